This design comes from an exercise in tuning for small area, a short achievable clock period and few clock cycles per item on the open sky130 flow, not from production work. In this exercise RTL edits were held to simulation tests only and were not proved equivalent to the original. Runs are listed by start time; runs that overlapped did not see each other's results, and the first one shown may already differ from the original design. Not every run is shown, and edits may drop behaviour that the tests do not exercise. Power and IR drop assume default switching activity.

### flow/run.sh
#!/bin/bash
# synth_recipe.tcl (not shown) runs the flow's synth.tcl, then flattens the netlist and writes it again
# the make line also repeats each setting of config.mk as NAME=value (left out here)
make -C /OpenROAD-flow-scripts/flow DESIGN_CONFIG=/design/flow/config.mk WORK_HOME=/design/flow/orfs CLKGATE_MAP_FILE= SYNTH_SCRIPT=/design/flow/synth_recipe.tcl finish
### flow/constraint.sdc
create_clock -name core_clock -period 12.0 [get_ports {clk}]
set_input_delay 2.4000 -clock core_clock [delete_from_list [all_inputs] [get_ports {clk}]]
set_output_delay 2.4000 -clock core_clock [all_outputs]
set_load 0.01 [all_outputs]
### flow/config.mk
export PLATFORM = sky130hd
export DESIGN_NAME = s16_encoder
export DESIGN_NICKNAME = s16_encoder
export VERILOG_FILES = /design/flow/design.v
export SDC_FILE = /design/flow/constraint.sdc
export NUM_CORES = 4
export LEC_CHECK = 0
export CAP_MARGIN = 40
export CORE_MARGIN = 2
export CORE_UTILIZATION = 25
export PLACE_DENSITY = 0.35
export SLEW_MARGIN = 40
### flow/design.v
module s16_encoder (
    input  wire        clk,
    input  wire        rst,         
    input  wire        in_valid,
    output wire        in_ready,
    input  wire [27:0] in_data,
    input  wire        in_last,
    output reg         out_valid,
    input  wire        out_ready,
    output reg  [31:0] out_word,
    output reg         out_last
);
    localparam integer DEPTH = 28;    
    localparam integer VW    = 28;    
    function automatic integer slot_w(input integer s, input integer j);
        begin
            case (s)
                0:  slot_w = (j < 28) ? 1 : 0;
                1:  slot_w = (j < 7) ? 2 : (j < 21) ? 1 : 0;
                2:  slot_w = (j < 7) ? 1 : (j < 14) ? 2 : (j < 21) ? 1 : 0;
                3:  slot_w = (j < 14) ? 1 : (j < 21) ? 2 : 0;
                4:  slot_w = (j < 14) ? 2 : 0;
                5:  slot_w = (j < 1) ? 4 : (j < 9) ? 3 : 0;
                6:  slot_w = (j < 1) ? 3 : (j < 5) ? 4 : (j < 8) ? 3 : 0;
                7:  slot_w = (j < 7) ? 4 : 0;
                8:  slot_w = (j < 4) ? 5 : (j < 6) ? 4 : 0;
                9:  slot_w = (j < 2) ? 4 : (j < 6) ? 5 : 0;
                10: slot_w = (j < 3) ? 6 : (j < 5) ? 5 : 0;
                11: slot_w = (j < 2) ? 5 : (j < 5) ? 6 : 0;
                12: slot_w = (j < 4) ? 7 : 0;
                13: slot_w = (j < 1) ? 10 : (j < 3) ? 9 : 0;
                14: slot_w = (j < 2) ? 14 : 0;
                default: slot_w = (j < 1) ? 28 : 0;
            endcase
        end
    endfunction
    function automatic integer slot_off(input integer s, input integer j);
        integer k;
        begin
            slot_off = 0;
            for (k = 0; k < j; k = k + 1)
                slot_off = slot_off + slot_w(s, k);
        end
    endfunction
    function automatic integer slot_cnt(input integer s);
        integer k;
        begin
            slot_cnt = 0;
            for (k = 0; k < DEPTH; k = k + 1)
                if (slot_w(s, k) != 0)
                    slot_cnt = slot_cnt + 1;
        end
    endfunction
    reg [DEPTH*VW-1:0] win;
    reg [5:0]          cnt;         
    reg                have_last;   
    wire out_free = !out_valid || out_ready;
    wire can_emit = (cnt == DEPTH[5:0]) || (have_last && cnt != 0);
    wire emit     = can_emit && out_free;
    assign in_ready = (cnt != DEPTH[5:0]) && !have_last;
    wire accept   = in_valid && in_ready;
    wire [15:0]    fit;
    wire [16*28-1:0] payload;    
    wire [16*6-1:0]  slots;      
    genvar gs, gj;
    generate
        for (gs = 0; gs < 16; gs = gs + 1) begin : g_sel
            localparam integer C = slot_cnt(gs);
            wire [DEPTH-1:0] slot_ok;
            wire [27:0]      pl;
            for (gj = 0; gj < DEPTH; gj = gj + 1) begin : g_slot
                localparam integer W   = slot_w(gs, gj);
                localparam integer OFF = slot_off(gs, gj);
                wire [VW-1:0] v    = win[gj*VW +: VW];
                wire          here = (gj < cnt);
                if (W == 0) begin : g_none
                    assign slot_ok[gj] = 1'b1;
                end else begin : g_used
                    if (W < VW) begin : g_chk
                        assign slot_ok[gj] = !here || (v[VW-1:W] == 0);
                    end else begin : g_full
                        assign slot_ok[gj] = 1'b1;
                    end
                    assign pl[OFF +: W] = here ? v[W-1:0] : {W{1'b0}};
                end
            end
            assign fit[gs] = &slot_ok;
            assign payload[gs*28 +: 28] = pl;
            assign slots[gs*6 +: 6]     = C[5:0];
        end
    endgenerate
    reg [3:0] sel;
    integer   s;
    always @* begin
        sel = 4'd15;
        for (s = 15; s >= 0; s = s - 1)
            if (fit[s])
                sel = s[3:0];
    end
    wire [5:0] sel_cnt = slots[sel*6 +: 6];
    wire [5:0] take = (sel_cnt < cnt) ? sel_cnt : cnt;
    reg [DEPTH*VW-1:0] shifted;
    integer            b;
    always @* begin
        shifted = win;
        for (b = 0; b < 5; b = b + 1)
            if (take[b])
                shifted = shifted >> (VW << b);
    end
    integer i;
    always @(posedge clk) begin
        if (rst) begin
            cnt       <= 6'd0;
            have_last <= 1'b0;
            out_valid <= 1'b0;
        end else begin
            if (out_valid && out_ready)
                out_valid <= 1'b0;
            if (emit) begin
                out_valid <= 1'b1;
                out_word  <= {sel, payload[sel*28 +: 28]};
                out_last  <= have_last && (take == cnt);
                win       <= shifted;
                cnt       <= cnt - take;
                if (take == cnt)
                    have_last <= 1'b0;
            end else if (accept) begin
                for (i = 0; i < DEPTH; i = i + 1)
                    if (cnt == i)
                        win[i*VW +: VW] <= in_data;
                cnt       <= cnt + 6'd1;
                have_last <= in_last;
            end
        end
    end
endmodule
==> results of run 1 <==
cell usage in the layout, fill, tap and decap left out, types with 119 or more instances in the layout:
cell type and instances:
clkbuf_16 122, mux2i_1 1358, mux2_2 207, a211oi_1 246, nand3_1 159, buf_4 265, edfxtp_1 817, o21ai_0 508
a21oi_1 436, and3_1 137, nand2_1 875, a221oi_1 138, nor4_1 119, nor2_1 296
area by class of cell:
class	instances	area [um^2]	share of cell area
multi-input cells	5967	43000	0.532
flip-flops and latches	825	24700	0.305
well taps	3724	4660	0.0576
repair buffers	427	4520	0.0559
clock buffers	146	3180	0.0393
clock inverters	70	622	0.00769
diodes	38	95.1	0.00118
inverters	20	83.8	0.00104
logic make-up after synthesis:
logic type                 Yosys count  share of synthesized area
DFF                                825                      0.352
adders and majority gates           12                    0.00214
xor gates and xnor gates             9                    0.00112
AOI/OAI and AO/OA                 2401                      0.236
muxes                             1567                      0.227
buffers and inverters              793                     0.0524
and+or+nand+nor                   1978                      0.129
flip-flops by register name (all words and copies together) (netlist names):
| name | cells |
|---|---|
| out_valid | 1 |
| win | 784 |
| out_last | 1 |
| out_word | 32 |
| cnt | 6 |
| have_last | 1 |
through the flow:
| stage | cell area (um^2) | utilization | setup WS (ns) | instances |
|---|---|---|---|---|
| 3_3_place_gp | 76200 | 0.273 | 1.44 | 10947 |
| 2_1_floorplan | 70200 | - | 2.47 | 7585 |
| 6_report | 80900 | 0.290 | 1.42 | 11217 |
| 4_1_cts | 80700 | 0.289 | 1.65 | 11178 |
| 3_5_place_dp | 76900 | 0.275 | 1.71 | 10962 |
| 5_1_grt | 80800 | 0.289 | 1.11 | 11182 |
critical path: cells and delay by family (launching register included):
| family | cells | cell delay, ns |
|---|---|---|
| compound gates | 11 | 3.84 |
| fa+ha+maj | 2 | 0.62 |
| buf+inv | 6 | 1.49 |
| flops | 1 | 0.61 |
| mux | 2 | 0.76 |
| simple gates | 6 | 2.70 |
metal layers:
layer	part of all wire	vias up	wire length, um
li1	-	29528	-
met1	0.41	39129	222000
met2	0.41	5744	226000
met3	0.11	1255	57800
met4	0.070	28	38000
met5	0.00038	-	208
worst paths after layout:
check             slack [ns]  cells past startpoint           to  startpoint
hold reg to reg         0.53                      1  out_word[0]      win[0]
hold / removal          0.53                      1  out_word[0]      win[0]
setup reg to reg        1.42                     27      win[42]     win[55]
setup / recovery        1.42                     27      win[42]     win[55]
==> flow_summary.toml, run 1 <==
[run_status]
status = "finished clean"

[synthesis]
yosys_warnings = 1
async_flop_share = 0
synth_area_leaders = "edfxtp_1, mux2i_1, nand2_1, o21ai_0, mux2_2"
syn_nets = 7630
synthFlopType = "edfxtp_1"
synth_top_cell_area_share = 0.349
synth-edff-count = 817
synth_seq_area_share = 0.352
ys_seq_elements = 825
synthesis.area_um2 = 70200
postSynthAreaPerCell_um2 = 9.26
synth_commonest_cells = "mux2i_1, nand2_1, edfxtp_1"
syn_inst = 7585
synth_area_leader_cell = "edfxtp_1"
synth.distinct_cells = 96
synth.most_common_cell = "mux2i_1"

[clock_network]
cts_tree = "done"
cts_sinks = 825
cts_root_buf = "clkbuf_16"
clock_insertion_delay_worst_skew_ns = 0.82
cts_buffer_depth = 3
ctsResizeCount = 0
htree_num_levels = 3
cts_inserted_buffers = 117
cts_setup_buffers = 0
cts_hold_buffers = 0
path_clk_slew_ns = 0.06

[grt]
grtUsageTotal = 0.365
grt_overflow = 0
grtUsageMet2 = 0.532
grt_pass1_vias = 69875
grtUsageMet3 = 0.0955
grt_max_degree = 122
grt.busiest_layer = "met2"
grt_pass1_wl_um = 707000
antenna_found_initial = 64
gr-usage-met1 = 0.482

[layout]
area_growth_pct = 15.2
nNetsFinal = 7403
layout-drive-gt1-share = 0.128
n_fill_cell = 29244

[setup_path]
critPathSlowestCell = "o41ai_1"
crit_path_max_incr_delay_ns = 0.78
cp-end-kind = "flip-flop"
critPathLaunchType = "flip-flop"
crit_arrival_ns = 11.11
cp.required_ns = 12.53
crit_fanout = 81
crit_type = "reg -> reg"

[floorplan]
initial_core_util = 0.251
dieArea_um2 = 285000
io-pin-count = 68
die_h_um = 534
core-area_um2 = 279000
die_w_um = 534
rows = 194

[placement]
gp_congestion = 1.01
dp_hpwl_um = 379000
numPortBuffers = 67

[sta]
hold_viol_final = 0
fin_tns_setup_ns = 0
min_period_ns = 10.58
hold-worst-slack_ns = 0.528
post-route-period-util = 0.882
setup_viol = 0
skew_ns = 0.0587
maxSlewViolCount = 0
max_slew_margin = 0.273
worstMarginPinSlew_ns = 1.08
fmax_mhz = 94.5
rsz0062_at_grt = "false"

[routing]
detail_route.wl_per_cell_um = 48.5
postRouteAntennaNets = 0
drt_iter0_markers = 11890
drtPass1Iterations = 7
drc_errors = 0
via_per_inst = 6.75
vias = 75684
drt_wl_total_um = 544000

[flow_run]
max_cap_viol_count = 0

[hold_path]
hold_class = "reg -> reg"
Testbench counts, summed over its fixed seeds: cycles 46,631, items 33,203.
Power of run 1 is not shown: default switching activity piles up to over one toggle a cycle in this logic, so the estimate is an artifact.
==> inputs of run 2 (changes only) <==
==> flow/design.v (replaced) <==
module s16_encoder (
    input  wire        clk,
    input  wire        rst,         
    input  wire        in_valid,
    output wire        in_ready,
    input  wire [27:0] in_data,
    input  wire        in_last,
    output reg         out_valid,
    input  wire        out_ready,
    output reg  [31:0] out_word,
    output reg         out_last
);
    reg  [27:0] w0;   
    reg  [13:0] w1;   
    reg  [8:0] w2;   
    reg  [6:0] w3;   
    reg  [5:0] w4;   
    reg  [4:0] w5;   
    reg  [3:0] w6;   
    reg  [2:0] w7;   
    reg  [2:0] w8;   
    reg  [1:0] w9;   
    reg  [1:0] w10;   
    reg  [1:0] w11;   
    reg  [1:0] w12;   
    reg  [1:0] w13;   
    reg  [1:0] w14;   
    reg  [1:0] w15;   
    reg  [1:0] w16;   
    reg  [1:0] w17;   
    reg  [1:0] w18;   
    reg  [1:0] w19;   
    reg  [1:0] w20;   
    reg  [0:0] w21;   
    reg  [0:0] w22;   
    reg  [0:0] w23;   
    reg  [0:0] w24;   
    reg  [0:0] w25;   
    reg  [0:0] w26;   
    reg  [0:0] w27;   
    reg  [28:0] koh;    
    reg         wlast;  
    reg         r_v, r_l, s_v, s_l;
    reg  [27:0] r_d, s_d;
    assign in_ready = !s_v;
    wire rf1 = ~|r_d[27:1];
    wire rf2 = ~|r_d[27:2];
    wire rf3 = ~|r_d[27:3];
    wire rf4 = ~|r_d[27:4];
    wire rf5 = ~|r_d[27:5];
    wire rf6 = ~|r_d[27:6];
    wire rf7 = ~|r_d[27:7];
    wire rf9 = ~|r_d[27:9];
    wire rf10 = ~|r_d[27:10];
    wire rf14 = ~|r_d[27:14];
    wire rf28 = 1'b1;
    wire fw0 = ~|w0[27:1] & ~|w1[13:1] & ~|w2[8:1] & ~|w3[6:1] & ~|w4[5:1] & ~|w5[4:1] & ~|w6[3:1] & ~|w7[2:1] & ~|w8[2:1] & ~|w9[1:1] & ~|w10[1:1] & ~|w11[1:1] & ~|w12[1:1] & ~|w13[1:1] & ~|w14[1:1] & ~|w15[1:1] & ~|w16[1:1] & ~|w17[1:1] & ~|w18[1:1] & ~|w19[1:1] & ~|w20[1:1];
    wire fw1 = ~|w0[27:2] & ~|w1[13:2] & ~|w2[8:2] & ~|w3[6:2] & ~|w4[5:2] & ~|w5[4:2] & ~|w6[3:2] & ~|w7[2:1] & ~|w8[2:1] & ~|w9[1:1] & ~|w10[1:1] & ~|w11[1:1] & ~|w12[1:1] & ~|w13[1:1] & ~|w14[1:1] & ~|w15[1:1] & ~|w16[1:1] & ~|w17[1:1] & ~|w18[1:1] & ~|w19[1:1] & ~|w20[1:1];
    wire fw2 = ~|w0[27:1] & ~|w1[13:1] & ~|w2[8:1] & ~|w3[6:1] & ~|w4[5:1] & ~|w5[4:1] & ~|w6[3:1] & ~|w7[2:2] & ~|w8[2:2] & ~|w14[1:1] & ~|w15[1:1] & ~|w16[1:1] & ~|w17[1:1] & ~|w18[1:1] & ~|w19[1:1] & ~|w20[1:1];
    wire fw3 = ~|w0[27:1] & ~|w1[13:1] & ~|w2[8:1] & ~|w3[6:1] & ~|w4[5:1] & ~|w5[4:1] & ~|w6[3:1] & ~|w7[2:1] & ~|w8[2:1] & ~|w9[1:1] & ~|w10[1:1] & ~|w11[1:1] & ~|w12[1:1] & ~|w13[1:1];
    wire fw4 = ~|w0[27:2] & ~|w1[13:2] & ~|w2[8:2] & ~|w3[6:2] & ~|w4[5:2] & ~|w5[4:2] & ~|w6[3:2] & ~|w7[2:2] & ~|w8[2:2];
    wire fw5 = ~|w0[27:4] & ~|w1[13:3] & ~|w2[8:3] & ~|w3[6:3] & ~|w4[5:3] & ~|w5[4:3] & ~|w6[3:3];
    wire fw6 = ~|w0[27:3] & ~|w1[13:4] & ~|w2[8:4] & ~|w3[6:4] & ~|w4[5:4] & ~|w5[4:3] & ~|w6[3:3];
    wire fw7 = ~|w0[27:4] & ~|w1[13:4] & ~|w2[8:4] & ~|w3[6:4] & ~|w4[5:4] & ~|w5[4:4];
    wire fw8 = ~|w0[27:5] & ~|w1[13:5] & ~|w2[8:5] & ~|w3[6:5] & ~|w4[5:4] & ~|w5[4:4];
    wire fw9 = ~|w0[27:4] & ~|w1[13:4] & ~|w2[8:5] & ~|w3[6:5] & ~|w4[5:5];
    wire fw10 = ~|w0[27:6] & ~|w1[13:6] & ~|w2[8:6] & ~|w3[6:5] & ~|w4[5:5];
    wire fw11 = ~|w0[27:5] & ~|w1[13:5] & ~|w2[8:6] & ~|w3[6:6];
    wire fw12 = ~|w0[27:7] & ~|w1[13:7] & ~|w2[8:7];
    wire fw13 = ~|w0[27:10] & ~|w1[13:9];
    wire fw14 = ~|w0[27:14];
    wire fw15 = 1'b1;
    wire fr0 = ~((~rf1 & (koh[0] | koh[1] | koh[2] | koh[3] | koh[4] | koh[5] | koh[6] | koh[7] | koh[8] | koh[9] | koh[10] | koh[11] | koh[12] | koh[13] | koh[14] | koh[15] | koh[16] | koh[17] | koh[18] | koh[19] | koh[20] | koh[21] | koh[22] | koh[23] | koh[24] | koh[25] | koh[26] | koh[27])));
    wire fr1 = ~((~rf1 & (koh[7] | koh[8] | koh[9] | koh[10] | koh[11] | koh[12] | koh[13] | koh[14] | koh[15] | koh[16] | koh[17] | koh[18] | koh[19] | koh[20])) | (~rf2 & (koh[0] | koh[1] | koh[2] | koh[3] | koh[4] | koh[5] | koh[6])));
    wire fr2 = ~((~rf1 & (koh[0] | koh[1] | koh[2] | koh[3] | koh[4] | koh[5] | koh[6] | koh[14] | koh[15] | koh[16] | koh[17] | koh[18] | koh[19] | koh[20])) | (~rf2 & (koh[7] | koh[8] | koh[9] | koh[10] | koh[11] | koh[12] | koh[13])));
    wire fr3 = ~((~rf1 & (koh[0] | koh[1] | koh[2] | koh[3] | koh[4] | koh[5] | koh[6] | koh[7] | koh[8] | koh[9] | koh[10] | koh[11] | koh[12] | koh[13])) | (~rf2 & (koh[14] | koh[15] | koh[16] | koh[17] | koh[18] | koh[19] | koh[20])));
    wire fr4 = ~((~rf2 & (koh[0] | koh[1] | koh[2] | koh[3] | koh[4] | koh[5] | koh[6] | koh[7] | koh[8] | koh[9] | koh[10] | koh[11] | koh[12] | koh[13])));
    wire fr5 = ~((~rf3 & (koh[1] | koh[2] | koh[3] | koh[4] | koh[5] | koh[6] | koh[7] | koh[8])) | (~rf4 & (koh[0])));
    wire fr6 = ~((~rf3 & (koh[0] | koh[5] | koh[6] | koh[7])) | (~rf4 & (koh[1] | koh[2] | koh[3] | koh[4])));
    wire fr7 = ~((~rf4 & (koh[0] | koh[1] | koh[2] | koh[3] | koh[4] | koh[5] | koh[6])));
    wire fr8 = ~((~rf4 & (koh[4] | koh[5])) | (~rf5 & (koh[0] | koh[1] | koh[2] | koh[3])));
    wire fr9 = ~((~rf4 & (koh[0] | koh[1])) | (~rf5 & (koh[2] | koh[3] | koh[4] | koh[5])));
    wire fr10 = ~((~rf5 & (koh[3] | koh[4])) | (~rf6 & (koh[0] | koh[1] | koh[2])));
    wire fr11 = ~((~rf5 & (koh[0] | koh[1])) | (~rf6 & (koh[2] | koh[3] | koh[4])));
    wire fr12 = ~((~rf7 & (koh[0] | koh[1] | koh[2] | koh[3])));
    wire fr13 = ~((~rf9 & (koh[1] | koh[2])) | (~rf10 & (koh[0])));
    wire fr14 = ~((~rf14 & (koh[0] | koh[1])));
    wire fr15 = 1'b1;
    wire caseA = wlast;
    wire use_r = !wlast && r_v;
    wire [15:0] fit;
    assign fit[0] = fw0 & (~use_r | fr0);
    assign fit[1] = fw1 & (~use_r | fr1);
    assign fit[2] = fw2 & (~use_r | fr2);
    assign fit[3] = fw3 & (~use_r | fr3);
    assign fit[4] = fw4 & (~use_r | fr4);
    assign fit[5] = fw5 & (~use_r | fr5);
    assign fit[6] = fw6 & (~use_r | fr6);
    assign fit[7] = fw7 & (~use_r | fr7);
    assign fit[8] = fw8 & (~use_r | fr8);
    assign fit[9] = fw9 & (~use_r | fr9);
    assign fit[10] = fw10 & (~use_r | fr10);
    assign fit[11] = fw11 & (~use_r | fr11);
    assign fit[12] = fw12 & (~use_r | fr12);
    assign fit[13] = fw13 & (~use_r | fr13);
    assign fit[14] = fw14 & (~use_r | fr14);
    assign fit[15] = fw15 & (~use_r | fr15);
    wire [15:0] oh;    
    assign oh[0] = fit[0];
    assign oh[1] = fit[1] & ~|fit[0:0];
    assign oh[2] = fit[2] & ~|fit[1:0];
    assign oh[3] = fit[3] & ~|fit[2:0];
    assign oh[4] = fit[4] & ~|fit[3:0];
    assign oh[5] = fit[5] & ~|fit[4:0];
    assign oh[6] = fit[6] & ~|fit[5:0];
    assign oh[7] = fit[7] & ~|fit[6:0];
    assign oh[8] = fit[8] & ~|fit[7:0];
    assign oh[9] = fit[9] & ~|fit[8:0];
    assign oh[10] = fit[10] & ~|fit[9:0];
    assign oh[11] = fit[11] & ~|fit[10:0];
    assign oh[12] = fit[12] & ~|fit[11:0];
    assign oh[13] = fit[13] & ~|fit[12:0];
    assign oh[14] = fit[14] & ~|fit[13:0];
    assign oh[15] = fit[15] & ~|fit[14:0];
    wire le0 = koh[28];
    wire ge0 = koh[0] | koh[1] | koh[2] | koh[3] | koh[4] | koh[5] | koh[6] | koh[7] | koh[8] | koh[9] | koh[10] | koh[11] | koh[12] | koh[13] | koh[14] | koh[15] | koh[16] | koh[17] | koh[18] | koh[19] | koh[20] | koh[21] | koh[22] | koh[23] | koh[24] | koh[25] | koh[26] | koh[27] | koh[28];
    wire le1 = koh[21] | koh[22] | koh[23] | koh[24] | koh[25] | koh[26] | koh[27] | koh[28];
    wire ge1 = koh[0] | koh[1] | koh[2] | koh[3] | koh[4] | koh[5] | koh[6] | koh[7] | koh[8] | koh[9] | koh[10] | koh[11] | koh[12] | koh[13] | koh[14] | koh[15] | koh[16] | koh[17] | koh[18] | koh[19] | koh[20] | koh[21];
    wire le2 = koh[21] | koh[22] | koh[23] | koh[24] | koh[25] | koh[26] | koh[27] | koh[28];
    wire ge2 = koh[0] | koh[1] | koh[2] | koh[3] | koh[4] | koh[5] | koh[6] | koh[7] | koh[8] | koh[9] | koh[10] | koh[11] | koh[12] | koh[13] | koh[14] | koh[15] | koh[16] | koh[17] | koh[18] | koh[19] | koh[20] | koh[21];
    wire le3 = koh[21] | koh[22] | koh[23] | koh[24] | koh[25] | koh[26] | koh[27] | koh[28];
    wire ge3 = koh[0] | koh[1] | koh[2] | koh[3] | koh[4] | koh[5] | koh[6] | koh[7] | koh[8] | koh[9] | koh[10] | koh[11] | koh[12] | koh[13] | koh[14] | koh[15] | koh[16] | koh[17] | koh[18] | koh[19] | koh[20] | koh[21];
    wire le4 = koh[14] | koh[15] | koh[16] | koh[17] | koh[18] | koh[19] | koh[20] | koh[21] | koh[22] | koh[23] | koh[24] | koh[25] | koh[26] | koh[27] | koh[28];
    wire ge4 = koh[0] | koh[1] | koh[2] | koh[3] | koh[4] | koh[5] | koh[6] | koh[7] | koh[8] | koh[9] | koh[10] | koh[11] | koh[12] | koh[13] | koh[14];
    wire le5 = koh[9] | koh[10] | koh[11] | koh[12] | koh[13] | koh[14] | koh[15] | koh[16] | koh[17] | koh[18] | koh[19] | koh[20] | koh[21] | koh[22] | koh[23] | koh[24] | koh[25] | koh[26] | koh[27] | koh[28];
    wire ge5 = koh[0] | koh[1] | koh[2] | koh[3] | koh[4] | koh[5] | koh[6] | koh[7] | koh[8] | koh[9];
    wire le6 = koh[8] | koh[9] | koh[10] | koh[11] | koh[12] | koh[13] | koh[14] | koh[15] | koh[16] | koh[17] | koh[18] | koh[19] | koh[20] | koh[21] | koh[22] | koh[23] | koh[24] | koh[25] | koh[26] | koh[27] | koh[28];
    wire ge6 = koh[0] | koh[1] | koh[2] | koh[3] | koh[4] | koh[5] | koh[6] | koh[7] | koh[8];
    wire le7 = koh[7] | koh[8] | koh[9] | koh[10] | koh[11] | koh[12] | koh[13] | koh[14] | koh[15] | koh[16] | koh[17] | koh[18] | koh[19] | koh[20] | koh[21] | koh[22] | koh[23] | koh[24] | koh[25] | koh[26] | koh[27] | koh[28];
    wire ge7 = koh[0] | koh[1] | koh[2] | koh[3] | koh[4] | koh[5] | koh[6] | koh[7];
    wire le8 = koh[6] | koh[7] | koh[8] | koh[9] | koh[10] | koh[11] | koh[12] | koh[13] | koh[14] | koh[15] | koh[16] | koh[17] | koh[18] | koh[19] | koh[20] | koh[21] | koh[22] | koh[23] | koh[24] | koh[25] | koh[26] | koh[27] | koh[28];
    wire ge8 = koh[0] | koh[1] | koh[2] | koh[3] | koh[4] | koh[5] | koh[6];
    wire le9 = koh[6] | koh[7] | koh[8] | koh[9] | koh[10] | koh[11] | koh[12] | koh[13] | koh[14] | koh[15] | koh[16] | koh[17] | koh[18] | koh[19] | koh[20] | koh[21] | koh[22] | koh[23] | koh[24] | koh[25] | koh[26] | koh[27] | koh[28];
    wire ge9 = koh[0] | koh[1] | koh[2] | koh[3] | koh[4] | koh[5] | koh[6];
    wire le10 = koh[5] | koh[6] | koh[7] | koh[8] | koh[9] | koh[10] | koh[11] | koh[12] | koh[13] | koh[14] | koh[15] | koh[16] | koh[17] | koh[18] | koh[19] | koh[20] | koh[21] | koh[22] | koh[23] | koh[24] | koh[25] | koh[26] | koh[27] | koh[28];
    wire ge10 = koh[0] | koh[1] | koh[2] | koh[3] | koh[4] | koh[5];
    wire le11 = koh[5] | koh[6] | koh[7] | koh[8] | koh[9] | koh[10] | koh[11] | koh[12] | koh[13] | koh[14] | koh[15] | koh[16] | koh[17] | koh[18] | koh[19] | koh[20] | koh[21] | koh[22] | koh[23] | koh[24] | koh[25] | koh[26] | koh[27] | koh[28];
    wire ge11 = koh[0] | koh[1] | koh[2] | koh[3] | koh[4] | koh[5];
    wire le12 = koh[4] | koh[5] | koh[6] | koh[7] | koh[8] | koh[9] | koh[10] | koh[11] | koh[12] | koh[13] | koh[14] | koh[15] | koh[16] | koh[17] | koh[18] | koh[19] | koh[20] | koh[21] | koh[22] | koh[23] | koh[24] | koh[25] | koh[26] | koh[27] | koh[28];
    wire ge12 = koh[0] | koh[1] | koh[2] | koh[3] | koh[4];
    wire le13 = koh[3] | koh[4] | koh[5] | koh[6] | koh[7] | koh[8] | koh[9] | koh[10] | koh[11] | koh[12] | koh[13] | koh[14] | koh[15] | koh[16] | koh[17] | koh[18] | koh[19] | koh[20] | koh[21] | koh[22] | koh[23] | koh[24] | koh[25] | koh[26] | koh[27] | koh[28];
    wire ge13 = koh[0] | koh[1] | koh[2] | koh[3];
    wire le14 = koh[2] | koh[3] | koh[4] | koh[5] | koh[6] | koh[7] | koh[8] | koh[9] | koh[10] | koh[11] | koh[12] | koh[13] | koh[14] | koh[15] | koh[16] | koh[17] | koh[18] | koh[19] | koh[20] | koh[21] | koh[22] | koh[23] | koh[24] | koh[25] | koh[26] | koh[27] | koh[28];
    wire ge14 = koh[0] | koh[1] | koh[2];
    wire le15 = koh[1] | koh[2] | koh[3] | koh[4] | koh[5] | koh[6] | koh[7] | koh[8] | koh[9] | koh[10] | koh[11] | koh[12] | koh[13] | koh[14] | koh[15] | koh[16] | koh[17] | koh[18] | koh[19] | koh[20] | koh[21] | koh[22] | koh[23] | koh[24] | koh[25] | koh[26] | koh[27] | koh[28];
    wire ge15 = koh[0] | koh[1];
    wire fin_nor = (oh[0] & le0) | (oh[1] & le1) | (oh[2] & le2) | (oh[3] & le3) | (oh[4] & le4) | (oh[5] & le5) | (oh[6] & le6) | (oh[7] & le7) | (oh[8] & le8) | (oh[9] & le9) | (oh[10] & le10) | (oh[11] & le11) | (oh[12] & le12) | (oh[13] & le13) | (oh[14] & le14) | (oh[15] & le15);
    wire lastw   = (oh[0] & ge0) | (oh[1] & ge1) | (oh[2] & ge2) | (oh[3] & ge3) | (oh[4] & ge4) | (oh[5] & ge5) | (oh[6] & ge6) | (oh[7] & ge7) | (oh[8] & ge8) | (oh[9] & ge9) | (oh[10] & ge10) | (oh[11] & ge11) | (oh[12] & ge12) | (oh[13] & ge13) | (oh[14] & ge14) | (oh[15] & ge15);
    wire fin     = caseA | fin_nor;
    wire out_free = !out_valid || out_ready;
    wire emit    = fin && out_free;
    wire keep    = !emit;
    wire clr     = emit && caseA && lastw;
    wire sh1 = emit & ((oh[15] & le15));
    wire sh2 = emit & ((oh[14] & le14));
    wire sh3 = emit & ((oh[13] & le13));
    wire sh4 = emit & ((oh[12] & le12));
    wire sh5 = emit & ((oh[10] & le10) | (oh[11] & le11));
    wire sh6 = emit & ((oh[8] & le8) | (oh[9] & le9));
    wire sh7 = emit & ((oh[7] & le7));
    wire sh8 = emit & ((oh[6] & le6));
    wire sh9 = emit & ((oh[5] & le5));
    wire sh14 = emit & ((oh[4] & le4));
    wire sh21 = emit & ((oh[1] & le1) | (oh[2] & le2) | (oh[3] & le3));
    wire sh28 = emit & ((oh[0] & le0));
    wire [27:0] nw0 = ({28{keep}} & w0) | ({28{sh1}} & {14'b0, w1}) | ({28{sh2}} & {19'b0, w2}) | ({28{sh3}} & {21'b0, w3}) | ({28{sh4}} & {22'b0, w4}) | ({28{sh5}} & {23'b0, w5}) | ({28{sh6}} & {24'b0, w6}) | ({28{sh7}} & {25'b0, w7}) | ({28{sh8}} & {25'b0, w8}) | ({28{sh9}} & {26'b0, w9}) | ({28{sh14}} & {26'b0, w14}) | ({28{sh21}} & {27'b0, w21});
    wire [13:0] nw1 = ({14{keep}} & w1) | ({14{sh1}} & {5'b0, w2}) | ({14{sh2}} & {7'b0, w3}) | ({14{sh3}} & {8'b0, w4}) | ({14{sh4}} & {9'b0, w5}) | ({14{sh5}} & {10'b0, w6}) | ({14{sh6}} & {11'b0, w7}) | ({14{sh7}} & {11'b0, w8}) | ({14{sh8}} & {12'b0, w9}) | ({14{sh9}} & {12'b0, w10}) | ({14{sh14}} & {12'b0, w15}) | ({14{sh21}} & {13'b0, w22});
    wire [8:0] nw2 = ({9{keep}} & w2) | ({9{sh1}} & {2'b0, w3}) | ({9{sh2}} & {3'b0, w4}) | ({9{sh3}} & {4'b0, w5}) | ({9{sh4}} & {5'b0, w6}) | ({9{sh5}} & {6'b0, w7}) | ({9{sh6}} & {6'b0, w8}) | ({9{sh7}} & {7'b0, w9}) | ({9{sh8}} & {7'b0, w10}) | ({9{sh9}} & {7'b0, w11}) | ({9{sh14}} & {7'b0, w16}) | ({9{sh21}} & {8'b0, w23});
    wire [6:0] nw3 = ({7{keep}} & w3) | ({7{sh1}} & {1'b0, w4}) | ({7{sh2}} & {2'b0, w5}) | ({7{sh3}} & {3'b0, w6}) | ({7{sh4}} & {4'b0, w7}) | ({7{sh5}} & {4'b0, w8}) | ({7{sh6}} & {5'b0, w9}) | ({7{sh7}} & {5'b0, w10}) | ({7{sh8}} & {5'b0, w11}) | ({7{sh9}} & {5'b0, w12}) | ({7{sh14}} & {5'b0, w17}) | ({7{sh21}} & {6'b0, w24});
    wire [5:0] nw4 = ({6{keep}} & w4) | ({6{sh1}} & {1'b0, w5}) | ({6{sh2}} & {2'b0, w6}) | ({6{sh3}} & {3'b0, w7}) | ({6{sh4}} & {3'b0, w8}) | ({6{sh5}} & {4'b0, w9}) | ({6{sh6}} & {4'b0, w10}) | ({6{sh7}} & {4'b0, w11}) | ({6{sh8}} & {4'b0, w12}) | ({6{sh9}} & {4'b0, w13}) | ({6{sh14}} & {4'b0, w18}) | ({6{sh21}} & {5'b0, w25});
    wire [4:0] nw5 = ({5{keep}} & w5) | ({5{sh1}} & {1'b0, w6}) | ({5{sh2}} & {2'b0, w7}) | ({5{sh3}} & {2'b0, w8}) | ({5{sh4}} & {3'b0, w9}) | ({5{sh5}} & {3'b0, w10}) | ({5{sh6}} & {3'b0, w11}) | ({5{sh7}} & {3'b0, w12}) | ({5{sh8}} & {3'b0, w13}) | ({5{sh9}} & {3'b0, w14}) | ({5{sh14}} & {3'b0, w19}) | ({5{sh21}} & {4'b0, w26});
    wire [3:0] nw6 = ({4{keep}} & w6) | ({4{sh1}} & {1'b0, w7}) | ({4{sh2}} & {1'b0, w8}) | ({4{sh3}} & {2'b0, w9}) | ({4{sh4}} & {2'b0, w10}) | ({4{sh5}} & {2'b0, w11}) | ({4{sh6}} & {2'b0, w12}) | ({4{sh7}} & {2'b0, w13}) | ({4{sh8}} & {2'b0, w14}) | ({4{sh9}} & {2'b0, w15}) | ({4{sh14}} & {2'b0, w20}) | ({4{sh21}} & {3'b0, w27});
    wire [2:0] nw7 = ({3{keep}} & w7) | ({3{sh1}} & w8) | ({3{sh2}} & {1'b0, w9}) | ({3{sh3}} & {1'b0, w10}) | ({3{sh4}} & {1'b0, w11}) | ({3{sh5}} & {1'b0, w12}) | ({3{sh6}} & {1'b0, w13}) | ({3{sh7}} & {1'b0, w14}) | ({3{sh8}} & {1'b0, w15}) | ({3{sh9}} & {1'b0, w16}) | ({3{sh14}} & {2'b0, w21});
    wire [2:0] nw8 = ({3{keep}} & w8) | ({3{sh1}} & {1'b0, w9}) | ({3{sh2}} & {1'b0, w10}) | ({3{sh3}} & {1'b0, w11}) | ({3{sh4}} & {1'b0, w12}) | ({3{sh5}} & {1'b0, w13}) | ({3{sh6}} & {1'b0, w14}) | ({3{sh7}} & {1'b0, w15}) | ({3{sh8}} & {1'b0, w16}) | ({3{sh9}} & {1'b0, w17}) | ({3{sh14}} & {2'b0, w22});
    wire [1:0] nw9 = ({2{keep}} & w9) | ({2{sh1}} & w10) | ({2{sh2}} & w11) | ({2{sh3}} & w12) | ({2{sh4}} & w13) | ({2{sh5}} & w14) | ({2{sh6}} & w15) | ({2{sh7}} & w16) | ({2{sh8}} & w17) | ({2{sh9}} & w18) | ({2{sh14}} & {1'b0, w23});
    wire [1:0] nw10 = ({2{keep}} & w10) | ({2{sh1}} & w11) | ({2{sh2}} & w12) | ({2{sh3}} & w13) | ({2{sh4}} & w14) | ({2{sh5}} & w15) | ({2{sh6}} & w16) | ({2{sh7}} & w17) | ({2{sh8}} & w18) | ({2{sh9}} & w19) | ({2{sh14}} & {1'b0, w24});
    wire [1:0] nw11 = ({2{keep}} & w11) | ({2{sh1}} & w12) | ({2{sh2}} & w13) | ({2{sh3}} & w14) | ({2{sh4}} & w15) | ({2{sh5}} & w16) | ({2{sh6}} & w17) | ({2{sh7}} & w18) | ({2{sh8}} & w19) | ({2{sh9}} & w20) | ({2{sh14}} & {1'b0, w25});
    wire [1:0] nw12 = ({2{keep}} & w12) | ({2{sh1}} & w13) | ({2{sh2}} & w14) | ({2{sh3}} & w15) | ({2{sh4}} & w16) | ({2{sh5}} & w17) | ({2{sh6}} & w18) | ({2{sh7}} & w19) | ({2{sh8}} & w20) | ({2{sh9}} & {1'b0, w21}) | ({2{sh14}} & {1'b0, w26});
    wire [1:0] nw13 = ({2{keep}} & w13) | ({2{sh1}} & w14) | ({2{sh2}} & w15) | ({2{sh3}} & w16) | ({2{sh4}} & w17) | ({2{sh5}} & w18) | ({2{sh6}} & w19) | ({2{sh7}} & w20) | ({2{sh8}} & {1'b0, w21}) | ({2{sh9}} & {1'b0, w22}) | ({2{sh14}} & {1'b0, w27});
    wire [1:0] nw14 = ({2{keep}} & w14) | ({2{sh1}} & w15) | ({2{sh2}} & w16) | ({2{sh3}} & w17) | ({2{sh4}} & w18) | ({2{sh5}} & w19) | ({2{sh6}} & w20) | ({2{sh7}} & {1'b0, w21}) | ({2{sh8}} & {1'b0, w22}) | ({2{sh9}} & {1'b0, w23});
    wire [1:0] nw15 = ({2{keep}} & w15) | ({2{sh1}} & w16) | ({2{sh2}} & w17) | ({2{sh3}} & w18) | ({2{sh4}} & w19) | ({2{sh5}} & w20) | ({2{sh6}} & {1'b0, w21}) | ({2{sh7}} & {1'b0, w22}) | ({2{sh8}} & {1'b0, w23}) | ({2{sh9}} & {1'b0, w24});
    wire [1:0] nw16 = ({2{keep}} & w16) | ({2{sh1}} & w17) | ({2{sh2}} & w18) | ({2{sh3}} & w19) | ({2{sh4}} & w20) | ({2{sh5}} & {1'b0, w21}) | ({2{sh6}} & {1'b0, w22}) | ({2{sh7}} & {1'b0, w23}) | ({2{sh8}} & {1'b0, w24}) | ({2{sh9}} & {1'b0, w25});
    wire [1:0] nw17 = ({2{keep}} & w17) | ({2{sh1}} & w18) | ({2{sh2}} & w19) | ({2{sh3}} & w20) | ({2{sh4}} & {1'b0, w21}) | ({2{sh5}} & {1'b0, w22}) | ({2{sh6}} & {1'b0, w23}) | ({2{sh7}} & {1'b0, w24}) | ({2{sh8}} & {1'b0, w25}) | ({2{sh9}} & {1'b0, w26});
    wire [1:0] nw18 = ({2{keep}} & w18) | ({2{sh1}} & w19) | ({2{sh2}} & w20) | ({2{sh3}} & {1'b0, w21}) | ({2{sh4}} & {1'b0, w22}) | ({2{sh5}} & {1'b0, w23}) | ({2{sh6}} & {1'b0, w24}) | ({2{sh7}} & {1'b0, w25}) | ({2{sh8}} & {1'b0, w26}) | ({2{sh9}} & {1'b0, w27});
    wire [1:0] nw19 = ({2{keep}} & w19) | ({2{sh1}} & w20) | ({2{sh2}} & {1'b0, w21}) | ({2{sh3}} & {1'b0, w22}) | ({2{sh4}} & {1'b0, w23}) | ({2{sh5}} & {1'b0, w24}) | ({2{sh6}} & {1'b0, w25}) | ({2{sh7}} & {1'b0, w26}) | ({2{sh8}} & {1'b0, w27});
    wire [1:0] nw20 = ({2{keep}} & w20) | ({2{sh1}} & {1'b0, w21}) | ({2{sh2}} & {1'b0, w22}) | ({2{sh3}} & {1'b0, w23}) | ({2{sh4}} & {1'b0, w24}) | ({2{sh5}} & {1'b0, w25}) | ({2{sh6}} & {1'b0, w26}) | ({2{sh7}} & {1'b0, w27});
    wire [0:0] nw21 = ({1{keep}} & w21) | ({1{sh1}} & w22) | ({1{sh2}} & w23) | ({1{sh3}} & w24) | ({1{sh4}} & w25) | ({1{sh5}} & w26) | ({1{sh6}} & w27);
    wire [0:0] nw22 = ({1{keep}} & w22) | ({1{sh1}} & w23) | ({1{sh2}} & w24) | ({1{sh3}} & w25) | ({1{sh4}} & w26) | ({1{sh5}} & w27);
    wire [0:0] nw23 = ({1{keep}} & w23) | ({1{sh1}} & w24) | ({1{sh2}} & w25) | ({1{sh3}} & w26) | ({1{sh4}} & w27);
    wire [0:0] nw24 = ({1{keep}} & w24) | ({1{sh1}} & w25) | ({1{sh2}} & w26) | ({1{sh3}} & w27);
    wire [0:0] nw25 = ({1{keep}} & w25) | ({1{sh1}} & w26) | ({1{sh2}} & w27);
    wire [0:0] nw26 = ({1{keep}} & w26) | ({1{sh1}} & w27);
    wire [0:0] nw27 = ({1{keep}} & w27);
    wire [28:0] poh;
    assign poh[0] = (keep & koh[0]) | (sh1 & koh[1]) | (sh2 & koh[2]) | (sh3 & koh[3]) | (sh4 & koh[4]) | (sh5 & koh[5]) | (sh6 & koh[6]) | (sh7 & koh[7]) | (sh8 & koh[8]) | (sh9 & koh[9]) | (sh14 & koh[14]) | (sh21 & koh[21]) | (sh28 & koh[28]) | clr;
    assign poh[1] = (keep & koh[1]) | (sh1 & koh[2]) | (sh2 & koh[3]) | (sh3 & koh[4]) | (sh4 & koh[5]) | (sh5 & koh[6]) | (sh6 & koh[7]) | (sh7 & koh[8]) | (sh8 & koh[9]) | (sh9 & koh[10]) | (sh14 & koh[15]) | (sh21 & koh[22]);
    assign poh[2] = (keep & koh[2]) | (sh1 & koh[3]) | (sh2 & koh[4]) | (sh3 & koh[5]) | (sh4 & koh[6]) | (sh5 & koh[7]) | (sh6 & koh[8]) | (sh7 & koh[9]) | (sh8 & koh[10]) | (sh9 & koh[11]) | (sh14 & koh[16]) | (sh21 & koh[23]);
    assign poh[3] = (keep & koh[3]) | (sh1 & koh[4]) | (sh2 & koh[5]) | (sh3 & koh[6]) | (sh4 & koh[7]) | (sh5 & koh[8]) | (sh6 & koh[9]) | (sh7 & koh[10]) | (sh8 & koh[11]) | (sh9 & koh[12]) | (sh14 & koh[17]) | (sh21 & koh[24]);
    assign poh[4] = (keep & koh[4]) | (sh1 & koh[5]) | (sh2 & koh[6]) | (sh3 & koh[7]) | (sh4 & koh[8]) | (sh5 & koh[9]) | (sh6 & koh[10]) | (sh7 & koh[11]) | (sh8 & koh[12]) | (sh9 & koh[13]) | (sh14 & koh[18]) | (sh21 & koh[25]);
    assign poh[5] = (keep & koh[5]) | (sh1 & koh[6]) | (sh2 & koh[7]) | (sh3 & koh[8]) | (sh4 & koh[9]) | (sh5 & koh[10]) | (sh6 & koh[11]) | (sh7 & koh[12]) | (sh8 & koh[13]) | (sh9 & koh[14]) | (sh14 & koh[19]) | (sh21 & koh[26]);
    assign poh[6] = (keep & koh[6]) | (sh1 & koh[7]) | (sh2 & koh[8]) | (sh3 & koh[9]) | (sh4 & koh[10]) | (sh5 & koh[11]) | (sh6 & koh[12]) | (sh7 & koh[13]) | (sh8 & koh[14]) | (sh9 & koh[15]) | (sh14 & koh[20]) | (sh21 & koh[27]);
    assign poh[7] = (keep & koh[7]) | (sh1 & koh[8]) | (sh2 & koh[9]) | (sh3 & koh[10]) | (sh4 & koh[11]) | (sh5 & koh[12]) | (sh6 & koh[13]) | (sh7 & koh[14]) | (sh8 & koh[15]) | (sh9 & koh[16]) | (sh14 & koh[21]) | (sh21 & koh[28]);
    assign poh[8] = (keep & koh[8]) | (sh1 & koh[9]) | (sh2 & koh[10]) | (sh3 & koh[11]) | (sh4 & koh[12]) | (sh5 & koh[13]) | (sh6 & koh[14]) | (sh7 & koh[15]) | (sh8 & koh[16]) | (sh9 & koh[17]) | (sh14 & koh[22]);
    assign poh[9] = (keep & koh[9]) | (sh1 & koh[10]) | (sh2 & koh[11]) | (sh3 & koh[12]) | (sh4 & koh[13]) | (sh5 & koh[14]) | (sh6 & koh[15]) | (sh7 & koh[16]) | (sh8 & koh[17]) | (sh9 & koh[18]) | (sh14 & koh[23]);
    assign poh[10] = (keep & koh[10]) | (sh1 & koh[11]) | (sh2 & koh[12]) | (sh3 & koh[13]) | (sh4 & koh[14]) | (sh5 & koh[15]) | (sh6 & koh[16]) | (sh7 & koh[17]) | (sh8 & koh[18]) | (sh9 & koh[19]) | (sh14 & koh[24]);
    assign poh[11] = (keep & koh[11]) | (sh1 & koh[12]) | (sh2 & koh[13]) | (sh3 & koh[14]) | (sh4 & koh[15]) | (sh5 & koh[16]) | (sh6 & koh[17]) | (sh7 & koh[18]) | (sh8 & koh[19]) | (sh9 & koh[20]) | (sh14 & koh[25]);
    assign poh[12] = (keep & koh[12]) | (sh1 & koh[13]) | (sh2 & koh[14]) | (sh3 & koh[15]) | (sh4 & koh[16]) | (sh5 & koh[17]) | (sh6 & koh[18]) | (sh7 & koh[19]) | (sh8 & koh[20]) | (sh9 & koh[21]) | (sh14 & koh[26]);
    assign poh[13] = (keep & koh[13]) | (sh1 & koh[14]) | (sh2 & koh[15]) | (sh3 & koh[16]) | (sh4 & koh[17]) | (sh5 & koh[18]) | (sh6 & koh[19]) | (sh7 & koh[20]) | (sh8 & koh[21]) | (sh9 & koh[22]) | (sh14 & koh[27]);
    assign poh[14] = (keep & koh[14]) | (sh1 & koh[15]) | (sh2 & koh[16]) | (sh3 & koh[17]) | (sh4 & koh[18]) | (sh5 & koh[19]) | (sh6 & koh[20]) | (sh7 & koh[21]) | (sh8 & koh[22]) | (sh9 & koh[23]) | (sh14 & koh[28]);
    assign poh[15] = (keep & koh[15]) | (sh1 & koh[16]) | (sh2 & koh[17]) | (sh3 & koh[18]) | (sh4 & koh[19]) | (sh5 & koh[20]) | (sh6 & koh[21]) | (sh7 & koh[22]) | (sh8 & koh[23]) | (sh9 & koh[24]);
    assign poh[16] = (keep & koh[16]) | (sh1 & koh[17]) | (sh2 & koh[18]) | (sh3 & koh[19]) | (sh4 & koh[20]) | (sh5 & koh[21]) | (sh6 & koh[22]) | (sh7 & koh[23]) | (sh8 & koh[24]) | (sh9 & koh[25]);
    assign poh[17] = (keep & koh[17]) | (sh1 & koh[18]) | (sh2 & koh[19]) | (sh3 & koh[20]) | (sh4 & koh[21]) | (sh5 & koh[22]) | (sh6 & koh[23]) | (sh7 & koh[24]) | (sh8 & koh[25]) | (sh9 & koh[26]);
    assign poh[18] = (keep & koh[18]) | (sh1 & koh[19]) | (sh2 & koh[20]) | (sh3 & koh[21]) | (sh4 & koh[22]) | (sh5 & koh[23]) | (sh6 & koh[24]) | (sh7 & koh[25]) | (sh8 & koh[26]) | (sh9 & koh[27]);
    assign poh[19] = (keep & koh[19]) | (sh1 & koh[20]) | (sh2 & koh[21]) | (sh3 & koh[22]) | (sh4 & koh[23]) | (sh5 & koh[24]) | (sh6 & koh[25]) | (sh7 & koh[26]) | (sh8 & koh[27]) | (sh9 & koh[28]);
    assign poh[20] = (keep & koh[20]) | (sh1 & koh[21]) | (sh2 & koh[22]) | (sh3 & koh[23]) | (sh4 & koh[24]) | (sh5 & koh[25]) | (sh6 & koh[26]) | (sh7 & koh[27]) | (sh8 & koh[28]);
    assign poh[21] = (keep & koh[21]) | (sh1 & koh[22]) | (sh2 & koh[23]) | (sh3 & koh[24]) | (sh4 & koh[25]) | (sh5 & koh[26]) | (sh6 & koh[27]) | (sh7 & koh[28]);
    assign poh[22] = (keep & koh[22]) | (sh1 & koh[23]) | (sh2 & koh[24]) | (sh3 & koh[25]) | (sh4 & koh[26]) | (sh5 & koh[27]) | (sh6 & koh[28]);
    assign poh[23] = (keep & koh[23]) | (sh1 & koh[24]) | (sh2 & koh[25]) | (sh3 & koh[26]) | (sh4 & koh[27]) | (sh5 & koh[28]);
    assign poh[24] = (keep & koh[24]) | (sh1 & koh[25]) | (sh2 & koh[26]) | (sh3 & koh[27]) | (sh4 & koh[28]);
    assign poh[25] = (keep & koh[25]) | (sh1 & koh[26]) | (sh2 & koh[27]) | (sh3 & koh[28]);
    assign poh[26] = (keep & koh[26]) | (sh1 & koh[27]) | (sh2 & koh[28]);
    assign poh[27] = (keep & koh[27]) | (sh1 & koh[28]);
    assign poh[28] = (keep & koh[28]);
    wire rfit = (poh[0] & rf28) | (poh[1] & rf14) | (poh[2] & rf9) | (poh[3] & rf7) | (poh[4] & rf6) | (poh[5] & rf5) | (poh[6] & rf4) | (poh[7] & rf3) | (poh[8] & rf3) | (poh[9] & rf2) | (poh[10] & rf2) | (poh[11] & rf2) | (poh[12] & rf2) | (poh[13] & rf2) | (poh[14] & rf2) | (poh[15] & rf2) | (poh[16] & rf2) | (poh[17] & rf2) | (poh[18] & rf2) | (poh[19] & rf2) | (poh[20] & rf2) | (poh[21] & rf1) | (poh[22] & rf1) | (poh[23] & rf1) | (poh[24] & rf1) | (poh[25] & rf1) | (poh[26] & rf1) | (poh[27] & rf1);
    wire app  = r_v && (!wlast || clr) && rfit;
    wire pl0 = (w0[0] & (oh[0] | oh[1] | oh[2] | oh[3] | oh[4] | oh[5] | oh[6] | oh[7] | oh[8] | oh[9] | oh[10] | oh[11] | oh[12] | oh[13] | oh[14] | oh[15]));
    wire pl1 = (w0[1] & (oh[1] | oh[4] | oh[5] | oh[6] | oh[7] | oh[8] | oh[9] | oh[10] | oh[11] | oh[12] | oh[13] | oh[14] | oh[15])) | (w1[0] & (oh[0] | oh[2] | oh[3]));
    wire pl2 = (w0[2] & (oh[5] | oh[6] | oh[7] | oh[8] | oh[9] | oh[10] | oh[11] | oh[12] | oh[13] | oh[14] | oh[15])) | (w1[0] & (oh[1] | oh[4])) | (w2[0] & (oh[0] | oh[2] | oh[3]));
    wire pl3 = (w0[3] & (oh[5] | oh[7] | oh[8] | oh[9] | oh[10] | oh[11] | oh[12] | oh[13] | oh[14] | oh[15])) | (w1[0] & (oh[6])) | (w1[1] & (oh[1] | oh[4])) | (w3[0] & (oh[0] | oh[2] | oh[3]));
    wire pl4 = (w0[4] & (oh[8] | oh[10] | oh[11] | oh[12] | oh[13] | oh[14] | oh[15])) | (w1[0] & (oh[5] | oh[7] | oh[9])) | (w1[1] & (oh[6])) | (w2[0] & (oh[1] | oh[4])) | (w4[0] & (oh[0] | oh[2] | oh[3]));
    wire pl5 = (w0[5] & (oh[10] | oh[12] | oh[13] | oh[14] | oh[15])) | (w1[0] & (oh[8] | oh[11])) | (w1[1] & (oh[5] | oh[7] | oh[9])) | (w1[2] & (oh[6])) | (w2[1] & (oh[1] | oh[4])) | (w5[0] & (oh[0] | oh[2] | oh[3]));
    wire pl6 = (w0[6] & (oh[12] | oh[13] | oh[14] | oh[15])) | (w1[0] & (oh[10])) | (w1[1] & (oh[8] | oh[11])) | (w1[2] & (oh[5] | oh[7] | oh[9])) | (w1[3] & (oh[6])) | (w3[0] & (oh[1] | oh[4])) | (w6[0] & (oh[0] | oh[2] | oh[3]));
    wire pl7 = (w0[7] & (oh[13] | oh[14] | oh[15])) | (w1[0] & (oh[12])) | (w1[1] & (oh[10])) | (w1[2] & (oh[8] | oh[11])) | (w1[3] & (oh[7] | oh[9])) | (w2[0] & (oh[5] | oh[6])) | (w3[1] & (oh[1] | oh[4])) | (w7[0] & (oh[0] | oh[2] | oh[3]));
    wire pl8 = (w0[8] & (oh[13] | oh[14] | oh[15])) | (w1[1] & (oh[12])) | (w1[2] & (oh[10])) | (w1[3] & (oh[8] | oh[11])) | (w2[0] & (oh[7] | oh[9])) | (w2[1] & (oh[5] | oh[6])) | (w4[0] & (oh[1] | oh[4])) | (w7[1] & (oh[2])) | (w8[0] & (oh[0] | oh[3]));
    wire pl9 = (w0[9] & (oh[13] | oh[14] | oh[15])) | (w1[2] & (oh[12])) | (w1[3] & (oh[10])) | (w1[4] & (oh[8] | oh[11])) | (w2[1] & (oh[7] | oh[9])) | (w2[2] & (oh[5] | oh[6])) | (w4[1] & (oh[1] | oh[4])) | (w8[0] & (oh[2])) | (w9[0] & (oh[0] | oh[3]));
    wire pl10 = (w0[10] & (oh[14] | oh[15])) | (w1[0] & (oh[13])) | (w1[3] & (oh[12])) | (w1[4] & (oh[10])) | (w2[0] & (oh[8] | oh[11])) | (w2[2] & (oh[7] | oh[9])) | (w2[3] & (oh[6])) | (w3[0] & (oh[5])) | (w5[0] & (oh[1] | oh[4])) | (w8[1] & (oh[2])) | (w10[0] & (oh[0] | oh[3]));
    wire pl11 = (w0[11] & (oh[14] | oh[15])) | (w1[1] & (oh[13])) | (w1[4] & (oh[12])) | (w1[5] & (oh[10])) | (w2[1] & (oh[8] | oh[11])) | (w2[3] & (oh[7] | oh[9])) | (w3[0] & (oh[6])) | (w3[1] & (oh[5])) | (w5[1] & (oh[1] | oh[4])) | (w9[0] & (oh[2])) | (w11[0] & (oh[0] | oh[3]));
    wire pl12 = (w0[12] & (oh[14] | oh[15])) | (w1[2] & (oh[13])) | (w1[5] & (oh[12])) | (w2[0] & (oh[10])) | (w2[2] & (oh[8] | oh[11])) | (w2[4] & (oh[9])) | (w3[0] & (oh[7])) | (w3[1] & (oh[6])) | (w3[2] & (oh[5])) | (w6[0] & (oh[1] | oh[4])) | (w9[1] & (oh[2])) | (w12[0] & (oh[0] | oh[3]));
    wire pl13 = (w0[13] & (oh[14] | oh[15])) | (w1[3] & (oh[13])) | (w1[6] & (oh[12])) | (w2[1] & (oh[10])) | (w2[3] & (oh[8] | oh[11])) | (w3[0] & (oh[9])) | (w3[1] & (oh[7])) | (w3[2] & (oh[6])) | (w4[0] & (oh[5])) | (w6[1] & (oh[1] | oh[4])) | (w10[0] & (oh[2])) | (w13[0] & (oh[0] | oh[3]));
    wire pl14 = (w0[14] & (oh[15])) | (w1[0] & (oh[14])) | (w1[4] & (oh[13])) | (w2[0] & (oh[12])) | (w2[2] & (oh[10])) | (w2[4] & (oh[8] | oh[11])) | (w3[1] & (oh[9])) | (w3[2] & (oh[7])) | (w3[3] & (oh[6])) | (w4[1] & (oh[5])) | (w7[0] & (oh[1] | oh[4])) | (w10[1] & (oh[2])) | (w14[0] & (oh[0] | oh[3]));
    wire pl15 = (w0[15] & (oh[15])) | (w1[1] & (oh[14])) | (w1[5] & (oh[13])) | (w2[1] & (oh[12])) | (w2[3] & (oh[10])) | (w2[5] & (oh[11])) | (w3[0] & (oh[8])) | (w3[2] & (oh[9])) | (w3[3] & (oh[7])) | (w4[0] & (oh[6])) | (w4[2] & (oh[5])) | (w7[1] & (oh[4])) | (w8[0] & (oh[1])) | (w11[0] & (oh[2])) | (w14[1] & (oh[3])) | (w15[0] & (oh[0]));
    wire pl16 = (w0[16] & (oh[15])) | (w1[2] & (oh[14])) | (w1[6] & (oh[13])) | (w2[2] & (oh[12])) | (w2[4] & (oh[10])) | (w3[0] & (oh[11])) | (w3[1] & (oh[8])) | (w3[3] & (oh[9])) | (w4[0] & (oh[7])) | (w4[1] & (oh[6])) | (w5[0] & (oh[5])) | (w8[0] & (oh[4])) | (w9[0] & (oh[1])) | (w11[1] & (oh[2])) | (w15[0] & (oh[3])) | (w16[0] & (oh[0]));
    wire pl17 = (w0[17] & (oh[15])) | (w1[3] & (oh[14])) | (w1[7] & (oh[13])) | (w2[3] & (oh[12])) | (w2[5] & (oh[10])) | (w3[1] & (oh[11])) | (w3[2] & (oh[8])) | (w3[4] & (oh[9])) | (w4[1] & (oh[7])) | (w4[2] & (oh[6])) | (w5[1] & (oh[5])) | (w8[1] & (oh[4])) | (w10[0] & (oh[1])) | (w12[0] & (oh[2])) | (w15[1] & (oh[3])) | (w17[0] & (oh[0]));
    wire pl18 = (w0[18] & (oh[15])) | (w1[4] & (oh[14])) | (w1[8] & (oh[13])) | (w2[4] & (oh[12])) | (w3[0] & (oh[10])) | (w3[2] & (oh[11])) | (w3[3] & (oh[8])) | (w4[0] & (oh[9])) | (w4[2] & (oh[7])) | (w4[3] & (oh[6])) | (w5[2] & (oh[5])) | (w9[0] & (oh[4])) | (w11[0] & (oh[1])) | (w12[1] & (oh[2])) | (w16[0] & (oh[3])) | (w18[0] & (oh[0]));
    wire pl19 = (w0[19] & (oh[15])) | (w1[5] & (oh[14])) | (w2[0] & (oh[13])) | (w2[5] & (oh[12])) | (w3[1] & (oh[10])) | (w3[3] & (oh[11])) | (w3[4] & (oh[8])) | (w4[1] & (oh[9])) | (w4[3] & (oh[7])) | (w5[0] & (oh[6])) | (w6[0] & (oh[5])) | (w9[1] & (oh[4])) | (w12[0] & (oh[1])) | (w13[0] & (oh[2])) | (w16[1] & (oh[3])) | (w19[0] & (oh[0]));
    wire pl20 = (w0[20] & (oh[15])) | (w1[6] & (oh[14])) | (w2[1] & (oh[13])) | (w2[6] & (oh[12])) | (w3[2] & (oh[10])) | (w3[4] & (oh[11])) | (w4[0] & (oh[8])) | (w4[2] & (oh[9])) | (w5[0] & (oh[7])) | (w5[1] & (oh[6])) | (w6[1] & (oh[5])) | (w10[0] & (oh[4])) | (w13[0] & (oh[1])) | (w13[1] & (oh[2])) | (w17[0] & (oh[3])) | (w20[0] & (oh[0]));
    wire pl21 = (w0[21] & (oh[15])) | (w1[7] & (oh[14])) | (w2[2] & (oh[13])) | (w3[0] & (oh[12])) | (w3[3] & (oh[10])) | (w3[5] & (oh[11])) | (w4[1] & (oh[8])) | (w4[3] & (oh[9])) | (w5[1] & (oh[7])) | (w5[2] & (oh[6])) | (w6[2] & (oh[5])) | (w10[1] & (oh[4])) | (w14[0] & (oh[1] | oh[2])) | (w17[1] & (oh[3])) | (w21[0] & (oh[0]));
    wire pl22 = (w0[22] & (oh[15])) | (w1[8] & (oh[14])) | (w2[3] & (oh[13])) | (w3[1] & (oh[12])) | (w3[4] & (oh[10])) | (w4[0] & (oh[11])) | (w4[2] & (oh[8])) | (w4[4] & (oh[9])) | (w5[2] & (oh[7])) | (w6[0] & (oh[6])) | (w7[0] & (oh[5])) | (w11[0] & (oh[4])) | (w15[0] & (oh[1] | oh[2])) | (w18[0] & (oh[3])) | (w22[0] & (oh[0]));
    wire pl23 = (w0[23] & (oh[15])) | (w1[9] & (oh[14])) | (w2[4] & (oh[13])) | (w3[2] & (oh[12])) | (w4[0] & (oh[10])) | (w4[1] & (oh[11])) | (w4[3] & (oh[8])) | (w5[0] & (oh[9])) | (w5[3] & (oh[7])) | (w6[1] & (oh[6])) | (w7[1] & (oh[5])) | (w11[1] & (oh[4])) | (w16[0] & (oh[1] | oh[2])) | (w18[1] & (oh[3])) | (w23[0] & (oh[0]));
    wire pl24 = (w0[24] & (oh[15])) | (w1[10] & (oh[14])) | (w2[5] & (oh[13])) | (w3[3] & (oh[12])) | (w4[1] & (oh[10])) | (w4[2] & (oh[11])) | (w5[0] & (oh[8])) | (w5[1] & (oh[9])) | (w6[0] & (oh[7])) | (w6[2] & (oh[6])) | (w7[2] & (oh[5])) | (w12[0] & (oh[4])) | (w17[0] & (oh[1] | oh[2])) | (w19[0] & (oh[3])) | (w24[0] & (oh[0]));
    wire pl25 = (w0[25] & (oh[15])) | (w1[11] & (oh[14])) | (w2[6] & (oh[13])) | (w3[4] & (oh[12])) | (w4[2] & (oh[10])) | (w4[3] & (oh[11])) | (w5[1] & (oh[8])) | (w5[2] & (oh[9])) | (w6[1] & (oh[7])) | (w7[0] & (oh[6])) | (w8[0] & (oh[5])) | (w12[1] & (oh[4])) | (w18[0] & (oh[1] | oh[2])) | (w19[1] & (oh[3])) | (w25[0] & (oh[0]));
    wire pl26 = (w0[26] & (oh[15])) | (w1[12] & (oh[14])) | (w2[7] & (oh[13])) | (w3[5] & (oh[12])) | (w4[3] & (oh[10])) | (w4[4] & (oh[11])) | (w5[2] & (oh[8])) | (w5[3] & (oh[9])) | (w6[2] & (oh[7])) | (w7[1] & (oh[6])) | (w8[1] & (oh[5])) | (w13[0] & (oh[4])) | (w19[0] & (oh[1] | oh[2])) | (w20[0] & (oh[3])) | (w26[0] & (oh[0]));
    wire pl27 = (w0[27] & (oh[15])) | (w1[13] & (oh[14])) | (w2[8] & (oh[13])) | (w3[6] & (oh[12])) | (w4[4] & (oh[10])) | (w4[5] & (oh[11])) | (w5[3] & (oh[8])) | (w5[4] & (oh[9])) | (w6[3] & (oh[7])) | (w7[2] & (oh[6])) | (w8[2] & (oh[5])) | (w13[1] & (oh[4])) | (w20[0] & (oh[1] | oh[2])) | (w20[1] & (oh[3])) | (w27[0] & (oh[0]));
    wire [27:0] payload = {pl27, pl26, pl25, pl24, pl23, pl22, pl21, pl20, pl19, pl18, pl17, pl16, pl15, pl14, pl13, pl12, pl11, pl10, pl9, pl8, pl7, pl6, pl5, pl4, pl3, pl2, pl1, pl0};
    wire sel0 = oh[1] | oh[3] | oh[5] | oh[7] | oh[9] | oh[11] | oh[13] | oh[15];
    wire sel1 = oh[2] | oh[3] | oh[6] | oh[7] | oh[10] | oh[11] | oh[14] | oh[15];
    wire sel2 = oh[4] | oh[5] | oh[6] | oh[7] | oh[12] | oh[13] | oh[14] | oh[15];
    wire sel3 = oh[8] | oh[9] | oh[10] | oh[11] | oh[12] | oh[13] | oh[14] | oh[15];
    always @(posedge clk) begin
        if (rst) begin
            w0 <= 28'd0;
            w1 <= 14'd0;
            w2 <= 9'd0;
            w3 <= 7'd0;
            w4 <= 6'd0;
            w5 <= 5'd0;
            w6 <= 4'd0;
            w7 <= 3'd0;
            w8 <= 3'd0;
            w9 <= 2'd0;
            w10 <= 2'd0;
            w11 <= 2'd0;
            w12 <= 2'd0;
            w13 <= 2'd0;
            w14 <= 2'd0;
            w15 <= 2'd0;
            w16 <= 2'd0;
            w17 <= 2'd0;
            w18 <= 2'd0;
            w19 <= 2'd0;
            w20 <= 2'd0;
            w21 <= 1'd0;
            w22 <= 1'd0;
            w23 <= 1'd0;
            w24 <= 1'd0;
            w25 <= 1'd0;
            w26 <= 1'd0;
            w27 <= 1'd0;
            koh       <= 29'd1;
            wlast     <= 1'b0;
            r_v       <= 1'b0;
            s_v       <= 1'b0;
            out_valid <= 1'b0;
        end else begin
            w0 <= nw0 | ({28{app & poh[0]}} & r_d[27:0]);
            w1 <= nw1 | ({14{app & poh[1]}} & r_d[13:0]);
            w2 <= nw2 | ({9{app & poh[2]}} & r_d[8:0]);
            w3 <= nw3 | ({7{app & poh[3]}} & r_d[6:0]);
            w4 <= nw4 | ({6{app & poh[4]}} & r_d[5:0]);
            w5 <= nw5 | ({5{app & poh[5]}} & r_d[4:0]);
            w6 <= nw6 | ({4{app & poh[6]}} & r_d[3:0]);
            w7 <= nw7 | ({3{app & poh[7]}} & r_d[2:0]);
            w8 <= nw8 | ({3{app & poh[8]}} & r_d[2:0]);
            w9 <= nw9 | ({2{app & poh[9]}} & r_d[1:0]);
            w10 <= nw10 | ({2{app & poh[10]}} & r_d[1:0]);
            w11 <= nw11 | ({2{app & poh[11]}} & r_d[1:0]);
            w12 <= nw12 | ({2{app & poh[12]}} & r_d[1:0]);
            w13 <= nw13 | ({2{app & poh[13]}} & r_d[1:0]);
            w14 <= nw14 | ({2{app & poh[14]}} & r_d[1:0]);
            w15 <= nw15 | ({2{app & poh[15]}} & r_d[1:0]);
            w16 <= nw16 | ({2{app & poh[16]}} & r_d[1:0]);
            w17 <= nw17 | ({2{app & poh[17]}} & r_d[1:0]);
            w18 <= nw18 | ({2{app & poh[18]}} & r_d[1:0]);
            w19 <= nw19 | ({2{app & poh[19]}} & r_d[1:0]);
            w20 <= nw20 | ({2{app & poh[20]}} & r_d[1:0]);
            w21 <= nw21 | ({1{app & poh[21]}} & r_d[0:0]);
            w22 <= nw22 | ({1{app & poh[22]}} & r_d[0:0]);
            w23 <= nw23 | ({1{app & poh[23]}} & r_d[0:0]);
            w24 <= nw24 | ({1{app & poh[24]}} & r_d[0:0]);
            w25 <= nw25 | ({1{app & poh[25]}} & r_d[0:0]);
            w26 <= nw26 | ({1{app & poh[26]}} & r_d[0:0]);
            w27 <= nw27 | ({1{app & poh[27]}} & r_d[0:0]);
            koh <= app ? {poh[27:0], 1'b0} : poh;
            if (clr)
                wlast <= app & r_l;
            else if (app)
                wlast <= r_l;
            if (!r_v || app) begin
                if (s_v) begin
                    r_v <= 1'b1; r_d <= s_d; r_l <= s_l; s_v <= 1'b0;
                end else begin
                    r_v <= in_valid; r_d <= in_data; r_l <= in_last;
                end
            end else if (in_valid && !s_v) begin
                s_v <= 1'b1; s_d <= in_data; s_l <= in_last;
            end
            if (emit) begin
                out_valid <= 1'b1;
                out_word  <= {sel3, sel2, sel1, sel0, payload};
                out_last  <= caseA & lastw;
            end else if (out_ready) begin
                out_valid <= 1'b0;
            end
        end
    end
endmodule
==> run 2 against run 1 <==
Sequential share of layout area decreased by 1.3 points. Final area down 76%. Via count down 75%. Wire length fell by 82%. Die area fell by 76%. First-iteration DRC count fell by 75%. Synthesized area down 76%. Critical endpoint is now s_d[19]. Setup slack improved by 3.1 ns. Non-clock buffer count is 271 lower. Critical path depth is 9 lower.
==> flow_summary.toml, run 2 <==
[run_status]
status = "finished clean"

[clock_network]
cts_inserted_buffers = 31
cts_hold_buffers = 0
clock_insertion_delay_worst_skew_ns = 0.60
ctsResizeCount = 0
htree_num_levels = 1
cts_setup_buffers = 0
cts_buffer_depth = 3
cts_root_buf = "clkbuf_16"
path_clk_slew_ns = 0.06
cts_sinks = 234
cts_tree = "done"

[routing]
drt_iter0_markers = 3029
drtPass1Iterations = 9
detail_route.wl_per_cell_um = 35.1
postRouteAntennaNets = 0
vias = 18849
drc_errors = 0
via_per_inst = 6.74
drt_wl_total_um = 98200

[sta]
worstMarginPinSlew_ns = 0.969
max_slew_margin = 0.354
hold_viol_final = 0
fin_tns_setup_ns = 0
rsz0062_at_grt = "false"
skew_ns = 0.0160
maxSlewViolCount = 0
post-route-period-util = 0.627
min_period_ns = 7.52
fmax_mhz = 133
setup_viol = 0

[synthesis]
synth.most_common_cell = "clkbuf_1"
postSynthAreaPerCell_um2 = 8.31
synth_top_cell_area_share = 0.173
synthFlopType = "dfxtp_1"
synth_seq_area_share = 0.338
async_flop_share = 0
syn_nets = 2023
synth-edff-count = 91
syn_inst = 1990
ys_seq_elements = 234
synth_area_leader_cell = "dfxtp_1"
synth_commonest_cells = "clkbuf_1, nand2_1, dfxtp_1"
synth.distinct_cells = 86
yosys_warnings = 1
synthesis.area_um2 = 16500
synth_area_leaders = "dfxtp_1, edfxtp_1, a221oi_1, clkbuf_1, nand2_1"

[setup_path]
cp-end-kind = "flip-flop"
crit_fanout = 48
cp.required_ns = 12.25
startpoint = "koh[17]"
crit_top_cell = "buf_4"
crit_arrival_ns = 7.77
critPathSlowestCell = "nor4_4"
crit_path_max_incr_delay_ns = 0.76
worstReg2RegStart = "koh[17]"
path_cells = "or4_1, or4_1, nor4_4, a21o_1, nor2_2, buf_4, or4_4, or4_4, o31ai_4, buf_4, nand2_1, a21oi_2, nand3_1, o31ai_2, a21oi_4, buf_4, nor2_2, buf_4"
critPathLaunchType = "flip-flop"
crit_type = "reg -> reg"

[grt]
grtUsageTotal = 0.278
grt_max_degree = 95
grt_pass1_vias = 17896
grt_overflow = 0
grt_pass1_wl_um = 139000
antenna_found_initial = 1

[hold_path]
hold_start = "w0[0]"
hold_class = "reg -> reg"

[flow_run]
max_cap_viol_count = 0

[floorplan]
die_h_um = 261
core-area_um2 = 65600
rows = 94
dieArea_um2 = 68200
initial_core_util = 0.252
io-pin-count = 68
die_w_um = 261

[placement]
gp_congestion = 0.906
numPortBuffers = 67
dp_hpwl_um = 65200

[layout]
n_fill_cell = 7000
layout_commonest_cell = "nand2_1"
area_growth_pct = 16.0
reg_top3 = "out_word: 32 flops, koh: 29 flops"
antenna_cells = 0
largest_reg_flops = 32
mostFrequentLayoutCells = "nand2_1, dfxtp_1, nand3_1"
nNetsFinal = 1942
layout-drive-gt1-share = 0.130
regMostFlops = "out_word"
==> run 2: changes by cell type after synthesis, sizes merged, moves of 139 or more <==
cell,previous run,this run
mux2,207,33
a21oi,447,82
edfxtp,817,91
mux2i,1358,20
nor4,175,36
nand2,890,220
a211oi,249,19
buf,380,29
o21ai,520,40
nor2,343,85
clkbuf,393,241
==> run 2: cells by family after synthesis <==
group / share of synthesized area
AOI/OAI and AO/OA: 0.346
and+or+nand+nor: 0.214
buffers and inverters: 0.0670
DFF: 0.338
muxes: 0.0346
==> run 2: path summary, 6_finish.rpt <==
check / end / cells after the start / slack, ns
setup / recovery: s_d[19] / 18 / 4.48
hold reg to reg: out_word[0] / 0 / 0.46
hold / removal: out_word[0] / 0 / 0.46
setup reg to reg: s_d[19] / 18 / 4.48
==> run 2: layout make-up <==
cell class	instances	area, um^2	area share
Tap cell	864	1080	0.0563
Clock buffer	43	871	0.0454
Sequential cell	234	5600	0.292
Clock inverter	15	194	0.0101
Multi-Input combinational cell	1473	10000	0.522
Timing Repair Buffer	156	1370	0.0716
Inverter	13	48.8	0.00254
==> run 2: per-stage QoR <==
stage | hold slack [ns] | instances | util | setup WS (ns) | cell area (um^2)
3_5_place_dp | 0.456 | 2740 | 0.276 | 4.37 | 18100
5_1_grt | 0.477 | 2798 | 0.292 | 4.04 | 19200
3_3_place_gp | 0.467 | 2737 | 0.275 | 4.44 | 18000
2_1_floorplan | 0.459 | 1990 | - | 5.32 | 16500
6_report | 0.463 | 2798 | 0.292 | 4.48 | 19200
4_1_cts | 0.471 | 2798 | 0.292 | 4.33 | 19200
==> run 2: per-layer routing <==
layer,GRT usage,part of all wire,routed length [um]
met2,0.430,0.44,43400
met1,0.378,0.42,40900
met4,0.113,0.047,4590
met5,0,0,0
met3,0.0576,0.095,9320
==> run 2: critical path, delay by kind of cell, from the launching register on <==
kind                   cells  cell delay (ns)
buffers and inverters      4             1.58
AND/OR/NAND/NOR            9             3.62
flip-flops                 1             0.49
AO/OA/AOI/OAI              5             1.38
Testbench counts for the RTL of run 2, summed over its fixed seeds: cycles 33,249, items 33,203.
Power of run 2 is left out for the same reason.
==> inputs of run 3 (changes only) <==
--- a/flow/design.v
+++ b/flow/design.v
@@ -11,47 +11,48 @@
     output reg         out_last
 );
-    reg  [27:0] w0;   
-    reg  [13:0] w1;   
-    reg  [8:0] w2;   
-    reg  [6:0] w3;   
-    reg  [5:0] w4;   
-    reg  [4:0] w5;   
-    reg  [3:0] w6;   
-    reg  [2:0] w7;   
-    reg  [2:0] w8;   
-    reg  [1:0] w9;   
-    reg  [1:0] w10;   
-    reg  [1:0] w11;   
-    reg  [1:0] w12;   
-    reg  [1:0] w13;   
-    reg  [1:0] w14;   
-    reg  [1:0] w15;   
-    reg  [1:0] w16;   
-    reg  [1:0] w17;   
-    reg  [1:0] w18;   
-    reg  [1:0] w19;   
-    reg  [1:0] w20;   
-    reg  [0:0] w21;   
-    reg  [0:0] w22;   
-    reg  [0:0] w23;   
-    reg  [0:0] w24;   
-    reg  [0:0] w25;   
-    reg  [0:0] w26;   
-    reg  [0:0] w27;   
+    reg  [27:0] w0;
+    reg  [13:0] w1;
+    reg  [8:0] w2;
+    reg  [6:0] w3;
+    reg  [5:0] w4;
+    reg  [4:0] w5;
+    reg  [3:0] w6;
+    reg  [2:0] w7;
+    reg  [2:0] w8;
+    reg  [1:0] w9;
+    reg  [1:0] w10;
+    reg  [1:0] w11;
+    reg  [1:0] w12;
+    reg  [1:0] w13;
+    reg  [1:0] w14;
+    reg  [1:0] w15;
+    reg  [1:0] w16;
+    reg  [1:0] w17;
+    reg  [1:0] w18;
+    reg  [1:0] w19;
+    reg  [1:0] w20;
+    reg  [0:0] w21;
+    reg  [0:0] w22;
+    reg  [0:0] w23;
+    reg  [0:0] w24;
+    reg  [0:0] w25;
+    reg  [0:0] w26;
+    reg  [0:0] w27;
     reg  [28:0] koh;    
     reg         wlast;  
     reg         r_v, r_l, s_v, s_l;
     reg  [27:0] r_d, s_d;
+    reg  [9:0] r_f;    
     assign in_ready = !s_v;
-    wire rf1 = ~|r_d[27:1];
-    wire rf2 = ~|r_d[27:2];
-    wire rf3 = ~|r_d[27:3];
-    wire rf4 = ~|r_d[27:4];
-    wire rf5 = ~|r_d[27:5];
-    wire rf6 = ~|r_d[27:6];
-    wire rf7 = ~|r_d[27:7];
-    wire rf9 = ~|r_d[27:9];
-    wire rf10 = ~|r_d[27:10];
-    wire rf14 = ~|r_d[27:14];
+    wire rf1 = r_f[0];
+    wire rf2 = r_f[1];
+    wire rf3 = r_f[2];
+    wire rf4 = r_f[3];
+    wire rf5 = r_f[4];
+    wire rf6 = r_f[5];
+    wire rf7 = r_f[6];
+    wire rf9 = r_f[7];
+    wire rf10 = r_f[8];
+    wire rf14 = r_f[9];
     wire rf28 = 1'b1;
     wire fw0 = ~|w0[27:1] & ~|w1[13:1] & ~|w2[8:1] & ~|w3[6:1] & ~|w4[5:1] & ~|w5[4:1] & ~|w6[3:1] & ~|w7[2:1] & ~|w8[2:1] & ~|w9[1:1] & ~|w10[1:1] & ~|w11[1:1] & ~|w12[1:1] & ~|w13[1:1] & ~|w14[1:1] & ~|w15[1:1] & ~|w16[1:1] & ~|w17[1:1] & ~|w18[1:1] & ~|w19[1:1] & ~|w20[1:1];
@@ -106,21 +107,4 @@
     assign fit[14] = fw14 & (~use_r | fr14);
     assign fit[15] = fw15 & (~use_r | fr15);
-    wire [15:0] oh;    
-    assign oh[0] = fit[0];
-    assign oh[1] = fit[1] & ~|fit[0:0];
-    assign oh[2] = fit[2] & ~|fit[1:0];
-    assign oh[3] = fit[3] & ~|fit[2:0];
-    assign oh[4] = fit[4] & ~|fit[3:0];
-    assign oh[5] = fit[5] & ~|fit[4:0];
-    assign oh[6] = fit[6] & ~|fit[5:0];
-    assign oh[7] = fit[7] & ~|fit[6:0];
-    assign oh[8] = fit[8] & ~|fit[7:0];
-    assign oh[9] = fit[9] & ~|fit[8:0];
-    assign oh[10] = fit[10] & ~|fit[9:0];
-    assign oh[11] = fit[11] & ~|fit[10:0];
-    assign oh[12] = fit[12] & ~|fit[11:0];
-    assign oh[13] = fit[13] & ~|fit[12:0];
-    assign oh[14] = fit[14] & ~|fit[13:0];
-    assign oh[15] = fit[15] & ~|fit[14:0];
     wire le0 = koh[28];
     wire ge0 = koh[0] | koh[1] | koh[2] | koh[3] | koh[4] | koh[5] | koh[6] | koh[7] | koh[8] | koh[9] | koh[10] | koh[11] | koh[12] | koh[13] | koh[14] | koh[15] | koh[16] | koh[17] | koh[18] | koh[19] | koh[20] | koh[21] | koh[22] | koh[23] | koh[24] | koh[25] | koh[26] | koh[27] | koh[28];
@@ -155,23 +139,39 @@
     wire le15 = koh[1] | koh[2] | koh[3] | koh[4] | koh[5] | koh[6] | koh[7] | koh[8] | koh[9] | koh[10] | koh[11] | koh[12] | koh[13] | koh[14] | koh[15] | koh[16] | koh[17] | koh[18] | koh[19] | koh[20] | koh[21] | koh[22] | koh[23] | koh[24] | koh[25] | koh[26] | koh[27] | koh[28];
     wire ge15 = koh[0] | koh[1];
-    wire fin_nor = (oh[0] & le0) | (oh[1] & le1) | (oh[2] & le2) | (oh[3] & le3) | (oh[4] & le4) | (oh[5] & le5) | (oh[6] & le6) | (oh[7] & le7) | (oh[8] & le8) | (oh[9] & le9) | (oh[10] & le10) | (oh[11] & le11) | (oh[12] & le12) | (oh[13] & le13) | (oh[14] & le14) | (oh[15] & le15);
-    wire lastw   = (oh[0] & ge0) | (oh[1] & ge1) | (oh[2] & ge2) | (oh[3] & ge3) | (oh[4] & ge4) | (oh[5] & ge5) | (oh[6] & ge6) | (oh[7] & ge7) | (oh[8] & ge8) | (oh[9] & ge9) | (oh[10] & ge10) | (oh[11] & ge11) | (oh[12] & ge12) | (oh[13] & ge13) | (oh[14] & ge14) | (oh[15] & ge15);
-    wire fin     = caseA | fin_nor;
+    wire fin_nor = ~((fit[0] & ~le0) | (fit[1] & ~le1) | (fit[2] & ~le2) | (fit[3] & ~le3) | (fit[4] & ~le4) | (fit[5] & ~le5) | (fit[6] & ~le6) | (fit[7] & ~le7) | (fit[8] & ~le8) | (fit[9] & ~le9) | (fit[10] & ~le10) | (fit[11] & ~le11) | (fit[12] & ~le12) | (fit[13] & ~le13) | (fit[14] & ~le14) | (fit[15] & ~le15));
+    wire allw    = (fit[0] & ge0) | (fit[1] & ge1) | (fit[2] & ge2) | (fit[3] & ge3) | (fit[4] & ge4) | (fit[5] & ge5) | (fit[6] & ge6) | (fit[7] & ge7) | (fit[8] & ge8) | (fit[9] & ge9) | (fit[10] & ge10) | (fit[11] & ge11) | (fit[12] & ge12) | (fit[13] & ge13) | (fit[14] & ge14) | (fit[15] & ge15);
     wire out_free = !out_valid || out_ready;
-    wire emit    = fin && out_free;
+    wire emit    = (caseA || fin_nor) && out_free;
     wire keep    = !emit;
-    wire clr     = emit && caseA && lastw;
-    wire sh1 = emit & ((oh[15] & le15));
-    wire sh2 = emit & ((oh[14] & le14));
-    wire sh3 = emit & ((oh[13] & le13));
-    wire sh4 = emit & ((oh[12] & le12));
-    wire sh5 = emit & ((oh[10] & le10) | (oh[11] & le11));
-    wire sh6 = emit & ((oh[8] & le8) | (oh[9] & le9));
-    wire sh7 = emit & ((oh[7] & le7));
-    wire sh8 = emit & ((oh[6] & le6));
-    wire sh9 = emit & ((oh[5] & le5));
-    wire sh14 = emit & ((oh[4] & le4));
-    wire sh21 = emit & ((oh[1] & le1) | (oh[2] & le2) | (oh[3] & le3));
-    wire sh28 = emit & ((oh[0] & le0));
+    wire clr     = emit && caseA && allw;
+    wire [15:0] oh;
+    assign oh[0] = fit[0];
+    assign oh[1] = fit[1] & ~|fit[0:0];
+    assign oh[2] = fit[2] & ~|fit[1:0];
+    assign oh[3] = fit[3] & ~|fit[2:0];
+    assign oh[4] = fit[4] & ~|fit[3:0];
+    assign oh[5] = fit[5] & ~|fit[4:0];
+    assign oh[6] = fit[6] & ~|fit[5:0];
+    assign oh[7] = fit[7] & ~|fit[6:0];
+    assign oh[8] = fit[8] & ~|fit[7:0];
+    assign oh[9] = fit[9] & ~|fit[8:0];
+    assign oh[10] = fit[10] & ~|fit[9:0];
+    assign oh[11] = fit[11] & ~|fit[10:0];
+    assign oh[12] = fit[12] & ~|fit[11:0];
+    assign oh[13] = fit[13] & ~|fit[12:0];
+    assign oh[14] = fit[14] & ~|fit[13:0];
+    assign oh[15] = fit[15] & ~|fit[14:0];
+    wire sh1 = emit & (oh[15]);
+    wire sh2 = emit & (oh[14]);
+    wire sh3 = emit & (oh[13]);
+    wire sh4 = emit & (oh[12]);
+    wire sh5 = emit & (oh[10] | oh[11]);
+    wire sh6 = emit & (oh[8] | oh[9]);
+    wire sh7 = emit & (oh[7]);
+    wire sh8 = emit & (oh[6]);
+    wire sh9 = emit & (oh[5]);
+    wire sh14 = emit & (oh[4]);
+    wire sh21 = emit & (oh[1] | oh[2] | oh[3]);
+    wire sh28 = emit & (oh[0]);
     wire [27:0] nw0 = ({28{keep}} & w0) | ({28{sh1}} & {14'b0, w1}) | ({28{sh2}} & {19'b0, w2}) | ({28{sh3}} & {21'b0, w3}) | ({28{sh4}} & {22'b0, w4}) | ({28{sh5}} & {23'b0, w5}) | ({28{sh6}} & {24'b0, w6}) | ({28{sh7}} & {25'b0, w7}) | ({28{sh8}} & {25'b0, w8}) | ({28{sh9}} & {26'b0, w9}) | ({28{sh14}} & {26'b0, w14}) | ({28{sh21}} & {27'b0, w21});
     wire [13:0] nw1 = ({14{keep}} & w1) | ({14{sh1}} & {5'b0, w2}) | ({14{sh2}} & {7'b0, w3}) | ({14{sh3}} & {8'b0, w4}) | ({14{sh4}} & {9'b0, w5}) | ({14{sh5}} & {10'b0, w6}) | ({14{sh6}} & {11'b0, w7}) | ({14{sh7}} & {11'b0, w8}) | ({14{sh8}} & {12'b0, w9}) | ({14{sh9}} & {12'b0, w10}) | ({14{sh14}} & {12'b0, w15}) | ({14{sh21}} & {13'b0, w22});
@@ -232,6 +232,48 @@
     assign poh[27] = (keep & koh[27]) | (sh1 & koh[28]);
     assign poh[28] = (keep & koh[28]);
-    wire rfit = (poh[0] & rf28) | (poh[1] & rf14) | (poh[2] & rf9) | (poh[3] & rf7) | (poh[4] & rf6) | (poh[5] & rf5) | (poh[6] & rf4) | (poh[7] & rf3) | (poh[8] & rf3) | (poh[9] & rf2) | (poh[10] & rf2) | (poh[11] & rf2) | (poh[12] & rf2) | (poh[13] & rf2) | (poh[14] & rf2) | (poh[15] & rf2) | (poh[16] & rf2) | (poh[17] & rf2) | (poh[18] & rf2) | (poh[19] & rf2) | (poh[20] & rf2) | (poh[21] & rf1) | (poh[22] & rf1) | (poh[23] & rf1) | (poh[24] & rf1) | (poh[25] & rf1) | (poh[26] & rf1) | (poh[27] & rf1);
-    wire app  = r_v && (!wlast || clr) && rfit;
+    wire r_go = r_v && (!wlast || clr);
+    wire [27:0] put;
+    assign put[0] = r_go & poh[0];
+    assign put[1] = r_go & poh[1] & rf14;
+    assign put[2] = r_go & poh[2] & rf9;
+    assign put[3] = r_go & poh[3] & rf7;
+    assign put[4] = r_go & poh[4] & rf6;
+    assign put[5] = r_go & poh[5] & rf5;
+    assign put[6] = r_go & poh[6] & rf4;
+    assign put[7] = r_go & poh[7] & rf3;
+    assign put[8] = r_go & poh[8] & rf3;
+    assign put[9] = r_go & poh[9] & rf2;
+    assign put[10] = r_go & poh[10] & rf2;
+    assign put[11] = r_go & poh[11] & rf2;
+    assign put[12] = r_go & poh[12] & rf2;
+    assign put[13] = r_go & poh[13] & rf2;
+    assign put[14] = r_go & poh[14] & rf2;
+    assign put[15] = r_go & poh[15] & rf2;
+    assign put[16] = r_go & poh[16] & rf2;
+    assign put[17] = r_go & poh[17] & rf2;
+    assign put[18] = r_go & poh[18] & rf2;
+    assign put[19] = r_go & poh[19] & rf2;
+    assign put[20] = r_go & poh[20] & rf2;
+    assign put[21] = r_go & poh[21] & rf1;
+    assign put[22] = r_go & poh[22] & rf1;
+    assign put[23] = r_go & poh[23] & rf1;
+    assign put[24] = r_go & poh[24] & rf1;
+    assign put[25] = r_go & poh[25] & rf1;
+    assign put[26] = r_go & poh[26] & rf1;
+    assign put[27] = r_go & poh[27] & rf1;
+    wire rfa0 = (koh[0] & rf28) | (koh[1] & rf14) | (koh[2] & rf9) | (koh[3] & rf7) | (koh[4] & rf6) | (koh[5] & rf5) | (koh[6] & rf4) | (koh[7] & rf3) | (koh[8] & rf3) | (koh[9] & rf2) | (koh[10] & rf2) | (koh[11] & rf2) | (koh[12] & rf2) | (koh[13] & rf2) | (koh[14] & rf2) | (koh[15] & rf2) | (koh[16] & rf2) | (koh[17] & rf2) | (koh[18] & rf2) | (koh[19] & rf2) | (koh[20] & rf2) | (koh[21] & rf1) | (koh[22] & rf1) | (koh[23] & rf1) | (koh[24] & rf1) | (koh[25] & rf1) | (koh[26] & rf1) | (koh[27] & rf1);
+    wire rfa1 = (koh[1] & rf28) | (koh[2] & rf14) | (koh[3] & rf9) | (koh[4] & rf7) | (koh[5] & rf6) | (koh[6] & rf5) | (koh[7] & rf4) | (koh[8] & rf3) | (koh[9] & rf3) | (koh[10] & rf2) | (koh[11] & rf2) | (koh[12] & rf2) | (koh[13] & rf2) | (koh[14] & rf2) | (koh[15] & rf2) | (koh[16] & rf2) | (koh[17] & rf2) | (koh[18] & rf2) | (koh[19] & rf2) | (koh[20] & rf2) | (koh[21] & rf2) | (koh[22] & rf1) | (koh[23] & rf1) | (koh[24] & rf1) | (koh[25] & rf1) | (koh[26] & rf1) | (koh[27] & rf1) | (koh[28] & rf1);
+    wire rfa2 = (koh[2] & rf28) | (koh[3] & rf14) | (koh[4] & rf9) | (koh[5] & rf7) | (koh[6] & rf6) | (koh[7] & rf5) | (koh[8] & rf4) | (koh[9] & rf3) | (koh[10] & rf3) | (koh[11] & rf2) | (koh[12] & rf2) | (koh[13] & rf2) | (koh[14] & rf2) | (koh[15] & rf2) | (koh[16] & rf2) | (koh[17] & rf2) | (koh[18] & rf2) | (koh[19] & rf2) | (koh[20] & rf2) | (koh[21] & rf2) | (koh[22] & rf2) | (koh[23] & rf1) | (koh[24] & rf1) | (koh[25] & rf1) | (koh[26] & rf1) | (koh[27] & rf1) | (koh[28] & rf1);
+    wire rfa3 = (koh[3] & rf28) | (koh[4] & rf14) | (koh[5] & rf9) | (koh[6] & rf7) | (koh[7] & rf6) | (koh[8] & rf5) | (koh[9] & rf4) | (koh[10] & rf3) | (koh[11] & rf3) | (koh[12] & rf2) | (koh[13] & rf2) | (koh[14] & rf2) | (koh[15] & rf2) | (koh[16] & rf2) | (koh[17] & rf2) | (koh[18] & rf2) | (koh[19] & rf2) | (koh[20] & rf2) | (koh[21] & rf2) | (koh[22] & rf2) | (koh[23] & rf2) | (koh[24] & rf1) | (koh[25] & rf1) | (koh[26] & rf1) | (koh[27] & rf1) | (koh[28] & rf1);
+    wire rfa4 = (koh[4] & rf28) | (koh[5] & rf14) | (koh[6] & rf9) | (koh[7] & rf7) | (koh[8] & rf6) | (koh[9] & rf5) | (koh[10] & rf4) | (koh[11] & rf3) | (koh[12] & rf3) | (koh[13] & rf2) | (koh[14] & rf2) | (koh[15] & rf2) | (koh[16] & rf2) | (koh[17] & rf2) | (koh[18] & rf2) | (koh[19] & rf2) | (koh[20] & rf2) | (koh[21] & rf2) | (koh[22] & rf2) | (koh[23] & rf2) | (koh[24] & rf2) | (koh[25] & rf1) | (koh[26] & rf1) | (koh[27] & rf1) | (koh[28] & rf1);
+    wire rfa5 = (koh[5] & rf28) | (koh[6] & rf14) | (koh[7] & rf9) | (koh[8] & rf7) | (koh[9] & rf6) | (koh[10] & rf5) | (koh[11] & rf4) | (koh[12] & rf3) | (koh[13] & rf3) | (koh[14] & rf2) | (koh[15] & rf2) | (koh[16] & rf2) | (koh[17] & rf2) | (koh[18] & rf2) | (koh[19] & rf2) | (koh[20] & rf2) | (koh[21] & rf2) | (koh[22] & rf2) | (koh[23] & rf2) | (koh[24] & rf2) | (koh[25] & rf2) | (koh[26] & rf1) | (koh[27] & rf1) | (koh[28] & rf1);
+    wire rfa6 = (koh[6] & rf28) | (koh[7] & rf14) | (koh[8] & rf9) | (koh[9] & rf7) | (koh[10] & rf6) | (koh[11] & rf5) | (koh[12] & rf4) | (koh[13] & rf3) | (koh[14] & rf3) | (koh[15] & rf2) | (koh[16] & rf2) | (koh[17] & rf2) | (koh[18] & rf2) | (koh[19] & rf2) | (koh[20] & rf2) | (koh[21] & rf2) | (koh[22] & rf2) | (koh[23] & rf2) | (koh[24] & rf2) | (koh[25] & rf2) | (koh[26] & rf2) | (koh[27] & rf1) | (koh[28] & rf1);
+    wire rfa7 = (koh[7] & rf28) | (koh[8] & rf14) | (koh[9] & rf9) | (koh[10] & rf7) | (koh[11] & rf6) | (koh[12] & rf5) | (koh[13] & rf4) | (koh[14] & rf3) | (koh[15] & rf3) | (koh[16] & rf2) | (koh[17] & rf2) | (koh[18] & rf2) | (koh[19] & rf2) | (koh[20] & rf2) | (koh[21] & rf2) | (koh[22] & rf2) | (koh[23] & rf2) | (koh[24] & rf2) | (koh[25] & rf2) | (koh[26] & rf2) | (koh[27] & rf2) | (koh[28] & rf1);
+    wire rfa8 = (koh[8] & rf28) | (koh[9] & rf14) | (koh[10] & rf9) | (koh[11] & rf7) | (koh[12] & rf6) | (koh[13] & rf5) | (koh[14] & rf4) | (koh[15] & rf3) | (koh[16] & rf3) | (koh[17] & rf2) | (koh[18] & rf2) | (koh[19] & rf2) | (koh[20] & rf2) | (koh[21] & rf2) | (koh[22] & rf2) | (koh[23] & rf2) | (koh[24] & rf2) | (koh[25] & rf2) | (koh[26] & rf2) | (koh[27] & rf2) | (koh[28] & rf2);
+    wire rfa9 = (koh[9] & rf28) | (koh[10] & rf14) | (koh[11] & rf9) | (koh[12] & rf7) | (koh[13] & rf6) | (koh[14] & rf5) | (koh[15] & rf4) | (koh[16] & rf3) | (koh[17] & rf3) | (koh[18] & rf2) | (koh[19] & rf2) | (koh[20] & rf2) | (koh[21] & rf2) | (koh[22] & rf2) | (koh[23] & rf2) | (koh[24] & rf2) | (koh[25] & rf2) | (koh[26] & rf2) | (koh[27] & rf2) | (koh[28] & rf2);
+    wire rfa14 = (koh[14] & rf28) | (koh[15] & rf14) | (koh[16] & rf9) | (koh[17] & rf7) | (koh[18] & rf6) | (koh[19] & rf5) | (koh[20] & rf4) | (koh[21] & rf3) | (koh[22] & rf3) | (koh[23] & rf2) | (koh[24] & rf2) | (koh[25] & rf2) | (koh[26] & rf2) | (koh[27] & rf2) | (koh[28] & rf2);
+    wire rfa21 = (koh[21] & rf28) | (koh[22] & rf14) | (koh[23] & rf9) | (koh[24] & rf7) | (koh[25] & rf6) | (koh[26] & rf5) | (koh[27] & rf4) | (koh[28] & rf3);
+    wire rfa28 = (koh[28] & rf28);
+    wire app = r_go & ((keep & rfa0) | (sh1 & rfa1) | (sh2 & rfa2) | (sh3 & rfa3) | (sh4 & rfa4) | (sh5 & rfa5) | (sh6 & rfa6) | (sh7 & rfa7) | (sh8 & rfa8) | (sh9 & rfa9) | (sh14 & rfa14) | (sh21 & rfa21) | (sh28 & rfa28) | clr);
     wire pl0 = (w0[0] & (oh[0] | oh[1] | oh[2] | oh[3] | oh[4] | oh[5] | oh[6] | oh[7] | oh[8] | oh[9] | oh[10] | oh[11] | oh[12] | oh[13] | oh[14] | oh[15]));
     wire pl1 = (w0[1] & (oh[1] | oh[4] | oh[5] | oh[6] | oh[7] | oh[8] | oh[9] | oh[10] | oh[11] | oh[12] | oh[13] | oh[14] | oh[15])) | (w1[0] & (oh[0] | oh[2] | oh[3]));
@@ -267,4 +309,7 @@
     wire sel2 = oh[4] | oh[5] | oh[6] | oh[7] | oh[12] | oh[13] | oh[14] | oh[15];
     wire sel3 = oh[8] | oh[9] | oh[10] | oh[11] | oh[12] | oh[13] | oh[14] | oh[15];
+    wire [27:0] n_d = s_v ? s_d : in_data;
+    wire        n_l = s_v ? s_l : in_last;
+    wire [9:0] n_f = {~|n_d[27:14], ~|n_d[27:10], ~|n_d[27:9], ~|n_d[27:7], ~|n_d[27:6], ~|n_d[27:5], ~|n_d[27:4], ~|n_d[27:3], ~|n_d[27:2], ~|n_d[27:1]};
     always @(posedge clk) begin
         if (rst) begin
@@ -303,32 +348,32 @@
             out_valid <= 1'b0;
         end else begin
-            w0 <= nw0 | ({28{app & poh[0]}} & r_d[27:0]);
-            w1 <= nw1 | ({14{app & poh[1]}} & r_d[13:0]);
-            w2 <= nw2 | ({9{app & poh[2]}} & r_d[8:0]);
-            w3 <= nw3 | ({7{app & poh[3]}} & r_d[6:0]);
-            w4 <= nw4 | ({6{app & poh[4]}} & r_d[5:0]);
-            w5 <= nw5 | ({5{app & poh[5]}} & r_d[4:0]);
-            w6 <= nw6 | ({4{app & poh[6]}} & r_d[3:0]);
-            w7 <= nw7 | ({3{app & poh[7]}} & r_d[2:0]);
-            w8 <= nw8 | ({3{app & poh[8]}} & r_d[2:0]);
-            w9 <= nw9 | ({2{app & poh[9]}} & r_d[1:0]);
-            w10 <= nw10 | ({2{app & poh[10]}} & r_d[1:0]);
-            w11 <= nw11 | ({2{app & poh[11]}} & r_d[1:0]);
-            w12 <= nw12 | ({2{app & poh[12]}} & r_d[1:0]);
-            w13 <= nw13 | ({2{app & poh[13]}} & r_d[1:0]);
-            w14 <= nw14 | ({2{app & poh[14]}} & r_d[1:0]);
-            w15 <= nw15 | ({2{app & poh[15]}} & r_d[1:0]);
-            w16 <= nw16 | ({2{app & poh[16]}} & r_d[1:0]);
-            w17 <= nw17 | ({2{app & poh[17]}} & r_d[1:0]);
-            w18 <= nw18 | ({2{app & poh[18]}} & r_d[1:0]);
-            w19 <= nw19 | ({2{app & poh[19]}} & r_d[1:0]);
-            w20 <= nw20 | ({2{app & poh[20]}} & r_d[1:0]);
-            w21 <= nw21 | ({1{app & poh[21]}} & r_d[0:0]);
-            w22 <= nw22 | ({1{app & poh[22]}} & r_d[0:0]);
-            w23 <= nw23 | ({1{app & poh[23]}} & r_d[0:0]);
-            w24 <= nw24 | ({1{app & poh[24]}} & r_d[0:0]);
-            w25 <= nw25 | ({1{app & poh[25]}} & r_d[0:0]);
-            w26 <= nw26 | ({1{app & poh[26]}} & r_d[0:0]);
-            w27 <= nw27 | ({1{app & poh[27]}} & r_d[0:0]);
+            w0 <= nw0 | ({28{put[0]}} & r_d[27:0]);
+            w1 <= nw1 | ({14{put[1]}} & r_d[13:0]);
+            w2 <= nw2 | ({9{put[2]}} & r_d[8:0]);
+            w3 <= nw3 | ({7{put[3]}} & r_d[6:0]);
+            w4 <= nw4 | ({6{put[4]}} & r_d[5:0]);
+            w5 <= nw5 | ({5{put[5]}} & r_d[4:0]);
+            w6 <= nw6 | ({4{put[6]}} & r_d[3:0]);
+            w7 <= nw7 | ({3{put[7]}} & r_d[2:0]);
+            w8 <= nw8 | ({3{put[8]}} & r_d[2:0]);
+            w9 <= nw9 | ({2{put[9]}} & r_d[1:0]);
+            w10 <= nw10 | ({2{put[10]}} & r_d[1:0]);
+            w11 <= nw11 | ({2{put[11]}} & r_d[1:0]);
+            w12 <= nw12 | ({2{put[12]}} & r_d[1:0]);
+            w13 <= nw13 | ({2{put[13]}} & r_d[1:0]);
+            w14 <= nw14 | ({2{put[14]}} & r_d[1:0]);
+            w15 <= nw15 | ({2{put[15]}} & r_d[1:0]);
+            w16 <= nw16 | ({2{put[16]}} & r_d[1:0]);
+            w17 <= nw17 | ({2{put[17]}} & r_d[1:0]);
+            w18 <= nw18 | ({2{put[18]}} & r_d[1:0]);
+            w19 <= nw19 | ({2{put[19]}} & r_d[1:0]);
+            w20 <= nw20 | ({2{put[20]}} & r_d[1:0]);
+            w21 <= nw21 | ({1{put[21]}} & r_d[0:0]);
+            w22 <= nw22 | ({1{put[22]}} & r_d[0:0]);
+            w23 <= nw23 | ({1{put[23]}} & r_d[0:0]);
+            w24 <= nw24 | ({1{put[24]}} & r_d[0:0]);
+            w25 <= nw25 | ({1{put[25]}} & r_d[0:0]);
+            w26 <= nw26 | ({1{put[26]}} & r_d[0:0]);
+            w27 <= nw27 | ({1{put[27]}} & r_d[0:0]);
             koh <= app ? {poh[27:0], 1'b0} : poh;
             if (clr)
@@ -337,9 +382,7 @@
                 wlast <= r_l;
             if (!r_v || app) begin
-                if (s_v) begin
-                    r_v <= 1'b1; r_d <= s_d; r_l <= s_l; s_v <= 1'b0;
-                end else begin
-                    r_v <= in_valid; r_d <= in_data; r_l <= in_last;
-                end
+                r_v <= s_v || in_valid;
+                r_d <= n_d; r_l <= n_l; r_f <= n_f;
+                s_v <= 1'b0;
             end else if (in_valid && !s_v) begin
                 s_v <= 1'b1; s_d <= in_data; s_l <= in_last;
@@ -348,5 +391,5 @@
                 out_valid <= 1'b1;
                 out_word  <= {sel3, sel2, sel1, sel0, payload};
-                out_last  <= caseA & lastw;
+                out_last  <= caseA & allw;
             end else if (out_ready) begin
                 out_valid <= 1'b0;
==> flow/flow/run.sh (new file) <==
#!/bin/bash
set -euo pipefail
bash standard.sh SETUP_SLACK_MARGIN=7.5 finish > standard_flow.log 2>&1
==> flow/standard.sh (new file) <==
#!/bin/bash
# synth_recipe.tcl (not shown) runs the flow's synth.tcl, then flattens the netlist and writes it again
# the make line also repeats each setting of config.mk as NAME=value (left out here)
make -C /OpenROAD-flow-scripts/flow DESIGN_CONFIG=/design/flow/config.mk WORK_HOME=/design/flow/orfs CLKGATE_MAP_FILE= SYNTH_SCRIPT=/design/flow/synth_recipe.tcl "${@:-finish}"
--- a/flow/config.mk
+++ b/flow/config.mk
@@ -8,5 +8,5 @@
 export CAP_MARGIN = 40
 export CORE_MARGIN = 2
-export CORE_UTILIZATION = 25
-export PLACE_DENSITY = 0.35
+export CORE_UTILIZATION = 50
+export PLACE_DENSITY = 0.7
 export SLEW_MARGIN = 40
removed: flow/run.sh
==> run 3 against run 2 <==
Wire length down 17%. Non-clock buffer count up 25. Fmax up 67%. Still clean on timing, DRC and antenna. Largest cell class unchanged. Via count up 8.0%. Critical path type unchanged. Sequential share of layout area about the same.
==> flow_summary.toml, run 3 <==
[run_status]
status = "finished clean"

[hold_path]
hold_start = "r_d[27]"
hold_class = "reg -> reg"
hold_end = "w0[27]"
whs_path_depth = 1

[routing]
via_per_inst = 8.25
drt_wl_total_um = 81100
postRouteAntennaNets = 0
vias = 20359
drtPass1Iterations = 14
drt_iter0_markers = 5517
drc_errors = 0
detail_route.wl_per_cell_um = 32.8

[grt]
grt_max_degree = 81
grt_overflow = 0
grtUsageMet3 = 0.143
grt.busiest_layer = "met2"
grt_pass1_vias = 18701
grtUsageTotal = 0.427
gr-usage-met1 = 0.554
grtUsageMet2 = 0.625
antenna_found_initial = 2
grt_pass1_wl_um = 120000

[clock_network]
clock_insertion_delay_worst_skew_ns = 0.60
cts_buffer_depth = 3
cts_inserted_buffers = 29
cts_sinks = 244
path_clk_slew_ns = 0.06
cts_hold_buffers = 0
htree_num_levels = 1
cts_root_buf = "clkbuf_16"
cts_tree = "done"

[floorplan]
die_h_um = 191
die_w_um = 191
core-area_um2 = 34500
initial_core_util = 0.506
io-pin-count = 68
dieArea_um2 = 36400
rows = 68

[flow_run]
max_cap_viol_count = 0

[layout]
reg_top3 = "out_word: 32 flops, koh: 29 flops"
nNetsFinal = 2024
n_fill_cell = 3047
seq_area_um2 = 5920
layout-drive-gt1-share = 0.175
largest_reg_flops = 32
mostFrequentLayoutCells = "a22oi_1, nand2_1, dfxtp_1"
final_core_util = 0.589
antenna_cells = 0
layout_commonest_cell = "a22oi_1"
multiInputGateArea_um2 = 11000
area_growth_pct = 16.3
regMostFlops = "out_word"

[sta]
rsz0062_at_grt = "false"
fmax_mhz = 222
maxSlewViolCount = 0
max_slew_margin = 0.369
worstMarginPinSlew_ns = 0.947
min_period_ns = 4.51
setup_slack_ns = 7.49
hold_viol_final = 0
skew_ns = 0.0150
setup_viol = 0
fin_tns_setup_ns = 0
hold-worst-slack_ns = 0.455
post-route-period-util = 0.375

[setup_path]
critPathLaunchType = "flip-flop"
crit_fanout = 55
cp.required_ns = 12.53
crit_arrival_ns = 5.04
crit_path_max_incr_delay_ns = 0.56
ff2ff_path_depth = 13
ff2ff_setup_slack_ns = 7.49
cp-end-kind = "flip-flop"
crit_top_cell = "or4b_4"
worstReg2RegStart = "w11[1]"
crit_type = "reg -> reg"
r2r_end = "w1[10]"
critPathSlowestCell = "or4b_4"
path_cells = "or4_4, nor4_4, or4b_4, or4b_4, a21boi_4, o21ai_4, buf_4, o21a_4, buf_16, a21oi_1, a211o_4, nor2_2, a22o_1"

[synthesis]
synth_commonest_cells = "clkbuf_1, a22oi_1, nand2_1"
synth-edff-count = 101
synthesis.area_um2 = 17400
ys_seq_elements = 244
yosys_warnings = 1
syn_inst = 2072
synth_seq_area_share = 0.338
synth_area_leader_cell = "edfxtp_1"
postSynthAreaPerCell_um2 = 8.42
synth.distinct_cells = 90
synth.most_common_cell = "clkbuf_1"
synth_top_cell_area_share = 0.174
synth_area_leaders = "edfxtp_1, dfxtp_1, a22oi_1, a222oi_1, clkbuf_1"
syn_nets = 2105
async_flop_share = 0
synthFlopType = "dfxtp_1"

[placement]
place_worst_setup_slack_ns = 5.66
dp_hpwl_um = 48800
numPortBuffers = 67
gp_congestion = 1.04
==> run 3: changes by cell type after synthesis, moves of 27 or more <==
| cell | previous run | this run |
|---|---|---|
| a221oi_1 | 105 | 73 |
| nor2_1 | 85 | 112 |
| buf_2 | 9 | 43 |
| o21ai_0 | 31 | 64 |
| nand2_1 | 220 | 162 |
| a222oi_1 | 65 | 113 |
| a22oi_1 | 84 | 170 |
==> run 3: per-layer routing <==
layer,part of all wire,vias to the layer above,routed length (um)
met5,0,-,0
met4,0.075,0,6120
met3,0.16,561,13300
met2,0.41,2095,33400
met1,0.35,9485,28200
li1,-,8218,-
==> run 3: cells by family (layout without fill, tap and decap cells) <==
logic type / count (synthesis) / count (layout) / synth area share
AO/OA/AOI/OAI: 827 / 829 / 0.367
AND/OR/NAND/NOR: 629 / 634 / 0.187
buffers and inverters: 320 / 255 / 0.0758
flip-flops: 244 / 244 / 0.338
multiplexers: 52 / 52 / 0.0316
==> run 3: cell type report <==
type                       instances  share of cell area
tap                              455              0.0281
clock buffer                      39              0.0387
clock inverter                    15             0.00691
multi-input combinational       1515               0.543
timing repair buffer             181              0.0870
inverter                          20             0.00389
sequential                       244               0.292
==> run 3: worst max path at each step <==
| stage | start | end | cells past startpoint |
|---|---|---|---|
| detailed placement | out_ready | s_d[13] | 9 |
| CTS | w1[5] | s_d[27] | 13 |
| finish | w11[1] | w1[10] | 13 |
| global route | in_data[21] | r_f[0] | 12 |
| floorplan | out_ready | r_d[0] | 9 |
| global placement | out_ready | r_d[11] | 9 |
==> run 3: what timing repair did <==
| action | 4_1_cts | 5_1_grt |
|---|---|---|
| gates cloned | 9 | 2 |
| setup endpoints to repair | 275 | 208 |
| pin swaps | 20 | 22 |
| gates resized for setup | 101 | 75 |
| setup buffers | 26 | 33 |
| hold endpoints to repair | 0 | 0 |
==> run 3: worst max-delay path, delay by kind of cell, from the launching register on <==
kind            cells  cell delay, ns
buf+inv             2            0.42
flops               1            0.41
simple gates        5            2.17
compound gates      6            1.41
==> run 3: metrics by stage <==
step,instances,instance area [um^2]
after floorplan,2072,17500
after global placement,2342,17900
after detailed placement,2345,18000
after CTS,2434,19700
after global routing,2469,20300
final,2469,20300
Testbench counts for the RTL of run 3, summed over its fixed seeds: cycles 33,249, items 33,203.
Power of run 3 is left out for the same reason.
==> inputs of run 4 (changes only) <==
==> flow/run.sh (new file) <==
#!/bin/bash
# synth_recipe.tcl (not shown) runs the flow's synth.tcl, then flattens the netlist and writes it again
# the make line also repeats each setting of config.mk as NAME=value (left out here)
make -C /OpenROAD-flow-scripts/flow DESIGN_CONFIG=/design/flow/config.mk WORK_HOME=/design/flow/orfs CLKGATE_MAP_FILE= SYNTH_SCRIPT=/design/flow/synth_recipe.tcl finish
--- a/flow/config.mk
+++ b/flow/config.mk
@@ -10,3 +10,4 @@
 export CORE_UTILIZATION = 50
 export PLACE_DENSITY = 0.7
+export SETUP_SLACK_MARGIN = 5
 export SLEW_MARGIN = 40
removed: flow/flow/run.sh
removed: flow/standard.sh
==> run 4 against run 3 <==
Final area is 6.3% lower. Wire length is 5.7% lower. Via count is 2.9% lower. Core utilization shrank 3.7 points. Sequential share of layout area is 1.8 points higher. First-iteration DRC count fell by 12%. Hold slack better by 0.0064 ns.
==> flow_summary.toml, run 4 <==
[hold_path]
hold_class = "reg -> reg"

[routing]
drt_iter0_markers = 4861
drt_wl_total_um = 76500
postRouteAntennaNets = 0
vias = 19775
via_per_inst = 8.24
drc_errors = 0
drtPass1Iterations = 15
detail_route.wl_per_cell_um = 31.9

[synthesis]
synth_area_leaders = "edfxtp_1, dfxtp_1, a22oi_1, a222oi_1, clkbuf_1"
ys_seq_elements = 244
synthesis.area_um2 = 17400
yosys_warnings = 1
postSynthAreaPerCell_um2 = 8.42
syn_nets = 2105
synthFlopType = "dfxtp_1"
synth_top_cell_area_share = 0.174
syn_inst = 2072
synth-edff-count = 101
synth_commonest_cells = "clkbuf_1, a22oi_1, nand2_1"
synth.most_common_cell = "clkbuf_1"
synth_seq_area_share = 0.338
synth.distinct_cells = 90
async_flop_share = 0
synth_area_leader_cell = "edfxtp_1"

[sta]
maxSlewViolCount = 0
post-route-period-util = 0.519
setup_viol = 0
min_period_ns = 6.23
fmax_mhz = 161
setup_slack_ns = 5.77
hold_viol_final = 0
fin_tns_setup_ns = 0
skew_ns = 0.0113
worstMarginPinSlew_ns = 0.931
max_slew_margin = 0.374
rsz0062_at_grt = "false"

[layout]
area_growth_pct = 9.03
regMostFlops = "out_word"
reg_top3 = "out_word: 32 flops, koh: 29 flops"
largest_reg_flops = 32
final_cells = 2401
layout_commonest_cell = "a22oi_1"
antenna_cells = 0
final_core_util = 0.552
layout-drive-gt1-share = 0.106
nNetsFinal = 1956
n_fill_cell = 3096
mostFrequentLayoutCells = "a22oi_1, nand2_1, dfxtp_1"

[setup_path]
crit_fanout = 58
crit_type = "reg -> reg"
crit_arrival_ns = 6.52
cp-end-kind = "flip-flop"
cp.required_ns = 12.29
critPathLaunchType = "flip-flop"

[grt]
grt_pass1_vias = 18177
grt_max_degree = 90
grt_pass1_wl_um = 116000
grt_overflow = 0
grtUsageTotal = 0.411
antenna_found_initial = 2

[placement]
gp_congestion = 1.02
numPortBuffers = 67
dp_hpwl_um = 48500
place_worst_setup_slack_ns = 5.91
dp.cells = 2346

[clock_network]
htree_num_levels = 1
clock_insertion_delay_worst_skew_ns = 0.59
cts_setup_buffers = 0
cts_sinks = 244
ctsResizeCount = 0
cts_root_buf = "clkbuf_16"
cts_inserted_buffers = 29
cts_buffer_depth = 3
cts_hold_buffers = 0
cts_tree = "done"
path_clk_slew_ns = 0.06

[floorplan]
rows = 68
die_w_um = 191
io-pin-count = 68
dieArea_um2 = 36400
die_h_um = 191
initial_core_util = 0.506
core-area_um2 = 34500

[run_status]
status = "finished clean"

[flow_run]
max_cap_viol_count = 0
==> run 4: stage by stage <==
step | instance area [um^2] | hold WS, ns
CTS | 19000 | 0.464
floorplan | 17400 | 0.436
finish | 19000 | 0.461
global placement | 17900 | 0.441
detailed placement | 18000 | 0.447
global route | 19000 | 0.497
==> run 4: final timing paths <==
kind	from	endpoint	slack [ns]	cells past startpoint
setup / recovery	w0[22]	r_d[5]	5.77	15
hold / removal	r_d[27]	w0[27]	0.46	1
setup reg to reg	w0[22]	r_d[5]	5.77	15
hold reg to reg	r_d[27]	w0[27]	0.46	1
==> run 4: layout make-up <==
class	count	area, um^2	area share
clock inverter	11	113	0.00592
multi-input combinational	1508	10400	0.545
tap	455	569	0.0299
clock buffer	43	867	0.0456
timing repair buffer	120	1130	0.0594
inverter	20	75.1	0.00395
sequential	244	5900	0.310
==> run 4: critical path: stages (launching register included) <==
cell and delay, ns:
dfxtp_1 0.34, nor4_2 0.53, nand4_1 0.72, or4b_4 0.80
or4b_1 0.58, a21boi_4 0.20, o21ai_1 0.29, o21ai_4 0.07
buf_4 0.32, and4_1 0.31, o22ai_4 0.38, buf_4 0.44
inv_1 0.22, a21oi_4 0.28, buf_8 0.22, buf_8 0.19
==> run 4: cell families (layout without fill, tap and decap cells) <==
kind of cell	after synthesis	count (layout)	synth area share
compound gates	827	827	0.367
simple gates	629	629	0.187
buf+inv	320	194	0.0758
flops	244	244	0.338
mux	52	52	0.0316
==> run 4: metal layers <==
| metal | global-route usage | up-vias | part of all wire |
|---|---|---|---|
| met2 | 0.582 | 2024 | 0.40 |
| met1 | 0.550 | 9207 | 0.36 |
| met5 | 0.0124 | - | 0.00088 |
| li1 | - | 8056 | - |
| met3 | 0.148 | 484 | 0.17 |
| met4 | 0.204 | 4 | 0.064 |
Power of run 4 is left out for the same reason.
==> inputs of run 5 (changes only) <==
--- a/flow/design.v
+++ b/flow/design.v
@@ -143,6 +143,6 @@
     wire out_free = !out_valid || out_ready;
     wire emit    = (caseA || fin_nor) && out_free;
-    wire keep    = !emit;
-    wire clr     = emit && caseA && allw;
+    wire keep    = !emit && !rst;
+    wire clr     = emit && caseA && allw && !rst;
     wire [15:0] oh;
     assign oh[0] = fit[0];
@@ -162,16 +162,16 @@
     assign oh[14] = fit[14] & ~|fit[13:0];
     assign oh[15] = fit[15] & ~|fit[14:0];
-    wire sh1 = emit & (oh[15]);
-    wire sh2 = emit & (oh[14]);
-    wire sh3 = emit & (oh[13]);
-    wire sh4 = emit & (oh[12]);
-    wire sh5 = emit & (oh[10] | oh[11]);
-    wire sh6 = emit & (oh[8] | oh[9]);
-    wire sh7 = emit & (oh[7]);
-    wire sh8 = emit & (oh[6]);
-    wire sh9 = emit & (oh[5]);
-    wire sh14 = emit & (oh[4]);
-    wire sh21 = emit & (oh[1] | oh[2] | oh[3]);
-    wire sh28 = emit & (oh[0]);
+    wire sh1 = emit & !rst & (oh[15]);
+    wire sh2 = emit & !rst & (oh[14]);
+    wire sh3 = emit & !rst & (oh[13]);
+    wire sh4 = emit & !rst & (oh[12]);
+    wire sh5 = emit & !rst & (oh[10] | oh[11]);
+    wire sh6 = emit & !rst & (oh[8] | oh[9]);
+    wire sh7 = emit & !rst & (oh[7]);
+    wire sh8 = emit & !rst & (oh[6]);
+    wire sh9 = emit & !rst & (oh[5]);
+    wire sh14 = emit & !rst & (oh[4]);
+    wire sh21 = emit & !rst & (oh[1] | oh[2] | oh[3]);
+    wire sh28 = emit & !rst & (oh[0]);
     wire [27:0] nw0 = ({28{keep}} & w0) | ({28{sh1}} & {14'b0, w1}) | ({28{sh2}} & {19'b0, w2}) | ({28{sh3}} & {21'b0, w3}) | ({28{sh4}} & {22'b0, w4}) | ({28{sh5}} & {23'b0, w5}) | ({28{sh6}} & {24'b0, w6}) | ({28{sh7}} & {25'b0, w7}) | ({28{sh8}} & {25'b0, w8}) | ({28{sh9}} & {26'b0, w9}) | ({28{sh14}} & {26'b0, w14}) | ({28{sh21}} & {27'b0, w21});
     wire [13:0] nw1 = ({14{keep}} & w1) | ({14{sh1}} & {5'b0, w2}) | ({14{sh2}} & {7'b0, w3}) | ({14{sh3}} & {8'b0, w4}) | ({14{sh4}} & {9'b0, w5}) | ({14{sh5}} & {10'b0, w6}) | ({14{sh6}} & {11'b0, w7}) | ({14{sh7}} & {11'b0, w8}) | ({14{sh8}} & {12'b0, w9}) | ({14{sh9}} & {12'b0, w10}) | ({14{sh14}} & {12'b0, w15}) | ({14{sh21}} & {13'b0, w22});
@@ -203,5 +203,5 @@
     wire [0:0] nw27 = ({1{keep}} & w27);
     wire [28:0] poh;
-    assign poh[0] = (keep & koh[0]) | (sh1 & koh[1]) | (sh2 & koh[2]) | (sh3 & koh[3]) | (sh4 & koh[4]) | (sh5 & koh[5]) | (sh6 & koh[6]) | (sh7 & koh[7]) | (sh8 & koh[8]) | (sh9 & koh[9]) | (sh14 & koh[14]) | (sh21 & koh[21]) | (sh28 & koh[28]) | clr;
+    assign poh[0] = (keep & koh[0]) | (sh1 & koh[1]) | (sh2 & koh[2]) | (sh3 & koh[3]) | (sh4 & koh[4]) | (sh5 & koh[5]) | (sh6 & koh[6]) | (sh7 & koh[7]) | (sh8 & koh[8]) | (sh9 & koh[9]) | (sh14 & koh[14]) | (sh21 & koh[21]) | (sh28 & koh[28]) | clr | rst;
     assign poh[1] = (keep & koh[1]) | (sh1 & koh[2]) | (sh2 & koh[3]) | (sh3 & koh[4]) | (sh4 & koh[5]) | (sh5 & koh[6]) | (sh6 & koh[7]) | (sh7 & koh[8]) | (sh8 & koh[9]) | (sh9 & koh[10]) | (sh14 & koh[15]) | (sh21 & koh[22]);
     assign poh[2] = (keep & koh[2]) | (sh1 & koh[3]) | (sh2 & koh[4]) | (sh3 & koh[5]) | (sh4 & koh[6]) | (sh5 & koh[7]) | (sh6 & koh[8]) | (sh7 & koh[9]) | (sh8 & koh[10]) | (sh9 & koh[11]) | (sh14 & koh[16]) | (sh21 & koh[23]);
@@ -232,5 +232,5 @@
     assign poh[27] = (keep & koh[27]) | (sh1 & koh[28]);
     assign poh[28] = (keep & koh[28]);
-    wire r_go = r_v && (!wlast || clr);
+    wire r_go = r_v && (!wlast || clr) && !rst;
     wire [27:0] put;
     assign put[0] = r_go & poh[0];
@@ -313,34 +313,36 @@
     wire [9:0] n_f = {~|n_d[27:14], ~|n_d[27:10], ~|n_d[27:9], ~|n_d[27:7], ~|n_d[27:6], ~|n_d[27:5], ~|n_d[27:4], ~|n_d[27:3], ~|n_d[27:2], ~|n_d[27:1]};
     always @(posedge clk) begin
+        w0 <= nw0 | ({28{put[0]}} & r_d[27:0]);
+        w1 <= nw1 | ({14{put[1]}} & r_d[13:0]);
+        w2 <= nw2 | ({9{put[2]}} & r_d[8:0]);
+        w3 <= nw3 | ({7{put[3]}} & r_d[6:0]);
+        w4 <= nw4 | ({6{put[4]}} & r_d[5:0]);
+        w5 <= nw5 | ({5{put[5]}} & r_d[4:0]);
+        w6 <= nw6 | ({4{put[6]}} & r_d[3:0]);
+        w7 <= nw7 | ({3{put[7]}} & r_d[2:0]);
+        w8 <= nw8 | ({3{put[8]}} & r_d[2:0]);
+        w9 <= nw9 | ({2{put[9]}} & r_d[1:0]);
+        w10 <= nw10 | ({2{put[10]}} & r_d[1:0]);
+        w11 <= nw11 | ({2{put[11]}} & r_d[1:0]);
+        w12 <= nw12 | ({2{put[12]}} & r_d[1:0]);
+        w13 <= nw13 | ({2{put[13]}} & r_d[1:0]);
+        w14 <= nw14 | ({2{put[14]}} & r_d[1:0]);
+        w15 <= nw15 | ({2{put[15]}} & r_d[1:0]);
+        w16 <= nw16 | ({2{put[16]}} & r_d[1:0]);
+        w17 <= nw17 | ({2{put[17]}} & r_d[1:0]);
+        w18 <= nw18 | ({2{put[18]}} & r_d[1:0]);
+        w19 <= nw19 | ({2{put[19]}} & r_d[1:0]);
+        w20 <= nw20 | ({2{put[20]}} & r_d[1:0]);
+        w21 <= nw21 | ({1{put[21]}} & r_d[0:0]);
+        w22 <= nw22 | ({1{put[22]}} & r_d[0:0]);
+        w23 <= nw23 | ({1{put[23]}} & r_d[0:0]);
+        w24 <= nw24 | ({1{put[24]}} & r_d[0:0]);
+        w25 <= nw25 | ({1{put[25]}} & r_d[0:0]);
+        w26 <= nw26 | ({1{put[26]}} & r_d[0:0]);
+        w27 <= nw27 | ({1{put[27]}} & r_d[0:0]);
+        koh <= app ? {poh[27:0], 1'b0} : poh;
+    end
+    always @(posedge clk) begin
         if (rst) begin
-            w0 <= 28'd0;
-            w1 <= 14'd0;
-            w2 <= 9'd0;
-            w3 <= 7'd0;
-            w4 <= 6'd0;
-            w5 <= 5'd0;
-            w6 <= 4'd0;
-            w7 <= 3'd0;
-            w8 <= 3'd0;
-            w9 <= 2'd0;
-            w10 <= 2'd0;
-            w11 <= 2'd0;
-            w12 <= 2'd0;
-            w13 <= 2'd0;
-            w14 <= 2'd0;
-            w15 <= 2'd0;
-            w16 <= 2'd0;
-            w17 <= 2'd0;
-            w18 <= 2'd0;
-            w19 <= 2'd0;
-            w20 <= 2'd0;
-            w21 <= 1'd0;
-            w22 <= 1'd0;
-            w23 <= 1'd0;
-            w24 <= 1'd0;
-            w25 <= 1'd0;
-            w26 <= 1'd0;
-            w27 <= 1'd0;
-            koh       <= 29'd1;
             wlast     <= 1'b0;
             r_v       <= 1'b0;
@@ -348,33 +350,4 @@
             out_valid <= 1'b0;
         end else begin
-            w0 <= nw0 | ({28{put[0]}} & r_d[27:0]);
-            w1 <= nw1 | ({14{put[1]}} & r_d[13:0]);
-            w2 <= nw2 | ({9{put[2]}} & r_d[8:0]);
-            w3 <= nw3 | ({7{put[3]}} & r_d[6:0]);
-            w4 <= nw4 | ({6{put[4]}} & r_d[5:0]);
-            w5 <= nw5 | ({5{put[5]}} & r_d[4:0]);
-            w6 <= nw6 | ({4{put[6]}} & r_d[3:0]);
-            w7 <= nw7 | ({3{put[7]}} & r_d[2:0]);
-            w8 <= nw8 | ({3{put[8]}} & r_d[2:0]);
-            w9 <= nw9 | ({2{put[9]}} & r_d[1:0]);
-            w10 <= nw10 | ({2{put[10]}} & r_d[1:0]);
-            w11 <= nw11 | ({2{put[11]}} & r_d[1:0]);
-            w12 <= nw12 | ({2{put[12]}} & r_d[1:0]);
-            w13 <= nw13 | ({2{put[13]}} & r_d[1:0]);
-            w14 <= nw14 | ({2{put[14]}} & r_d[1:0]);
-            w15 <= nw15 | ({2{put[15]}} & r_d[1:0]);
-            w16 <= nw16 | ({2{put[16]}} & r_d[1:0]);
-            w17 <= nw17 | ({2{put[17]}} & r_d[1:0]);
-            w18 <= nw18 | ({2{put[18]}} & r_d[1:0]);
-            w19 <= nw19 | ({2{put[19]}} & r_d[1:0]);
-            w20 <= nw20 | ({2{put[20]}} & r_d[1:0]);
-            w21 <= nw21 | ({1{put[21]}} & r_d[0:0]);
-            w22 <= nw22 | ({1{put[22]}} & r_d[0:0]);
-            w23 <= nw23 | ({1{put[23]}} & r_d[0:0]);
-            w24 <= nw24 | ({1{put[24]}} & r_d[0:0]);
-            w25 <= nw25 | ({1{put[25]}} & r_d[0:0]);
-            w26 <= nw26 | ({1{put[26]}} & r_d[0:0]);
-            w27 <= nw27 | ({1{put[27]}} & r_d[0:0]);
-            koh <= app ? {poh[27:0], 1'b0} : poh;
             if (clr)
                 wlast <= app & r_l;
==> flow/flow/run.sh (new file) <==
#!/bin/bash
set -euo pipefail
bash standard.sh SETUP_SLACK_MARGIN=7.5 finish > standard_flow.log 2>&1
==> flow/standard.sh (new file) <==
#!/bin/bash
# synth_recipe.tcl (not shown) runs the flow's synth.tcl, then flattens the netlist and writes it again
# the make line also repeats each setting of config.mk as NAME=value (left out here)
make -C /OpenROAD-flow-scripts/flow DESIGN_CONFIG=/design/flow/config.mk WORK_HOME=/design/flow/orfs CLKGATE_MAP_FILE= SYNTH_SCRIPT=/design/flow/synth_recipe.tcl "${@:-finish}"
--- a/flow/config.mk
+++ b/flow/config.mk
@@ -10,4 +10,3 @@
 export CORE_UTILIZATION = 50
 export PLACE_DENSITY = 0.7
-export SETUP_SLACK_MARGIN = 5
 export SLEW_MARGIN = 40
removed: flow/run.sh
==> run 5 against run 4 <==
Core utilization grew 3.7 points. Via count shrank 2.6%. Critical path depth shrank 3. Synthesized cell count shrank 6.8%. Hold slack lost 0.011 ns. Register-to-register slack gained 1.7 ns. Synthesized area shrank 4.0%. Global-route usage grew 1.0 points. Non-clock buffer count grew 36. First-iteration DRC count grew 6.3%. Wire length grew 1.7%. Setup slack gained 1.7 ns. Critical endpoint is now w1[0].
==> flow_summary.toml, run 5 <==
[routing]
via_per_inst = 8.37
vias = 19257
detail_route.wl_per_cell_um = 33.8
postRouteAntennaNets = 0
drt_wl_total_um = 77800
drc_errors = 0
drt_iter0_markers = 5166
drtPass1Iterations = 14

[sta]
fmax_mhz = 222
fin_tns_setup_ns = 0
post-route-period-util = 0.376
min_period_ns = 4.51
max_slew_margin = 0.372
rsz0062_at_grt = "true"
maxSlewViolCount = 0
setup_viol = 0
hold_viol_final = 0
skew_ns = 0.0247
worstMarginPinSlew_ns = 0.940

[floorplan]
initial_core_util = 0.510
core-area_um2 = 32800
rows = 66
io-pin-count = 68
die_w_um = 187
dieArea_um2 = 34900
die_h_um = 187

[synthesis]
synth_seq_area_share = 0.352
synth-edff-count = 101
synthFlopType = "dfxtp_1"
postSynthAreaPerCell_um2 = 8.67
synth_area_leaders = "edfxtp_1, dfxtp_1, a22oi_1, a222oi_1, clkbuf_1"
synth_top_cell_area_share = 0.181
synth.distinct_cells = 87
synth_area_leader_cell = "edfxtp_1"
synth_commonest_cells = "clkbuf_1, nand2_1, a22oi_1"
yosys_warnings = 1
async_flop_share = 0
syn_nets = 1964
synth.most_common_cell = "clkbuf_1"
ys_seq_elements = 244
syn_inst = 1931
synthesis.area_um2 = 16700

[placement]
dp.cells = 2216
numPortBuffers = 67
gp_congestion = 1.04
dp_hpwl_um = 46900

[grt]
grt_pass1_vias = 17777
grt_overflow = 0
grt_max_degree = 76
grtUsageTotal = 0.421
antenna_found_initial = 3
grt_pass1_wl_um = 115000

[setup_path]
cp.required_ns = 12.50
critPathLaunchType = "flip-flop"
ff2ff_path_depth = 12
cp-end-kind = "flip-flop"
crit_type = "reg -> reg"
crit_fanout = 35
crit_arrival_ns = 5.01

[run_status]
status = "finished clean"

[layout]
final_cells = 2301
largest_reg_flops = 32
nNetsFinal = 1872
multiInputGateArea_um2 = 10200
reg_top3 = "out_word: 32 flops, koh: 29 flops"
antenna_cells = 0
layout-drive-gt1-share = 0.162
layout_commonest_cell = "nand2_1"
area_growth_pct = 15.3
seq_area_um2 = 5920
n_fill_cell = 2907
mostFrequentLayoutCells = "nand2_1, a22oi_1, dfxtp_1"
regMostFlops = "out_word"

[clock_network]
htree_num_levels = 1
clock_insertion_delay_worst_skew_ns = 0.57
cts_buffer_depth = 3
cts_sinks = 244
cts_hold_buffers = 0
cts_inserted_buffers = 27
path_clk_slew_ns = 0.06
cts_tree = "done"
cts_root_buf = "clkbuf_16"

[power_and_ir_drop]
leakagePower_nw = 6.57
power_density_nw_per_um2 = 248
fin_total_pwr_mw = 4.79
ir_worst_vdd_uv = 267

[hold_path]
hold_class = "reg -> reg"
whs_path_depth = 0

[flow_run]
max_cap_viol_count = 0
## run 5: changes by cell type after synthesis, sizes merged, moves of 10 or more
cell	before	now
nor2	117	59
o22ai	63	5
a22o	44	87
nand3	121	87
o2bb2ai	20	3
clkbuf	227	211
nand2b	22	6
a31oi	39	24
o2111ai	3	16
o21ai	69	57
a21o	7	17
a21oi	99	109
nand2	162	172
## run 5: where the power goes
group | internal, mW | leakage [nW] | switching (mW)
logic | 0.772 | 4.01 | 1.96
clock network | 0.501 | 0.452 | 0.370
registers | 1.04 | 2.11 | 0.158
total | 2.31 | 6.57 | 2.49
## run 5: path summary, 6_finish.rpt
kind,from,end,slack (ns)
worst max-delay path,w0[9],w1[0],7.49
worst min-delay path,w0[0],out_word[0],0.45
worst max register to register,w0[9],w1[0],7.49
worst min register to register,w0[0],out_word[0],0.45
## run 5: timing repair
item / in CTS / in global routing
setup buffers: 13 / 14
gates cloned: 2 / 5
pin swaps: 14 / 20
gates resized for setup: 89 / 59
setup endpoints to repair: 265 / 210
hold endpoints to repair: 0 / 0
## run 5: layer usage
layer,vias up,global-route usage,part of all wire
met3,569,0.166,0.17
met2,2036,0.601,0.40
met1,8941,0.549,0.35
li1,7703,-,-
met5,-,0,0.0010
met4,8,0.220,0.078
## run 5: logic make-up (layout without fill, tap and decap cells)
group                  count (synthesis)  in the layout  synth area share
AND/OR/NAND/NOR                      520            522             0.158
AO/OA/AOI/OAI                        800            801             0.377
multiplexers                          63             63            0.0399
flip-flops                           244            244             0.352
buffers and inverters                304            229            0.0729
## run 5: critical path: stages (launching register included)
cell      delay [ns]
dfxtp_1         0.40
or4_1           0.64
nor2_1          0.19
and3_2          0.32
o21ai_1         0.09
buf_4           0.21
nor2_1          0.47
and3_1          0.27
buf_4           0.45
a222oi_1        0.13
a31oi_1         0.36
o211a_2         0.63
a221o_1         0.23
## run 5: cell type report
class                      instances  area share
sequential                       244       0.307
inverter                          24     0.00467
clock inverter                    17     0.00966
clock buffer                      32      0.0376
multi-input combinational       1386       0.531
tap                              442      0.0287
timing repair buffer             156      0.0822
## run 5: stage by stage
stage                     hold WS (ns)  instance area (um^2)  utilization  setup slack [ns]
final                            0.451                 19300        0.589              7.49
after global routing             0.463                 19300        0.589              7.44
after CTS                        0.456                 18800        0.575              7.50
after detailed placement         0.441                 17400        0.531              5.84
after global placement           0.430                 17400        0.529              5.72
after floorplan                  0.436                 16800            -              7.54
Testbench counts for the RTL of run 5, summed over its fixed seeds: cycles 33,249, items 33,203.
==> inputs of run 6 (changes only) <==
--- a/flow/design.v
+++ b/flow/design.v
@@ -359,5 +359,8 @@
                 s_v <= 1'b0;
             end else if (in_valid && !s_v) begin
-                s_v <= 1'b1; s_d <= in_data; s_l <= in_last;
+                s_v <= 1'b1;
+            end
+            if (!s_v) begin
+                s_d <= in_data; s_l <= in_last;
             end
             if (emit) begin
==> flow/flow/run.sh (replaced) <==
#!/bin/bash
set -euo pipefail
bash standard.sh SETUP_SLACK_MARGIN=7.75 finish > standard_flow.log 2>&1
==> run 6 against run 5 <==
Non-clock buffer count grew 71. Global-route usage grew 2.5 points. Still clean. Largest cell class unchanged. Die area grew 1.7%. Final area grew 8.3%. Synthesized cell count grew 2.5%. Highest routed layer is now met4. Wire length grew 7.7%. Sequential power shrank 13%. Hold slack gained 0.015 ns. Setup slack gained 0.20 ns. Final cell count grew 5.9%. Critical path depth shrank 1.
==> flow_summary.toml, run 6 <==
[synthesis]
synth-edff-count = 101
synth_commonest_cells = "clkbuf_1, a22oi_1, nand2_1"
syn_inst = 1980
synth_area_leader_cell = "edfxtp_1"
ys_seq_elements = 244
synth.most_common_cell = "clkbuf_1"
synth_comb_area_leader = "compound AO/OA/AOI/OAI gates"
synth_xor_xnor_area_share = 0
async_flop_share = 0
synthesis.area_um2 = 17000
synth_top_cell_area_share = 0.178
yosys-mux-area-fraction = 0.0353
yosys_warnings = 1
synthFlopType = "dfxtp_1"
synth_area_leaders = "edfxtp_1, dfxtp_1, a22oi_1, a222oi_1, clkbuf_1"
synth_compound_area_frac = 0.370
synth_seq_area_share = 0.346
syn_nets = 2013
synth_fa_ha_area_frac = 0
synth.distinct_cells = 83
synth-simple-area-share = 0.174
postSynthAreaPerCell_um2 = 8.60

[routing]
drc_errors = 0
drtPass1Iterations = 13
vias = 20648
postRouteAntennaNets = 0
via_per_inst = 8.48
detail_route.wl_per_cell_um = 34.4
drt_wl_total_um = 83800
drt_iter0_markers = 5896

[power_and_ir_drop]
power_density_nw_per_um2 = 171
fin_total_pwr_mw = 3.57
leakagePower_nw = 7.04
ir_worst_vdd_uv = 158

[setup_path]
r2r_end = "out_word[23]"
cp.required_ns = 12.27
worstReg2RegStart = "w1[7]"
crit_fanout = 40
cp-end-kind = "flip-flop"
ff2ff_path_depth = 11
ff2ff_setup_slack_ns = 7.69
crit_type = "reg -> reg"
crit_arrival_ns = 4.58
critPathLaunchType = "flip-flop"

[grt]
grt_max_degree = 73
grt_overflow = 0
grt_pass1_wl_um = 123000
antenna_found_initial = 0
grt_pass1_vias = 18970
grtUsageTotal = 0.447

[clock_network]
cts_inserted_buffers = 28
cts_hold_buffers = 0
path_clk_slew_ns = 0.07
cts_sinks = 244
cts_tree = "done"
cts_root_buf = "clkbuf_16"
clock_insertion_delay_worst_skew_ns = 0.57
htree_num_levels = 1
cts_buffer_depth = 3

[floorplan]
die_h_um = 189
io-pin-count = 68
rows = 67
initial_core_util = 0.508
dieArea_um2 = 35500
core-area_um2 = 33500
die_w_um = 189

[sta]
fmax_mhz = 232
post-route-period-util = 0.359
fin_tns_setup_ns = 0
max_slew_margin = 0.386
worstMarginPinSlew_ns = 0.919
maxSlewViolCount = 0
rsz0062_at_grt = "true"
min_period_ns = 4.31
setup_viol = 0
hold_viol_final = 0
skew_ns = 0.0234

[placement]
dp_hpwl_um = 48800
numPortBuffers = 67
gp_congestion = 1.03

[layout]
reg_top3 = "out_word: 32 flops, koh: 29 flops"
nNetsFinal = 1997
largest_reg_flops = 32
layout_commonest_cell = "a22oi_1"
mostFrequentLayoutCells = "a22oi_1, nand2_1, dfxtp_1"
regMostFlops = "out_word"
layout-drive-gt1-share = 0.216
area_growth_pct = 22.7

[hold_path]
hold_end = "w0[25]"
hold_class = "reg -> reg"
hold_start = "r_d[25]"
whs_path_depth = 1

[flow_run]
max_cap_viol_count = 0

[run_status]
status = "finished clean"
-- run 6: cell type report --
type / instances / area (um^2)
Clock buffer: 34 / 723
Inverter: 42 / 178
Timing Repair inverter: 3 / 22.5
Multi-Input combinational cell: 1418 / 10900
Timing Repair Buffer: 227 / 2340
Antenna cell: 2 / 5.00
Clock inverter: 18 / 233
Tap cell: 448 / 561
Fill cell: 2809 / 12600
Sequential cell: 244 / 5920
-- run 6: power breakdown --
group / internal (mW) / switching (mW) / leakage [nW]
sequential: 0.958 / 0.0842 / 2.13
clock: 0.522 / 0.385 / 0.460
combinational: 0.532 / 1.09 / 4.45
-- run 6: what timing repair did --
item,CTS,global route
setup buffers,55,25
pin swaps,23,26
setup endpoints to repair,249,195
gates resized for setup,148,88
gates cloned,20,2
-- run 6: cells by family (layout without fill, tap and decap cells) --
group / after synthesis / count (layout)
AO/OA/AOI/OAI: 792 / 792
buffers and inverters: 328 / 324
flip-flops: 244 / 244
multiplexers: 56 / 56
other: 0 / 2
AND/OR/NAND/NOR: 560 / 570
-- run 6: worst max path at each step --
stage          cells after the start           end  startpoint
2_1_floorplan                      9        w0[17]         rst
3_3_place_gp                      11       r_d[22]         rst
3_5_place_dp                      11       r_d[22]         rst
4_1_cts                           12        w17[1]      w0[10]
5_1_grt                           12        w15[1]       w1[9]
6_report                          11  out_word[23]       w1[7]
-- run 6: metrics by stage --
step                      worst slack, ns  std cells  hold slack (ns)  utilization  area, um^2
after floorplan                      7.41       1980            0.442            -       17300
after global placement               5.14       2277            0.449        0.534       17900
after detailed placement             5.02       2279            0.451        0.535       17900
after CTS                            7.75       2406            0.466        0.604       20300
after global routing                 7.65       2434            0.490        0.623       20900
final                                7.69       2436            0.466        0.623       20900
-- run 6: routing by layer --
layer | wire [um] | vias up | global-route usage
met5 | 0 | - | 0
met4 | 6830 | 0 | 0.230
met3 | 14800 | 697 | 0.183
met2 | 33200 | 2227 | 0.632
met1 | 29000 | 9603 | 0.582
li1 | - | 8121 | -
-- run 6: critical path, stage by stage, from the launching register on --
cell,delay [ns]
dfxtp_4,0.38
or4_4,0.54
or3_4,0.43
or4_4,0.57
nor3_4,0.20
buf_6,0.15
a211oi_4,0.06
buf_4,0.20
buf_4,0.30
a222oi_1,0.42
a21boi_0,0.52
nand4_1,0.20
Testbench counts for the RTL of run 6, summed over its fixed seeds: cycles 33,249, items 33,203.
==> inputs of run 7 (changes only) <==
--- a/flow/design.v
+++ b/flow/design.v
@@ -359,8 +359,5 @@
                 s_v <= 1'b0;
             end else if (in_valid && !s_v) begin
-                s_v <= 1'b1;
-            end
-            if (!s_v) begin
-                s_d <= in_data; s_l <= in_last;
+                s_v <= 1'b1; s_d <= in_data; s_l <= in_last;
             end
             if (emit) begin
==> run 7 against run 6 <==
Still clean on timing, DRC and antenna. Global-route usage decreased by 1.6 points. Synthesized area decreased by 1.7%. Register-to-register slack got worse by 0.07 ns. Sequential power increased by 15%. Wire length decreased by 3.6%. Via count decreased by 3.6%. Non-clock buffer count increased by 13. Critical endpoint is now w1[0]. Combinational power increased by 93%. Final cell count decreased by 2.0%.
==> flow_summary.toml, run 7 <==
[placement]
dp_hpwl_um = 46500
numPortBuffers = 67
placed_area_um2 = 17600
gp_congestion = 1.06

[layout]
layout-drive-gt1-share = 0.226
area_growth_pct = 22.5
seq_area_um2 = 5950
reg_top3 = "out_word: 32 flops, koh: 29 flops"
regMostFlops = "out_word"
mostFrequentLayoutCells = "nand2_1, a22oi_1, buf_4"
antenna_cells = 0
n_fill_cell = 2711
layout_commonest_cell = "nand2_1"
nNetsFinal = 1957
final_core_util = 0.625
final_design_area_no_fill_um2 = 20500
multiInputGateArea_um2 = 10500
largest_reg_flops = 32

[routing]
detail_route.wl_per_cell_um = 33.9
postRouteAntennaNets = 0
drc_errors = 0
drt_wl_total_um = 80800
drtPass1Iterations = 14
via_per_inst = 8.34
vias = 19898
drt_iter0_markers = 5332

[clock_network]
cts_root_buf = "clkbuf_16"
htree_num_levels = 1
cts_tree = "done"
clock_insertion_delay_worst_skew_ns = 0.58
cts_inserted_buffers = 28
cts_sinks = 244
path_clk_slew_ns = 0.06
cts_buffer_depth = 3

[synthesis]
synth_area_leaders = "edfxtp_1, dfxtp_1, a22oi_1, a222oi_1, clkbuf_1"
yosys_warnings = 1
ys_seq_elements = 244
synthesis.area_um2 = 16700
synth-edff-count = 101
synth.distinct_cells = 87
syn_inst = 1931
synth_area_leader_cell = "edfxtp_1"
synth.most_common_cell = "clkbuf_1"
synthFlopType = "dfxtp_1"
syn_nets = 1964
synth_seq_area_share = 0.352
synth_commonest_cells = "clkbuf_1, nand2_1, a22oi_1"
synth_top_cell_area_share = 0.181
postSynthAreaPerCell_um2 = 8.67
async_flop_share = 0

[sta]
maxSlewViolCount = 0
worstMarginPinSlew_ns = 0.999
max_slew_margin = 0.333
setup_viol = 0
fmax_mhz = 228
rsz0062_at_grt = "true"
skew_ns = 0.0132
hold-worst-slack_ns = 0.451
hold_viol_final = 0
fin_tns_setup_ns = 0
post-route-period-util = 0.365
min_period_ns = 4.38

[flow_run]
max_cap_viol_count = 0

[setup_path]
ff2ff_path_depth = 13
cp.depth = 13
critPathSlowestCell = "dfxtp_1"
critPathLaunchType = "flip-flop"
crit_top_cell = "a221o_1"
r2r_end = "w1[0]"
critical_path_buf_inv_count = 3
cp-end-kind = "flip-flop"
crit_fanout = 39
cp.required_ns = 12.52
crit_arrival_ns = 4.90
startpoint = "w9[1]"
crit_end = "w1[0]"
ff2ff_setup_slack_ns = 7.62
crit_type = "reg -> reg"
worstReg2RegStart = "w9[1]"
path_cells = "nor3_1, nand3_1, nor2_1, a221o_1, a22o_4, buf_12, buf_4, nor4_2, clkbuf_8, nand2_1, a31oi_1, o211a_4, a221o_1"
crit_path_max_incr_delay_ns = 0.80
path_delay_family = "compound AO/OA/AOI/OAI gates"

[floorplan]
core-area_um2 = 32800
rows = 66
initial_core_util = 0.510
die_h_um = 187
dieArea_um2 = 34900
io-pin-count = 68
die_w_um = 187

[power_and_ir_drop]
power_density_nw_per_um2 = 255
ir_worst_vdd_uv = 286
fin_total_pwr_mw = 5.22
leakagePower_nw = 7.20

[grt]
antenna_found_initial = 4
grt_pass1_vias = 18166
grt_overflow = 0
grtUsageTotal = 0.431
grt_pass1_wl_um = 117000
grt_max_degree = 76

[run_status]
status = "finished clean"

[hold_path]
hold_class = "reg -> reg"
-- run 7: changes by cell type in the layout (fill, tap and decap cells not counted), sizes merged, moves of 19 or more --
cell / change
inv: -19
o21ai: -21
a22o: +43
a21oi: +44
nand2: +19
and3: -26
-- run 7: worst min path at each step --
| stage | startpoint | endpoint | cells past startpoint |
|---|---|---|---|
| CTS | r_d[26] | w0[26] | 1 |
| floorplan | r_d[14] | w0[14] | 1 |
| finish | r_d[26] | w0[26] | 1 |
| global route | r_d[26] | w0[26] | 1 |
| detailed placement | r_d[26] | w0[26] | 1 |
| global placement | r_d[26] | w0[26] | 1 |
-- run 7: layout make-up --
type	count	share of cell area
clock buffers	37	0.0389
clock inverters	14	0.00855
inverters	24	0.00464
multi-input cells	1386	0.513
flip-flops and latches	244	0.290
well taps	442	0.0270
repair buffers	240	0.117
-- run 7: routing by layer --
metal | GRT usage | share of wire
met1 | 0.547 | 0.34
met2 | 0.613 | 0.39
met3 | 0.192 | 0.18
met4 | 0.227 | 0.085
met5 | 0 | 0.00048
-- run 7: kinds of logic after synthesis --
logic type             synth area share
AOI/OAI and AO/OA                 0.377
buffers and inverters            0.0729
DFF                               0.352
muxes                            0.0399
and+or+nand+nor                   0.158
-- run 7: through the flow --
step	cells	setup slack, ns
floorplan	1931	7.57
CTS	2330	7.71
finish	2387	7.62
detailed placement	2220	5.47
global route	2387	7.65
global placement	2217	5.52
-- run 7: what timing repair did --
item,in CTS,in global routing
hold buffers,0,0
setup endpoints to repair,276,217
setup buffers,50,54
pin swaps,26,27
gates cloned,9,3
hold endpoints to repair,0,0
gates resized for setup,140,113
-- run 7: where the power goes --
group | total, mW | switching (mW) | internal, mW
Combinational | 3.12 | 2.08 | 1.04
Clock | 0.903 | 0.369 | 0.534
Sequential | 1.20 | 0.160 | 1.04
Total | 5.22 | 2.61 | 2.61
Testbench counts for the RTL of run 7, summed over its fixed seeds: cycles 33,249, items 33,203.

==> port drivers added, routing unchanged <==
In the flow no input, the clock included, has a driving cell. The finished layouts below were timed again as built, in two steps.
Step 1: set_driving_cell puts a clkbuf_16 on clk and a buf_2 on each other input, an assumption about the parent block.
Step 2 moves the port delays by t, midway between the first and last clock arrival at a register: inputs arrive t later, outputs are due t later. That takes back most of the time a late clock gives input paths.
a / b / c = ideal / step 1 / step 2; a / b = the first two.
run | t, ns | slack for setup (ns) | latest minus earliest clock arrival (ns)
run 1 | 0.888 | 1.418 / 1.418 / 1.418 | 0.059 / 0.058
run 2 | 0.653 | 4.477 / 4.477 / 4.477 | 0.016 / 0.017
run 3 | 0.647 | 7.494 / 7.494 / 6.980 | 0.015 / 0.015
run 4 | 0.641 | 5.773 / 5.773 / 5.773 | 0.011 / 0.011
run 5 | 0.613 | 7.490 / 7.490 / 6.893 | 0.025 / 0.025
run 6 | 0.611 | 7.689 / 7.689 / 7.186 | 0.023 / 0.023
run 7 | 0.619 | 7.616 / 7.616 / 7.199 | 0.013 / 0.013
After both steps setup and hold are still met in every run listed. For run 5, which loses most, drivers alone change the setup slack by 0.000 ns; drivers and shift together by -0.597 ns.
